This is an optimization exercise on Yosys and OpenROAD, whose aim is small area, a short achievable clock period and few clock cycles, not a production implementation. At most, simulation tests tie the RTL to the original design; equivalence was not proved. The runs stand in the order in which they began. Some may have run side by side, so a run need not build on the results above it, and the first need not be the original design. The series may have gaps, and a smaller design here may also do less where the tests do not look. Only the layout flow was run in runs 10 to 12 and 14 to 18; the RTL was not checked for function there. Power and IR drop assume default switching activity.

==> flow/design.v <==
module stuff_codec (
    input  wire         clk,
    input  wire         rst,
    input  wire         cfg_mode,         
    input  wire [4:0]   cfg_avoid_len,    
    input  wire [127:0] cfg_avoid,        
    input  wire [13:0]  cfg_crc_poly,
    input  wire [13:0]  cfg_crc_init,
    input  wire         in_valid,
    input  wire [7:0]   in_data,
    input  wire         in_last,
    output reg          in_ready,
    output reg          out_valid,
    output reg  [7:0]   out_data,
    input  wire         out_ready,
    output reg          done,
    output reg          done_err,
    output reg  [15:0]  done_count,
    output reg  [13:0]  done_crc
);
    wire       cfg_ok = (cfg_avoid_len >= 5'd2) && (cfg_avoid_len <= 5'd16);
    wire [3:0] m      = cfg_avoid_len[3:0] - 4'd1;    
    wire [7:0] esc_byte = ~cfg_avoid[{m, 3'b000} +: 8];
    wire       stuff  = ~cfg_mode;
    reg [13:0] d;           
    reg        mm;          
    reg        mm_last;     
    reg        in_first;    
    reg        a_v, a_last, a_drop, a_first, a_esc, a_err;
    reg [7:0]  a_d;
    reg        b_v, b_end;
    reg [7:0]  b_d;
    reg [13:0] crc;
    reg [12:0] cnt;
    reg        err;
    reg [13:0] poly_r, init_r;
    reg [14:0] chain;
    reg        match_now;
    integer j;
    always @(*) begin
        match_now = 1'b0;
        for (j = 0; j < 15; j = j + 1) begin
            chain[j] = (in_data == cfg_avoid[8*j +: 8]) &&
                       (j == 0 ? 1'b1 : d[(j == 0) ? 0 : j-1]);
            if (m == j + 1) match_now = match_now | chain[j];
        end
    end
    wire b_go   = (b_v || b_end) && (!b_v || out_ready);
    wire b_free = !(b_v || b_end) || b_go;
    wire a_go   = a_v && b_free;
    wire a_free = !a_v || b_free;
    wire ins_e  = mm && stuff;           
    always @(*) begin
        in_ready   = a_free && !ins_e;
        out_valid  = b_v;
        out_data   = b_d;
        done       = b_end && (!b_v || out_ready);
        done_err   = err;
        done_count = err ? 16'hFFFF : {3'b000, cnt};
        done_crc   = crc;
    end
    wire in_fire = in_valid && in_ready;
    function [13:0] crc_byte;
        input [13:0] r_in;
        input [7:0]  b;
        input [13:0] poly;
        integer k;
        reg [13:0] r;
        reg t;
        begin
            r = r_in;
            for (k = 7; k >= 0; k = k - 1) begin
                t = b[k] ^ r[13];
                r = {r[12:0], 1'b0};
                if (t) r = r ^ poly;
            end
            crc_byte = r;
        end
    endfunction
    always @(posedge clk) begin
        poly_r <= cfg_crc_poly;
        init_r <= cfg_crc_init;
        if (rst) begin
            d        <= 14'd0;
            mm       <= 1'b0;
            mm_last  <= 1'b0;
            in_first <= 1'b1;
            a_v      <= 1'b0;
            b_v      <= 1'b0;
            b_end    <= 1'b0;
        end else begin
            if (a_free) begin
                a_v <= 1'b0;
                if (ins_e) begin
                    a_v     <= 1'b1;
                    a_d     <= esc_byte;
                    a_last  <= mm_last;
                    a_drop  <= 1'b0;
                    a_first <= 1'b0;
                    a_esc   <= 1'b1;
                    a_err   <= !cfg_ok;
                    mm      <= 1'b0;
                    d       <= 14'd0;
                end else if (in_fire) begin
                    a_v      <= 1'b1;
                    a_d      <= in_data;
                    a_last   <= in_last && !(stuff && match_now);
                    a_drop   <= !stuff && mm;
                    a_first  <= in_first;
                    a_esc    <= !stuff && mm;
                    a_err    <= !cfg_ok ||
                                (!stuff && mm && in_data != esc_byte) ||
                                (!stuff && !mm && match_now && in_last);
                    in_first <= in_last;
                    if (mm) begin
                        mm <= 1'b0;
                        d  <= 14'd0;
                    end else begin
                        mm      <= match_now && (stuff || !in_last);
                        mm_last <= in_last;
                        d       <= (match_now || in_last) ? 14'd0 : chain[13:0];
                    end
                end
            end
            if (a_go) begin
                b_v   <= !a_drop;
                b_d   <= a_d;
                b_end <= a_last;
            end else if (b_go) begin
                b_v   <= 1'b0;
                b_end <= 1'b0;
            end
        end
        if (a_go) begin
            crc <= crc_byte(a_first ? init_r : crc, a_d, poly_r);
            cnt <= (a_first ? 13'd0 : cnt) + {12'd0, a_esc};
            err <= (a_first ? 1'b0 : err) | a_err;
        end
    end
endmodule
==> flow/run.sh <==
#!/bin/bash
# synth_recipe.tcl (not shown) runs the flow's synth.tcl, then flattens the netlist and writes it again
# the make line also repeats each setting of config.mk as NAME=value (left out here)
make -C /OpenROAD-flow-scripts/flow DESIGN_CONFIG=/design/flow/config.mk WORK_HOME=/design/flow/orfs CLKGATE_MAP_FILE= SYNTH_SCRIPT=/design/flow/synth_recipe.tcl finish
==> flow/config.mk <==
export PLATFORM = sky130hd
export DESIGN_NAME = stuff_codec
export DESIGN_NICKNAME = stuff_codec
export VERILOG_FILES = /design/flow/design.v
export SDC_FILE = /design/flow/constraint.sdc
export NUM_CORES = 4
export LEC_CHECK = 0
export CAP_MARGIN = 20
export CORE_MARGIN = 2
export CORE_UTILIZATION = 40
export SLEW_MARGIN = 20
==> flow/constraint.sdc <==
create_clock -name core_clock -period 6.5 [get_ports {clk}]
set_input_delay 1.3000 -clock core_clock [delete_from_list [all_inputs] [get_ports {clk}]]
set_output_delay 1.3000 -clock core_clock [all_outputs]
set_load 0.01 [all_outputs]
==> metrics.md, run 1 <==
| Metric | Value |
|---|---|
| Status | `complete, no violations` |
| Min Hold Slack | `0.451 ns` |
| Die height | `between 100 and 150 um` |
| First-pass GRT wire length | `between 40,000 and 50,000 um` |
| Overflow after GRT | `0` |
| Final Skew | `approximately 0.0083 ns` |
| Setup tns final | `0 ns` |
| Clock power frac | `0.131` |
| CP Launch Type | `flip-flop` |
| PnR worst setup slack | `0.952 ns` |
| Total die area | `21,600 sq um` |
| Adder-Cell Fraction of Synth Area | `0.0107` |
| WS Path Type | `reg -> reg` |
| Crit path buf inv count | `0` |
| Max_slew headroom | `0.291` |
| Detailed Place HPWL | `20,900 um` |
| Cts hold-fix bufs | `0` |
| Syn_nets | `approximately 1,000` |
| Initial antenna violation count | `3` |
| Share of the synthesized area in the top cell type | `0.180` |
| Synth area leader | `edfxtp_1` |
| Crit-path max cell delay | `0.83 ns` |
| Switching share of power | `0.387` |
| Clk sink count | `slightly below 100` |
| Top_reg_cell synth | `edfxtp_1` |
| Routed len/inst | `about 20 um` |
| GP Congestion | `0.906` |
| Setup crit end kind | `flip-flop` |
| Htree depth | `3` |
| Post-synthesis compound-gate area fraction | `0.0814` |
| Leak | `3.92 nW` |
| CP Max Fanout | `19` |
| DRC | `0` |
| Avg Cell Area, Syn | `9.61 sq um` |
| Tcrit/Tclk final | `0.854` |
| Final Slew Violations | `0` |
| Vias in the first global route | `7,137` |
| Pre-CTS setup slack | `0.977 ns` |
| FFs w/ async S/R, synth | `0` |
| CTS tree | `built` |
| Sw Pwr | `0.00155 W` |
| Root cell of the clock tree | `clkbuf_16` |
| Max Cap Viol | `0` |
| Antenna viol nets, final | `0` |
| Post-DR vias/cell | `5.37` |
| Seq/Total Area, Yosys | `0.297` |
| XOR/XNOR Fraction of Synth Area | `0.271` |
| Final hold violation count | `0` |
| Top delay family on crit path | `XOR/XNOR gates` |
| P per Cell Area | `roughly 370 nW/um^2` |
| Fmax achieved | `180 MHz` |
| Std-Cell Core Area | `a little over 20,000 sq um` |
| CP max-delay cell | `xnor2_1` |
| Syn-to-layout area delta | `32.2%` |
| Synth cell types | `63` |
| Total of warnings raised by yosys | `1` |
| Setup repair bufs after CTS | `0` |
| Post-synthesis mux area share | `0.133` |
| Synthesized instance count | `roughly 850` |
| Post-cts resize count | `0` |
| Worst Hold Class | `reg -> reg` |
| Minimum clock period | `roughly 5.5 ns` |
| EDFF count, synth | `49` |
| Simple-Gate Fraction of Synth Area | `0.168` |
| Largest family of logic cells by synthesized area | `XOR/XNOR gates` |
| CTS buffer count | `9` |
| Top cell by count, worst path | `xnor3_1` |
| Final instance area | `10,800 sq um` |
| Critical path arrival | `5.65 ns` |
| Row count | `52` |
| Commonest cells in the netlist | `137 x xnor2_1, 116 x nand2_1, 97 x xor2_1` |
| Logic pwr share | `0.644` |
| Share of cells above drive strength 1 | `0.0908` |
| Worst VDD drop | `287 uV` |
| I/O Buffers | `216` |
| Slew @ Worst Pin | `1.06 ns` |
| Worst-path clk slew | `0.07 ns` |
| FF+latch count, synth | `97` |
| Area contributors post-synth | `edfxtp_1 18%, xnor2_1 15%, dfxtp_1 12%, mux4_2 11%, xor2_1 10%` |
| Deepest clock path buffer count | `2` |
| Skew-Pair Late Insertion Delay | `0.36 ns` |
| # setup viols final | `0` |
| Flop pwr share | `0.225` |
| Final wirelength | `around 26,000 um` |
| RSZ-0062 raised after global routing | `no` |
| Die Width | `approximately 150 um` |
| Pin count of the biggest net entering global routing | `36` |
| Post-layout util | `0.536` |
| Tot GR Track Use | `0.242` |
| Starting Density | `0.406` |
| Worst EP required | `6.60 ns` |
| DP Area | `10,500 sq um` |
| Pint | `between 0.002 and 0.0025 W` |
| # nets final | `between 1,000 and 1,500` |
| Vias after detailed routing | `7,016` |
| Drt pass-1 iters | `5` |
| Initial DRC Count | `507` |
| CP Cell Sequence | `mux2i_1 > xnor2_1 > nor3_1 > a311o_2 > xor2_4 > xnor3_1 > mux2_4 > o21a_1 > nor4_4 > nor2_1 > xor3_1 > nand2_1 > xnor3_1` |
| Fillers | `1,909` |
| Mapped cell area | `8180 sq um` |
| I/O pin count | `around 220` |
| Top-count cell post-synth | `xnor2_1` |
-- kinds of logic after synthesis --
logic type,after synthesis
simple gates,276
xor+xnor,241
compound gates,98
flops,97
buf+inv,74
mux,58
fa+ha+maj,7
-- worst paths after layout --
check / startpoint / end / slack, ns / depth (start not counted)
min reg2reg: b_end / b_end / 0.45 / 2
max reg2reg: a_first / crc[4] / 0.95 / 13
min: b_end / b_end / 0.45 / 2
max: a_first / crc[4] / 0.95 / 13
-- stage by stage --
| step | cells | total power [W] |
|---|---|---|
| 2_1_floorplan | 851 | 0.00294 |
| 3_3_place_gp | 1289 | 0.00348 |
| 3_5_place_dp | 1289 | 0.00353 |
| 4_1_cts | 1305 | 0.00406 |
| 5_1_grt | 1306 | 0.00428 |
| 6_report | 1307 | 0.00401 |
-- worst register-to-register path, stage by stage (launching register included) --
cell,delay [ns]
edfxtp_1,0.44
mux2i_1,0.19
xnor2_1,0.83
nor3_1,0.17
a311o_2,0.45
xor2_4,0.47
xnor3_1,0.58
mux2_4,0.34
o21a_1,0.21
nor4_4,0.31
nor2_1,0.08
xor3_1,0.73
nand2_1,0.15
xnor3_1,0.35
-- registers in the layout, summed over array words and instances, names as in the netlist, 8 cells and up --
| name | flops |
|---|---|
| a_d | 8 |
| b_d | 8 |
| cnt | 13 |
| crc | 14 |
| d | 14 |
| init_r | 14 |
| poly_r | 14 |
-- cell type report --
cell class              instances  area [sq um]  share of cell area
multi-input cells             680          5440               0.503
inverters                      11          41.3             0.00382
clock inverters                 7          61.3             0.00567
diodes                          2          5.00            0.000463
well taps                     270           338              0.0313
repair buffers                231          2270               0.210
clock buffers                   9           225              0.0208
flip-flops and latches         97          2430               0.225
-- power groups by stage --
stage,Combinational (W),Sequential (W),Clock (W)
3_3_place_gp,0.00256,0.000920,0
6_report,0.00258,0.000901,0.000525
2_1_floorplan,0.00202,0.000913,0
3_5_place_dp,0.00261,0.000917,0
4_1_cts,0.00261,0.000905,0.000540
5_1_grt,0.00282,0.000911,0.000557
-- layout by cell type, fill, tap and decap left out, types with 3 or more instances in the layout --
cell type,n
nor2b_1,9
nand4_1,20
o21ai_0,32
ha_1,7
dfxtp_1,48
nand2_1,116
and2_1,7
xnor3_1,5
clkdlybuf4s50_1,215
nor3_1,11
mux4_2,40
nand3_1,27
nor3b_1,3
or3_1,4
nor4_1,19
buf_4,15
a22o_1,16
nand3b_1,9
clkbuf_16,9
a21oi_1,17
edfxtp_1,49
or2_2,14
mux2i_1,16
nor2_1,20
nand2b_1,4
o21ai_1,4
and3_1,7
inv_1,11
xor2_1,97
xnor2_1,137
-- per-layer routing --
layer  part of all wire  up-vias  track usage  wire length (um)
met4              0.036        0       0.0986               935
li1                   -     3367            -                 -
met3              0.048       51       0.0401              1250
met2               0.50      258        0.423             13100
met5                  0        -            0                 0
met1               0.41     3340        0.297             10800
Testbench counts, summed over its fixed seeds: cycles 70,425.
==> run 2: changes to the inputs <==
--- a/flow/config.mk
+++ b/flow/config.mk
@@ -10,2 +10,3 @@
 export CORE_UTILIZATION = 40
+export SETUP_SLACK_MARGIN = 2.0
 export SLEW_MARGIN = 20
==> metrics.md, run 2 <==
| Metric | Value |
|---|---|
| Synthesized instance count | `851 (unchanged)` |
| Starting Density | `0.406 (unchanged)` |
| PnR worst setup slack | `2.13 ns (was 0.952 ns)` |
| RSZ-0062 raised after global routing | `yes (was no)` |
| Clk sink count | `97 (unchanged)` |
| I/O pin count | `217 (unchanged)` |
| Final wirelength | `26,300 um (was 26,000 um)` |
| Max Cap Viol | `0 (unchanged)` |
| Mapped cell area | `8180 sq um (unchanged)` |
| Detailed Place HPWL | `20,900 um (about the same)` |
| Setup crit end kind | `flip-flop (unchanged)` |
| FF+latch area | `2430 sq um (unchanged)` |
| Std-Cell Core Area | `20,200 sq um (unchanged)` |
| First-pass GRT wire length | `40,400 um (was 40,100 um)` |
| Critical path arrival | `4.48 ns (was 5.65 ns)` |
| CP Launch Type | `primary input (was flip-flop)` |
| Share of cells above drive strength 1 | `0.121 (was 0.0908)` |
| Skew-Pair Late Insertion Delay | `0.36 ns (about the same)` |
| Tcrit/Tclk final | `0.672 (was 0.854)` |
| Final Skew | `0.0170 ns (was 0.00829 ns)` |
| Synth area leader | `edfxtp_1 (unchanged)` |
| Final Slew Violations | `0 (unchanged)` |
| P per Cell Area | `376 nW/um^2 (was 371 nW/um^2)` |
| Routed len/inst | `19.9 um (about the same)` |
| FF+latch count, synth | `97 (unchanged)` |
| Fmax achieved | `229 MHz (was 180 MHz)` |
| Seq/Total Area, Yosys | `0.297 (unchanged)` |
| GP Congestion | `0.898 (was 0.906)` |
| Worst VDD drop | `210 uV (was 287 uV)` |
| Top cell by count, worst path | `mux4_2 (was xnor3_1)` |
| Area contributors post-synth | `edfxtp_1 18%, xnor2_1 15%, dfxtp_1 12%, mux4_2 11%, xor2_1 10% (unchanged)` |
| Pre-CTS setup slack | `0.961 ns (was 0.977 ns)` |
| Die Width | `147 um (unchanged)` |
| Drt pass-1 iters | `5 (unchanged)` |
| Total die area | `21,600 sq um (unchanged)` |
| Htree depth | `3 (unchanged)` |
| Avg Cell Area, Syn | `9.61 sq um (unchanged)` |
| Minimum clock period | `4.37 ns (was 5.55 ns)` |
| Initial antenna violation count | `5 (was 3)` |
| Worst-path clk slew | `0.08 ns (was 0.07 ns)` |
| Logic pwr share | `0.653 (was 0.644)` |
| FFs w/ async S/R, synth | `0 (unchanged)` |
| Die height | `147 um (unchanged)` |
| Cts hold-fix bufs | `0 (unchanged)` |
| CTS buffer count | `9 (unchanged)` |
| Final hold violation count | `0 (unchanged)` |
| Top_reg_cell synth | `edfxtp_1 (unchanged)` |
| DRC | `0 (unchanged)` |
| Switching share of power | `0.384 (was 0.387)` |
| WS Path Type | `in -> reg (was reg -> reg)` |
| Top delay family on crit path | `multiplexers (was XOR/XNOR gates)` |
| Syn-to-layout area delta | `35.2% (was 32.2%)` |
| I/O Buffers | `216 (unchanged)` |
| Slew @ Worst Pin | `1.08 ns (was 1.06 ns)` |
| Total of warnings raised by yosys | `1 (unchanged)` |
| CP Max Fanout | `32 (was 19)` |
| Top-count cell post-synth | `xnor2_1 (unchanged)` |
| Worst Hold Class | `reg -> reg (unchanged)` |
| Status | `complete, no violations (unchanged)` |
| Fillers | `1,856 (was 1,909)` |
| Commonest cells in the netlist | `137 x xnor2_1, 116 x nand2_1, 97 x xor2_1 (unchanged)` |
| Clock power frac | `0.129 (was 0.131)` |
| Vias in the first global route | `7,174 (was 7,137)` |
| # nets final | `1,219 (was 1,212)` |
| Pint | `0.00256 W (was 0.00246 W)` |
| Root cell of the clock tree | `clkbuf_16 (unchanged)` |
| Pin count of the biggest net entering global routing | `36 (unchanged)` |
| Row count | `52 (unchanged)` |
| CTS tree | `built (unchanged)` |
| Syn_nets | `1,033 (unchanged)` |
| Vias after detailed routing | `7,120 (was 7,016)` |
| Flop pwr share | `0.218 (was 0.225)` |
| Overflow after GRT | `0 (unchanged)` |
| Max_slew headroom | `0.281 (was 0.291)` |
| Worst EP required | `6.61 ns (was 6.60 ns)` |
| Sw Pwr | `0.00160 W (was 0.00155 W)` |
| Initial DRC Count | `508 (was 507)` |
| Deepest clock path buffer count | `2 (unchanged)` |
| Crit path buf inv count | `3 (was 0)` |
| Setup tns final | `0 ns (unchanged)` |
| CP Cell Sequence | `clkdlybuf4s50_1 > inv_1 > ha_1 > buf_12 > mux4_2 > mux4_2 > xor2_1 > nand4_1 > o21ai_2 > o21ai_0 > a221o_1 (was mux2i_1 > xnor2_1 > nor3_1 > a311o_2 > xor2_4 > xnor3_1 > mux2_4 > o21a_1 > nor4_4 > nor2_1 > xor3_1 > nand2_1 > xnor3_1)` |
| Share of the synthesized area in the top cell type | `0.180 (unchanged)` |
| Post-DR vias/cell | `5.41 (was 5.37)` |
| Commonest non-fill, non-tap cells in the layout | `210 x clkdlybuf4s50_1, 133 x xnor2_1, 115 x nand2_1, 93 x xor2_1, 49 x edfxtp_1 (was 215 x clkdlybuf4s50_1, 137 x xnor2_1, 116 x nand2_1, 97 x xor2_1, 49 x edfxtp_1)` |
| Crit-path max cell delay | `0.56 ns (was 0.83 ns)` |
| EDFF count, synth | `49 (unchanged)` |
| CP max-delay cell | `clkdlybuf4s50_1 (was xnor2_1)` |
| Antenna viol nets, final | `0 (unchanged)` |
| Tot GR Track Use | `0.244 (was 0.242)` |
| Commonest non-fill, non-tap cell in the layout | `clkdlybuf4s50_1 (unchanged)` |
| Leak | `4.03 nW (was 3.92 nW)` |
| Synth cell types | `63 (unchanged)` |
| Area of the multi-input gates | `5600 sq um (was 5440 sq um)` |
| # setup viols final | `0 (unchanged)` |
[run 2: changes by cell type in the layout (fill, tap and decap cells not counted), moves of 3 or more]
cell             before  now
xor2_1               97   93
xnor2_2               0    3
xnor2_1             137  133
diode_2               2    5
xor2_2                0    3
buf_4                15   20
clkdlybuf4s50_1     215  210
dlymetal6s2s_1        0    3
[run 2: routing by layer]
layer / vias up / track usage / share of wire
met5: - / 0 / 0
met4: 0 / 0.101 / 0.030
met3: 50 / 0.0410 / 0.054
met2: 275 / 0.436 / 0.52
met1: 3423 / 0.290 / 0.40
li1: 3372 / - / -
[run 2: layout make-up]
type | instances | area share
Multi-Input combinational cell | 680 | 0.507
Antenna cell | 5 | 0.00113
Inverter | 11 | 0.00374
Tap cell | 270 | 0.0306
Timing Repair Buffer | 238 | 0.211
Clock buffer | 9 | 0.0204
Sequential cell | 97 | 0.220
Clock inverter | 7 | 0.00634
[run 2: worst register-to-register path, cell delays in order, from the launching register on]
cell,delay [ns]
edfxtp_1,0.36
buf_4,0.17
mux2i_4,0.19
buf_4,0.15
xor2_4,0.18
a2111oi_2,0.39
a311o_2,0.21
xor2_4,0.17
xnor3_2,0.49
mux2_4,0.32
o21a_1,0.21
nor4_4,0.31
nor2_1,0.08
xor3_2,0.46
nand2_1,0.09
xnor3_1,0.34
[run 2: stage by stage]
stage	hold slack (ns)	area (sq um)	cells	total power (W)	utilization
2_1_floorplan	0.425	8180	851	0.00294	-
3_3_place_gp	0.439	10500	1287	0.00348	0.521
3_5_place_dp	0.442	10500	1287	0.00351	0.521
4_1_cts	0.452	10900	1309	0.00416	0.540
5_1_grt	0.481	11100	1316	0.00445	0.548
6_report	0.450	11100	1317	0.00416	0.548
[run 2: power by group through the flow]
stage	registers, W	clock network, W	logic, W
2_1_floorplan	0.000913	0	0.00202
3_3_place_gp	0.000919	0	0.00256
3_5_place_dp	0.000918	0	0.00260
4_1_cts	0.000907	0.000552	0.00270
5_1_grt	0.000917	0.000571	0.00296
6_report	0.000907	0.000536	0.00271
[run 2: cells by family after synthesis]
kind of cell	share of synthesized area
xor gates and xnor gates	0.271
adders and majority gates	0.0107
buffers and inverters	0.0387
muxes	0.133
DFF	0.297
and+or+nand+nor	0.168
AOI/OAI and AO/OA	0.0814
[run 2: path summary, 6_finish.rpt]
check / start / end / slack [ns] / cells past startpoint
worst max-delay path: cfg_avoid_len[1] / a_err / 2.13 / 11
worst max register to register: a_first / crc[2] / 2.14 / 15
worst min register to register: b_end / b_end / 0.45 / 2
worst min-delay path: b_end / b_end / 0.45 / 2
[run 2: repair_timing]
| item | in CTS | in global routing |
|---|---|---|
| pin swaps | 1 | 0 |
| gates resized for setup | 11 | 30 |
| setup endpoints to repair | 31 | 31 |
| setup buffers | 6 | 3 |
==> run 3: changes to the inputs <==
--- a/flow/config.mk
+++ b/flow/config.mk
@@ -7,2 +7,3 @@
 export LEC_CHECK = 0
+export ABC_CLOCK_PERIOD_IN_PS = 3000
 export CAP_MARGIN = 20
@@ -10,3 +11,3 @@
 export CORE_UTILIZATION = 40
-export SETUP_SLACK_MARGIN = 2.0
+export SETUP_SLACK_MARGIN = 3.0
 export SLEW_MARGIN = 20
==> metrics.md, run 3 <==
| Metric | Value |
|---|---|
| DP Area | `10,600 sq um (was 10,500 sq um)` |
| Max_slew headroom | `0.336 (was 0.281)` |
| Skew-Pair Late Insertion Delay | `0.35 ns (was 0.36 ns)` |
| Worst EP required | `6.59 ns (was 6.61 ns)` |
| Drt pass-1 iters | `5 (unchanged)` |
| Deepest clock path buffer count | `2 (unchanged)` |
| Share of cells above drive strength 1 | `0.267 (was 0.121)` |
| Vias after detailed routing | `7,706 (was 7,120)` |
| RSZ-0062 raised after global routing | `yes (unchanged)` |
| Antenna viol nets, final | `0 (unchanged)` |
| # setup viols final | `0 (unchanged)` |
| Top-count cell post-synth | `xnor2_1 (unchanged)` |
| Sw Pwr | `0.00193 W (was 0.00160 W)` |
| Syn-to-layout area delta | `54.3% (was 35.2%)` |
| CP Max Fanout | `4 (was 32)` |
| Worst-path clk slew | `0.08 ns (about the same)` |
| Pre-CTS setup slack | `1.50 ns (was 0.961 ns)` |
| Min-Delay Path Depth | `2 (unchanged)` |
| Final wirelength | `29,400 um (was 26,300 um)` |
| Seq/Total Area, Yosys | `0.297 (unchanged)` |
| Hold path startpoint | `b_end (unchanged)` |
| Status | `complete, no violations (unchanged)` |
| Commonest non-fill, non-tap cell in the layout | `clkdlybuf4s50_1 (unchanged)` |
| GP Congestion | `0.939 (was 0.898)` |
| CP Launch Type | `flip-flop (was primary input)` |
| Clk sink count | `97 (unchanged)` |
| Row count | `52 (unchanged)` |
| Std-Cell Core Area | `20,200 sq um (unchanged)` |
| Vias in the first global route | `7,650 (was 7,174)` |
| Initial DRC Count | `522 (was 508)` |
| First-pass GRT wire length | `42,900 um (was 40,400 um)` |
| Tot GR Track Use | `0.257 (was 0.244)` |
| Worst Hold Class | `reg -> reg (unchanged)` |
| Die Width | `147 um (unchanged)` |
| Tcrit/Tclk final | `0.642 (was 0.672)` |
| Min Hold Slack | `0.449 ns (was 0.450 ns)` |
| Final hold violation count | `0 (unchanged)` |
| Mapped cell area | `8180 sq um (unchanged)` |
| Top_reg_cell synth | `edfxtp_1 (unchanged)` |
| Max Cap Viol | `0 (unchanged)` |
| R2R Setup Slk | `2.33 ns (was 2.14 ns)` |
| Flop pwr share | `0.184 (was 0.218)` |
| Overflow after GRT | `0 (unchanged)` |
| Clock power frac | `0.114 (was 0.129)` |
| Switching share of power | `0.389 (was 0.384)` |
| Slew @ Worst Pin | `0.994 ns (was 1.08 ns)` |
| Syn_nets | `1,033 (unchanged)` |
| # nets final | `1,316 (was 1,219)` |
| Leak | `4.88 nW (was 4.03 nW)` |
| Total die area | `21,600 sq um (unchanged)` |
| RR Endpoint | `crc[12] (was crc[2])` |
| Share of the synthesized area in the top cell type | `0.180 (unchanged)` |
| CTS tree | `built (unchanged)` |
| Final Skew | `0.00963 ns (was 0.0170 ns)` |
| Routed len/inst | `20.8 um (was 19.9 um)` |
| Avg Cell Area, Syn | `9.61 sq um (unchanged)` |
| Worst VDD drop | `419 uV (was 210 uV)` |
| I/O pin count | `217 (unchanged)` |
| Final instance area | `12,600 sq um (was 11,100 sq um)` |
| Setup tns final | `0 ns (unchanged)` |
| Hold Crit Endpoint | `b_end (unchanged)` |
| Pint | `0.00303 W (was 0.00256 W)` |
| WS Path Type | `reg -> reg (was in -> reg)` |
| EDFF count, synth | `49 (unchanged)` |
| Area contributors post-synth | `edfxtp_1 18%, xnor2_1 15%, dfxtp_1 12%, mux4_2 11%, xor2_1 10% (unchanged)` |
| Post-DR vias/cell | `5.46 (was 5.41)` |
| Fmax achieved | `240 MHz (was 229 MHz)` |
| CTS buffer count | `9 (unchanged)` |
| Total of warnings raised by yosys | `1 (unchanged)` |
| PnR worst setup slack | `2.33 ns (was 2.13 ns)` |
| Logic pwr share | `0.702 (was 0.653)` |
| P per Cell Area | `393 nW/um^2 (was 376 nW/um^2)` |
| Initial antenna violation count | `2 (was 5)` |
| FFs w/ async S/R, synth | `0 (unchanged)` |
| Root cell of the clock tree | `clkbuf_16 (unchanged)` |
| Die height | `147 um (unchanged)` |
| Synth area leader | `edfxtp_1 (unchanged)` |
| Critical path arrival | `4.27 ns (was 4.48 ns)` |
| FF+latch count, synth | `97 (unchanged)` |
| Minimum clock period | `4.17 ns (was 4.37 ns)` |
| Setup crit end kind | `flip-flop (unchanged)` |
| Synth cell types | `63 (unchanged)` |
| Htree depth | `3 (unchanged)` |
| Commonest non-fill, non-tap cells in the layout | `174 x clkdlybuf4s50_1, 129 x xnor2_1, 102 x nand2_1, 89 x xor2_1, 85 x buf_4 (was 210 x clkdlybuf4s50_1, 133 x xnor2_1, 115 x nand2_1, 93 x xor2_1, 49 x edfxtp_1)` |
| Starting Density | `0.406 (unchanged)` |
| Pin count of the biggest net entering global routing | `36 (unchanged)` |
| Final Slew Violations | `0 (unchanged)` |
| Commonest cells in the netlist | `137 x xnor2_1, 116 x nand2_1, 97 x xor2_1 (unchanged)` |
| Detailed Place HPWL | `21,100 um (was 20,900 um)` |
| R2R depth | `17 (was 15)` |
| Worst setup startpoint | `a_first (was cfg_avoid_len[1])` |
| I/O Buffers | `216 (unchanged)` |
| Synthesized instance count | `851 (unchanged)` |
| Post-layout util | `0.626 (was 0.548)` |
| DRC | `0 (unchanged)` |
| FF-to-FF Start | `a_first (unchanged)` |
==> run 3: cell counts after synthesis <==
Identical to the previous run, type by type.
==> run 3: stage by stage <==
step	cells	total power (W)
6_report	1411	0.00496
2_1_floorplan	851	0.00299
5_1_grt	1410	0.00524
3_5_place_dp	1285	0.00356
3_3_place_gp	1285	0.00352
4_1_cts	1352	0.00450
==> run 3: cell families after synthesis <==
logic type                 count (synthesis)  synth area share
and+or+nand+nor                          276             0.168
xor gates and xnor gates                 241             0.271
AOI/OAI and AO/OA                         98            0.0814
DFF                                       97             0.297
buffers and inverters                     74            0.0387
muxes                                     58             0.133
adders and majority gates                  7            0.0107
==> run 3: how the worst max path moves through the flow <==
stage | end | slack [ns]
6_report | crc[12] | 2.33
5_1_grt | crc[9] | 2.18
4_1_cts | crc[9] | 2.33
3_5_place_dp | crc[2] | 1.50
3_3_place_gp | a_err | 1.58
2_1_floorplan | a_err | 2.60
==> run 3: metal layers <==
| metal | up-vias | global-route usage | routed length (um) |
|---|---|---|---|
| li1 | 3561 | - | - |
| met1 | 3713 | 0.308 | 11400 |
| met2 | 359 | 0.463 | 14900 |
| met3 | 73 | 0.0438 | 1810 |
| met4 | 0 | 0.0966 | 1210 |
| met5 | - | 0 | 0 |
==> run 3: cell type report <==
cell class	count	area, sq um
Timing Repair Buffer	335	3360
Clock inverter	7	88.8
Fill cell	1656	7550
Multi-Input combinational cell	680	6120
Clock buffer	9	225
Inverter	11	51.3
Sequential cell	97	2430
Antenna cell	2	5.00
Tap cell	270	338
==> run 3: what timing repair did <==
item,CTS,global route
gates resized for setup,144,115
setup buffers,48,54
pin swaps,45,65
hold buffers,0,0
cloned,3,3
endpoints found under the setup margin,41,31
==> run 3: power by group through the flow <==
| stage | Clock [W] | Combinational (W) | Sequential (W) |
|---|---|---|---|
| finish | 0.000563 | 0.00348 | 0.000912 |
| global route | 0.000594 | 0.00372 | 0.000922 |
| CTS | 0.000571 | 0.00302 | 0.000914 |
| detailed placement | 0 | 0.00263 | 0.000924 |
| global placement | 0 | 0.00260 | 0.000925 |
| floorplan | 0 | 0.00208 | 0.000917 |
==> run 3: critical path: stages (launching register included) <==
cell and delay [ns]:
edfxtp_1 0.35, buf_6 0.13, mux2i_4 0.33, buf_12 0.15, xor2_4 0.17, buf_6 0.14, nor2_2 0.05, a32o_2 0.25
or3_4 0.44, and3_4 0.20, mux2_4 0.29, o21a_1 0.21, o211a_1 0.24, buf_6 0.12, o21a_1 0.22, or2_1 0.24
o311ai_2 0.28, xnor2_1 0.11
==> run 4: changes to the inputs <==
--- a/flow/design.v
+++ b/flow/design.v
@@ -21,5 +21,23 @@
     wire       cfg_ok = (cfg_avoid_len >= 5'd2) && (cfg_avoid_len <= 5'd16);
-    wire [3:0] m      = cfg_avoid_len[3:0] - 4'd1;    
-    wire [7:0] esc_byte = ~cfg_avoid[{m, 3'b000} +: 8];
-    wire       stuff  = ~cfg_mode;
+    wire [3:0] nl     = cfg_avoid_len[3:0];
+    function [7:1] crc_coef;
+        input [13:0] p;
+        integer dd, s;
+        reg [7:0] c;
+        begin
+            c = 8'd1;
+            for (dd = 1; dd < 8; dd = dd + 1) begin
+                c[dd] = 1'b0;
+                for (s = 1; s <= dd; s = s + 1)
+                    c[dd] = c[dd] ^ (p[14-s] & c[dd-s]);
+            end
+            crc_coef = c[7:1];
+        end
+    endfunction
+    reg        mode_r;
+    reg        ok_r;
+    reg  [7:0] esc_r;
+    reg [13:0] poly_r, init_r;
+    reg  [7:1] coef_r;
+    wire       stuff = ~mode_r;
     reg [13:0] d;           
@@ -35,3 +53,2 @@
     reg        err;
-    reg [13:0] poly_r, init_r;
     reg [14:0] chain;
@@ -44,7 +61,13 @@
                        (j == 0 ? 1'b1 : d[(j == 0) ? 0 : j-1]);
-            if (m == j + 1) match_now = match_now | chain[j];
+            if (nl == ((j + 2) & 15)) match_now = match_now | chain[j];
         end
     end
+    reg [7:0] esc_byte;
+    always @(*) begin
+        esc_byte = cfg_avoid[127:120];
+        for (j = 1; j < 15; j = j + 1)
+            if (nl == j + 1) esc_byte = cfg_avoid[8*j +: 8];
+    end
     wire b_go   = (b_v || b_end) && (!b_v || out_ready);
-    wire b_free = !(b_v || b_end) || b_go;
+    wire b_free = !b_v || out_ready;
     wire a_go   = a_v && b_free;
@@ -62,22 +85,26 @@
     wire in_fire = in_valid && in_ready;
-    function [13:0] crc_byte;
-        input [13:0] r_in;
-        input [7:0]  b;
-        input [13:0] poly;
-        integer k;
-        reg [13:0] r;
-        reg t;
-        begin
-            r = r_in;
-            for (k = 7; k >= 0; k = k - 1) begin
-                t = b[k] ^ r[13];
-                r = {r[12:0], 1'b0};
-                if (t) r = r ^ poly;
-            end
-            crc_byte = r;
+    reg [13:0] base, crc_next;
+    reg  [7:0] h, t;
+    integer k, q;
+    always @(*) begin
+        base = a_first ? init_r : crc;
+        h    = base[13:6] ^ a_d;
+        for (k = 0; k < 8; k = k + 1) begin
+            t[k] = h[k];
+            for (q = 1; q < 8; q = q + 1)
+                if (k + q < 8) t[k] = t[k] ^ (coef_r[q] & h[k+q]);
         end
-    endfunction
+        for (k = 0; k < 14; k = k + 1) begin
+            crc_next[k] = (k >= 8) ? base[k-8] : 1'b0;
+            for (q = 0; q < 8; q = q + 1)
+                if (q <= k) crc_next[k] = crc_next[k] ^ (t[q] & poly_r[k-q]);
+        end
+    end
     always @(posedge clk) begin
+        mode_r <= cfg_mode;
+        ok_r   <= cfg_ok;
+        esc_r  <= ~esc_byte;
         poly_r <= cfg_crc_poly;
         init_r <= cfg_crc_init;
+        coef_r <= crc_coef(cfg_crc_poly);
         if (rst) begin
@@ -95,3 +122,3 @@
                     a_v     <= 1'b1;
-                    a_d     <= esc_byte;
+                    a_d     <= esc_r;
                     a_last  <= mm_last;
@@ -100,3 +127,3 @@
                     a_esc   <= 1'b1;
-                    a_err   <= !cfg_ok;
+                    a_err   <= !ok_r;
                     mm      <= 1'b0;
@@ -110,4 +137,4 @@
                     a_esc    <= !stuff && mm;
-                    a_err    <= !cfg_ok ||
-                                (!stuff && mm && in_data != esc_byte) ||
+                    a_err    <= !ok_r ||
+                                (!stuff && mm && in_data != esc_r) ||
                                 (!stuff && !mm && match_now && in_last);
@@ -120,3 +147,3 @@
                         mm_last <= in_last;
-                        d       <= (match_now || in_last) ? 14'd0 : chain[13:0];
+                        d       <= in_last ? 14'd0 : chain[13:0];
                     end
@@ -134,3 +161,3 @@
         if (a_go) begin
-            crc <= crc_byte(a_first ? init_r : crc, a_d, poly_r);
+            crc <= crc_next;
             cnt <= (a_first ? 13'd0 : cnt) + {12'd0, a_esc};
--- a/flow/config.mk
+++ b/flow/config.mk
@@ -7,3 +7,2 @@
 export LEC_CHECK = 0
-export ABC_CLOCK_PERIOD_IN_PS = 3000
 export CAP_MARGIN = 20
@@ -11,3 +10,3 @@
 export CORE_UTILIZATION = 40
-export SETUP_SLACK_MARGIN = 3.0
+export SETUP_SLACK_MARGIN = 3.2
 export SLEW_MARGIN = 20
==> metrics.md, run 4 <==
| Metric | Value |
|---|---|
| FFs w/ async S/R, synth | `0 (unchanged)` |
| Initial antenna violation count | `0 (was 2)` |
| # setup viols final | `0 (unchanged)` |
| Row count | `53 (was 52)` |
| Min-Delay Path Depth | `2 (unchanged)` |
| First-pass GRT wire length | `42,800 um (was 42,900 um)` |
| Tcrit/Tclk final | `0.505 (was 0.642)` |
| Max_slew headroom | `0.378 (was 0.336)` |
| Setup crit end kind | `output port (was flip-flop)` |
| Top-count cell post-synth | `xnor2_1 (unchanged)` |
| Drt pass-1 iters | `5 (unchanged)` |
| Final wirelength | `28,100 um (was 29,400 um)` |
| Hold path startpoint | `b_end (unchanged)` |
| Vias in the first global route | `7,523 (was 7,650)` |
| R2R depth | `9 (was 17)` |
| R2R Setup Slk | `3.34 ns (was 2.33 ns)` |
| Fmax achieved | `304 MHz (was 240 MHz)` |
| Final Skew | `0.00973 ns (was 0.00963 ns)` |
| Commonest non-fill, non-tap cells in the layout | `201 x clkdlybuf4s50_1, 180 x xnor2_1, 155 x nand2_1, 64 x dfxtp_1, 53 x nor2_1 (was 174 x clkdlybuf4s50_1, 129 x xnor2_1, 102 x nand2_1, 89 x xor2_1, 85 x buf_4)` |
| Seq/Total Area, Yosys | `0.321 (was 0.297)` |
| Final Non-Filler Cells | `1,436 (was 1,411)` |
| Final Slew Violations | `0 (unchanged)` |
| Minimum clock period | `3.29 ns (was 4.17 ns)` |
| Pin count of the biggest net entering global routing | `38 (was 36)` |
| Worst Hold Class | `reg -> reg (unchanged)` |
| Mapped cell area | `8570 sq um (was 8180 sq um)` |
| Worst VDD drop | `207 uV (was 419 uV)` |
| Syn-to-layout area delta | `36.1% (was 54.3%)` |
| Setup tns final | `0 ns (unchanged)` |
| Leak | `4.39 nW (was 4.88 nW)` |
| Hold Crit Endpoint | `b_end (unchanged)` |
| Area contributors post-synth | `xnor2_1 19%, edfxtp_1 17%, dfxtp_1 15%, nand2_1 6.8%, xnor3_1 4.5% (was edfxtp_1 18%, xnor2_1 15%, dfxtp_1 12%, mux4_2 11%, xor2_1 10%)` |
| Avg Cell Area, Syn | `8.98 sq um (was 9.61 sq um)` |
| Routed len/inst | `19.6 um (was 20.8 um)` |
| I/O Buffers | `216 (unchanged)` |
| WS Path Type | `in -> out (was reg -> reg)` |
| Std-Cell Core Area | `21,000 sq um (was 20,200 sq um)` |
| Worst EP required | `5.20 ns (was 6.59 ns)` |
| Detailed Place HPWL | `21,500 um (was 21,100 um)` |
| Share of the synthesized area in the top cell type | `0.188 (was 0.180)` |
| Die height | `150 um (was 147 um)` |
| Syn_nets | `1,136 (was 1,033)` |
| Synth area leader | `xnor2_1 (was edfxtp_1)` |
| Htree depth | `4 (was 3)` |
| Top routing layer used | `met4 (unchanged)` |
| Total of warnings raised by yosys | `1 (unchanged)` |
| Starting Density | `0.408 (was 0.406)` |
| Post-Place Cells | `1,393 (was 1,285)` |
| Antenna viol nets, final | `0 (unchanged)` |
| Post-DR vias/cell | `5.31 (was 5.46)` |
| Synthesized instance count | `955 (was 851)` |
| Met1 WL | `12,100 um (was 11,400 um)` |
| Met3 Routed Length | `2080 um (was 1810 um)` |
| Vias after detailed routing | `7,620 (was 7,706)` |
| Worst-path clk slew | `0.05 ns (was 0.08 ns)` |
| Overflow after GRT | `0 (unchanged)` |
| FF-to-FF Start | `a_first (unchanged)` |
| Commonest cells in the netlist | `184 x xnor2_1, 155 x nand2_1, 64 x dfxtp_1 (was 137 x xnor2_1, 116 x nand2_1, 97 x xor2_1)` |
| Initial DRC Count | `458 (was 522)` |
| CTS buffer count | `17 (was 9)` |
| Commonest non-fill, non-tap cell in the layout | `clkdlybuf4s50_1 (unchanged)` |
| RR Endpoint | `crc[5] (was crc[12])` |
| Clk sink count | `113 (was 97)` |
| Die Width | `150 um (was 147 um)` |
| P per Cell Area | `353 nW/um^2 (was 393 nW/um^2)` |
| Fillers | `1,935 (was 1,656)` |
| Root cell of the clock tree | `clkbuf_16 (unchanged)` |
| Status | `complete, no violations (unchanged)` |
| Tot GR Track Use | `0.250 (was 0.257)` |
| CP Launch Type | `primary input (was flip-flop)` |
| CTS tree | `built (unchanged)` |
| Deepest clock path buffer count | `2 (unchanged)` |
| Max Cap Viol | `0 (unchanged)` |
| FF+latch count, synth | `113 (was 97)` |
| Cts hold-fix bufs | `0 (unchanged)` |
| ANT cells | `0 (was 2)` |
| Final hold violation count | `0 (unchanged)` |
| Share of cells above drive strength 1 | `0.109 (was 0.267)` |
| # nets final | `1,329 (was 1,316)` |
| Synth cell types | `57 (was 63)` |
| EDFF count, synth | `49 (unchanged)` |
| Slew @ Worst Pin | `0.931 ns (was 0.994 ns)` |
| CP Max Fanout | `3 (was 4)` |
| RSZ-0062 raised after global routing | `yes (unchanged)` |
| GP Congestion | `0.957 (was 0.939)` |
| Critical path arrival | `1.99 ns (was 4.27 ns)` |
| I/O pin count | `217 (unchanged)` |
| DRC | `0 (unchanged)` |
| Top Registers | `crc: 14 flops, d: 14 flops, init_r: 14 flops` |
| Top_reg_cell synth | `dfxtp_1 (was edfxtp_1)` |
| Skew-Pair Late Insertion Delay | `0.42 ns (was 0.35 ns)` |
| Total die area | `22,600 sq um (was 21,600 sq um)` |
| DR WL met2 | `13,200 um (was 14,900 um)` |
run 4: layer usage:
metal  GRT usage  up-vias
met5           0        -
met4      0.0939        0
met3      0.0445       54
met2       0.403      375
met1       0.335     3547
li1            -     3644
run 4: through the flow:
step / area [sq um] / power (W) / utilization / hold slack, ns / worst slack, ns
2_1_floorplan: 8580 / 0.00260 / - / 0.427 / 3.22
3_3_place_gp: 10900 / 0.00311 / 0.518 / 0.437 / 1.89
3_5_place_dp: 10900 / 0.00313 / 0.517 / 0.446 / 1.93
4_1_cts: 11500 / 0.00408 / 0.549 / 0.453 / 3.18
5_1_grt: 11700 / 0.00434 / 0.555 / 0.467 / 3.17
6_report: 11700 / 0.00411 / 0.555 / 0.451 / 3.21
run 4: power breakdown:
group / internal, W / switching (W)
Sequential: 0.000938 / 0.0000719
Clock: 0.000545 / 0.000315
Combinational: 0.00129 / 0.000950
Total: 0.00278 / 0.00134
run 4: cells by family after synthesis:
family                   synth area share
AO/OA/AOI/OAI                      0.0884
XOR/XNOR                            0.283
adder cells (fa/ha/maj)           0.00876
buffers and inverters              0.0382
flip-flops                          0.321
multiplexers                       0.0857
AND/OR/NAND/NOR                     0.175
run 4: how the worst max path moves through the flow:
stage	start	end	slack, ns	depth (start not counted)
2_1_floorplan	in_data[3]	a_err	3.22	10
6_report	out_ready	in_ready	3.21	4
3_3_place_gp	in_data[3]	a_err	1.89	9
3_5_place_dp	in_data[4]	a_err	1.93	9
5_1_grt	out_ready	in_ready	3.17	4
4_1_cts	a_first	crc[13]	3.18	9
run 4: timing repair:
| item | in CTS | in global routing |
|---|---|---|
| resized for setup | 48 | 28 |
| cloned | 0 | 1 |
| endpoints found under the setup margin | 27 | 32 |
| setup buffers | 7 | 3 |
| pin swaps | 4 | 4 |
run 4: cell type report:
class / instances / area, sq um / area share
clock inverters: 6 / 30.0 / 0.00257
repair buffers: 236 / 2330 / 0.199
flip-flops and latches: 113 / 2750 / 0.236
inverters: 16 / 63.8 / 0.00547
multi-input cells: 764 / 5630 / 0.483
clock buffers: 26 / 520 / 0.0446
well taps: 275 / 344 / 0.0295
run 4: critical path: stages:
cell and delay, ns:
clkdlybuf4s15_1 0.21, nor2b_2 0.20, a21oi_2 0.09, buf_2 0.18
Testbench counts for the RTL of run 4, summed over its fixed seeds: cycles 70,425.
==> run 5: changes to the inputs <==
--- a/flow/config.mk
+++ b/flow/config.mk
@@ -10,3 +10,3 @@
 export CORE_UTILIZATION = 40
-export SETUP_SLACK_MARGIN = 3.2
+export SETUP_SLACK_MARGIN = 2.5
 export SLEW_MARGIN = 20
==> metrics.md, run 5 <==
| Metric | Value |
|---|---|
| Setup crit end kind | `output port (unchanged)` |
| Syn-to-layout area delta | `33.5% (was 36.1%)` |
| Top cell by count, worst path | `clkdlybuf4s50_1` |
| Die height | `150 um (unchanged)` |
| # setup viols final | `0 (unchanged)` |
| Commonest non-fill, non-tap cell in the layout | `clkdlybuf4s50_1 (unchanged)` |
| DRC | `0 (unchanged)` |
| Worst Hold Class | `reg -> reg (unchanged)` |
| Seq/Total Area, Yosys | `0.321 (unchanged)` |
| EDFF count, synth | `49 (unchanged)` |
| Vias after detailed routing | `7,559 (was 7,620)` |
| Skew-Pair Late Insertion Delay | `0.42 ns (about the same)` |
| Pin count of the biggest net entering global routing | `40 (was 38)` |
| Synth area leader | `xnor2_1 (unchanged)` |
| P per Cell Area | `347 nW/um^2 (was 353 nW/um^2)` |
| CP Launch Type | `primary input (unchanged)` |
| Routed len/inst | `19.3 um (was 19.6 um)` |
| FF+latch count, synth | `113 (unchanged)` |
| Share of cells above drive strength 1 | `0.0771 (was 0.109)` |
| R2R Setup Slk | `2.93 ns (was 3.34 ns)` |
| RSZ-0062 raised after global routing | `no (was yes)` |
| FF+latch area | `2750 sq um (unchanged)` |
| Leak | `4.30 nW (was 4.39 nW)` |
| Initial DRC Count | `513 (was 458)` |
| Overflow after GRT | `0 (unchanged)` |
| Vias in the first global route | `7,461 (was 7,523)` |
| Worst EP required | `5.20 ns (about the same)` |
| CTS tree | `built (unchanged)` |
| First-pass GRT wire length | `42,200 um (was 42,800 um)` |
| Deepest clock path buffer count | `2 (unchanged)` |
| Commonest non-fill, non-tap cells in the layout | `206 x clkdlybuf4s50_1, 184 x xnor2_1, 155 x nand2_1, 64 x dfxtp_1, 58 x nor2_1 (was 201 x clkdlybuf4s50_1, 180 x xnor2_1, 155 x nand2_1, 64 x dfxtp_1, 53 x nor2_1)` |
| Crit-path max cell delay | `0.55 ns (was 0.21 ns)` |
| Slew @ Worst Pin | `1.13 ns (was 0.931 ns)` |
| Status | `complete, no violations (unchanged)` |
| R2R depth | `9 (unchanged)` |
| Mapped cell area | `8570 sq um (unchanged)` |
| Max_slew headroom | `0.249 (was 0.378)` |
| Antenna viol nets, final | `0 (unchanged)` |
| CP max-delay cell | `clkdlybuf4s50_1 (was clkdlybuf4s15_1)` |
| Area of the multi-input gates | `5510 sq um (was 5630 sq um)` |
| Min Hold Slack | `0.442 ns (was 0.451 ns)` |
| Critical path arrival | `2.62 ns (was 1.99 ns)` |
| Die Width | `150 um (unchanged)` |
| FFs w/ async S/R, synth | `0 (unchanged)` |
| Commonest cells in the netlist | `184 x xnor2_1, 155 x nand2_1, 64 x dfxtp_1 (unchanged)` |
| Detailed Place HPWL | `21,300 um (was 21,500 um)` |
| Fillers | `1,918 (was 1,935)` |
| Row count | `53 (unchanged)` |
| Final wirelength | `27,600 um (was 28,100 um)` |
| Final hold violation count | `0 (unchanged)` |
| Final Skew | `0.0197 ns (was 0.00973 ns)` |
| Top_reg_cell synth | `dfxtp_1 (unchanged)` |
| Starting Density | `0.408 (unchanged)` |
| Worst-path clk slew | `0.05 ns (about the same)` |
| Share of the synthesized area in the top cell type | `0.188 (unchanged)` |
| Tot GR Track Use | `0.246 (was 0.250)` |
| Synthesized instance count | `955 (unchanged)` |
| Max Cap Viol | `0 (unchanged)` |
| Setup tns final | `0 ns (unchanged)` |
| Tot Pwr | `0.00398 W (was 0.00411 W)` |
| Avg Cell Area, Syn | `8.98 sq um (unchanged)` |
| GP Congestion | `0.947 (was 0.957)` |
| Initial antenna violation count | `0 (unchanged)` |
| Clk sink count | `113 (unchanged)` |
| Total die area | `22,600 sq um (unchanged)` |
| Total of warnings raised by yosys | `1 (unchanged)` |
| CTS buffer count | `17 (unchanged)` |
| ANT cells | `0 (unchanged)` |
| WS Path Type | `in -> out (unchanged)` |
| Worst VDD drop | `230 uV (was 207 uV)` |
| Drt pass-1 iters | `5 (unchanged)` |
| Tcrit/Tclk final | `0.603 (was 0.505)` |
| # nets final | `1,322 (was 1,329)` |
| Top-count cell post-synth | `xnor2_1 (unchanged)` |
| CP Max Fanout | `4 (was 3)` |
| Final Slew Violations | `0 (unchanged)` |
| Min-Delay Path Depth | `2 (unchanged)` |
| I/O pin count | `217 (unchanged)` |
| PnR worst setup slack | `2.58 ns (was 3.21 ns)` |
| Syn_nets | `1,136 (unchanged)` |
| Fmax achieved | `255 MHz (was 304 MHz)` |
| Synth cell types | `57 (unchanged)` |
| I/O Buffers | `216 (unchanged)` |
| Minimum clock period | `3.92 ns (was 3.29 ns)` |
| Htree depth | `4 (unchanged)` |
| Pre-CTS setup slack | `2.02 ns (was 1.93 ns)` |
| Post-DR vias/cell | `5.29 (was 5.31)` |
| Root cell of the clock tree | `clkbuf_16 (unchanged)` |
| Top Registers | `crc: 14 flops, d: 14 flops, init_r: 14 flops (unchanged)` |
| Post-layout util | `0.545 (was 0.555)` |
| Area contributors post-synth | `xnor2_1 19%, edfxtp_1 17%, dfxtp_1 15%, nand2_1 6.8%, xnor3_1 4.5% (unchanged)` |
| Std-Cell Core Area | `21,000 sq um (unchanged)` |
| CP Cell Sequence | `clkdlybuf4s50_1 > nand2b_4 > and2_1 > clkdlybuf4s50_1 (was clkdlybuf4s15_1 > nor2b_2 > a21oi_2 > buf_2)` |
run 5: worst max-delay path, delay by kind of cell:
family                 cells  cell delay, ns
buffers and inverters      2            1.05
and+or+nand+nor            2            0.27
run 5: final cells by class:
type	instances	share of cell area
Clock buffer	24	0.0421
Sequential cell	113	0.240
Tap cell	275	0.0301
Timing Repair Buffer	229	0.195
Inverter	16	0.00525
Clock inverter	8	0.00536
Multi-Input combinational cell	764	0.481
run 5: repair_timing:
action | CTS | global route
resized for setup | 4 | 5
setup buffers | 0 | 0
hold buffers | 0 | 0
setup endpoints to repair | 2 | 5
gates cloned | 0 | 0
run 5: worst paths after layout:
| path | startpoint | end |
|---|---|---|
| max | out_ready | done |
| min | b_end | b_end |
| max reg2reg | a_first | crc[7] |
| min reg2reg | b_end | b_end |
run 5: logic make-up (layout without fill, tap and decap cells):
logic type	Yosys count	in the layout	share of synthesized area
AO/OA/AOI/OAI	122	122	0.0884
flip-flops	113	113	0.321
buffers and inverters	78	277	0.0382
AND/OR/NAND/NOR	329	329	0.175
multiplexers	61	61	0.0857
XOR/XNOR	246	246	0.283
adder cells (fa/ha/maj)	6	6	0.00876
run 5: metrics by stage:
stage | std cells | cell area [sq um]
2_1_floorplan | 955 | 8570
3_3_place_gp | 1397 | 10900
3_5_place_dp | 1397 | 10900
4_1_cts | 1429 | 11400
5_1_grt | 1429 | 11400
6_report | 1429 | 11400
run 5: metal layers:
metal / track usage / wire length (um)
met4: 0.0750 / 578
met1: 0.325 / 12100
met3: 0.0455 / 1960
met2: 0.410 / 12900
met5: 0 / 0
run 5: where the power goes:
group / switching (W) / leakage (nW) / internal (W)
registers: 0.0000712 / 0.994 / 0.000939
logic: 0.000919 / 3.03 / 0.00120
clock network: 0.000304 / 0.270 / 0.000547
==> run 6: changes to the inputs <==
--- a/flow/design.v
+++ b/flow/design.v
@@ -39,3 +39,3 @@
     reg  [7:0] esc_r;
-    reg [13:0] poly_r, init_r;
+    reg  [7:0] init_r;       
     reg  [7:1] coef_r;
@@ -89,3 +89,3 @@
     always @(*) begin
-        base = a_first ? init_r : crc;
+        base = a_first ? {init_r, cfg_crc_init[5:0]} : crc;
         h    = base[13:6] ^ a_d;
@@ -99,3 +99,3 @@
             for (q = 0; q < 8; q = q + 1)
-                if (q <= k) crc_next[k] = crc_next[k] ^ (t[q] & poly_r[k-q]);
+                if (q <= k) crc_next[k] = crc_next[k] ^ (t[q] & cfg_crc_poly[k-q]);
         end
@@ -106,4 +106,3 @@
         esc_r  <= ~esc_byte;
-        poly_r <= cfg_crc_poly;
-        init_r <= cfg_crc_init;
+        init_r <= cfg_crc_init[13:6];
         coef_r <= crc_coef(cfg_crc_poly);
--- a/flow/config.mk
+++ b/flow/config.mk
@@ -10,3 +10,3 @@
 export CORE_UTILIZATION = 40
-export SETUP_SLACK_MARGIN = 2.5
+export SETUP_SLACK_MARGIN = 3.6
 export SLEW_MARGIN = 20
==> metrics.md, run 6 <==
| Metric | Value |
|---|---|
| Cts hold-fix bufs | `0 (unchanged)` |
| Pin count of the biggest net entering global routing | `30 (was 40)` |
| Routed len/inst | `21.6 um (was 19.3 um)` |
| Clk sink count | `94 (was 113)` |
| Max Cap Viol | `0 (unchanged)` |
| Commonest non-fill, non-tap cell in the layout | `xnor2_1 (was clkdlybuf4s50_1)` |
| Leak | `5.11 nW (was 4.30 nW)` |
| CTS buffer count | `9 (was 17)` |
| Commonest cells in the netlist | `200 x xnor2_1, 151 x nand2_1, 49 x edfxtp_1 (was 184 x xnor2_1, 155 x nand2_1, 64 x dfxtp_1)` |
| CP Max Fanout | `2 (was 4)` |
| Tot GR Track Use | `0.298 (was 0.246)` |
| Post-layout util | `0.635 (was 0.545)` |
| Setup tns final | `0 ns (unchanged)` |
| Drt pass-1 iters | `5 (unchanged)` |
| CP Launch Type | `primary input (unchanged)` |
| R2R depth | `11 (was 9)` |
| # setup viols final | `0 (unchanged)` |
| Total of warnings raised by yosys | `1 (unchanged)` |
| Setup crit end kind | `output port (unchanged)` |
| FF-to-FF Start | `a_first (unchanged)` |
| Synth cell types | `63 (was 57)` |
| Antenna viol nets, final | `0 (unchanged)` |
| Top-count cell post-synth | `xnor2_1 (unchanged)` |
| Tot Pwr | `0.00431 W (was 0.00398 W)` |
| Final hold violation count | `0 (unchanged)` |
| Die Width | `148 um (was 150 um)` |
| Htree depth | `3 (was 4)` |
| I/O pin count | `217 (unchanged)` |
| RR Endpoint | `crc[6] (was crc[7])` |
| FF+latch count, synth | `94 (was 113)` |
| Commonest non-fill, non-tap cells in the layout | `153 x xnor2_1, 137 x nand2_1, 117 x dlygate4sd2_1, 90 x buf_4, 79 x clkdlybuf4s50_1 (was 206 x clkdlybuf4s50_1, 184 x xnor2_1, 155 x nand2_1, 64 x dfxtp_1, 58 x nor2_1)` |
| Vias in the first global route | `8,462 (was 7,461)` |
| Total die area | `21,900 sq um (was 22,600 sq um)` |
| RSZ-0062 raised after global routing | `yes (was no)` |
| Post-DR vias/cell | `5.52 (was 5.29)` |
| First-pass GRT wire length | `48,900 um (was 42,200 um)` |
| Skew-Pair Late Insertion Delay | `0.36 ns (was 0.42 ns)` |
| Std-Cell Core Area | `20,300 sq um (was 21,000 sq um)` |
| FFs w/ async S/R, synth | `0 (unchanged)` |
| # nets final | `1,406 (was 1,322)` |
| Final Skew | `0.0126 ns (was 0.0197 ns)` |
| Detailed Place HPWL | `22,600 um (was 21,300 um)` |
| Initial antenna violation count | `2 (was 0)` |
| Share of the synthesized area in the top cell type | `0.212 (was 0.188)` |
| Worst EP required | `5.20 ns (about the same)` |
| Vias after detailed routing | `8,295 (was 7,559)` |
| DRC | `0 (unchanged)` |
| Fmax achieved | `326 MHz (was 255 MHz)` |
| I/O Buffers | `216 (unchanged)` |
| Worst Hold Class | `reg -> reg (unchanged)` |
| Fillers | `1,707 (was 1,918)` |
| Syn-to-layout area delta | `55.8% (was 33.5%)` |
| DP Area | `10,600 sq um (was 10,900 sq um)` |
| EDFF count, synth | `49 (unchanged)` |
| Final Slew Violations | `0 (unchanged)` |
| Area contributors post-synth | `xnor2_1 21%, edfxtp_1 18%, dfxtp_1 11%, nand2_1 6.8%, xnor3_1 4.1% (was xnor2_1 19%, edfxtp_1 17%, dfxtp_1 15%, nand2_1 6.8%, xnor3_1 4.5%)` |
| Final wirelength | `32,500 um (was 27,600 um)` |
| Row count | `52 (was 53)` |
| Share of cells above drive strength 1 | `0.284 (was 0.0771)` |
| Mapped cell area | `8280 sq um (was 8570 sq um)` |
| Worst-path clk slew | `0.07 ns (was 0.05 ns)` |
| Seq/Total Area, Yosys | `0.287 (was 0.321)` |
| Top_reg_cell synth | `edfxtp_1 (was dfxtp_1)` |
| Slew @ Worst Pin | `0.625 ns (was 1.13 ns)` |
| Synth area leader | `xnor2_1 (unchanged)` |
| Hold Crit Endpoint | `b_end (unchanged)` |
| P per Cell Area | `334 nW/um^2 (was 347 nW/um^2)` |
| Min-Delay Path Depth | `2 (unchanged)` |
| Hold path startpoint | `b_end (unchanged)` |
| Syn_nets | `1,122 (was 1,136)` |
| Root cell of the clock tree | `clkbuf_16 (unchanged)` |
| Die height | `148 um (was 150 um)` |
| Final Non-Filler Cells | `1,502 (was 1,429)` |
| Tcrit/Tclk final | `0.472 (was 0.603)` |
| Deepest clock path buffer count | `2 (unchanged)` |
| WS Path Type | `in -> out (unchanged)` |
| R2R Setup Slk | `3.43 ns (was 2.93 ns)` |
| Max_slew headroom | `0.583 (was 0.249)` |
| Initial DRC Count | `556 (was 513)` |
| Avg Cell Area, Syn | `8.79 sq um (was 8.98 sq um)` |
| Starting Density | `0.408 (about the same)` |
| Post-Place Cells | `1,366 (was 1,397)` |
| Worst VDD drop | `253 uV (was 230 uV)` |
| Top Registers | `crc: 14 flops, d: 14 flops, cnt: 13 flops (was crc: 14 flops, d: 14 flops, init_r: 14 flops)` |
| Final instance area | `12,900 sq um (was 11,400 sq um)` |
| CTS tree | `built (unchanged)` |
| Minimum clock period | `3.07 ns (was 3.92 ns)` |
| Status | `complete, no violations (unchanged)` |
| Synthesized instance count | `942 (was 955)` |
| Critical path arrival | `1.77 ns (was 2.62 ns)` |
| Overflow after GRT | `0 (unchanged)` |
| GP Congestion | `1.01 (was 0.947)` |
-- run 6: metrics by stage --
step           hold WS (ns)  setup WS [ns]
3_5_place_dp          0.454           2.02
5_1_grt               0.498           3.35
4_1_cts               0.464           3.43
2_1_floorplan         0.432           3.44
6_report              0.463           3.43
3_3_place_gp          0.443           2.05
-- run 6: report_power, final --
group / switching [W] / internal (W) / leakage [nW]
logic: 0.00122 / 0.00164 / 4.12
clock network: 0.000253 / 0.000311 / 0.149
registers: 0.0000688 / 0.000817 / 0.833
total: 0.00155 / 0.00277 / 5.11
-- run 6: worst max-delay path, stage by stage --
cell and delay, ns:
buf_6 0.10, nand2b_4 0.13, and2_4 0.13, buf_6 0.11
-- run 6: worst max path at each step --
stage,from,to,slack (ns)
global placement,cfg_avoid_len[2],a_err,2.05
detailed placement,cfg_avoid_len[2],a_err,2.02
CTS,out_ready,done,3.43
floorplan,cfg_crc_poly[12],coef_r[7],3.44
global route,a_first,crc[8],3.35
finish,out_ready,done,3.43
-- run 6: area by class of cell --
cell class / instances / area [sq um] / share of cell area
tap: 270 / 338 / 0.0262
sequential: 94 / 2370 / 0.184
clock buffer: 10 / 239 / 0.0185
antenna: 1 / 2.50 / 0.000194
multi-input combinational: 767 / 6560 / 0.508
inverter: 14 / 63.8 / 0.00495
clock inverter: 6 / 68.8 / 0.00534
timing repair buffer: 340 / 3260 / 0.253
-- run 6: repair_timing --
item	in CTS	in global routing
pin swaps	108	49
gates cloned	6	0
setup buffers	99	13
resized for setup	387	48
setup endpoints to repair	84	41
-- run 6: cells by family (layout without fill, tap and decap cells) --
family / after synthesis / count (layout) / synth area share
and+or+nand+nor: 318 / 318 / 0.176
xor gates and xnor gates: 245 / 248 / 0.297
AOI/OAI and AO/OA: 143 / 143 / 0.108
DFF: 94 / 94 / 0.287
buffers and inverters: 84 / 370 / 0.0455
muxes: 53 / 53 / 0.0794
adders and majority gates: 5 / 5 / 0.00756
other: 0 / 1 / 0
-- run 6: layer usage --
metal  global-route usage  vias up  part of all wire
met5                    0        -           0.00025
met4                0.170        2             0.066
met3               0.0596      123             0.085
met2                0.513      458              0.48
met1                0.345     3892              0.37
li1                     -     3820                 -
Testbench counts for the RTL of run 6, summed over its fixed seeds: cycles 70,425.
==> run 7: changes to the inputs <==
--- a/flow/design.v
+++ b/flow/design.v
@@ -39,3 +39,3 @@
     reg  [7:0] esc_r;
-    reg  [7:0] init_r;       
+    reg [13:0] poly_r, init_r;
     reg  [7:1] coef_r;
@@ -89,3 +89,3 @@
     always @(*) begin
-        base = a_first ? {init_r, cfg_crc_init[5:0]} : crc;
+        base = a_first ? init_r : crc;
         h    = base[13:6] ^ a_d;
@@ -99,3 +99,3 @@
             for (q = 0; q < 8; q = q + 1)
-                if (q <= k) crc_next[k] = crc_next[k] ^ (t[q] & cfg_crc_poly[k-q]);
+                if (q <= k) crc_next[k] = crc_next[k] ^ (t[q] & poly_r[k-q]);
         end
@@ -106,3 +106,4 @@
         esc_r  <= ~esc_byte;
-        init_r <= cfg_crc_init[13:6];
+        poly_r <= cfg_crc_poly;
+        init_r <= cfg_crc_init;
         coef_r <= crc_coef(cfg_crc_poly);
--- a/flow/config.mk
+++ b/flow/config.mk
@@ -10,3 +10,3 @@
 export CORE_UTILIZATION = 40
-export SETUP_SLACK_MARGIN = 3.6
+export SETUP_SLACK_MARGIN = 3.8
 export SLEW_MARGIN = 20
==> metrics.md, run 7 <==
| Metric | Value |
|---|---|
| Crit-path max cell delay | `0.54 ns (was 0.13 ns)` |
| Status | `complete, no violations (unchanged)` |
| Top_reg_cell synth | `dfxtp_1 (was edfxtp_1)` |
| Worst EP required | `6.65 ns (was 5.20 ns)` |
| Final Skew | `0.0125 ns (was 0.0126 ns)` |
| Pint | `0.00330 W (was 0.00277 W)` |
| Top Registers | `crc: 14 flops, d: 14 flops, init_r: 14 flops (was crc: 14 flops, d: 14 flops, cnt: 13 flops)` |
| Area of the multi-input gates | `6540 sq um (was 6560 sq um)` |
| Synth area leader | `xnor2_1 (unchanged)` |
| Initial DRC Count | `643 (was 556)` |
| Clock power frac | `0.184 (was 0.131)` |
| Synthesized instance count | `955 (was 942)` |
| Avg Cell Area, Syn | `8.98 sq um (was 8.79 sq um)` |
| Total of warnings raised by yosys | `1 (unchanged)` |
| Min-Delay Path Depth | `2 (unchanged)` |
| Final wirelength | `32,600 um (was 32,500 um)` |
| Root cell of the clock tree | `clkbuf_16 (unchanged)` |
| Worst Hold Class | `reg -> reg (unchanged)` |
| Commonest cells in the netlist | `184 x xnor2_1, 155 x nand2_1, 64 x dfxtp_1 (was 200 x xnor2_1, 151 x nand2_1, 49 x edfxtp_1)` |
| Routed len/inst | `20.6 um (was 21.6 um)` |
| Max_slew headroom | `0.322 (was 0.583)` |
| Crit path buf inv count | `3 (was 2)` |
| Critical path arrival | `3.30 ns (was 1.77 ns)` |
| Max Cap Viol | `0 (unchanged)` |
| I/O pin count | `217 (unchanged)` |
| Share of the synthesized area in the top cell type | `0.188 (was 0.212)` |
| # setup viols final | `0 (unchanged)` |
| Post-layout util | `0.675 (was 0.635)` |
| CP max-delay cell | `xnor3_4 (was nand2b_4)` |
| Setup tns final | `0 ns (unchanged)` |
| Die Width | `150 um (was 148 um)` |
| Seq/Total Area, Yosys | `0.321 (was 0.287)` |
| CTS buffer count | `17 (was 9)` |
| R2R Setup Slk | `3.36 ns (was 3.43 ns)` |
| RR Endpoint | `crc[6] (unchanged)` |
| Mapped cell area | `8570 sq um (was 8280 sq um)` |
| Post-DR vias/cell | `5.43 (was 5.52)` |
| Initial antenna violation count | `1 (was 2)` |
| Vias in the first global route | `8,561 (was 8,462)` |
| Top-count cell post-synth | `xnor2_1 (unchanged)` |
| ANT cells | `0 (was 1)` |
| CTS tree | `built (unchanged)` |
| # nets final | `1,478 (was 1,406)` |
| I/O Buffers | `216 (unchanged)` |
| RSZ-0062 raised after global routing | `yes (unchanged)` |
| FFs w/ async S/R, synth | `0 (unchanged)` |
| Htree depth | `4 (was 3)` |
| Detailed Place HPWL | `21,600 um (was 22,600 um)` |
| Deepest clock path buffer count | `2 (unchanged)` |
| Total die area | `22,600 sq um (was 21,900 sq um)` |
| Overflow after GRT | `0 (unchanged)` |
| Setup crit end kind | `flip-flop (was output port)` |
| Minimum clock period | `3.14 ns (was 3.07 ns)` |
| Final Non-Filler Cells | `1,584 (was 1,502)` |
| Final Slew Violations | `0 (unchanged)` |
| Die height | `150 um (was 148 um)` |
| Switching share of power | `0.341 (was 0.358)` |
| Final hold violation count | `0 (unchanged)` |
| Std-Cell Core Area | `21,000 sq um (was 20,300 sq um)` |
| Synth cell types | `57 (was 63)` |
| Fillers | `1,627 (was 1,707)` |
| P per Cell Area | `352 nW/um^2 (was 334 nW/um^2)` |
| FF-to-FF Start | `a_first (unchanged)` |
| EDFF count, synth | `49 (unchanged)` |
| Commonest non-fill, non-tap cell in the layout | `xnor2_1 (unchanged)` |
| Syn_nets | `1,136 (was 1,122)` |
| First-pass GRT wire length | `47,900 um (was 48,900 um)` |
| DRC | `0 (unchanged)` |
| Fmax achieved | `318 MHz (was 326 MHz)` |
| Hold Crit Endpoint | `d[11] (was b_end)` |
| Commonest non-fill, non-tap cells in the layout | `152 x xnor2_1, 131 x nand2_1, 116 x buf_4, 71 x dlygate4sd2_1, 64 x dfxtp_1 (was 153 x xnor2_1, 137 x nand2_1, 117 x dlygate4sd2_1, 90 x buf_4, 79 x clkdlybuf4s50_1)` |
| Syn-to-layout area delta | `65.6% (was 55.8%)` |
| Top delay family on crit path | `XOR/XNOR gates (was simple AND/OR/NAND/NOR gates)` |
| Sw Pwr | `0.00171 W (was 0.00155 W)` |
| FF+latch count, synth | `113 (was 94)` |
| GP Congestion | `0.959 (was 1.01)` |
| FF+latch area | `2750 sq um (was 2370 sq um)` |
| Tcrit/Tclk final | `0.484 (was 0.472)` |
| Share of cells above drive strength 1 | `0.329 (was 0.284)` |
| Starting Density | `0.408 (about the same)` |
| Area contributors post-synth | `xnor2_1 19%, edfxtp_1 17%, dfxtp_1 15%, nand2_1 6.8%, xnor3_1 4.5% (was xnor2_1 21%, edfxtp_1 18%, dfxtp_1 11%, nand2_1 6.8%, xnor3_1 4.1%)` |
| Drt pass-1 iters | `5 (unchanged)` |
| Flop pwr share | `0.203 (was 0.205)` |
| Slew @ Worst Pin | `1.02 ns (was 0.625 ns)` |
| Row count | `53 (was 52)` |
| Clk sink count | `113 (was 94)` |
| Worst-path clk slew | `0.05 ns (was 0.07 ns)` |
| Tot GR Track Use | `0.283 (was 0.298)` |
| Leak | `6.07 nW (was 5.11 nW)` |
| Pin count of the biggest net entering global routing | `30 (unchanged)` |
| R2R depth | `11 (unchanged)` |
| Worst VDD drop | `268 uV (was 253 uV)` |
| Skew-Pair Late Insertion Delay | `0.42 ns (was 0.36 ns)` |
| Vias after detailed routing | `8,605 (was 8,295)` |
| Antenna viol nets, final | `0 (unchanged)` |
| WS Path Type | `reg -> reg (was in -> out)` |
| Post-Place Cells | `1,393 (was 1,366)` |
| Logic pwr share | `0.612 (was 0.664)` |
| Hold path startpoint | `d[11] (was b_end)` |
| CP Launch Type | `flip-flop (was primary input)` |
| CP Max Fanout | `6 (was 2)` |
| CP Cell Sequence | `buf_6 > buf_12 > mux2i_4 > xnor2_4 > nand2_1 > xnor2_2 > xnor3_4 > buf_12 > nand2_4 > xnor2_2 > xnor3_1 (was buf_6 > nand2b_4 > and2_4 > buf_6)` |
[run 7: changes by cell type in the layout (fill, tap and decap cells not counted), sizes merged, moves of 29 or more]
cell          before  now
buf              138  198
dlymetal6s2s       0   32
dlygate4sd2      117   71
clkbuf            11   40
[run 7: final cells by class]
class / count / share of cell area
Multi-Input combinational cell: 765 / 0.460
Timing Repair Buffer: 384 / 0.274
Sequential cell: 113 / 0.194
Clock buffer: 22 / 0.0335
Tap cell: 275 / 0.0242
Clock inverter: 9 / 0.00749
Inverter: 16 / 0.00608
[run 7: cells by family after synthesis]
| logic type | count (synthesis) | share of synthesized area |
|---|---|---|
| AOI/OAI and AO/OA | 122 | 0.0884 |
| xor gates and xnor gates | 246 | 0.283 |
| adders and majority gates | 6 | 0.00876 |
| buffers and inverters | 78 | 0.0382 |
| DFF | 113 | 0.321 |
| muxes | 61 | 0.0857 |
| and+or+nand+nor | 329 | 0.175 |
[run 7: worst min-delay path, cell delays in order (launching register included)]
cell and delay, ns:
dfxtp_1 0.31, nand2_1 0.05, a21oi_1 0.05
[run 7: how the worst max path moves through the flow]
stage / slack (ns) / cells after the start / endpoint / startpoint
finish: 3.36 / 11 / crc[6] / a_first
global route: 3.28 / 11 / crc[5] / a_first
CTS: 3.38 / 10 / crc[12] / a_first
detailed placement: 2.13 / 9 / a_err / in_data[4]
global placement: 2.03 / 9 / a_err / in_data[2]
floorplan: 3.57 / 9 / a_err / in_data[5]
[run 7: power groups by stage]
stage / sequential, W / clock [W] / combinational, W
floorplan: 0.00102 / 0 / 0.00169
global placement: 0.00102 / 0 / 0.00221
detailed placement: 0.00102 / 0 / 0.00218
CTS: 0.00101 / 0.000932 / 0.00277
global route: 0.00103 / 0.000966 / 0.00323
finish: 0.00102 / 0.000922 / 0.00306
[run 7: stage by stage]
stage	total power (W)	hold WS, ns	worst slack (ns)	instance area [sq um]
floorplan	0.00271	0.432	3.57	9060
global placement	0.00322	0.442	2.03	11100
detailed placement	0.00320	0.456	2.13	11100
CTS	0.00471	0.464	3.38	13100
global route	0.00523	0.486	3.28	14200
finish	0.00500	0.463	3.36	14200
[run 7: repair_timing]
| item | CTS | global route |
|---|---|---|
| endpoints found under the setup margin | 84 | 58 |
| setup buffers | 110 | 42 |
| cloned | 6 | 2 |
| hold buffers | 0 | 0 |
| resized for setup | 370 | 202 |
| pin swaps | 107 | 106 |
[run 7: metal layers]
metal / routed length [um] / GRT usage
met1: 12800 / 0.351
met2: 15600 / 0.459
met3: 2830 / 0.0745
met4: 1360 / 0.135
met5: 11 / 0
Testbench counts for the RTL of run 7, summed over its fixed seeds: cycles 70,425.
==> run 8: changes to the inputs <==
==> flow/flow/run.sh (new file) <==
#!/bin/bash
# Layout flow: the standard ORFS flow, with the port buffers made as
# minimum-size buffers (timing repair upsizes those that need it) and the
# clock tree built without dummy balancing loads.
set -euo pipefail
cd "$(dirname "$0")/.."
export BUFFER_PORTS_ARGS="-buffer_cell sky130_fd_sc_hd__buf_1"
export CTS_ARGS="-sink_clustering_enable -repair_clock_nets -dont_use_dummy_load"
bash standard.sh > standard.log 2>&1
==> flow/standard.sh (new file) <==
#!/bin/bash
# synth_recipe.tcl (not shown) runs the flow's synth.tcl, then flattens the netlist and writes it again
# the make line also repeats each setting of config.mk as NAME=value (left out here)
make -C /OpenROAD-flow-scripts/flow DESIGN_CONFIG=/design/flow/config.mk WORK_HOME=/design/flow/orfs CLKGATE_MAP_FILE= SYNTH_SCRIPT=/design/flow/synth_recipe.tcl "${@:-finish}"
--- a/flow/config.mk
+++ b/flow/config.mk
@@ -10,3 +10,3 @@
 export CORE_UTILIZATION = 40
-export SETUP_SLACK_MARGIN = 3.8
+export SETUP_SLACK_MARGIN = 3.2
 export SLEW_MARGIN = 20
removed: flow/run.sh
==> metrics.md, run 8 <==
| Metric | Value |
|---|---|
| Status | `complete, no violations (unchanged)` |
| # nets final | `1,335 (was 1,478)` |
| Leak | `3.73 nW (was 6.07 nW)` |
| CP Cell Sequence | `clkbuf_4 > buf_4 > nor4_1 > o21bai_1 > o221ai_1 > nor4_2 > o31a_1 > o21ai_0 (was buf_6 > buf_12 > mux2i_4 > xnor2_4 > nand2_1 > xnor2_2 > xnor3_4 > buf_12 > nand2_4 > xnor2_2 > xnor3_1)` |
| Initial antenna violation count | `0 (was 1)` |
| Commonest non-fill, non-tap cell in the layout | `buf_1 (was xnor2_1)` |
| Switching share of power | `0.338 (was 0.341)` |
| Top routing layer used | `met4 (was met5)` |
| Crit path depth | `8 (was 11)` |
| Worst Hold Class | `reg -> reg (unchanged)` |
| Overflow after GRT | `0 (unchanged)` |
| DR WL met2 | `12,700 um (was 15,600 um)` |
| Final Skew | `0.0157 ns (was 0.0125 ns)` |
| Initial DRC Count | `421 (was 643)` |
| Synth area leader | `xnor2_1 (unchanged)` |
| Max_slew headroom | `0.325 (was 0.322)` |
| GP Congestion | `0.983 (was 0.959)` |
| Post-layout util | `0.486 (was 0.675)` |
| Crit path buf inv count | `2 (was 3)` |
| Total die area | `22,600 sq um (unchanged)` |
| Met1 WL | `12,100 um (was 12,800 um)` |
| R2R depth | `9 (was 11)` |
| Min-Delay Path Depth | `2 (unchanged)` |
| Worst-path clk slew | `0.05 ns (about the same)` |
| Vias in the first global route | `7,547 (was 8,561)` |
| Total of warnings raised by yosys | `1 (unchanged)` |
| ANT cells | `0 (unchanged)` |
| Synthesized instance count | `955 (unchanged)` |
| Worst VDD drop | `250 uV (was 268 uV)` |
| PnR worst setup slack | `3.25 ns (was 3.36 ns)` |
| P per Cell Area | `379 nW/um^2 (was 352 nW/um^2)` |
| Clock power frac | `0.185 (was 0.184)` |
| Mapped cell area | `8570 sq um (unchanged)` |
| Deepest clock path buffer count | `2 (unchanged)` |
| FFs w/ async S/R, synth | `0 (unchanged)` |
| Max Cap Viol | `0 (unchanged)` |
| Pin count of the biggest net entering global routing | `35 (was 30)` |
| FF+latch area | `2750 sq um (unchanged)` |
| I/O Buffers | `216 (unchanged)` |
| Starting Density | `0.408 (unchanged)` |
| Share of cells above drive strength 1 | `0.0911 (was 0.329)` |
| Final wirelength | `27,500 um (was 32,600 um)` |
| Post-DR vias/cell | `5.27 (was 5.43)` |
| Root cell of the clock tree | `clkbuf_16 (unchanged)` |
| Commonest cells in the netlist | `184 x xnor2_1, 155 x nand2_1, 64 x dfxtp_1 (unchanged)` |
| CP Max Fanout | `34 (was 6)` |
| Fmax achieved | `307 MHz (was 318 MHz)` |
| Seq/Total Area, Yosys | `0.321 (unchanged)` |
| First-pass GRT wire length | `41,500 um (was 47,900 um)` |
| Minimum clock period | `3.25 ns (was 3.14 ns)` |
| Tot GR Track Use | `0.243 (was 0.283)` |
| Cts hold-fix bufs | `0 (unchanged)` |
| CP Launch Type | `primary input (was flip-flop)` |
| Crit-path max cell delay | `0.47 ns (was 0.54 ns)` |
| Commonest non-fill, non-tap cells in the layout | `212 x buf_1, 180 x xnor2_1, 155 x nand2_1, 64 x dfxtp_1, 57 x nor2_1 (was 152 x xnor2_1, 131 x nand2_1, 116 x buf_4, 71 x dlygate4sd2_1, 64 x dfxtp_1)` |
| Die Width | `150 um (unchanged)` |
| Area of the multi-input gates | `5600 sq um (was 6540 sq um)` |
| CTS tree | `built (unchanged)` |
| Setup tns final | `0 ns (unchanged)` |
| Flop pwr share | `0.262 (was 0.203)` |
| Setup crit end kind | `flip-flop (unchanged)` |
| RSZ-0062 raised after global routing | `no (was yes)` |
| CTS buffer count | `17 (unchanged)` |
| Antenna viol nets, final | `0 (unchanged)` |
| Synth cell types | `57 (unchanged)` |
| Top delay family on crit path | `buffers and inverters (was XOR/XNOR gates)` |
| Row count | `53 (unchanged)` |
| Pre-CTS setup slack | `2.43 ns (was 2.13 ns)` |
| Worst EP required | `6.65 ns (about the same)` |
| WS Path Type | `in -> reg (was reg -> reg)` |
| Top Registers | `crc: 14 flops, d: 14 flops, init_r: 14 flops (unchanged)` |
| Avg Cell Area, Syn | `8.98 sq um (unchanged)` |
| Slew @ Worst Pin | `1.01 ns (was 1.02 ns)` |
| Die height | `150 um (unchanged)` |
| Std-Cell Core Area | `21,000 sq um (unchanged)` |
| Final Slew Violations | `0 (unchanged)` |
| Detailed Place HPWL | `21,100 um (was 21,600 um)` |
| FF+latch count, synth | `113 (unchanged)` |
| I/O pin count | `217 (unchanged)` |
| Syn_nets | `1,136 (unchanged)` |
| Fillers | `2,044 (was 1,627)` |
| Syn-to-layout area delta | `19.2% (was 65.6%)` |
| Routed len/inst | `19.3 um (was 20.6 um)` |
| Final hold violation count | `0 (unchanged)` |
| Logic pwr share | `0.553 (was 0.612)` |
| Sw Pwr | `0.00131 W (was 0.00171 W)` |
| Area contributors post-synth | `xnor2_1 19%, edfxtp_1 17%, dfxtp_1 15%, nand2_1 6.8%, xnor3_1 4.5% (unchanged)` |
| Top-count cell post-synth | `xnor2_1 (unchanged)` |
| Tcrit/Tclk final | `0.500 (was 0.484)` |
| Vias after detailed routing | `7,522 (was 8,605)` |
| Drt pass-1 iters | `5 (unchanged)` |
| Pint | `0.00256 W (was 0.00330 W)` |
| EDFF count, synth | `49 (unchanged)` |
| Met3 Routed Length | `1900 um (was 2830 um)` |
| Share of the synthesized area in the top cell type | `0.188 (unchanged)` |
| DRC | `0 (unchanged)` |
| Htree depth | `4 (unchanged)` |
| # setup viols final | `0 (unchanged)` |
| Critical path arrival | `3.41 ns (was 3.30 ns)` |
| Top_reg_cell synth | `dfxtp_1 (unchanged)` |
| CP max-delay cell | `buf_4 (was xnor3_4)` |
| Skew-Pair Late Insertion Delay | `0.41 ns (was 0.42 ns)` |
| Clk sink count | `113 (unchanged)` |
## run 8: cell counts after synthesis
Identical to the previous run, type by type.
## run 8: through the flow
stage	total power (W)	cells	area [sq um]	hold slack (ns)
5_1_grt	0.00409	1427	10200	0.478
2_1_floorplan	0.00260	955	8580	0.427
3_5_place_dp	0.00303	1401	9590	0.445
3_3_place_gp	0.00298	1401	9590	0.437
4_1_cts	0.00387	1422	10100	0.450
6_report	0.00387	1427	10200	0.448
## run 8: area by class of cell
cell class,instances,share of cell area
Multi-Input combinational cell,764,0.548
Timing Repair Buffer,242,0.102
Sequential cell,113,0.269
Inverter,16,0.00600
Tap cell,275,0.0337
Clock buffer,17,0.0416
## run 8: repair_timing
| item | 4_1_cts | 5_1_grt |
|---|---|---|
| endpoints found under the setup margin | 21 | 17 |
| setup buffers | 4 | 5 |
| pin swaps | 1 | 2 |
| gates resized for setup | 15 | 13 |
## run 8: power by group through the flow
stage                     clock, W  combinational [W]  sequential, W
final                     0.000717            0.00214        0.00101
after global routing      0.000758            0.00231        0.00102
after CTS                 0.000732            0.00213        0.00101
after detailed placement         0            0.00200        0.00102
after global placement           0            0.00196        0.00102
after floorplan                  0            0.00159        0.00101
## run 8: cells by family (layout without fill, tap and decap cells)
| family | Yosys count | count (layout) | synth area share |
|---|---|---|---|
| AND/OR/NAND/NOR | 329 | 329 | 0.175 |
| XOR/XNOR | 246 | 246 | 0.283 |
| AO/OA/AOI/OAI | 122 | 122 | 0.0884 |
| flip-flops | 113 | 113 | 0.321 |
| buffers and inverters | 78 | 275 | 0.0382 |
| multiplexers | 61 | 61 | 0.0857 |
| adder cells (fa/ha/maj) | 6 | 6 | 0.00876 |
## run 8: routing by layer
metal / vias to the layer above / track usage
met2: 345 / 0.388
met5: - / 0
met3: 56 / 0.0424
met1: 3480 / 0.322
li1: 3641 / -
met4: 0 / 0.110
## run 8: worst paths after layout
| kind | start | to | slack [ns] |
|---|---|---|---|
| setup / recovery | cfg_avoid_len[0] | a_err | 3.25 |
| hold / removal | b_end | b_end | 0.45 |
| setup reg to reg | a_first | crc[6] | 3.31 |
| hold reg to reg | b_end | b_end | 0.45 |
## run 8: worst min-delay path, cell delays in order, from the launching register on
cell and delay, ns:
dfxtp_1 0.30, nand2_1 0.05, a21oi_1 0.05
==> run 9: changes to the inputs <==
--- a/flow/flow/run.sh
+++ b/flow/flow/run.sh
@@ -7,3 +7,3 @@
 export BUFFER_PORTS_ARGS="-buffer_cell sky130_fd_sc_hd__buf_1"
-export CTS_ARGS="-sink_clustering_enable -repair_clock_nets -dont_use_dummy_load"
+export CTS_ARGS="-sink_clustering_enable -repair_clock_nets -dont_use_dummy_load -buf_list {sky130_fd_sc_hd__clkbuf_4 sky130_fd_sc_hd__clkbuf_8}"
 bash standard.sh > standard.log 2>&1
==> metrics.md, run 9 <==
| Metric | Value |
|---|---|
| Status | `complete, no violations (unchanged)` |
| Final hold violation count | `0 (unchanged)` |
| Share of cells above drive strength 1 | `0.0927 (was 0.0911)` |
| Mapped cell area | `8570 sq um (unchanged)` |
| Max_slew headroom | `0.329 (was 0.325)` |
| ANT cells | `0 (unchanged)` |
| Hold Crit Endpoint | `b_end (unchanged)` |
| Skew-Pair Late Insertion Delay | `0.44 ns (was 0.41 ns)` |
| Final Non-Filler Cells | `1,429 (was 1,427)` |
| Share of the synthesized area in the top cell type | `0.188 (unchanged)` |
| DRC | `0 (unchanged)` |
| Total die area | `22,600 sq um (unchanged)` |
| Commonest cells in the netlist | `184 x xnor2_1, 155 x nand2_1, 64 x dfxtp_1 (unchanged)` |
| Seq/Total Area, Yosys | `0.321 (unchanged)` |
| I/O pin count | `217 (unchanged)` |
| Vias in the first global route | `7,516 (was 7,547)` |
| Final Skew | `0.0217 ns (was 0.0157 ns)` |
| Starting Density | `0.408 (unchanged)` |
| Initial DRC Count | `484 (was 421)` |
| Drt pass-1 iters | `6 (was 5)` |
| Fillers | `2,060 (was 2,044)` |
| Fmax achieved | `308 MHz (was 307 MHz)` |
| Commonest non-fill, non-tap cell in the layout | `buf_1 (unchanged)` |
| RSZ-0062 raised after global routing | `yes (was no)` |
| Tot Pwr | `0.00363 W (was 0.00387 W)` |
| Antenna viol nets, final | `0 (unchanged)` |
| Final instance area | `10,100 sq um (was 10,200 sq um)` |
| Root cell of the clock tree | `clkbuf_8 (was clkbuf_16)` |
| Avg Cell Area, Syn | `8.98 sq um (unchanged)` |
| R2R depth | `9 (unchanged)` |
| Post-layout util | `0.479 (was 0.486)` |
| I/O Buffers | `216 (unchanged)` |
| Leak | `3.66 nW (was 3.73 nW)` |
| Worst-path clk slew | `0.06 ns (was 0.05 ns)` |
| Overflow after GRT | `0 (unchanged)` |
| Die Width | `150 um (unchanged)` |
| Top_reg_cell synth | `dfxtp_1 (unchanged)` |
| Setup tns final | `0 ns (unchanged)` |
| Total of warnings raised by yosys | `1 (unchanged)` |
| Minimum clock period | `3.24 ns (was 3.25 ns)` |
| Syn_nets | `1,136 (unchanged)` |
| Std-Cell Core Area | `21,000 sq um (unchanged)` |
| Synth cell types | `57 (unchanged)` |
| Worst Hold Class | `reg -> reg (unchanged)` |
| # nets final | `1,337 (was 1,335)` |
| Min-Delay Path Depth | `2 (unchanged)` |
| Synth area leader | `xnor2_1 (unchanged)` |
| Pin count of the biggest net entering global routing | `35 (unchanged)` |
| Final wirelength | `27,600 um (was 27,500 um)` |
| Routed len/inst | `19.3 um (about the same)` |
| CP Launch Type | `primary input (unchanged)` |
| Critical path arrival | `1.94 ns (was 3.41 ns)` |
| Slew @ Worst Pin | `1.00 ns (was 1.01 ns)` |
| Worst VDD drop | `228 uV (was 250 uV)` |
| P per Cell Area | `360 nW/um^2 (was 379 nW/um^2)` |
| EDFF count, synth | `49 (unchanged)` |
| FFs w/ async S/R, synth | `0 (unchanged)` |
| CTS buffer count | `17 (unchanged)` |
| GP Congestion | `0.983 (unchanged)` |
| Tot GR Track Use | `0.243 (about the same)` |
| Hold path startpoint | `b_end (unchanged)` |
| Synthesized instance count | `955 (unchanged)` |
| Row count | `53 (unchanged)` |
| Die height | `150 um (unchanged)` |
| FF+latch count, synth | `113 (unchanged)` |
| Worst EP required | `5.20 ns (was 6.65 ns)` |
| RR Endpoint | `crc[6] (unchanged)` |
| Initial antenna violation count | `0 (unchanged)` |
| WS Path Type | `in -> out (was in -> reg)` |
| Post-Place Cells | `1,401 (unchanged)` |
| FF-to-FF Start | `a_first (unchanged)` |
| Deepest clock path buffer count | `2 (unchanged)` |
| CP Max Fanout | `4 (was 34)` |
| Area contributors post-synth | `xnor2_1 19%, edfxtp_1 17%, dfxtp_1 15%, nand2_1 6.8%, xnor3_1 4.5% (unchanged)` |
| CTS tree | `built (unchanged)` |
| First-pass GRT wire length | `41,500 um (about the same)` |
| Htree depth | `4 (unchanged)` |
| FF+latch area | `2750 sq um (unchanged)` |
| Detailed Place HPWL | `21,100 um (unchanged)` |
| # setup viols final | `0 (unchanged)` |
| Commonest non-fill, non-tap cells in the layout | `212 x buf_1, 180 x xnor2_1, 155 x nand2_1, 64 x dfxtp_1, 57 x nor2_1 (unchanged)` |
| Area of the multi-input gates | `5600 sq um (unchanged)` |
| R2R Setup Slk | `3.32 ns (was 3.31 ns)` |
| DP Area | `9590 sq um (unchanged)` |
| Final Slew Violations | `0 (unchanged)` |
| Top-count cell post-synth | `xnor2_1 (unchanged)` |
| Clk sink count | `113 (unchanged)` |
| Syn-to-layout area delta | `17.4% (was 19.2%)` |
| Max Cap Viol | `0 (unchanged)` |
| Setup crit end kind | `output port (was flip-flop)` |
| Post-DR vias/cell | `5.27 (about the same)` |
| Tcrit/Tclk final | `0.499 (was 0.500)` |
| Top Registers | `crc: 14 flops, d: 14 flops, init_r: 14 flops (unchanged)` |
| Vias after detailed routing | `7,531 (was 7,522)` |
[run 9: cell counts after synthesis]
No cell type changed its count.
[run 9: final cells by class]
type,instances,share of cell area
clock buffer,17,0.0233
inverter,16,0.00609
multi-input combinational,764,0.556
sequential,113,0.274
tap,275,0.0342
timing repair buffer,244,0.106
[run 9: cells by family after synthesis]
logic type | share of synthesized area
DFF | 0.321
AOI/OAI and AO/OA | 0.0884
xor gates and xnor gates | 0.283
muxes | 0.0857
adders and majority gates | 0.00876
and+or+nand+nor | 0.175
buffers and inverters | 0.0382
[run 9: timing repair]
item                                    CTS  global route
endpoints found under the setup margin   20            15
pin swaps                                 1             1
gates resized for setup                  14            13
setup buffers                             4             6
hold buffers                              0             0
gates cloned                              0             1
[run 9: critical path, stage by stage]
cell and delay [ns]:
buf_1 0.13, nand2b_1 0.19, and2_1 0.15, buf_1 0.16
[run 9: routing by layer]
metal | vias up | GRT usage | wire length [um]
met5 | - | 0 | 0
met4 | 0 | 0.109 | 970
met3 | 60 | 0.0442 | 1860
met2 | 355 | 0.383 | 12700
met1 | 3477 | 0.324 | 12000
li1 | 3639 | - | -
[run 9: how the worst max path moves through the flow]
stage	from	end	slack (ns)
2_1_floorplan	in_data[3]	a_err	3.22
3_3_place_gp	cfg_avoid_len[0]	a_err	2.49
3_5_place_dp	cfg_avoid_len[0]	a_err	2.43
4_1_cts	a_first	crc[7]	3.19
5_1_grt	a_first	crc[7]	3.18
6_report	out_ready	done	3.26
[run 9: through the flow]
stage,setup WS [ns],hold slack [ns]
2_1_floorplan,3.22,0.427
3_3_place_gp,2.49,0.437
3_5_place_dp,2.43,0.445
4_1_cts,3.19,0.452
5_1_grt,3.18,0.483
6_report,3.26,0.449
[run 9: power breakdown]
group	switching, W	leakage, nW	total [W]	internal, W
sequential	0.0000743	0.994	0.00101	0.000938
clock	0.000241	0.122	0.000470	0.000229
combinational	0.000967	2.54	0.00214	0.00118
==> run 10: changes to the inputs <==
--- a/flow/design.v
+++ b/flow/design.v
@@ -39,3 +39,3 @@
     reg  [7:0] esc_r;
-    reg [13:0] poly_r, init_r;
+    reg  [7:0] init_r;       
     reg  [7:1] coef_r;
@@ -46,3 +46,4 @@
     reg        in_first;    
-    reg        a_v, a_last, a_drop, a_first, a_esc, a_err;
+    reg        a_v, a_last, a_first, a_esc, a_err;
+    wire       a_drop = a_esc && mode_r;
     reg [7:0]  a_d;
@@ -89,3 +90,3 @@
     always @(*) begin
-        base = a_first ? init_r : crc;
+        base = a_first ? {init_r, cfg_crc_init[5:0]} : crc;
         h    = base[13:6] ^ a_d;
@@ -99,3 +100,3 @@
             for (q = 0; q < 8; q = q + 1)
-                if (q <= k) crc_next[k] = crc_next[k] ^ (t[q] & poly_r[k-q]);
+                if (q <= k) crc_next[k] = crc_next[k] ^ (t[q] & cfg_crc_poly[k-q]);
         end
@@ -106,4 +107,3 @@
         esc_r  <= ~esc_byte;
-        poly_r <= cfg_crc_poly;
-        init_r <= cfg_crc_init;
+        init_r <= cfg_crc_init[13:6];
         coef_r <= crc_coef(cfg_crc_poly);
@@ -124,3 +124,2 @@
                     a_last  <= mm_last;
-                    a_drop  <= 1'b0;
                     a_first <= 1'b0;
@@ -134,3 +133,2 @@
                     a_last   <= in_last && !(stuff && match_now);
-                    a_drop   <= !stuff && mm;
                     a_first  <= in_first;
--- a/flow/config.mk
+++ b/flow/config.mk
@@ -9,3 +9,3 @@
 export CORE_MARGIN = 2
-export CORE_UTILIZATION = 40
+export CORE_UTILIZATION = 75
 export SETUP_SLACK_MARGIN = 3.2
==> metrics.md, run 10 <==
| Metric | Value |
|---|---|
| Status | `complete, no violations (unchanged)` |
| Antenna viol nets, final | `0 (unchanged)` |
| Avg Cell Area, Syn | `8.70 sq um (was 8.98 sq um)` |
| Top routing layer used | `met4 (unchanged)` |
| EDFF count, synth | `48 (was 49)` |
| Routed len/inst | `21.9 um (was 19.3 um)` |
| CP Max Fanout | `15 (was 4)` |
| Htree depth | `3 (was 4)` |
| CP Launch Type | `flip-flop (was primary input)` |
| Worst-path clk slew | `0.09 ns (was 0.06 ns)` |
| Setup crit end kind | `flip-flop (was output port)` |
| Worst Hold Class | `reg -> reg (unchanged)` |
| Worst VDD drop | `516 uV (was 228 uV)` |
| Tcrit/Tclk final | `0.530 (was 0.499)` |
| Final Skew | `0.0164 ns (was 0.0217 ns)` |
| Initial DRC Count | `1,470 (was 484)` |
| Vias in the first global route | `7,603 (was 7,516)` |
| Hold Crit Endpoint | `d[8] (was b_end)` |
| WS Path Type | `reg -> reg (was in -> out)` |
| Syn_nets | `1,117 (was 1,136)` |
| ANT cells | `0 (unchanged)` |
| Max Cap Viol | `0 (unchanged)` |
| Commonest cells in the netlist | `186 x xnor2_1, 155 x nand2_1, 49 x clkbuf_1 (was 184 x xnor2_1, 155 x nand2_1, 64 x dfxtp_1)` |
| Hold path startpoint | `d[8] (was b_end)` |
| Final wirelength | `27,600 um (about the same)` |
| Post-Place Cells | `1,240 (was 1,401)` |
| Fmax achieved | `290 MHz (was 308 MHz)` |
| Seq/Total Area, Yosys | `0.287 (was 0.321)` |
| Met1 WL | `9400 um (was 12,000 um)` |
| Slew @ Worst Pin | `1.16 ns (was 1.00 ns)` |
| DP Area | `8960 sq um (was 9590 sq um)` |
| FFs w/ async S/R, synth | `0 (unchanged)` |
| Area contributors post-synth | `xnor2_1 20%, edfxtp_1 18%, dfxtp_1 11%, nand2_1 7.1%, xnor3_1 4.4% (was xnor2_1 19%, edfxtp_1 17%, dfxtp_1 15%, nand2_1 6.8%, xnor3_1 4.5%)` |
| Total of warnings raised by yosys | `1 (unchanged)` |
| # setup viols final | `0 (unchanged)` |
| Top Registers | `crc: 14 flops, d: 14 flops, cnt: 13 flops (was crc: 14 flops, d: 14 flops, init_r: 14 flops)` |
| Std-Cell Core Area | `10,700 sq um (was 21,000 sq um)` |
| GP Congestion | `1.03 (was 0.983)` |
| R2R Setup Slk | `3.05 ns (was 3.32 ns)` |
| Initial antenna violation count | `0 (unchanged)` |
| Final Slew Violations | `0 (unchanged)` |
| Minimum clock period | `3.45 ns (was 3.24 ns)` |
| Tot GR Track Use | `0.443 (was 0.243)` |
| Top-count cell post-synth | `xnor2_1 (unchanged)` |
| Pin count of the biggest net entering global routing | `36 (was 35)` |
| Share of the synthesized area in the top cell type | `0.200 (was 0.188)` |
| Worst EP required | `6.60 ns (was 5.20 ns)` |
| DRC | `0 (unchanged)` |
| Detailed Place HPWL | `18,700 um (was 21,100 um)` |
| # nets final | `1,299 (was 1,337)` |
| FF-to-FF Start | `a_first (unchanged)` |
| DR WL met2 | `12,300 um (was 12,700 um)` |
| Mapped cell area | `8150 sq um (was 8570 sq um)` |
| Synthesized instance count | `937 (was 955)` |
| Die height | `108 um (was 150 um)` |
| Final instance area | `9330 sq um (was 10,100 sq um)` |
| I/O Buffers | `216 (unchanged)` |
| Met3 Routed Length | `3960 um (was 1860 um)` |
| RR Endpoint | `crc[5] (was crc[6])` |
| Starting Density | `0.762 (was 0.408)` |
| Skew-Pair Late Insertion Delay | `0.37 ns (was 0.44 ns)` |
| Commonest non-fill, non-tap cells in the layout | `210 x buf_1, 179 x xnor2_1, 155 x nand2_1, 48 x edfxtp_1, 45 x dfxtp_1 (was 212 x buf_1, 180 x xnor2_1, 155 x nand2_1, 64 x dfxtp_1, 57 x nor2_1)` |
| R2R depth | `11 (was 9)` |
| Die Width | `108 um (was 150 um)` |
| FF+latch count, synth | `93 (was 113)` |
| Deepest clock path buffer count | `2 (unchanged)` |
| I/O pin count | `217 (unchanged)` |
| Synth area leader | `xnor2_1 (unchanged)` |
| Final hold violation count | `0 (unchanged)` |
| Vias after detailed routing | `8,469 (was 7,531)` |
| P per Cell Area | `380 nW/um^2 (was 360 nW/um^2)` |
| First-pass GRT wire length | `39,400 um (was 41,500 um)` |
| Post-DR vias/cell | `6.74 (was 5.27)` |
| Root cell of the clock tree | `clkbuf_8 (unchanged)` |
| Min-Delay Path Depth | `2 (unchanged)` |
| Row count | `38 (was 53)` |
| Drt pass-1 iters | `7 (was 6)` |
| Syn-to-layout area delta | `14.5% (was 17.4%)` |
| Leak | `3.30 nW (was 3.66 nW)` |
| CTS buffer count | `9 (was 17)` |
| Critical path arrival | `3.55 ns (was 1.94 ns)` |
| Setup tns final | `0 ns (unchanged)` |
| Final Non-Filler Cells | `1,257 (was 1,429)` |
| Fillers | `567 (was 2,060)` |
| CTS tree | `built (unchanged)` |
| RSZ-0062 raised after global routing | `yes (unchanged)` |
| Commonest non-fill, non-tap cell in the layout | `buf_1 (unchanged)` |
| Top_reg_cell synth | `edfxtp_1 (was dfxtp_1)` |
| Max_slew headroom | `0.224 (was 0.329)` |
| Share of cells above drive strength 1 | `0.0895 (was 0.0927)` |
| Total die area | `11,700 sq um (was 22,600 sq um)` |
| Synth cell types | `56 (was 57)` |
| Overflow after GRT | `0 (unchanged)` |
| Clk sink count | `93 (was 113)` |
run 10: cell count changes in the layout (fill, tap and decap cells not counted), sizes merged, moves of 4 or more:
cell and change:
o221ai +8, dfxtp -19, nor2 -16, clkbuf -10, nor2b +4, a21oi +4, inv -5, nor3 +4
run 10: worst max-delay path: stages, from the launching register on:
cell and delay (ns):
edfxtp_1 0.42, buf_4 0.17, buf_4 0.21, mux2i_1 0.31, xnor2_1 0.19, buf_6 0.22, nand2_1 0.10, xor2_1 0.21
xnor2_2 0.48, nand2_1 0.19, xnor3_1 0.29, xnor3_1 0.40
run 10: metrics by stage:
step | hold slack (ns) | setup slack [ns] | util | total power, W
finish | 0.479 | 3.05 | 0.872 | 0.00354
CTS | 0.468 | 3.22 | 0.860 | 0.00329
global route | 0.493 | 2.99 | 0.872 | 0.00366
detailed placement | 0.452 | 2.48 | 0.838 | 0.00287
floorplan | 0.427 | 3.22 | - | 0.00252
global placement | 0.437 | 2.59 | 0.838 | 0.00280
run 10: final cells by class:
class | instances | area [sq um] | share of cell area
Sequential cell | 93 | 2340 | 0.251
Clock buffer | 9 | 124 | 0.0133
Tap cell | 140 | 175 | 0.0188
Multi-Input combinational cell | 763 | 5600 | 0.600
Timing Repair Buffer | 241 | 1050 | 0.112
Inverter | 11 | 41.3 | 0.00442
run 10: logic make-up after synthesis:
family / after synthesis / share of synthesized area
adder cells (fa/ha/maj): 5 / 0.00768
buffers and inverters: 81 / 0.0419
flip-flops: 93 / 0.287
AND/OR/NAND/NOR: 320 / 0.181
AO/OA/AOI/OAI: 138 / 0.108
XOR/XNOR: 245 / 0.295
multiplexers: 55 / 0.0795
run 10: worst max path at each step:
stage                                 from        to  slack [ns]  cells past startpoint
after global routing               a_first    crc[9]        2.99                     12
after detailed placement  cfg_avoid_len[2]  esc_r[4]        2.48                      9
after CTS                        out_ready  in_ready        3.22                      4
after floorplan                 in_data[1]        mm        3.22                     10
after global placement    cfg_avoid_len[2]  esc_r[4]        2.59                      9
final                              a_first    crc[5]        3.05                     11
run 10: where the power goes:
group | internal, W | switching, W | total [W] | leakage [nW]
Combinational | 0.00122 | 0.00112 | 0.00234 | 2.41
Clock | 0.000125 | 0.000198 | 0.000323 | 0.0647
Sequential | 0.000810 | 0.0000704 | 0.000880 | 0.825
Total | 0.00216 | 0.00139 | 0.00354 | 3.30
run 10: layer usage:
| metal | up-vias | global-route usage |
|---|---|---|
| li1 | 3586 | - |
| met1 | 3830 | 0.579 |
| met4 | 0 | 0.203 |
| met5 | - | 0 |
| met3 | 212 | 0.106 |
| met2 | 841 | 0.697 |
run 10: timing repair:
| action | in CTS | in global routing |
|---|---|---|
| setup buffers | 5 | 3 |
| endpoints found under the hold margin | 0 | 0 |
| pin swaps | 1 | 6 |
| gates cloned | 0 | 0 |
| resized for setup | 18 | 29 |
| hold buffers | 0 | 0 |
| setup endpoints to repair | 23 | 21 |
==> run 11: changes to the inputs <==
--- a/flow/config.mk
+++ b/flow/config.mk
@@ -9,4 +9,4 @@
 export CORE_MARGIN = 2
-export CORE_UTILIZATION = 75
-export SETUP_SLACK_MARGIN = 3.2
+export CORE_UTILIZATION = 60
+export SETUP_SLACK_MARGIN = 3.4
 export SLEW_MARGIN = 20
==> metrics.md, run 11 <==
| Metric | Value |
|---|---|
| Initial antenna violation count | `0 (unchanged)` |
| Skew-Pair Late Insertion Delay | `0.36 ns (was 0.37 ns)` |
| Min Hold Slack | `0.460 ns (was 0.479 ns)` |
| Syn-to-layout area delta | `23.1% (was 14.5%)` |
| Adder-Cell Fraction of Synth Area | `0.00768 (unchanged)` |
| Vias after detailed routing | `7,900 (was 8,469)` |
| Std-Cell Core Area | `13,200 sq um (was 10,700 sq um)` |
| Detailed Place HPWL | `18,700 um (about the same)` |
| WS Path Type | `reg -> reg (unchanged)` |
| Critical path arrival | `3.25 ns (was 3.55 ns)` |
| Top Registers | `crc: 14 flops, d: 14 flops, cnt: 13 flops (unchanged)` |
| Top-count cell post-synth | `xnor2_1 (unchanged)` |
| Largest family of logic cells by synthesized area | `XOR/XNOR gates (unchanged)` |
| Final wirelength | `26,000 um (was 27,600 um)` |
| Status | `complete, no violations (unchanged)` |
| Flop pwr share | `0.241 (was 0.249)` |
| Commonest non-fill, non-tap cells in the layout | `205 x buf_1, 176 x xnor2_1, 154 x nand2_1, 48 x edfxtp_1, 45 x dfxtp_1 (was 210 x buf_1, 179 x xnor2_1, 155 x nand2_1, 48 x edfxtp_1, 45 x dfxtp_1)` |
| Clk sink count | `93 (unchanged)` |
| Tcrit/Tclk final | `0.483 (was 0.530)` |
| Synth area leader | `xnor2_1 (unchanged)` |
| Tot GR Track Use | `0.342 (was 0.443)` |
| Final Slew Violations | `0 (unchanged)` |
| Final Skew | `0.0225 ns (was 0.0164 ns)` |
| DRC | `0 (unchanged)` |
| I/O pin count | `217 (unchanged)` |
| Overflow after GRT | `0 (unchanged)` |
| XOR/XNOR Fraction of Synth Area | `0.295 (unchanged)` |
| CTS buffer count | `9 (unchanged)` |
| Area contributors post-synth | `xnor2_1 20%, edfxtp_1 18%, dfxtp_1 11%, nand2_1 7.1%, xnor3_1 4.4% (unchanged)` |
| Drt pass-1 iters | `6 (was 7)` |
| GP Congestion | `1.03 (about the same)` |
| Die Width | `121 um (was 108 um)` |
| Commonest cells in the netlist | `186 x xnor2_1, 155 x nand2_1, 49 x clkbuf_1 (unchanged)` |
| Starting Density | `0.615 (was 0.762)` |
| R2R depth | `11 (unchanged)` |
| Mapped cell area | `8150 sq um (unchanged)` |
| Antenna viol nets, final | `0 (unchanged)` |
| # nets final | `1,335 (was 1,299)` |
| Leak | `3.61 nW (was 3.30 nW)` |
| Setup crit end | `crc[10] (was crc[5])` |
| R2R Setup Slk | `3.36 ns (was 3.05 ns)` |
| Top_reg_cell synth | `edfxtp_1 (unchanged)` |
| Deepest clock path buffer count | `2 (unchanged)` |
| Worst EP required | `6.61 ns (was 6.60 ns)` |
| Htree depth | `3 (unchanged)` |
| Commonest non-fill, non-tap cell in the layout | `buf_1 (unchanged)` |
| Seq/Total Area, Yosys | `0.287 (unchanged)` |
| Post-synthesis compound-gate area fraction | `0.108 (unchanged)` |
| Minimum clock period | `3.14 ns (was 3.45 ns)` |
| RSZ-0062 raised after global routing | `yes (unchanged)` |
| Worst VDD drop | `356 uV (was 516 uV)` |
| Die height | `121 um (was 108 um)` |
| Share of the synthesized area in the top cell type | `0.200 (unchanged)` |
| Worst setup startpoint | `a_first (unchanged)` |
| Total die area | `14,500 sq um (was 11,700 sq um)` |
| Row count | `42 (was 38)` |
| Post-synthesis mux area share | `0.0795 (unchanged)` |
| Initial DRC Count | `910 (was 1,470)` |
| FF+latch count, synth | `93 (unchanged)` |
| Max Cap Viol | `0 (unchanged)` |
| Pin count of the biggest net entering global routing | `45 (was 36)` |
| Clock power frac | `0.086 (was 0.091)` |
| CP Max Fanout | `10 (was 15)` |
| First-pass GRT wire length | `38,600 um (was 39,400 um)` |
| I/O Buffers | `216 (unchanged)` |
| Worst-path clk slew | `0.10 ns (was 0.09 ns)` |
| FFs w/ async S/R, synth | `0 (unchanged)` |
| Synthesized instance count | `937 (unchanged)` |
| RR Endpoint | `crc[10] (was crc[5])` |
| Worst Hold Class | `reg -> reg (unchanged)` |
| Routed len/inst | `19.6 um (was 21.9 um)` |
| # setup viols final | `0 (unchanged)` |
| Sw Pwr | `0.00134 W (was 0.00139 W)` |
| P per Cell Area | `361 nW/um^2 (was 380 nW/um^2)` |
| Final hold violation count | `0 (unchanged)` |
| Post-DR vias/cell | `5.94 (was 6.74)` |
| Avg Cell Area, Syn | `8.70 sq um (unchanged)` |
| CP Cell Sequence | `buf_12 > buf_4 > mux2i_4 > xnor2_2 > nand2_1 > xnor3_1 > xnor2_4 > buf_12 > nand2_1 > xnor2_1 > xnor3_1 (was buf_4 > buf_4 > mux2i_1 > xnor2_1 > buf_6 > nand2_1 > xor2_1 > xnor2_2 > nand2_1 > xnor3_1 > xnor3_1)` |
| Switching share of power | `0.370 (was 0.391)` |
| ANT cells | `0 (unchanged)` |
| EDFF count, synth | `48 (unchanged)` |
| Setup crit end kind | `flip-flop (unchanged)` |
| CTS tree | `built (unchanged)` |
| Simple-Gate Fraction of Synth Area | `0.181 (unchanged)` |
| FF-to-FF Start | `a_first (unchanged)` |
| Root cell of the clock tree | `clkbuf_8 (unchanged)` |
| Crit path depth | `11 (unchanged)` |
| CP max-delay cell | `xnor3_1 (was xnor2_2)` |
| Setup tns final | `0 ns (unchanged)` |
| Crit path buf inv count | `3 (unchanged)` |
| Fmax achieved | `319 MHz (was 290 MHz)` |
| Max_slew headroom | `0.363 (was 0.224)` |
| Pint | `0.00228 W (was 0.00216 W)` |
| Cts hold-fix bufs | `0 (unchanged)` |
| Total of warnings raised by yosys | `1 (unchanged)` |
| Syn_nets | `1,117 (unchanged)` |
| CP Launch Type | `flip-flop (unchanged)` |
| Crit-path max cell delay | `0.47 ns (was 0.48 ns)` |
| Share of cells above drive strength 1 | `0.138 (was 0.0895)` |
| Logic pwr share | `0.672 (was 0.660)` |
| Synth cell types | `56 (unchanged)` |
| Top delay family on crit path | `XOR/XNOR gates (unchanged)` |
| Slew @ Worst Pin | `0.952 ns (was 1.16 ns)` |
| Vias in the first global route | `7,242 (was 7,603)` |
run 11: worst min path at each step:
| stage | startpoint | end | slack, ns | depth (start not counted) |
|---|---|---|---|---|
| floorplan | b_end | b_end | 0.43 | 2 |
| global placement | b_end | b_end | 0.44 | 2 |
| detailed placement | ok_r | a_err | 0.45 | 1 |
| CTS | b_end | b_end | 0.46 | 2 |
| global route | d[8] | d[8] | 0.48 | 2 |
| finish | d[8] | d[8] | 0.46 | 2 |
run 11: worst min-delay path, cell delays in order (launching register included):
cell     delay (ns)
dfxtp_1        0.32
nand2_1        0.05
a21oi_1        0.05
run 11: cell type report:
cell class                 count  area, sq um
multi-input combinational    763         5760
fill                         988         3210
sequential                    93         2340
timing repair buffer         277         1540
tap                          176          220
clock buffer                   9          124
inverter                      11         50.0
run 11: power by group through the flow:
stage	Sequential, W	Clock [W]	Combinational [W]
5_1_grt	0.000881	0.000333	0.00258
6_report	0.000872	0.000313	0.00243
2_1_floorplan	0.000882	0	0.00164
3_5_place_dp	0.000876	0	0.00202
3_3_place_gp	0.000875	0	0.00197
4_1_cts	0.000865	0.000317	0.00222
run 11: kinds of logic (layout without fill, tap and decap cells):
family	after synthesis	after routing
flip-flops	93	93
buffers and inverters	81	297
multiplexers	55	55
AND/OR/NAND/NOR	320	320
AO/OA/AOI/OAI	138	138
adder cells (fa/ha/maj)	5	5
XOR/XNOR	245	245
run 11: stage by stage:
stage / cell area, sq um / cells / worst slack, ns / utilization / total power, W
floorplan: 8210 / 937 / 3.40 / - / 0.00253
global placement: 9020 / 1276 / 2.42 / 0.681 / 0.00285
detailed placement: 9020 / 1276 / 2.40 / 0.681 / 0.00289
CTS: 9460 / 1303 / 3.40 / 0.714 / 0.00340
global route: 10000 / 1329 / 3.27 / 0.758 / 0.00380
finish: 10000 / 1329 / 3.36 / 0.758 / 0.00362
run 11: repair_timing:
| action | in CTS | in global routing |
|---|---|---|
| pin swaps | 4 | 34 |
| gates cloned | 0 | 1 |
| hold endpoints to repair | 0 | 0 |
| endpoints found under the setup margin | 29 | 24 |
| resized for setup | 41 | 69 |
| setup buffers | 18 | 25 |
run 11: layer usage:
metal	up-vias	global-route usage	share of wire
met5	-	0	0
met4	0	0.0967	0.026
met3	61	0.0717	0.097
li1	3669	-	-
met1	3699	0.478	0.41
met2	471	0.537	0.46
==> run 12: changes to the inputs <==
--- a/flow/design.v
+++ b/flow/design.v
@@ -37,4 +37,2 @@
     reg        mode_r;
-    reg        ok_r;
-    reg  [7:0] esc_r;
     reg  [7:0] init_r;       
@@ -65,7 +63,7 @@
     end
-    reg [7:0] esc_byte;
+    reg [7:0] avoid_m;
     always @(*) begin
-        esc_byte = cfg_avoid[127:120];
+        avoid_m = cfg_avoid[127:120];
         for (j = 1; j < 15; j = j + 1)
-            if (nl == j + 1) esc_byte = cfg_avoid[8*j +: 8];
+            if (nl == j + 1) avoid_m = cfg_avoid[8*j +: 8];
     end
@@ -105,4 +103,2 @@
         mode_r <= cfg_mode;
-        ok_r   <= cfg_ok;
-        esc_r  <= ~esc_byte;
         init_r <= cfg_crc_init[13:6];
@@ -122,3 +118,3 @@
                     a_v     <= 1'b1;
-                    a_d     <= esc_r;
+                    a_d     <= ~avoid_m;
                     a_last  <= mm_last;
@@ -126,3 +122,3 @@
                     a_esc   <= 1'b1;
-                    a_err   <= !ok_r;
+                    a_err   <= !cfg_ok;
                     mm      <= 1'b0;
@@ -135,4 +131,3 @@
                     a_esc    <= !stuff && mm;
-                    a_err    <= !ok_r ||
-                                (!stuff && mm && in_data != esc_r) ||
+                    a_err    <= !cfg_ok ||
                                 (!stuff && !mm && match_now && in_last);
@@ -161,3 +156,4 @@
             cnt <= (a_first ? 13'd0 : cnt) + {12'd0, a_esc};
-            err <= (a_first ? 1'b0 : err) | a_err;
+            err <= (a_first ? 1'b0 : err) | a_err |
+                   (a_drop && a_d != ~avoid_m);
         end
--- a/flow/config.mk
+++ b/flow/config.mk
@@ -10,3 +10,3 @@
 export CORE_UTILIZATION = 60
-export SETUP_SLACK_MARGIN = 3.4
+export SETUP_SLACK_MARGIN = 3.0
 export SLEW_MARGIN = 20
==> metrics.md, run 12 <==
| Metric | Value |
|---|---|
| CP max-delay cell | `or4bb_1 (was xnor3_1)` |
| GP Congestion | `1.05 (was 1.03)` |
| Worst EP required | `6.58 ns (was 6.61 ns)` |
| Routed len/inst | `21.5 um (was 19.6 um)` |
| Setup crit end kind | `flip-flop (unchanged)` |
| Std-Cell Core Area | `14,000 sq um (was 13,200 sq um)` |
| Status | `complete, no violations (unchanged)` |
| RSZ-0062 raised after global routing | `yes (unchanged)` |
| Deepest clock path buffer count | `2 (unchanged)` |
| PnR worst setup slack | `3.01 ns (was 3.36 ns)` |
| Top cell by count, worst path | `a21oi_2` |
| Synthesized instance count | `1,057 (was 937)` |
| DRC | `0 (unchanged)` |
| Syn_nets | `1,238 (was 1,117)` |
| Worst-path clk slew | `0.10 ns (about the same)` |
| DP Area | `9500 sq um (was 9020 sq um)` |
| Share of cells above drive strength 1 | `0.104 (was 0.138)` |
| Die Width | `124 um (was 121 um)` |
| Mapped cell area | `8690 sq um (was 8150 sq um)` |
| # nets final | `1,416 (was 1,335)` |
| Tot GR Track Use | `0.380 (was 0.342)` |
| Top Registers | `crc: 14 flops, d: 14 flops, cnt: 13 flops (unchanged)` |
| Max Cap Viol | `0 (unchanged)` |
| CP Max Fanout | `22 (was 10)` |
| Antenna viol nets, final | `0 (unchanged)` |
| Post-DR vias/cell | `6.36 (was 5.94)` |
| Final Non-Filler Cells | `1,413 (was 1,329)` |
| Fmax achieved | `286 MHz (was 319 MHz)` |
| Top-count cell post-synth | `xnor2_1 (unchanged)` |
| FFs w/ async S/R, synth | `0 (unchanged)` |
| Synth cell types | `74 (was 56)` |
| Final Skew | `0.0303 ns (was 0.0225 ns)` |
| Root cell of the clock tree | `clkbuf_8 (unchanged)` |
| Slew @ Worst Pin | `1.13 ns (was 0.952 ns)` |
| Commonest cells in the netlist | `166 x xnor2_1, 161 x nand2_1, 71 x nor2_1 (was 186 x xnor2_1, 155 x nand2_1, 49 x clkbuf_1)` |
| Min-Delay Path Depth | `2 (unchanged)` |
| Vias after detailed routing | `8,981 (was 7,900)` |
| Htree depth | `3 (unchanged)` |
| I/O Buffers | `216 (unchanged)` |
| Vias in the first global route | `8,574 (was 7,242)` |
| Area contributors post-synth | `xnor2_1 17%, edfxtp_1 17%, dfxtp_1 8.3%, nand2_1 7.0%, xor2_1 4.4% (was xnor2_1 20%, edfxtp_1 18%, dfxtp_1 11%, nand2_1 7.1%, xnor3_1 4.4%)` |
| EDFF count, synth | `48 (unchanged)` |
| Starting Density | `0.619 (was 0.615)` |
| Commonest non-fill, non-tap cells in the layout | `210 x buf_1, 164 x xnor2_1, 160 x nand2_1, 69 x nor2_1, 56 x o21ai_0 (was 205 x buf_1, 176 x xnor2_1, 154 x nand2_1, 48 x edfxtp_1, 45 x dfxtp_1)` |
| Seq/Total Area, Yosys | `0.249 (was 0.287)` |
| Synth area leader | `xnor2_1 (unchanged)` |
| ANT cells | `0 (unchanged)` |
| Crit-path max cell delay | `0.52 ns (was 0.47 ns)` |
| # setup viols final | `0 (unchanged)` |
| Final Slew Violations | `0 (unchanged)` |
| R2R depth | `9 (was 11)` |
| Setup tns final | `0 ns (unchanged)` |
| CP Launch Type | `primary input (was flip-flop)` |
| Initial DRC Count | `1,085 (was 910)` |
| Min Hold Slack | `0.461 ns (was 0.460 ns)` |
| Drt pass-1 iters | `6 (unchanged)` |
| Top_reg_cell synth | `edfxtp_1 (unchanged)` |
| Clk sink count | `84 (was 93)` |
| FF+latch count, synth | `84 (was 93)` |
| Minimum clock period | `3.49 ns (was 3.14 ns)` |
| Pre-CTS setup slack | `2.40 ns (about the same)` |
| Post-Place Cells | `1,390 (was 1,276)` |
| Die height | `124 um (was 121 um)` |
| Max_slew headroom | `0.245 (was 0.363)` |
| Detailed Place HPWL | `22,100 um (was 18,700 um)` |
| Total die area | `15,500 sq um (was 14,500 sq um)` |
| Share of the synthesized area in the top cell type | `0.167 (was 0.200)` |
| WS Path Type | `in -> reg (was reg -> reg)` |
| P per Cell Area | `336 nW/um^2 (was 361 nW/um^2)` |
| First-pass GRT wire length | `46,600 um (was 38,600 um)` |
| CTS buffer count | `9 (unchanged)` |
| Initial antenna violation count | `0 (unchanged)` |
| Pin count of the biggest net entering global routing | `48 (was 45)` |
| Final hold violation count | `0 (unchanged)` |
| Tcrit/Tclk final | `0.537 (was 0.483)` |
| I/O pin count | `217 (unchanged)` |
| Syn-to-layout area delta | `15.3% (was 23.1%)` |
| CTS tree | `built (unchanged)` |
| Skew-Pair Late Insertion Delay | `0.38 ns (was 0.36 ns)` |
| Commonest non-fill, non-tap cell in the layout | `buf_1 (unchanged)` |
| Critical path arrival | `3.57 ns (was 3.25 ns)` |
| Worst VDD drop | `529 uV (was 356 uV)` |
| Final instance area | `10,000 sq um (about the same)` |
| Worst Hold Class | `reg -> reg (unchanged)` |
| Total of warnings raised by yosys | `1 (unchanged)` |
| Cts hold-fix bufs | `0 (unchanged)` |
| Row count | `43 (was 42)` |
| Overflow after GRT | `0 (unchanged)` |
| Avg Cell Area, Syn | `8.23 sq um (was 8.70 sq um)` |
| CP Cell Sequence | `clkbuf_4 > buf_12 > or4bb_1 > a21oi_2 > o32ai_2 > a21oi_2 > o21bai_1 > a22o_1 > nor4_1 > a32oi_1 (was buf_12 > buf_4 > mux2i_4 > xnor2_2 > nand2_1 > xnor3_1 > xnor2_4 > buf_12 > nand2_1 > xnor2_1 > xnor3_1)` |
| Leak | `3.59 nW (was 3.61 nW)` |
| Final wirelength | `30,300 um (was 26,000 um)` |
run 12: cell types whose count changed in the layout (fill, tap and decap cells not counted), moves of 9 or more:
cell,change
buf_4,-23
o21ai_0,+18
xnor2_1,-12
nor2_1,+29
dfxtp_1,-9
buf_12,-10
run 12: cells by family after synthesis:
logic type / Yosys count / synth area share
DFF: 84 / 0.249
adders and majority gates: 6 / 0.00863
buffers and inverters: 94 / 0.0488
xor gates and xnor gates: 238 / 0.277
and+or+nand+nor: 385 / 0.210
AOI/OAI and AO/OA: 203 / 0.150
muxes: 47 / 0.0571
run 12: stage by stage:
step           total power, W   util
6_report              0.00337  0.714
5_1_grt               0.00356  0.714
4_1_cts               0.00323  0.694
3_5_place_dp          0.00290  0.676
3_3_place_gp          0.00286  0.676
2_1_floorplan         0.00254      -
run 12: worst max-delay path, delay by kind of cell:
kind                   cells  cell delay [ns]
buffers and inverters      2             0.39
and+or+nand+nor            2             0.82
AOI/OAI and AO/OA          6             1.05
run 12: power by group:
group | switching [W] | internal [W]
combinational | 0.00107 | 0.00121
clock | 0.000180 | 0.000124
sequential | 0.0000468 | 0.000744
run 12: cell type report:
cell class	instances	area, sq um
Timing Repair Buffer	246	1160
Sequential cell	84	2160
Multi-Input combinational cell	879	6280
Tap cell	180	225
Clock buffer	9	124
Inverter	14	62.6
Fill cell	1161	4010
Timing Repair inverter	1	7.51
run 12: timing repair:
item                       in CTS  in global routing
cloned                          2                  1
setup endpoints to repair      14                 14
hold endpoints to repair        0                  0
setup buffers                   1                 10
gates resized for setup        22                 50
pin swaps                       2                  4
run 12: metal layers:
metal	track usage	up-vias	routed length (um)
met1	0.515	4177	12200
met4	0.163	0	1330
met3	0.0988	122	3500
met2	0.575	654	13300
met5	0	-	0
li1	-	4028	-
run 12: path summary, 6_finish.rpt:
check | start | end | slack (ns)
setup / recovery | cfg_avoid_len[0] | err | 3.01
hold / removal | b_end | b_end | 0.46
setup reg to reg | a_first | crc[9] | 3.22
hold reg to reg | b_end | b_end | 0.46
==> run 13: changes to the inputs <==
--- a/flow/design.v
+++ b/flow/design.v
@@ -37,2 +37,4 @@
     reg        mode_r;
+    reg        ok_r;
+    reg  [7:0] esc_r;
     reg  [7:0] init_r;       
@@ -44,4 +46,3 @@
     reg        in_first;    
-    reg        a_v, a_last, a_first, a_esc, a_err;
-    wire       a_drop = a_esc && mode_r;
+    reg        a_v, a_last, a_drop, a_first, a_esc, a_err;
     reg [7:0]  a_d;
@@ -63,7 +64,7 @@
     end
-    reg [7:0] avoid_m;
+    reg [7:0] esc_byte;
     always @(*) begin
-        avoid_m = cfg_avoid[127:120];
+        esc_byte = cfg_avoid[127:120];
         for (j = 1; j < 15; j = j + 1)
-            if (nl == j + 1) avoid_m = cfg_avoid[8*j +: 8];
+            if (nl == j + 1) esc_byte = cfg_avoid[8*j +: 8];
     end
@@ -103,2 +104,4 @@
         mode_r <= cfg_mode;
+        ok_r   <= cfg_ok;
+        esc_r  <= ~esc_byte;
         init_r <= cfg_crc_init[13:6];
@@ -118,7 +121,8 @@
                     a_v     <= 1'b1;
-                    a_d     <= ~avoid_m;
+                    a_d     <= esc_r;
                     a_last  <= mm_last;
+                    a_drop  <= 1'b0;
                     a_first <= 1'b0;
                     a_esc   <= 1'b1;
-                    a_err   <= !cfg_ok;
+                    a_err   <= !ok_r;
                     mm      <= 1'b0;
@@ -129,5 +133,7 @@
                     a_last   <= in_last && !(stuff && match_now);
+                    a_drop   <= !stuff && mm;
                     a_first  <= in_first;
                     a_esc    <= !stuff && mm;
-                    a_err    <= !cfg_ok ||
+                    a_err    <= !ok_r ||
+                                (!stuff && mm && in_data != esc_r) ||
                                 (!stuff && !mm && match_now && in_last);
@@ -156,4 +162,3 @@
             cnt <= (a_first ? 13'd0 : cnt) + {12'd0, a_esc};
-            err <= (a_first ? 1'b0 : err) | a_err |
-                   (a_drop && a_d != ~avoid_m);
+            err <= (a_first ? 1'b0 : err) | a_err;
         end
--- a/flow/config.mk
+++ b/flow/config.mk
@@ -10,3 +10,3 @@
 export CORE_UTILIZATION = 60
-export SETUP_SLACK_MARGIN = 3.0
+export SETUP_SLACK_MARGIN = 3.2
 export SLEW_MARGIN = 20
==> metrics.md, run 13 <==
| Metric | Value |
|---|---|
| DP Area | `9110 sq um (was 9500 sq um)` |
| Leak | `3.25 nW (was 3.59 nW)` |
| Setup tns final | `0 ns (unchanged)` |
| Final Slew Violations | `0 (unchanged)` |
| Commonest non-fill, non-tap cells in the layout | `210 x buf_1, 199 x xnor2_1, 151 x nand2_1, 49 x edfxtp_1, 45 x dfxtp_1 (was 210 x buf_1, 164 x xnor2_1, 160 x nand2_1, 69 x nor2_1, 56 x o21ai_0)` |
| Tot GR Track Use | `0.344 (was 0.380)` |
| Drt pass-1 iters | `5 (was 6)` |
| Starting Density | `0.620 (was 0.619)` |
| Final instance area | `9410 sq um (was 10,000 sq um)` |
| CTS tree | `built (unchanged)` |
| Detailed Place HPWL | `19,400 um (was 22,100 um)` |
| CP Cell Sequence | `buf_1 > nor2b_1 > a21oi_2 > buf_1 (was clkbuf_4 > buf_12 > or4bb_1 > a21oi_2 > o32ai_2 > a21oi_2 > o21bai_1 > a22o_1 > nor4_1 > a32oi_1)` |
| Minimum clock period | `3.20 ns (was 3.49 ns)` |
| CP Max Fanout | `4 (was 22)` |
| Pre-CTS setup slack | `2.40 ns (about the same)` |
| PnR worst setup slack | `3.30 ns (was 3.01 ns)` |
| Fmax achieved | `312 MHz (was 286 MHz)` |
| Crit-path max cell delay | `0.23 ns (was 0.52 ns)` |
| Tcrit/Tclk final | `0.493 (was 0.537)` |
| Overflow after GRT | `0 (unchanged)` |
| Critical path arrival | `1.90 ns (was 3.57 ns)` |
| Setup crit end | `in_ready (was err)` |
| Synthesized instance count | `942 (was 1,057)` |
| CTS buffer count | `9 (unchanged)` |
| Worst-path clk slew | `0.10 ns (about the same)` |
| FFs w/ async S/R, synth | `0 (unchanged)` |
| Pin count of the biggest net entering global routing | `41 (was 48)` |
| Final Non-Filler Cells | `1,295 (was 1,413)` |
| Die Width | `121 um (was 124 um)` |
| CP Launch Type | `primary input (unchanged)` |
| Final hold violation count | `0 (unchanged)` |
| EDFF count, synth | `49 (was 48)` |
| Commonest non-fill, non-tap cell in the layout | `buf_1 (unchanged)` |
| Deepest clock path buffer count | `2 (unchanged)` |
| Final Skew | `0.0290 ns (was 0.0303 ns)` |
| GRT met3 Usage | `0.0954 (was 0.0988)` |
| CP max-delay cell | `nor2b_1 (was or4bb_1)` |
| Max_slew headroom | `0.290 (was 0.245)` |
| Top-count cell post-synth | `xnor2_1 (unchanged)` |
| WS Path Type | `in -> out (was in -> reg)` |
| Synth area leader | `xnor2_1 (unchanged)` |
| Top cell by count, worst path | `buf_1 (was a21oi_2)` |
| Synth cell types | `63 (was 74)` |
| FF+latch count, synth | `94 (was 84)` |
| Clk sink count | `94 (was 84)` |
| Crit path buf inv count | `2 (unchanged)` |
| # setup viols final | `0 (unchanged)` |
| DRC | `0 (unchanged)` |
| Initial DRC Count | `925 (was 1,085)` |
| Worst EP required | `5.20 ns (was 6.58 ns)` |
| Seq/Total Area, Yosys | `0.287 (was 0.249)` |
| Worst setup startpoint | `out_ready (was cfg_avoid_len[0])` |
| Final wirelength | `25,400 um (was 30,300 um)` |
| Antenna viol nets, final | `0 (unchanged)` |
| Slew @ Worst Pin | `1.06 ns (was 1.13 ns)` |
| FF-to-FF Start | `a_first (unchanged)` |
| Routed len/inst | `19.6 um (was 21.5 um)` |
| R2R depth | `9 (unchanged)` |
| Syn_nets | `1,122 (was 1,238)` |
| RSZ-0062 raised after global routing | `no (was yes)` |
| # nets final | `1,301 (was 1,416)` |
| Avg Cell Area, Syn | `8.79 sq um (was 8.23 sq um)` |
| RR Endpoint | `crc[13] (was crc[9])` |
| Post-DR vias/cell | `6.00 (was 6.36)` |
| Share of cells above drive strength 1 | `0.0912 (was 0.104)` |
| Post-Place Cells | `1,280 (was 1,390)` |
| Setup crit end kind | `output port (was flip-flop)` |
| Total die area | `14,800 sq um (was 15,500 sq um)` |
| Worst Hold Class | `reg -> reg (unchanged)` |
| Status | `complete, no violations (unchanged)` |
| Crit path depth | `4 (was 10)` |
| Skew-Pair Late Insertion Delay | `0.38 ns (about the same)` |
| Max Cap Viol | `0 (unchanged)` |
| First-pass GRT wire length | `38,600 um (was 46,600 um)` |
| GR met1 Demand/Resource | `0.475 (was 0.515)` |
| I/O Buffers | `216 (unchanged)` |
| Post-layout util | `0.705 (was 0.714)` |
| Cts hold-fix bufs | `0 (unchanged)` |
| Top delay family on crit path | `buffers and inverters (was compound AO/OA/AOI/OAI gates)` |
| Worst VDD drop | `372 uV (was 529 uV)` |
| Htree depth | `3 (unchanged)` |
| Top_reg_cell synth | `edfxtp_1 (unchanged)` |
| Initial antenna violation count | `0 (unchanged)` |
| Std-Cell Core Area | `13,300 sq um (was 14,000 sq um)` |
| Die height | `121 um (was 124 um)` |
| Vias after detailed routing | `7,775 (was 8,981)` |
| Total of warnings raised by yosys | `1 (unchanged)` |
| P per Cell Area | `346 nW/um^2 (was 336 nW/um^2)` |
| Root cell of the clock tree | `clkbuf_8 (unchanged)` |
| GP Congestion | `1.06 (was 1.05)` |
| Vias in the first global route | `7,241 (was 8,574)` |
| R2R Setup Slk | `3.35 ns (was 3.22 ns)` |
| Syn-to-layout area delta | `13.7% (was 15.3%)` |
| Met2 GRT Util | `0.525 (was 0.575)` |
| Min-Delay Path Depth | `2 (unchanged)` |
| I/O pin count | `217 (unchanged)` |
| Top Registers | `crc: 14 flops, d: 14 flops, cnt: 13 flops (unchanged)` |
| Commonest cells in the netlist | `200 x xnor2_1, 151 x nand2_1, 49 x edfxtp_1 (was 166 x xnor2_1, 161 x nand2_1, 71 x nor2_1)` |
| Row count | `42 (was 43)` |
| Area contributors post-synth | `xnor2_1 21%, edfxtp_1 18%, dfxtp_1 11%, nand2_1 6.8%, xnor3_1 4.1% (was xnor2_1 17%, edfxtp_1 17%, dfxtp_1 8.3%, nand2_1 7.0%, xor2_1 4.4%)` |
| ANT cells | `0 (unchanged)` |
| Gr busiest metal | `met2 (unchanged)` |
| Mapped cell area | `8280 sq um (was 8690 sq um)` |
| Share of the synthesized area in the top cell type | `0.212 (was 0.167)` |
==> run 13: tightest hold or removal path: stages, from the launching register on <==
cell	delay (ns)
dfxtp_1	0.32
nand2_1	0.05
a21oi_1	0.05
==> run 13: area by class of cell <==
cell class,instances,area [sq um]
fill,1140,3940
inverter,14,56.3
tap,176,220
clock buffer,9,124
timing repair buffer,238,997
multi-input combinational,764,5640
sequential,94,2370
==> run 13: what timing repair did <==
action,CTS,global route
gates cloned,0,0
resized for setup,8,24
endpoints found under the setup margin,24,22
setup buffers,2,4
pin swaps,0,1
==> run 13: report_power, final <==
part | internal, W | total [W] | switching (W)
Sequential | 0.000816 | 0.000878 | 0.0000616
Clock | 0.000125 | 0.000318 | 0.000193
Combinational | 0.00111 | 0.00206 | 0.000953
==> run 13: cell families after synthesis <==
kind of cell               Yosys count  synth area share
muxes                               53            0.0794
buffers and inverters               84            0.0455
DFF                                 94             0.287
xor gates and xnor gates           245             0.297
and+or+nand+nor                    318             0.176
adders and majority gates            5           0.00756
AOI/OAI and AO/OA                  143             0.108
==> run 13: stage by stage <==
| step | hold slack (ns) | power [W] |
|---|---|---|
| 2_1_floorplan | 0.427 | 0.00258 |
| 3_5_place_dp | 0.443 | 0.00289 |
| 6_report | 0.459 | 0.00326 |
| 4_1_cts | 0.458 | 0.00322 |
| 5_1_grt | 0.483 | 0.00344 |
| 3_3_place_gp | 0.440 | 0.00287 |
==> run 13: worst min-delay path by stage <==
stage / start / end / slack (ns)
5_1_grt: b_end / b_end / 0.48
4_1_cts: b_end / b_end / 0.46
6_report: b_end / b_end / 0.46
3_3_place_gp: b_end / b_end / 0.44
2_1_floorplan: b_end / b_end / 0.43
3_5_place_dp: b_end / b_end / 0.44
==> run 13: per-layer routing <==
| layer | wire [um] | part of all wire |
|---|---|---|
| met1 | 10400 | 0.41 |
| met5 | 0 | 0 |
| met4 | 777 | 0.031 |
| met3 | 2930 | 0.12 |
| met2 | 11200 | 0.44 |
Testbench counts for the RTL of run 13, summed over its fixed seeds: cycles 70,425.
==> run 14: changes to the inputs <==
--- a/flow/design.v
+++ b/flow/design.v
@@ -46,3 +46,4 @@
     reg        in_first;    
-    reg        a_v, a_last, a_drop, a_first, a_esc, a_err;
+    reg        a_v, a_last, a_first, a_esc, a_err;
+    wire       a_drop = a_esc && mode_r;
     reg [7:0]  a_d;
@@ -123,3 +124,2 @@
                     a_last  <= mm_last;
-                    a_drop  <= 1'b0;
                     a_first <= 1'b0;
@@ -133,3 +133,2 @@
                     a_last   <= in_last && !(stuff && match_now);
-                    a_drop   <= !stuff && mm;
                     a_first  <= in_first;
==> metrics.md, run 14 <==
| Metric | Value |
|---|---|
| Switching share of power | `0.362 (was 0.371)` |
| Hold path startpoint | `b_end (unchanged)` |
| RSZ-0062 raised after global routing | `no (unchanged)` |
| Post-DR vias/cell | `5.96 (was 6.00)` |
| Tot GR Track Use | `0.334 (was 0.344)` |
| FF+latch area | `2340 sq um (was 2370 sq um)` |
| Final hold violation count | `0 (unchanged)` |
| P per Cell Area | `352 nW/um^2 (was 346 nW/um^2)` |
| Die height | `121 um (about the same)` |
| Clk sink count | `93 (was 94)` |
| Worst Hold Class | `reg -> reg (unchanged)` |
| PnR worst setup slack | `3.29 ns (was 3.30 ns)` |
| Post-layout util | `0.704 (was 0.705)` |
| Starting Density | `0.615 (was 0.620)` |
| Htree depth | `3 (unchanged)` |
| Share of cells above drive strength 1 | `0.0789 (was 0.0912)` |
| Top-count cell post-synth | `xnor2_1 (unchanged)` |
| Top Registers | `crc: 14 flops, d: 14 flops, cnt: 13 flops (unchanged)` |
| Std-Cell Core Area | `13,200 sq um (was 13,300 sq um)` |
| Top_reg_cell synth | `edfxtp_1 (unchanged)` |
| Slew @ Worst Pin | `0.950 ns (was 1.06 ns)` |
| Deepest clock path buffer count | `2 (unchanged)` |
| Synth area leader | `xnor2_1 (unchanged)` |
| Area of the multi-input gates | `5550 sq um (was 5640 sq um)` |
| Antenna viol nets, final | `0 (unchanged)` |
| CP Max Fanout | `10 (was 4)` |
| Setup tns final | `0 ns (unchanged)` |
| # nets final | `1,298 (was 1,301)` |
| CP Launch Type | `primary input (unchanged)` |
| WS Path Type | `in -> reg (was in -> out)` |
| Final Skew | `0.0212 ns (was 0.0290 ns)` |
| Final wirelength | `24,500 um (was 25,400 um)` |
| Tot Pwr | `0.00328 W (was 0.00326 W)` |
| Worst setup startpoint | `in_data[5] (was out_ready)` |
| Routed len/inst | `18.9 um (was 19.6 um)` |
| Final instance area | `9330 sq um (was 9410 sq um)` |
| Drt pass-1 iters | `5 (unchanged)` |
| Fmax achieved | `311 MHz (was 312 MHz)` |
| GP Congestion | `0.985 (was 1.06)` |
| Clock power frac | `0.095 (was 0.098)` |
| Vias after detailed routing | `7,703 (was 7,775)` |
| Critical path arrival | `3.50 ns (was 1.90 ns)` |
| Detailed Place HPWL | `18,700 um (was 19,400 um)` |
| First-pass GRT wire length | `37,600 um (was 38,600 um)` |
| FF+latch count, synth | `93 (was 94)` |
| Total die area | `14,500 sq um (was 14,800 sq um)` |
| Leak | `3.27 nW (was 3.25 nW)` |
| Worst VDD drop | `353 uV (was 372 uV)` |
| Share of the synthesized area in the top cell type | `0.200 (was 0.212)` |
| I/O Buffers | `216 (unchanged)` |
| DP Area | `9020 sq um (was 9110 sq um)` |
| Synthesized instance count | `937 (was 942)` |
| Initial DRC Count | `831 (was 925)` |
| Total of warnings raised by yosys | `1 (unchanged)` |
| FF-to-FF Start | `a_first (unchanged)` |
| Commonest non-fill, non-tap cells in the layout | `213 x buf_1, 183 x xnor2_1, 155 x nand2_1, 48 x edfxtp_1, 45 x dfxtp_1 (was 210 x buf_1, 199 x xnor2_1, 151 x nand2_1, 49 x edfxtp_1, 45 x dfxtp_1)` |
| I/O pin count | `217 (unchanged)` |
| Avg Cell Area, Syn | `8.70 sq um (was 8.79 sq um)` |
| Overflow after GRT | `0 (unchanged)` |
| # setup viols final | `0 (unchanged)` |
| Vias in the first global route | `7,071 (was 7,241)` |
| EDFF count, synth | `48 (was 49)` |
| Die Width | `121 um (about the same)` |
| Logic pwr share | `0.641 (was 0.633)` |
| Minimum clock period | `3.21 ns (was 3.20 ns)` |
| CTS buffer count | `9 (unchanged)` |
| Flop pwr share | `0.264 (was 0.270)` |
| Setup crit end kind | `flip-flop (was output port)` |
| Mapped cell area | `8150 sq um (was 8280 sq um)` |
| Pre-CTS setup slack | `2.48 ns (was 2.40 ns)` |
| Commonest non-fill, non-tap cell in the layout | `buf_1 (unchanged)` |
| Pint | `0.00209 W (was 0.00205 W)` |
| Tcrit/Tclk final | `0.494 (was 0.493)` |
| CTS tree | `built (unchanged)` |
| Row count | `42 (unchanged)` |
| Commonest cells in the netlist | `186 x xnor2_1, 155 x nand2_1, 49 x clkbuf_1 (was 200 x xnor2_1, 151 x nand2_1, 49 x edfxtp_1)` |
| Initial antenna violation count | `1 (was 0)` |
| Skew-Pair Late Insertion Delay | `0.37 ns (was 0.38 ns)` |
| DRC | `0 (unchanged)` |
| Max Cap Viol | `0 (unchanged)` |
| Area contributors post-synth | `xnor2_1 20%, edfxtp_1 18%, dfxtp_1 11%, nand2_1 7.1%, xnor3_1 4.4% (was xnor2_1 21%, edfxtp_1 18%, dfxtp_1 11%, nand2_1 6.8%, xnor3_1 4.1%)` |
| Syn-to-layout area delta | `14.5% (was 13.7%)` |
| Worst EP required | `6.79 ns (was 5.20 ns)` |
| Pin count of the biggest net entering global routing | `34 (was 41)` |
| Fillers | `1,141 (was 1,140)` |
| Status | `complete, no violations (unchanged)` |
| Max_slew headroom | `0.364 (was 0.290)` |
| Seq/Total Area, Yosys | `0.287 (about the same)` |
| Syn_nets | `1,117 (was 1,122)` |
| Root cell of the clock tree | `clkbuf_8 (unchanged)` |
| Final Slew Violations | `0 (unchanged)` |
| Synth cell types | `56 (was 63)` |
| FFs w/ async S/R, synth | `0 (unchanged)` |
| Worst-path clk slew | `0.08 ns (was 0.10 ns)` |
| Sw Pwr | `0.00119 W (was 0.00121 W)` |
==> run 14: changes by cell type after synthesis, sizes merged, moves of 6 or more <==
cell / delta
buf: -14
xnor2: -21
o21ai: -6
nor4: +8
xor2: +21
nand3: -7
o221ai: +7
clkbuf: +14
==> run 14: critical path: stages <==
cell,delay [ns]
clkbuf_4,0.23
buf_4,0.26
xnor2_1,0.14
nand4_1,0.18
or3_1,0.41
a211o_1,0.27
o2111ai_1,0.09
a221oi_1,0.12
a2111o_1,0.37
a21oi_1,0.13
==> run 14: timing repair <==
action / in CTS / in global routing
setup buffers: 3 / 1
cloned: 0 / 0
hold buffers: 0 / 0
gates resized for setup: 10 / 22
setup endpoints to repair: 23 / 20
pin swaps: 1 / 1
==> run 14: final timing paths <==
path	slack (ns)	endpoint	cells after the start
worst min-delay path	0.45	b_end	2
worst min register to register	0.45	b_end	2
worst max register to register	3.32	crc[5]	9
worst max-delay path	3.29	mm	10
==> run 14: final cells by class <==
type	count	share of cell area
flip-flops and latches	93	0.251
clock buffers	9	0.0133
inverters	11	0.00510
multi-input cells	763	0.595
diodes	1	0.000268
repair buffers	240	0.111
well taps	176	0.0236
==> run 14: metal layers <==
metal / part of all wire / routed length (um) / GRT usage / vias to the layer above
li1: - / - / - / 3588
met1: 0.43 / 10600 / 0.477 / 3602
met2: 0.44 / 10900 / 0.503 / 461
met3: 0.095 / 2320 / 0.0627 / 52
met4: 0.028 / 674 / 0.122 / 0
met5: 0 / 0 / 0 / -
==> run 14: through the flow <==
stage	hold WS, ns	instances
floorplan	0.427	937
global placement	0.436	1278
detailed placement	0.442	1278
CTS	0.452	1290
global route	0.475	1293
finish	0.450	1293
==> run 14: cells by family (layout without fill, tap and decap cells) <==
group	Yosys count	after routing	synth area share
simple gates	320	320	0.181
xor+xnor	245	245	0.295
compound gates	138	138	0.108
flops	93	93	0.287
buf+inv	81	260	0.0419
mux	55	55	0.0795
fa+ha+maj	5	5	0.00768
other cells	0	1	0
==> run 14: power groups by stage <==
stage	Sequential [W]	Combinational (W)	Clock [W]
after floorplan	0.000882	0.00164	0
after global placement	0.000880	0.00194	0
after CTS	0.000866	0.00204	0.000314
after global routing	0.000875	0.00226	0.000332
final	0.000867	0.00210	0.000311
after detailed placement	0.000879	0.00197	0
==> run 15: changes to the inputs <==
--- a/flow/design.v
+++ b/flow/design.v
@@ -76,2 +76,3 @@
     wire ins_e  = mm && stuff;           
+    wire mm_e   = mm && !mm_last;        
     always @(*) begin
@@ -118,2 +119,4 @@
         end else begin
+            if (a_go && a_last && !stuff)
+                mm <= 1'b0;
             if (a_free) begin
@@ -132,10 +135,8 @@
                     a_d      <= in_data;
-                    a_last   <= in_last && !(stuff && match_now);
+                    a_last   <= in_last;
                     a_first  <= in_first;
-                    a_esc    <= !stuff && mm;
-                    a_err    <= !ok_r ||
-                                (!stuff && mm && in_data != esc_r) ||
-                                (!stuff && !mm && match_now && in_last);
+                    a_esc    <= !stuff && mm_e;
+                    a_err    <= !ok_r || (!stuff && mm_e && in_data != esc_r);
                     in_first <= in_last;
-                    if (mm) begin
+                    if (mm_e) begin
                         mm <= 1'b0;
@@ -143,3 +144,3 @@
                     end else begin
-                        mm      <= match_now && (stuff || !in_last);
+                        mm      <= match_now;
                         mm_last <= in_last;
@@ -152,3 +153,3 @@
                 b_d   <= a_d;
-                b_end <= a_last;
+                b_end <= a_last && !ins_e;
             end else if (b_go) begin
@@ -161,3 +162,4 @@
             cnt <= (a_first ? 13'd0 : cnt) + {12'd0, a_esc};
-            err <= (a_first ? 1'b0 : err) | a_err;
+            err <= (a_first ? 1'b0 : err) | a_err |
+                   (a_last && !stuff && mm && mm_last);
         end
==> metrics.md, run 15 <==
| Metric | Value |
|---|---|
| Top delay family on crit path | `XOR/XNOR gates (was compound AO/OA/AOI/OAI gates)` |
| Starting Density | `0.619 (was 0.615)` |
| Final hold violation count | `0 (unchanged)` |
| ANT cells | `0 (was 1)` |
| Pin count of the biggest net entering global routing | `36 (was 34)` |
| Detailed Place HPWL | `19,700 um (was 18,700 um)` |
| Skew-Pair Late Insertion Delay | `0.38 ns (was 0.37 ns)` |
| Worst-path clk slew | `0.10 ns (was 0.08 ns)` |
| Crit-path max cell delay | `0.47 ns (was 0.41 ns)` |
| Final wirelength | `26,800 um (was 24,500 um)` |
| Overflow after GRT | `0 (unchanged)` |
| Total die area | `14,700 sq um (was 14,500 sq um)` |
| Worst VDD drop | `373 uV (was 353 uV)` |
| Seq/Total Area, Yosys | `0.284 (was 0.287)` |
| Deepest clock path buffer count | `2 (unchanged)` |
| Top-count cell post-synth | `xnor2_1 (unchanged)` |
| Worst Hold Class | `reg -> reg (unchanged)` |
| Setup crit end kind | `flip-flop (unchanged)` |
| # setup viols final | `0 (unchanged)` |
| R2R Setup Slk | `3.23 ns (was 3.32 ns)` |
| Met1 WL | `11,300 um (was 10,600 um)` |
| First-pass GRT wire length | `39,700 um (was 37,600 um)` |
| Synth area leader | `edfxtp_1 (was xnor2_1)` |
| CP Launch Type | `flip-flop (was primary input)` |
| I/O Buffers | `216 (unchanged)` |
| Met3 Routed Length | `3130 um (was 2320 um)` |
| Worst EP required | `6.63 ns (was 6.79 ns)` |
| Syn_nets | `1,134 (was 1,117)` |
| FFs w/ async S/R, synth | `0 (unchanged)` |
| Post-DR vias/cell | `6.00 (was 5.96)` |
| Top routing layer used | `met5 (was met4)` |
| Status | `complete, no violations (unchanged)` |
| CP Max Fanout | `5 (was 10)` |
| Vias after detailed routing | `7,951 (was 7,703)` |
| Clk sink count | `93 (unchanged)` |
| CP max-delay cell | `xnor3_2 (was or3_1)` |
| Slew @ Worst Pin | `1.00 ns (was 0.950 ns)` |
| Top_reg_cell synth | `edfxtp_1 (unchanged)` |
| Total of warnings raised by yosys | `1 (unchanged)` |
| Final Slew Violations | `0 (unchanged)` |
| Htree depth | `3 (unchanged)` |
| GP Congestion | `0.950 (was 0.985)` |
| # nets final | `1,331 (was 1,298)` |
| Max Cap Viol | `0 (unchanged)` |
| Row count | `42 (unchanged)` |
| Antenna viol nets, final | `0 (unchanged)` |
| Pre-CTS setup slack | `2.48 ns (about the same)` |
| Top cell by count, worst path | `buf_4` |
| Top Registers | `crc: 14 flops, d: 14 flops, cnt: 13 flops (unchanged)` |
| PnR worst setup slack | `3.23 ns (was 3.29 ns)` |
| Critical path arrival | `3.40 ns (was 3.50 ns)` |
| Share of cells above drive strength 1 | `0.111 (was 0.0789)` |
| Vias in the first global route | `7,416 (was 7,071)` |
| Minimum clock period | `3.27 ns (was 3.21 ns)` |
| Die Width | `121 um (about the same)` |
| Share of the synthesized area in the top cell type | `0.175 (was 0.200)` |
| Setup tns final | `0 ns (unchanged)` |
| Root cell of the clock tree | `clkbuf_8 (unchanged)` |
| Commonest non-fill, non-tap cell in the layout | `buf_1 (unchanged)` |
| Leak | `3.59 nW (was 3.27 nW)` |
| Syn-to-layout area delta | `16.7% (was 14.5%)` |
| Fmax achieved | `306 MHz (was 311 MHz)` |
| Std-Cell Core Area | `13,300 sq um (was 13,200 sq um)` |
| CTS buffer count | `9 (unchanged)` |
| Synth cell types | `60 (was 56)` |
| Area contributors post-synth | `edfxtp_1 17%, xnor2_1 16%, dfxtp_1 11%, xor2_1 7.1%, nand2_1 6.8% (was xnor2_1 20%, edfxtp_1 18%, dfxtp_1 11%, nand2_1 7.1%, xnor3_1 4.4%)` |
| Initial antenna violation count | `1 (unchanged)` |
| Crit path buf inv count | `4 (was 2)` |
| Synthesized instance count | `954 (was 937)` |
| Routed len/inst | `20.2 um (was 18.9 um)` |
| Initial DRC Count | `918 (was 831)` |
| Commonest non-fill, non-tap cells in the layout | `212 x buf_1, 148 x nand2_1, 142 x xnor2_1, 65 x xor2_1, 51 x nor2_1 (was 213 x buf_1, 183 x xnor2_1, 155 x nand2_1, 48 x edfxtp_1, 45 x dfxtp_1)` |
| Tot GR Track Use | `0.353 (was 0.334)` |
| RSZ-0062 raised after global routing | `no (unchanged)` |
| Mapped cell area | `8260 sq um (was 8150 sq um)` |
| DR WL met2 | `11,500 um (was 10,900 um)` |
| Die height | `121 um (about the same)` |
| Final Skew | `0.0226 ns (was 0.0212 ns)` |
| DRC | `0 (unchanged)` |
| Avg Cell Area, Syn | `8.65 sq um (was 8.70 sq um)` |
| CTS tree | `built (unchanged)` |
| EDFF count, synth | `48 (unchanged)` |
| Commonest cells in the netlist | `150 x xnor2_1, 149 x nand2_1, 67 x xor2_1 (was 186 x xnor2_1, 155 x nand2_1, 49 x clkbuf_1)` |
| I/O pin count | `217 (unchanged)` |
| Max_slew headroom | `0.329 (was 0.364)` |
| Drt pass-1 iters | `9 (was 5)` |
| CP Cell Sequence | `buf_6 > buf_4 > mux2i_4 > xnor2_2 > buf_4 > nand2_1 > xnor3_2 > xnor3_2 > buf_4 > nand2_1 > xnor2_1 > xnor3_1 (was clkbuf_4 > buf_4 > xnor2_1 > nand4_1 > or3_1 > a211o_1 > o2111ai_1 > a221oi_1 > a2111o_1 > a21oi_1)` |
| Tcrit/Tclk final | `0.502 (was 0.494)` |
| WS Path Type | `reg -> reg (was in -> reg)` |
| FF+latch count, synth | `93 (unchanged)` |
| P per Cell Area | `348 nW/um^2 (was 352 nW/um^2)` |
==> run 15: worst reg2reg max path: cells and delay by family (launching register included) <==
| kind | cells | cell delay (ns) |
|---|---|---|
| flip-flops | 1 | 0.44 |
| multiplexers | 1 | 0.18 |
| buffers and inverters | 4 | 0.63 |
| XOR/XNOR | 5 | 1.62 |
| AND/OR/NAND/NOR | 2 | 0.14 |
==> run 15: path summary, 6_finish.rpt <==
path,startpoint,to,cells past startpoint
worst max-delay path,a_first,crc[11],12
worst min-delay path,ok_r,a_err,1
worst max register to register,a_first,crc[11],12
worst min register to register,ok_r,a_err,1
==> run 15: report_power, final <==
part,total [W],internal (W),leakage (nW),switching (W)
clock,0.000314,0.000124,0.0647,0.000190
combinational,0.00216,0.00117,2.70,0.000989
sequential,0.000872,0.000800,0.825,0.0000716
total,0.00335,0.00210,3.59,0.00125
==> run 15: kinds of logic after synthesis <==
group	count (synthesis)	share of synthesized area
AND/OR/NAND/NOR	317	0.176
XOR/XNOR	243	0.296
AO/OA/AOI/OAI	157	0.117
flip-flops	93	0.284
buffers and inverters	85	0.0424
multiplexers	54	0.0765
adder cells (fa/ha/maj)	5	0.00758
==> run 15: layout make-up <==
class,instances,area [sq um]
Timing Repair inverter,1,5.00
Inverter,11,45.0
Multi-Input combinational cell,778,5750
Clock buffer,9,124
Timing Repair Buffer,257,1150
Sequential cell,93,2340
Tap cell,176,220
Fill cell,1149,3710
==> run 15: per-stage QoR <==
stage               power, W   util  instances  hold slack (ns)  area (sq um)
finish               0.00335  0.722       1325            0.474          9630
global route         0.00351  0.722       1325            0.486          9630
CTS                  0.00312  0.698       1306            0.472          9320
detailed placement   0.00280  0.684       1291            0.462          9130
global placement     0.00275  0.684       1291            0.449          9130
floorplan            0.00245      -        954            0.430          8260
==> run 15: what timing repair did <==
item                                    CTS  global route
cloned                                    1             2
gates resized for setup                   8            28
hold buffers                              0             0
setup buffers                             5            17
endpoints found under the setup margin   23            16
pin swaps                                 1             9
==> run 15: routing by layer <==
metal	GRT usage	up-vias
met5	0	-
met4	0.131	2
met3	0.0818	58
met2	0.516	493
met1	0.507	3723
li1	-	3675
==> run 16: changes to the inputs <==
--- a/flow/design.v
+++ b/flow/design.v
@@ -76,3 +76,2 @@
     wire ins_e  = mm && stuff;           
-    wire mm_e   = mm && !mm_last;        
     always @(*) begin
@@ -119,4 +118,2 @@
         end else begin
-            if (a_go && a_last && !stuff)
-                mm <= 1'b0;
             if (a_free) begin
@@ -135,8 +132,10 @@
                     a_d      <= in_data;
-                    a_last   <= in_last;
+                    a_last   <= in_last && !(stuff && match_now);
                     a_first  <= in_first;
-                    a_esc    <= !stuff && mm_e;
-                    a_err    <= !ok_r || (!stuff && mm_e && in_data != esc_r);
+                    a_esc    <= !stuff && mm;
+                    a_err    <= !ok_r ||
+                                (!stuff && mm && in_data != esc_r) ||
+                                (!stuff && !mm && match_now && in_last);
                     in_first <= in_last;
-                    if (mm_e) begin
+                    if (mm) begin
                         mm <= 1'b0;
@@ -144,3 +143,3 @@
                     end else begin
-                        mm      <= match_now;
+                        mm      <= match_now && (stuff || !in_last);
                         mm_last <= in_last;
@@ -153,3 +152,3 @@
                 b_d   <= a_d;
-                b_end <= a_last && !ins_e;
+                b_end <= a_last;
             end else if (b_go) begin
@@ -162,4 +161,3 @@
             cnt <= (a_first ? 13'd0 : cnt) + {12'd0, a_esc};
-            err <= (a_first ? 1'b0 : err) | a_err |
-                   (a_last && !stuff && mm && mm_last);
+            err <= (a_first ? 1'b0 : err) | a_err;
         end
--- a/flow/config.mk
+++ b/flow/config.mk
@@ -10,2 +10,3 @@
 export CORE_UTILIZATION = 60
+export PLACE_DENSITY = 0.8
 export SETUP_SLACK_MARGIN = 3.2
==> metrics.md, run 16 <==
| Metric | Value |
|---|---|
| Syn-to-layout area delta | `15.1% (was 16.7%)` |
| EDFF count, synth | `48 (unchanged)` |
| CP max-delay cell | `nor4_1 (was xnor3_2)` |
| P per Cell Area | `359 nW/um^2 (was 348 nW/um^2)` |
| Root cell of the clock tree | `clkbuf_8 (unchanged)` |
| Final hold violation count | `0 (unchanged)` |
| Synth cell types | `56 (was 60)` |
| Commonest non-fill, non-tap cells in the layout | `212 x buf_1, 183 x xnor2_1, 155 x nand2_1, 48 x edfxtp_1, 45 x dfxtp_1 (was 212 x buf_1, 148 x nand2_1, 142 x xnor2_1, 65 x xor2_1, 51 x nor2_1)` |
| Initial antenna violation count | `0 (was 1)` |
| Detailed Place HPWL | `18,300 um (was 19,700 um)` |
| Top delay family on crit path | `compound AO/OA/AOI/OAI gates (was XOR/XNOR gates)` |
| Vias after detailed routing | `7,755 (was 7,951)` |
| Starting Density | `0.615 (was 0.619)` |
| Final wirelength | `23,900 um (was 26,800 um)` |
| I/O pin count | `217 (unchanged)` |
| Worst-path clk slew | `0.10 ns (about the same)` |
| Vias in the first global route | `7,268 (was 7,416)` |
| Seq/Total Area, Yosys | `0.287 (was 0.284)` |
| Final Slew Violations | `0 (unchanged)` |
| Pre-CTS setup slack | `2.53 ns (was 2.48 ns)` |
| Routed len/inst | `18.4 um (was 20.2 um)` |
| CTS tree | `built (unchanged)` |
| Crit path buf inv count | `2 (was 4)` |
| Critical path arrival | `3.49 ns (was 3.40 ns)` |
| Area of the multi-input gates | `5560 sq um (was 5750 sq um)` |
| Commonest non-fill, non-tap cell in the layout | `buf_1 (unchanged)` |
| Tot GR Track Use | `0.328 (was 0.353)` |
| Top_reg_cell synth | `edfxtp_1 (unchanged)` |
| Share of cells above drive strength 1 | `0.0848 (was 0.111)` |
| FF+latch area | `2340 sq um (unchanged)` |
| Area contributors post-synth | `xnor2_1 20%, edfxtp_1 18%, dfxtp_1 11%, nand2_1 7.1%, xnor3_1 4.4% (was edfxtp_1 17%, xnor2_1 16%, dfxtp_1 11%, xor2_1 7.1%, nand2_1 6.8%)` |
| Drt pass-1 iters | `8 (was 9)` |
| Setup crit end kind | `flip-flop (unchanged)` |
| Deepest clock path buffer count | `2 (unchanged)` |
| Antenna viol nets, final | `0 (unchanged)` |
| Worst Hold Class | `reg -> reg (unchanged)` |
| Fillers | `1,092 (was 1,149)` |
| FFs w/ async S/R, synth | `0 (unchanged)` |
| Mapped cell area | `8150 sq um (was 8260 sq um)` |
| Pin count of the biggest net entering global routing | `35 (was 36)` |
| Crit-path max cell delay | `0.46 ns (was 0.47 ns)` |
| CP Cell Sequence | `buf_1 > buf_4 > xnor2_1 > nand3_1 > nor4_1 > mux2i_1 > o221ai_1 > a221oi_2 > a2111o_1 > a21oi_1 (was buf_6 > buf_4 > mux2i_4 > xnor2_2 > buf_4 > nand2_1 > xnor3_2 > xnor3_2 > buf_4 > nand2_1 > xnor2_1 > xnor3_1)` |
| Slew @ Worst Pin | `1.03 ns (was 1.00 ns)` |
| WS Path Type | `in -> reg (was reg -> reg)` |
| FF+latch count, synth | `93 (unchanged)` |
| Min Hold Slack | `0.458 ns (was 0.474 ns)` |
| Share of the synthesized area in the top cell type | `0.200 (was 0.175)` |
| Top Registers | `crc: 14 flops, d: 14 flops, cnt: 13 flops (unchanged)` |
| Overflow after GRT | `0 (unchanged)` |
| # setup viols final | `0 (unchanged)` |
| Skew-Pair Late Insertion Delay | `0.37 ns (was 0.38 ns)` |
| Minimum clock period | `3.21 ns (was 3.27 ns)` |
| Status | `complete, no violations (unchanged)` |
| Row count | `42 (unchanged)` |
| Initial DRC Count | `957 (was 918)` |
| CTS buffer count | `9 (unchanged)` |
| First-pass GRT wire length | `37,700 um (was 39,700 um)` |
| Die Width | `121 um (about the same)` |
| Synthesized instance count | `937 (was 954)` |
| Final Skew | `0.0247 ns (was 0.0226 ns)` |
| Commonest cells in the netlist | `186 x xnor2_1, 155 x nand2_1, 49 x clkbuf_1 (was 150 x xnor2_1, 149 x nand2_1, 67 x xor2_1)` |
| I/O Buffers | `216 (unchanged)` |
| Max_slew headroom | `0.311 (was 0.329)` |
| CP Launch Type | `primary input (was flip-flop)` |
| Avg Cell Area, Syn | `8.70 sq um (was 8.65 sq um)` |
| ANT cells | `0 (unchanged)` |
| PnR worst setup slack | `3.29 ns (was 3.23 ns)` |
| Worst VDD drop | `274 uV (was 373 uV)` |
| DRC | `0 (unchanged)` |
| Final Non-Filler Cells | `1,296 (was 1,325)` |
| CP Max Fanout | `17 (was 5)` |
| Std-Cell Core Area | `13,200 sq um (was 13,300 sq um)` |
| Fmax achieved | `311 MHz (was 306 MHz)` |
| Top-count cell post-synth | `xnor2_1 (unchanged)` |
| RSZ-0062 raised after global routing | `no (unchanged)` |
| Post-Place Cells | `1,277 (was 1,291)` |
| Max Cap Viol | `0 (unchanged)` |
| Total of warnings raised by yosys | `1 (unchanged)` |
| Die height | `121 um (about the same)` |
| Min-Delay Path Depth | `2 (was 1)` |
| Worst EP required | `6.78 ns (was 6.63 ns)` |
| Total die area | `14,500 sq um (was 14,700 sq um)` |
| Post-DR vias/cell | `5.98 (was 6.00)` |
| Clk sink count | `93 (unchanged)` |
| Setup tns final | `0 ns (unchanged)` |
| Crit path depth | `10 (was 12)` |
| # nets final | `1,302 (was 1,331)` |
| Leak | `3.29 nW (was 3.59 nW)` |
| R2R depth | `10 (was 12)` |
| GP Congestion | `0.977 (was 0.950)` |
| Tcrit/Tclk final | `0.494 (was 0.502)` |
| Syn_nets | `1,117 (was 1,134)` |
| Synth area leader | `xnor2_1 (was edfxtp_1)` |
| Htree depth | `3 (unchanged)` |
-- run 16: final cells by class --
class                   instances  area share
multi-input cells             763       0.593
flip-flops and latches         93       0.250
repair buffers                244       0.115
well taps                     176      0.0235
clock buffers                   9      0.0132
inverters                      11     0.00507
-- run 16: logic make-up after synthesis --
| family | Yosys count | synth area share |
|---|---|---|
| DFF | 93 | 0.287 |
| adders and majority gates | 5 | 0.00768 |
| and+or+nand+nor | 320 | 0.181 |
| muxes | 55 | 0.0795 |
| xor gates and xnor gates | 245 | 0.295 |
| buffers and inverters | 81 | 0.0419 |
| AOI/OAI and AO/OA | 138 | 0.108 |
-- run 16: where the power goes --
part	internal, W	switching (W)
Clock	0.000124	0.000181
Sequential	0.000810	0.0000597
Combinational	0.00121	0.000982
Total	0.00214	0.00122
-- run 16: through the flow --
| step | utilization | power (W) | instance area (sq um) |
|---|---|---|---|
| floorplan | - | 0.00252 | 8150 |
| global placement | 0.681 | 0.00282 | 9010 |
| detailed placement | 0.681 | 0.00287 | 9010 |
| CTS | 0.697 | 0.00325 | 9220 |
| global route | 0.708 | 0.00356 | 9380 |
| finish | 0.708 | 0.00337 | 9380 |
-- run 16: metal layers --
layer / global-route usage / vias up / share of wire
li1: - / 3603 / -
met3: 0.0491 / 85 / 0.094
met4: 0.134 / 0 / 0.037
met5: 0 / - / 0
met1: 0.444 / 3577 / 0.40
met2: 0.528 / 490 / 0.46
-- run 16: repair_timing --
item,CTS,global route
pin swaps,1,1
cloned,0,0
resized for setup,13,28
setup buffers,4,6
hold buffers,0,0
endpoints found under the setup margin,22,21
-- run 16: worst paths after layout --
kind / slack [ns] / to / start
min: 0.46 / b_end / b_end
max reg2reg: 3.30 / crc[5] / a_first
max: 3.29 / mm / in_data[6]
min reg2reg: 0.46 / b_end / b_end
-- run 16: tightest hold or removal path, stage by stage (launching register included) --
cell and delay [ns]:
dfxtp_1 0.32, nand2_1 0.05, a21oi_1 0.05
==> run 17: changes to the inputs <==
--- a/flow/config.mk
+++ b/flow/config.mk
@@ -10,4 +10,4 @@
 export CORE_UTILIZATION = 60
-export PLACE_DENSITY = 0.8
-export SETUP_SLACK_MARGIN = 3.2
+export SETUP_SLACK_MARGIN = 3.3
 export SLEW_MARGIN = 20
+export TNS_END_PERCENT = 20
==> metrics.md, run 17 <==
| Metric | Value |
|---|---|
| Status | `complete, no violations (unchanged)` |
| FFs w/ async S/R, synth | `0 (unchanged)` |
| Share of the synthesized area in the top cell type | `0.200 (unchanged)` |
| Critical path arrival | `1.89 ns (was 3.49 ns)` |
| Switching share of power | `0.363 (about the same)` |
| Syn-to-layout area delta | `15.4% (was 15.1%)` |
| Final Slew Violations | `0 (unchanged)` |
| Final hold violation count | `0 (unchanged)` |
| Share of cells above drive strength 1 | `0.0839 (was 0.0848)` |
| Initial antenna violation count | `1 (was 0)` |
| Min Hold Slack | `0.451 ns (was 0.458 ns)` |
| FF+latch count, synth | `93 (unchanged)` |
| Pin count of the biggest net entering global routing | `34 (was 35)` |
| Top-count cell post-synth | `xnor2_1 (unchanged)` |
| Worst VDD drop | `356 uV (was 274 uV)` |
| CTS tree | `built (unchanged)` |
| Deepest clock path buffer count | `2 (unchanged)` |
| Initial DRC Count | `781 (was 957)` |
| Area contributors post-synth | `xnor2_1 20%, edfxtp_1 18%, dfxtp_1 11%, nand2_1 7.1%, xnor3_1 4.4% (unchanged)` |
| Total die area | `14,500 sq um (unchanged)` |
| GP Congestion | `0.985 (was 0.977)` |
| Syn_nets | `1,117 (unchanged)` |
| FF-to-FF Start | `a_first (unchanged)` |
| Commonest cells in the netlist | `186 x xnor2_1, 155 x nand2_1, 49 x clkbuf_1 (unchanged)` |
| Tcrit/Tclk final | `0.490 (was 0.494)` |
| Cts hold-fix bufs | `0 (unchanged)` |
| Final wirelength | `24,600 um (was 23,900 um)` |
| P per Cell Area | `350 nW/um^2 (was 359 nW/um^2)` |
| Top_reg_cell synth | `edfxtp_1 (unchanged)` |
| Routed len/inst | `19.0 um (was 18.4 um)` |
| Htree depth | `3 (unchanged)` |
| Worst Hold Class | `reg -> reg (unchanged)` |
| First-pass GRT wire length | `37,700 um (about the same)` |
| CP Launch Type | `primary input (unchanged)` |
| # nets final | `1,302 (unchanged)` |
| I/O Buffers | `216 (unchanged)` |
| Post-DR vias/cell | `5.98 (about the same)` |
| Mapped cell area | `8150 sq um (unchanged)` |
| Skew-Pair Late Insertion Delay | `0.36 ns (was 0.37 ns)` |
| R2R depth | `9 (was 10)` |
| Worst EP required | `5.20 ns (was 6.78 ns)` |
| Avg Cell Area, Syn | `8.70 sq um (unchanged)` |
| Top delay family on crit path | `buffers and inverters (was compound AO/OA/AOI/OAI gates)` |
| Commonest non-fill, non-tap cells in the layout | `212 x buf_1, 183 x xnor2_1, 155 x nand2_1, 48 x edfxtp_1, 45 x dfxtp_1 (unchanged)` |
| Hold path startpoint | `b_end (unchanged)` |
| I/O pin count | `217 (unchanged)` |
| Crit path buf inv count | `2 (unchanged)` |
| Flop pwr share | `0.264 (was 0.258)` |
| Antenna viol nets, final | `0 (unchanged)` |
| Die Width | `121 um (unchanged)` |
| Die height | `121 um (unchanged)` |
| Tot GR Track Use | `0.334 (was 0.328)` |
| Starting Density | `0.615 (unchanged)` |
| WS Path Type | `in -> out (was in -> reg)` |
| CTS buffer count | `9 (unchanged)` |
| Setup tns final | `0 ns (unchanged)` |
| Logic pwr share | `0.642 (was 0.651)` |
| Synthesized instance count | `937 (unchanged)` |
| Vias after detailed routing | `7,756 (was 7,755)` |
| Minimum clock period | `3.19 ns (was 3.21 ns)` |
| Detailed Place HPWL | `18,700 um (was 18,300 um)` |
| Min-Delay Path Depth | `2 (unchanged)` |
| Final Skew | `0.0200 ns (was 0.0247 ns)` |
| Root cell of the clock tree | `clkbuf_8 (unchanged)` |
| Commonest non-fill, non-tap cell in the layout | `buf_1 (unchanged)` |
| Std-Cell Core Area | `13,200 sq um (unchanged)` |
| Setup crit end kind | `output port (was flip-flop)` |
| Top cell by count, worst path | `buf_1` |
| Drt pass-1 iters | `5 (was 8)` |
| CP max-delay cell | `a21oi_2 (was nor4_1)` |
| Slew @ Worst Pin | `0.984 ns (was 1.03 ns)` |
| Pint | `0.00210 W (was 0.00214 W)` |
| Max_slew headroom | `0.342 (was 0.311)` |
| R2R Setup Slk | `3.32 ns (was 3.30 ns)` |
| Leak | `3.31 nW (was 3.29 nW)` |
| Clock power frac | `0.094 (was 0.091)` |
| Worst-path clk slew | `0.08 ns (was 0.10 ns)` |
| Hold Crit Endpoint | `b_end (unchanged)` |
| CP Max Fanout | `4 (was 17)` |
| Crit-path max cell delay | `0.21 ns (was 0.46 ns)` |
| Max Cap Viol | `0 (unchanged)` |
| # setup viols final | `0 (unchanged)` |
| RR Endpoint | `crc[5] (unchanged)` |
| Total of warnings raised by yosys | `1 (unchanged)` |
| Synth cell types | `56 (unchanged)` |
| Synth area leader | `xnor2_1 (unchanged)` |
| Seq/Total Area, Yosys | `0.287 (unchanged)` |
| Top Registers | `crc: 14 flops, d: 14 flops, cnt: 13 flops (unchanged)` |
| Vias in the first global route | `7,066 (was 7,268)` |
| CP Cell Sequence | `buf_1 > nor2b_2 > a21oi_2 > buf_1 (was buf_1 > buf_4 > xnor2_1 > nand3_1 > nor4_1 > mux2i_1 > o221ai_1 > a221oi_2 > a2111o_1 > a21oi_1)` |
| Clk sink count | `93 (unchanged)` |
| Row count | `42 (unchanged)` |
| Overflow after GRT | `0 (unchanged)` |
| RSZ-0062 raised after global routing | `yes (was no)` |
| Sw Pwr | `0.00120 W (was 0.00122 W)` |
| EDFF count, synth | `48 (unchanged)` |
| DRC | `0 (unchanged)` |
| Fmax achieved | `314 MHz (was 311 MHz)` |
## run 17: cell counts after synthesis
Identical to the previous run, type by type.
## run 17: tightest hold or removal path, delay by kind of cell, from the launching register on
family | cells | cell delay (ns)
AOI/OAI and AO/OA | 1 | 0.05
DFF | 1 | 0.31
and+or+nand+nor | 1 | 0.05
## run 17: what timing repair did
item,4_1_cts,5_1_grt
endpoints found under the setup margin,24,21
pin swaps,1,1
resized for setup,15,29
hold endpoints to repair,0,0
setup buffers,3,5
## run 17: cell families (layout without fill, tap and decap cells)
family | after synthesis | count (layout) | share of synthesized area
and+or+nand+nor | 320 | 320 | 0.181
xor gates and xnor gates | 245 | 245 | 0.295
AOI/OAI and AO/OA | 138 | 138 | 0.108
DFF | 93 | 93 | 0.287
buffers and inverters | 81 | 264 | 0.0419
muxes | 55 | 55 | 0.0795
adders and majority gates | 5 | 5 | 0.00768
other | 0 | 1 | 0
## run 17: area by class of cell
cell class | instances | area [sq um]
multi-input combinational | 763 | 5560
fill | 1135 | 3840
sequential | 93 | 2340
timing repair buffer | 244 | 1110
tap | 176 | 220
clock buffer | 9 | 124
inverter | 11 | 47.5
antenna | 1 | 2.50
## run 17: worst max path at each step
| stage | start | endpoint | slack, ns | cells after the start |
|---|---|---|---|---|
| final | out_ready | in_ready | 3.31 | 4 |
| after detailed placement | a_first | crc[7] | 2.48 | 9 |
| after CTS | out_ready | in_ready | 3.22 | 4 |
| after global routing | a_first | crc[6] | 3.23 | 9 |
| after global placement | in_data[5] | mm | 2.48 | 10 |
| after floorplan | in_data[1] | mm | 3.22 | 10 |
## run 17: routing by layer
| layer | GRT usage | up-vias | part of all wire |
|---|---|---|---|
| li1 | - | 3597 | - |
| met1 | 0.478 | 3627 | 0.43 |
| met2 | 0.504 | 481 | 0.44 |
| met3 | 0.0613 | 51 | 0.099 |
| met4 | 0.121 | 0 | 0.026 |
| met5 | 0 | - | 0 |
## run 17: power groups by stage
stage | Clock (W) | Sequential, W | Combinational, W
final | 0.000309 | 0.000868 | 0.00211
after global routing | 0.000333 | 0.000875 | 0.00226
after CTS | 0.000314 | 0.000866 | 0.00205
after detailed placement | 0 | 0.000879 | 0.00197
after global placement | 0 | 0.000880 | 0.00194
after floorplan | 0 | 0.000882 | 0.00164
## run 17: per-stage QoR
stage	instances	worst slack, ns	utilization	cell area [sq um]	total power [W]
after floorplan	937	3.22	-	8150	0.00252
after global placement	1278	2.48	0.681	9020	0.00282
after detailed placement	1278	2.48	0.681	9020	0.00285
after CTS	1290	3.22	0.697	9230	0.00323
after global routing	1297	3.23	0.710	9400	0.00347
final	1297	3.31	0.710	9400	0.00329
==> run 18: changes to the inputs <==
--- a/flow/config.mk
+++ b/flow/config.mk
@@ -10,4 +10,4 @@
 export CORE_UTILIZATION = 60
-export SETUP_SLACK_MARGIN = 3.3
+export SETUP_SLACK_MARGIN = 3.2
 export SLEW_MARGIN = 20
-export TNS_END_PERCENT = 20
+export TNS_END_PERCENT = 0
==> metrics.md, run 18 <==
| Metric | Value |
|---|---|
| Status | `complete, no violations (unchanged)` |
| Tcrit/Tclk final | `0.507 (was 0.490)` |
| Final wirelength | `24,200 um (was 24,600 um)` |
| Mapped cell area | `8150 sq um (unchanged)` |
| Deepest clock path buffer count | `2 (unchanged)` |
| Critical path arrival | `2.00 ns (was 1.89 ns)` |
| Initial DRC Count | `752 (was 781)` |
| Tot GR Track Use | `0.332 (was 0.334)` |
| Starting Density | `0.615 (unchanged)` |
| Synth area leader | `xnor2_1 (unchanged)` |
| Top Registers | `crc: 14 flops, d: 14 flops, cnt: 13 flops (unchanged)` |
| CP Max Fanout | `4 (unchanged)` |
| Commonest cells in the netlist | `186 x xnor2_1, 155 x nand2_1, 49 x clkbuf_1 (unchanged)` |
| Share of cells above drive strength 1 | `0.0753 (was 0.0839)` |
| Post-DR vias/cell | `5.94 (was 5.98)` |
| Min-Delay Path Depth | `2 (unchanged)` |
| Setup tns final | `0 ns (unchanged)` |
| CTS tree | `built (unchanged)` |
| CP Launch Type | `primary input (unchanged)` |
| Worst VDD drop | `352 uV (was 356 uV)` |
| Overflow after GRT | `0 (unchanged)` |
| Switching share of power | `0.362 (was 0.363)` |
| Final hold violation count | `0 (unchanged)` |
| Antenna viol nets, final | `0 (unchanged)` |
| Worst Hold Class | `reg -> reg (unchanged)` |
| Drt pass-1 iters | `5 (unchanged)` |
| Top_reg_cell synth | `edfxtp_1 (unchanged)` |
| # nets final | `1,297 (was 1,302)` |
| Avg Cell Area, Syn | `8.70 sq um (unchanged)` |
| Worst-path clk slew | `0.08 ns (about the same)` |
| Final Slew Violations | `0 (unchanged)` |
| Seq/Total Area, Yosys | `0.287 (unchanged)` |
| Min Hold Slack | `0.451 ns (about the same)` |
| Vias in the first global route | `7,064 (was 7,066)` |
| Leak | `3.24 nW (was 3.31 nW)` |
| WS Path Type | `in -> out (unchanged)` |
| Slew @ Worst Pin | `0.968 ns (was 0.984 ns)` |
| Pin count of the biggest net entering global routing | `34 (unchanged)` |
| FFs w/ async S/R, synth | `0 (unchanged)` |
| Total of warnings raised by yosys | `1 (unchanged)` |
| First-pass GRT wire length | `37,500 um (was 37,700 um)` |
| Syn-to-layout area delta | `13.6% (was 15.4%)` |
| Cts hold-fix bufs | `0 (unchanged)` |
| Worst EP required | `5.20 ns (about the same)` |
| DP Area | `9020 sq um (unchanged)` |
| Htree depth | `3 (unchanged)` |
| R2R depth | `9 (unchanged)` |
| DRC | `0 (unchanged)` |
| Routed len/inst | `18.8 um (was 19.0 um)` |
| Sw Pwr | `0.00117 W (was 0.00120 W)` |
| Die height | `121 um (unchanged)` |
| Die Width | `121 um (unchanged)` |
| Skew-Pair Late Insertion Delay | `0.36 ns (about the same)` |
| Detailed Place HPWL | `18,700 um (unchanged)` |
| Pint | `0.00206 W (was 0.00210 W)` |
| Clk sink count | `93 (unchanged)` |
| Share of the synthesized area in the top cell type | `0.200 (unchanged)` |
| Synthesized instance count | `937 (unchanged)` |
| Synth cell types | `56 (unchanged)` |
| # setup viols final | `0 (unchanged)` |
| EDFF count, synth | `48 (unchanged)` |
| Clock power frac | `0.095 (was 0.094)` |
| Vias after detailed routing | `7,669 (was 7,756)` |
| Minimum clock period | `3.30 ns (was 3.19 ns)` |
| RSZ-0062 raised after global routing | `yes (unchanged)` |
| Fmax achieved | `303 MHz (was 314 MHz)` |
| Logic pwr share | `0.637 (was 0.642)` |
| Top-count cell post-synth | `xnor2_1 (unchanged)` |
| Setup crit end kind | `output port (unchanged)` |
| R2R Setup Slk | `3.22 ns (was 3.32 ns)` |
| Commonest non-fill, non-tap cell in the layout | `buf_1 (unchanged)` |
| Std-Cell Core Area | `13,200 sq um (unchanged)` |
| Commonest non-fill, non-tap cells in the layout | `213 x buf_1, 184 x xnor2_1, 155 x nand2_1, 48 x edfxtp_1, 45 x dfxtp_1 (was 212 x buf_1, 183 x xnor2_1, 155 x nand2_1, 48 x edfxtp_1, 45 x dfxtp_1)` |
| Initial antenna violation count | `1 (unchanged)` |
| GP Congestion | `0.985 (unchanged)` |
| P per Cell Area | `350 nW/um^2 (about the same)` |
| Area contributors post-synth | `xnor2_1 20%, edfxtp_1 18%, dfxtp_1 11%, nand2_1 7.1%, xnor3_1 4.4% (unchanged)` |
| I/O pin count | `217 (unchanged)` |
| Final instance area | `9260 sq um (was 9400 sq um)` |
| Final Skew | `0.0214 ns (was 0.0200 ns)` |
| Syn_nets | `1,117 (unchanged)` |
| I/O Buffers | `216 (unchanged)` |
| Root cell of the clock tree | `clkbuf_8 (unchanged)` |
| Total die area | `14,500 sq um (unchanged)` |
| Max Cap Viol | `0 (unchanged)` |
| CTS buffer count | `9 (unchanged)` |
| Max_slew headroom | `0.352 (was 0.342)` |
| FF+latch count, synth | `93 (unchanged)` |
| Row count | `42 (unchanged)` |
| Flop pwr share | `0.268 (was 0.264)` |
[run 18: cell families (layout without fill, tap and decap cells)]
| group | Yosys count | in the layout | synth area share |
|---|---|---|---|
| simple gates | 320 | 320 | 0.181 |
| xor+xnor | 245 | 245 | 0.295 |
| compound gates | 138 | 138 | 0.108 |
| flops | 93 | 93 | 0.287 |
| buf+inv | 81 | 259 | 0.0419 |
| mux | 55 | 55 | 0.0795 |
| fa+ha+maj | 5 | 5 | 0.00768 |
| other cells | 0 | 1 | 0 |
[run 18: area by class of cell]
cell class,count,area [sq um]
Multi-Input combinational cell,763,5520
Fill cell,1150,3990
Sequential cell,93,2340
Timing Repair Buffer,239,1000
Tap cell,176,220
Clock buffer,9,124
Inverter,11,47.5
Antenna cell,1,2.50
[run 18: repair_timing]
item	4_1_cts	5_1_grt
cloned	0	0
setup buffers	1	2
endpoints found under the setup margin	23	20
gates resized for setup	4	17
pin swaps	1	0
[run 18: final timing paths]
check        startpoint  endpoint
max           out_ready  in_ready
min reg2reg       b_end     b_end
max reg2reg     a_first    crc[5]
min               b_end     b_end
[run 18: critical path, cell delays in order]
cell and delay (ns):
buf_1 0.09, nor2b_1 0.25, a21oi_1 0.18, buf_1 0.18
[run 18: metrics by stage]
step,std cells,power [W],util,setup slack [ns]
3_5_place_dp,1278,0.00285,0.681,2.48
4_1_cts,1288,0.00317,0.692,3.09
6_report,1292,0.00324,0.699,3.20
5_1_grt,1292,0.00342,0.699,3.11
3_3_place_gp,1278,0.00282,0.681,2.48
2_1_floorplan,937,0.00252,-,3.22
[run 18: routing by layer]
layer  global-route usage  up-vias  wire [um]  share of wire
met4                0.125        0        748          0.031
li1                     -     3588          -              -
met3               0.0689       60       2410          0.099
met1                0.473     3568      10500           0.43
met5                    0        -          0              0
met2                0.498      453      10600           0.44
[run 18: power by group through the flow]
stage | logic (W) | clock network (W) | registers (W)
4_1_cts | 0.00199 | 0.000314 | 0.000866
5_1_grt | 0.00222 | 0.000331 | 0.000874
2_1_floorplan | 0.00164 | 0 | 0.000882
3_5_place_dp | 0.00197 | 0 | 0.000879
6_report | 0.00206 | 0.000308 | 0.000867
3_3_place_gp | 0.00194 | 0 | 0.000880

-- port drivers added, routing unchanged --
The flow's constraints put no driver on any port. The routed layouts listed below were extracted and timed again, unchanged, in two steps.
Step 1, drivers: a clkbuf_16 drives clk and a buf_2 each remaining input, both assumed.
Step 2 moves the port delays by t, midway between the first and last clock arrival at a register: inputs arrive t later, outputs are due t later. That takes back most of the time a late clock gives input paths.
a / b / c = ideal ports / drivers / drivers and shift; a / b = the first two.
| run | shift t [ns] | setup WS [ns] | latest minus earliest clock arrival (ns) |
|---|---|---|---|
| run 1 | 0.393 | 0.952 / 0.952 / 0.952 | 0.008 / 0.009 |
| run 2 | 0.391 | 2.131 / 2.136 / 1.753 | 0.017 / 0.017 |
| run 3 | 0.388 | 2.326 / 2.326 / 2.326 | 0.011 / 0.011 |
| run 4 | 0.458 | 3.215 / 3.188 / 2.790 | 0.010 / 0.010 |
| run 5 | 0.452 | 2.583 / 2.554 / 2.405 | 0.019 / 0.019 |
| run 6 | 0.403 | 3.431 / 3.400 / 3.080 | 0.015 / 0.014 |
| run 7 | 0.459 | 3.356 / 3.356 / 3.225 | 0.013 / 0.013 |
| run 8 | 0.446 | 3.247 / 3.232 / 2.819 | 0.015 / 0.016 |
| run 9 | 0.467 | 3.258 / 3.231 / 2.831 | 0.026 / 0.025 |
| run 10 | 0.400 | 3.054 / 3.054 / 2.790 | 0.017 / 0.017 |
| run 11 | 0.393 | 3.361 / 3.361 / 3.099 | 0.023 / 0.023 |
| run 12 | 0.405 | 3.008 / 3.016 / 2.611 | 0.030 / 0.030 |
| run 13 | 0.397 | 3.297 / 3.277 / 2.934 | 0.030 / 0.029 |
| run 14 | 0.395 | 3.290 / 3.286 / 2.907 | 0.022 / 0.023 |
| run 15 | 0.407 | 3.234 / 3.234 / 2.888 | 0.026 / 0.026 |
| run 16 | 0.387 | 3.288 / 3.296 / 2.909 | 0.026 / 0.025 |
| run 17 | 0.390 | 3.313 / 3.287 / 2.977 | 0.021 / 0.022 |
| run 18 | 0.389 | 3.202 / 3.180 / 2.842 | 0.022 / 0.023 |
After both steps setup and hold are still met in every run listed. For run 8, which loses most, drivers alone change the setup slack by -0.015 ns; drivers and shift together by -0.428 ns.
